From an optimization exercise on the open Yosys and OpenROAD flow, aimed at small area, a short achievable clock period and few clock cycles; shortcuts taken in it are not production practice. Only simulation tests tie the RTL to the original design; equivalence was not proved. The runs stand in the order in which they began. Some may have run side by side, so a run need not build on the results above it, and the first need not be the original design. Some runs may be left out. An edit can pass the tests and still lose a function that they never use. Power and IR drop assume default switching activity.

===== flow/design.v =====
module cnn_core (
    input             clk,
    input             rst,           
    input             start,
    input      [31:0] cmd,
    input      [7:0]  dim,
    input      [7:0]  cin,
    input      [7:0]  cout,
    input      [7:0]  ksize,
    input      [7:0]  pad,
    input      [7:0]  bias_shift,
    input      [7:0]  out_shift,
    input      [15:0] in_addr,
    input      [15:0] w_addr,
    input      [15:0] bias_addr,
    input      [15:0] out_addr,
    output reg        busy,
    output            done,
    output reg [3:0]  err_code,
    output reg [31:0] err_info,
    output reg        acc_ovf,
    output            mem_req,
    output            mem_we,
    output     [13:0] mem_addr,
    output     [3:0]  mem_be,
    output     [31:0] mem_wdata,
    input             mem_gnt,
    input      [31:0] mem_rdata
);
    localparam OP_CONV = 3'd1, OP_DW = 3'd2, OP_PW = 3'd3, OP_PWF = 3'd4, OP_POOL = 3'd5;
    localparam E_NONE = 4'd0, E_ILLEGAL = 4'd1, E_DIM = 4'd2, E_CHAN = 4'd3,
               E_KERNEL = 4'd4, E_SHIFT = 4'd5;
    localparam S_IDLE    = 4'd0,
               S_CHECK   = 4'd1,
               S_BIAS_RQ = 4'd2,
               S_BIAS_WT = 4'd3,
               S_TAP     = 4'd4,
               S_IN_RQ   = 4'd5,
               S_IN_WT   = 4'd6,
               S_W_RQ    = 4'd7,
               S_W_WT    = 4'd8,
               S_TAP_NX  = 4'd9,
               S_WR      = 4'd10,
               S_OUT_NX  = 4'd11,
               S_DONE    = 4'd12;
    reg [3:0] state;
    reg [31:0] cmd_q;
    reg [7:0]  d_q, cin_q, cout_q, k_q, p_q, bs_q, os_q;
    reg [15:0] in_q, w_q, b_q, out_q;
    wire [2:0] op = cmd_q[2:0];
    wire is_conv = (op == OP_CONV);
    wire is_dw   = (op == OP_DW);
    wire is_pw   = (op == OP_PW);
    wire is_pwf  = (op == OP_PWF);
    wire is_pool = (op == OP_POOL);
    wire has_bias = is_conv | is_pw | is_pwf;
    wire k_ok   = (k_q != 8'd0) && k_q[0];
    wire p_ok   = (p_q == ((k_q - 8'd1) >> 1));
    wire bs_ok  = (bs_q <= 8'd31);
    wire os_ok  = (os_q <= 8'd31);
    reg [3:0]  chk_code;
    reg [31:0] chk_info;
    always @(*) begin
        chk_code = E_NONE;
        chk_info = 32'd0;
        if (cmd_q[31:3] != 29'd0 || op == 3'd0 || op > 3'd5) begin
            chk_code = E_ILLEGAL; chk_info = cmd_q;
        end else if (is_conv) begin
            if (d_q < 8'd2 || d_q[0])              begin chk_code = E_DIM;    chk_info = 32'h18; end
            else if (cin_q < 8'd2 || cin_q[0])     begin chk_code = E_CHAN;   chk_info = 32'h1C; end
            else if (cout_q < 8'd2 || cout_q[0])   begin chk_code = E_CHAN;   chk_info = 32'h20; end
            else if (!k_ok)                        begin chk_code = E_KERNEL; chk_info = 32'h24; end
            else if (!p_ok)                        begin chk_code = E_KERNEL; chk_info = 32'h28; end
            else if (!bs_ok)                       begin chk_code = E_SHIFT;  chk_info = 32'h2C; end
            else if (!os_ok)                       begin chk_code = E_SHIFT;  chk_info = 32'h30; end
        end else if (is_dw) begin
            if (d_q == 8'd0)                       begin chk_code = E_DIM;    chk_info = 32'h18; end
            else if (cin_q == 8'd0)                begin chk_code = E_CHAN;   chk_info = 32'h1C; end
            else if (!k_ok)                        begin chk_code = E_KERNEL; chk_info = 32'h24; end
            else if (!p_ok)                        begin chk_code = E_KERNEL; chk_info = 32'h28; end
            else if (!os_ok)                       begin chk_code = E_SHIFT;  chk_info = 32'h30; end
        end else if (is_pw) begin
            if (d_q == 8'd0)                       begin chk_code = E_DIM;    chk_info = 32'h18; end
            else if (cin_q == 8'd0)                begin chk_code = E_CHAN;   chk_info = 32'h1C; end
            else if (cout_q == 8'd0)               begin chk_code = E_CHAN;   chk_info = 32'h20; end
            else if (!bs_ok)                       begin chk_code = E_SHIFT;  chk_info = 32'h2C; end
            else if (!os_ok)                       begin chk_code = E_SHIFT;  chk_info = 32'h30; end
        end else if (is_pwf) begin
            if (d_q == 8'd0)                       begin chk_code = E_DIM;    chk_info = 32'h18; end
            else if (cin_q < 8'd4 || cin_q[1:0] != 2'd0)
                                                   begin chk_code = E_CHAN;   chk_info = 32'h1C; end
            else if (cout_q < 8'd2 || cout_q[0])   begin chk_code = E_CHAN;   chk_info = 32'h20; end
            else if (!bs_ok)                       begin chk_code = E_SHIFT;  chk_info = 32'h2C; end
            else if (!os_ok)                       begin chk_code = E_SHIFT;  chk_info = 32'h30; end
        end else begin  
            if (d_q < 8'd2 || d_q[0])              begin chk_code = E_DIM;    chk_info = 32'h18; end
            else if (cin_q < 8'd4 || cin_q[1:0] != 2'd0)
                                                   begin chk_code = E_CHAN;   chk_info = 32'h1C; end
        end
    end
    wire [7:0] n_od  = is_pool ? {1'b0, d_q[7:1]} : d_q;            
    wire [7:0] n_oc  = (is_dw | is_pool) ? cin_q : cout_q;          
    wire [7:0] n_ci  = (is_dw | is_pool) ? 8'd1 : cin_q;            
    wire [7:0] n_k   = is_pool ? 8'd2 : (is_pw | is_pwf) ? 8'd1 : k_q;
    wire [7:0] p_eff = (is_conv | is_dw) ? p_q : 8'd0;
    reg [7:0] oy, ox, oc;      
    reg [7:0] ky, kx, ci;      
    wire signed [10:0] row = is_pool ? $signed({2'b00, oy, 1'b0} + {3'b000, ky})
                                     : $signed({3'b000, oy} + {3'b000, ky} - {3'b000, p_eff});
    wire signed [10:0] col = is_pool ? $signed({2'b00, ox, 1'b0} + {3'b000, kx})
                                     : $signed({3'b000, ox} + {3'b000, kx} - {3'b000, p_eff});
    wire in_bounds = (row >= 0) && (row < $signed({3'b000, d_q})) &&
                     (col >= 0) && (col < $signed({3'b000, d_q}));
    wire [7:0]  in_ch   = (is_dw | is_pool) ? oc : ci;
    wire [15:0] pix_in  = row[7:0] * d_q + {8'd0, col[7:0]};
    wire [15:0] in_off  = pix_in * cin_q + {8'd0, in_ch};
    wire [15:0] tap     = ky * k_q + {8'd0, kx};
    wire [15:0] w_conv  = (tap * cin_q + {8'd0, ci}) * cout_q + {8'd0, oc};
    wire [15:0] w_dw    = tap * cin_q + {8'd0, oc};
    wire [7:0]  f_p     = {1'b0, oc[7:1]};
    wire [7:0]  f_g     = {2'b00, ci[7:2]};
    wire [1:0]  f_k     = ci[1:0];
    wire [1:0]  f_sig   = {f_k[0], f_k[1]};
    wire [15:0] w_pwf   = (((f_p * {2'b00, cin_q[7:2]} + {8'd0, f_g}) << 1) + {15'd0, oc[0]}) * 16'd4
                          + {14'd0, f_sig};
    wire [15:0] w_off   = is_dw ? w_dw : is_pwf ? w_pwf : w_conv;
    wire [15:0] out_off = (oy * n_od + {8'd0, ox}) * n_oc + {8'd0, oc};
    wire [15:0] rd_in   = in_q + in_off;
    wire [15:0] rd_w    = w_q + w_off;
    wire [15:0] rd_b    = b_q + {8'd0, oc};
    wire [15:0] wr_a    = out_q + out_off;
    reg  [15:0] byte_addr;
    always @(*) begin
        case (state)
            S_BIAS_RQ: byte_addr = rd_b;
            S_IN_RQ:   byte_addr = rd_in;
            S_W_RQ:    byte_addr = rd_w;
            default:   byte_addr = wr_a;
        endcase
    end
    reg  [1:0]         lane;            
    wire [7:0]         rbyte = mem_rdata[8*lane +: 8];
    reg  signed [47:0] acc;
    reg  signed [7:0]  xval;
    reg  signed [7:0]  pv0, pv1, pv2;   
    wire signed [15:0] prod = xval * $signed(rbyte);
    wire signed [47:0] bias_term = $signed({{40{rbyte[7]}}, rbyte}) <<< bs_q[4:0];
    wire signed [31:0] acc32   = acc[31:0];
    wire signed [31:0] shifted = acc32 >>> os_q[4:0];
    wire [7:0] q_out = (shifted > 32'sd127)  ? 8'h7f :
                       (shifted < -32'sd128) ? 8'h80 : shifted[7:0];
    wire acc_out_of_range = (acc > 48'sd2147483647) || (acc < -48'sd2147483648);
    function [7:0] hadd;
        input [7:0] a, b;
        reg signed [9:0] s;
        begin
            s = $signed({{2{a[7]}}, a}) + $signed({{2{b[7]}}, b}) + 10'sd1;
            hadd = s[8:1];
        end
    endfunction
    wire [7:0] pool_top = hadd(pv0, pv1);
    wire [7:0] pool_bot = hadd(pv2, xval);
    wire [7:0] pool_out = hadd(pool_top, pool_bot);
    wire [7:0] out_byte = is_pool ? pool_out : q_out;
    assign mem_req   = (state == S_BIAS_RQ) || (state == S_IN_RQ) ||
                       (state == S_W_RQ) || (state == S_WR);
    assign mem_we    = (state == S_WR);
    assign mem_addr  = byte_addr[15:2];
    assign mem_be    = (state == S_WR) ? (4'b0001 << byte_addr[1:0]) : 4'b1111;
    assign mem_wdata = {4{out_byte}};
    assign done = (state == S_DONE);
    wire last_ci = (ci == n_ci - 8'd1);
    wire last_kx = (kx == n_k - 8'd1);
    wire last_ky = (ky == n_k - 8'd1);
    wire last_tap = last_ci && last_kx && last_ky;
    wire last_oc = (oc == n_oc - 8'd1);
    wire last_ox = (ox == n_od - 8'd1);
    wire last_oy = (oy == n_od - 8'd1);
    wire [1:0] tap_idx = {ky[0], kx[0]};
    always @(posedge clk) begin
        if (rst) begin
            state    <= S_IDLE;
            busy     <= 1'b0;
            err_code <= 4'd0;
            err_info <= 32'd0;
            acc_ovf  <= 1'b0;
        end else begin
            case (state)
            S_IDLE: begin
                if (start) begin
                    cmd_q  <= cmd;
                    d_q    <= dim;   cin_q <= cin;  cout_q <= cout;
                    k_q    <= ksize; p_q   <= pad;
                    bs_q   <= bias_shift; os_q <= out_shift;
                    in_q   <= in_addr; w_q <= w_addr; b_q <= bias_addr; out_q <= out_addr;
                    busy     <= 1'b1;
                    err_code <= 4'd0;
                    err_info <= 32'd0;
                    acc_ovf  <= 1'b0;
                    state    <= S_CHECK;
                end
            end
            S_CHECK: begin
                oy <= 8'd0; ox <= 8'd0; oc <= 8'd0;
                ky <= 8'd0; kx <= 8'd0; ci <= 8'd0;
                acc <= 48'sd0;
                if (chk_code != E_NONE) begin
                    err_code <= chk_code;
                    err_info <= chk_info;
                    state    <= S_DONE;
                end else begin
                    state <= has_bias ? S_BIAS_RQ : S_TAP;
                end
            end
            S_BIAS_RQ: begin
                if (mem_gnt) begin
                    lane  <= byte_addr[1:0];
                    state <= S_BIAS_WT;
                end
            end
            S_BIAS_WT: begin
                acc   <= bias_term;
                state <= S_TAP;
            end
            S_TAP: begin
                if (in_bounds) state <= S_IN_RQ;
                else           state <= S_TAP_NX;
            end
            S_IN_RQ: begin
                if (mem_gnt) begin
                    lane  <= byte_addr[1:0];
                    state <= S_IN_WT;
                end
            end
            S_IN_WT: begin
                xval <= $signed(rbyte);
                if (is_pool) begin
                    case (tap_idx)
                        2'd0: pv0 <= rbyte;
                        2'd1: pv1 <= rbyte;
                        2'd2: pv2 <= rbyte;
                        default: ;
                    endcase
                    state <= S_TAP_NX;
                end else begin
                    state <= S_W_RQ;
                end
            end
            S_W_RQ: begin
                if (mem_gnt) begin
                    lane  <= byte_addr[1:0];
                    state <= S_W_WT;
                end
            end
            S_W_WT: begin
                acc   <= acc + {{32{prod[15]}}, prod};
                state <= S_TAP_NX;
            end
            S_TAP_NX: begin
                if (last_tap) begin
                    state <= S_WR;
                end else begin
                    state <= S_TAP;
                    if (!last_ci) ci <= ci + 8'd1;
                    else begin
                        ci <= 8'd0;
                        if (!last_kx) kx <= kx + 8'd1;
                        else begin
                            kx <= 8'd0;
                            ky <= ky + 8'd1;
                        end
                    end
                end
            end
            S_WR: begin
                if (mem_gnt) begin
                    if (!is_pool && acc_out_of_range) acc_ovf <= 1'b1;
                    state <= S_OUT_NX;
                end
            end
            S_OUT_NX: begin
                ky <= 8'd0; kx <= 8'd0; ci <= 8'd0;
                acc <= 48'sd0;
                if (last_oc && last_ox && last_oy) begin
                    state <= S_DONE;
                end else begin
                    state <= has_bias ? S_BIAS_RQ : S_TAP;
                    if (!last_oc) oc <= oc + 8'd1;
                    else begin
                        oc <= 8'd0;
                        if (!last_ox) ox <= ox + 8'd1;
                        else begin
                            ox <= 8'd0;
                            oy <= oy + 8'd1;
                        end
                    end
                end
            end
            S_DONE: begin
                busy  <= 1'b0;
                state <= S_IDLE;
            end
            default: state <= S_IDLE;
            endcase
        end
    end
endmodule

===== flow/run.sh =====
#!/bin/bash
# synth_recipe.tcl (not shown) runs the flow's synth.tcl, then flattens the netlist and writes it again
# the make line also repeats each setting of config.mk as NAME=value (left out here)
make -C /OpenROAD-flow-scripts/flow DESIGN_CONFIG=/design/flow/config.mk WORK_HOME=/design/flow/orfs CLKGATE_MAP_FILE= SYNTH_SCRIPT=/design/flow/synth_recipe.tcl finish

===== flow/config.mk =====
export PLATFORM = sky130hd
export DESIGN_NAME = cnn_core
export DESIGN_NICKNAME = cnn_core
export VERILOG_FILES = /design/flow/design.v
export SDC_FILE = /design/flow/constraint.sdc
export NUM_CORES = 4
export LEC_CHECK = 0
export CAP_MARGIN = 20
export CORE_MARGIN = 2
export CORE_UTILIZATION = 40
export SLEW_MARGIN = 20

===== flow/constraint.sdc =====
create_clock -name core_clock -period 20.0 [get_ports {clk}]
set_input_delay 4.0000 -clock core_clock [delete_from_list [all_inputs] [get_ports {clk}]]
set_output_delay 4.0000 -clock core_clock [all_outputs]
set_load 0.01 [all_outputs]

==> results of run 1 <==
-- layout by cell type (no fill, tap or decap), types with 17 or more instances in the layout --
cell type	netlist	final
a211oi_1	43	42
a21o_1	99	99
a21oi_1	252	251
a22oi_1	39	39
a31oi_1	31	31
and2_1	231	231
and3_1	33	33
buf_4	44	66
clkbuf_16	0	46
clkdlybuf4s50_1	0	276
dfxtp_1	41	41
edfxtp_1	282	282
fa_1	522	522
ha_1	471	471
inv_1	825	825
mux2i_1	63	63
mux4_2	23	23
nand2_1	531	531
nand2b_1	71	71
nand3_1	85	85
nand4_1	29	29
nor2_1	400	398
nor2b_1	82	82
nor3_1	82	80
nor4_1	37	36
o211ai_1	20	20
o21a_1	35	35
o21ai_0	208	208
o21bai_1	47	47
o22ai_1	24	24
o31ai_1	18	18
or2_2	18	18
or3_1	17	17
xnor2_1	251	248
xor2_1	106	106
-- worst min-delay path: cells and delay by family, from the launching register on --
family,cells,cell delay (ps)
DFF,1,300
and+or+nand+nor,1,50
AOI/OAI and AO/OA,1,50
-- metrics by stage --
step / worst slack (ps) / util, %
2_1_floorplan: 3180 / -
3_3_place_gp: 1550 / 44.0
3_5_place_dp: 1340 / 44.0
4_1_cts: 579 / 45.2
5_1_grt: -12.8 / 45.2
6_report: 816 / 45.2
-- kinds of logic after synthesis --
family	Yosys count
adders and majority gates	993
muxes	101
AOI/OAI and AO/OA	954
xor gates and xnor gates	368
buffers and inverters	1071
other	1
DFF	323
and+or+nand+nor	1660
-- cell type report --
| type | count | share of cell area (%) |
|---|---|---|
| multi-input combinational | 4077 | 64.7 |
| sequential | 323 | 17.1 |
| timing repair buffer | 345 | 6.06 |
| inverter | 837 | 5.79 |
| tap | 1612 | 3.71 |
| clock buffer | 56 | 2.20 |
| clock inverter | 24 | 0.421 |
| antenna | 2 | 0.00920 |
-- registers in the layout (all words and copies together), names as in the netlist, 16 cells and up --
register  count
cmd_q        32
out_q        16
in_q         16
b_q          16
w_q          16
err_info     32
acc          48
-- what timing repair did --
action,4_1_cts,5_1_grt
setup buffers,0,6
hold endpoints to repair,0,0
setup endpoints to repair,0,1
gates resized for setup,0,5
-- worst max path at each step --
| stage | startpoint | endpoint | slack [ps] | depth (start not counted) |
|---|---|---|---|---|
| detailed placement | k_q[1]$_DFFE_PP_ | mem_addr[13] | 1340 | 53 |
| global route | ky[5]$_SDFFCE_PP0P_ | mem_addr[13] | -10 | 52 |
| finish | ky[5]$_SDFFCE_PP0P_ | mem_addr[13] | 820 | 52 |
| CTS | k_q[1]$_DFFE_PP_ | mem_addr[13] | 580 | 53 |
| global placement | k_q[1]$_DFFE_PP_ | mem_addr[13] | 1550 | 53 |
| floorplan | ky[3]$_SDFFCE_PP0P_ | mem_addr[13] | 3180 | 55 |
-- metal layers --
| metal | up-vias | track usage, % | wire, um |
|---|---|---|---|
| met1 | 19421 | 33.4 | 66500 |
| li1 | 18486 | - | - |
| met3 | 192 | 2.86 | 9150 |
| met4 | 0 | 8.02 | 5280 |
| met5 | - | 0 | 0 |
| met2 | 1251 | 38.4 | 68000 |
==> key figures, run 1 <==
Run status
  – Status: timing/DRC/antenna clean

Run
  – Max Cap Viol: 0

Synthesis
  – YS warnings: 1
  – Syn Inst Count: 5,471
  – Async SR Flop Fraction: 0%
  – Area share of the largest cell type after synthesis: 21.5%
  – Post-synthesis simple-gate area fraction: 16.3%
  – Syn avg cell area: 8.89 um^2
  – Post-synth EDFFs: 282
  – Distinct cell type count after synthesis: 99
  – Complex-gate fraction of the synthesized area: 12.7%
  – Post-synth top area cell: fa_1
  – Syn_nets: 6,652
  – Main combinational cell family by area after synthesis: adder cells
  – Mapped cell area: 48,600 um^2
  – Post-synthesis xor/xnor area fraction: 6.95%
  – Post-synth top cells: inv_1 (825), nand2_1 (531), fa_1 (522)
  – Primary FF master, synth: edfxtp_1
  – Synthesized-area fraction occupied by adder cells: 33.6%
  – Synth top area cells: fa_1 (21%), edfxtp_1 (17%), ha_1 (12%)
  – Multiplexer share of the synthesized area: 2.71%
  – Cell with the most instances after synthesis: inv_1
  – Register bit total from synthesis: 323
  – Seq/Total Area, Yosys: 19.1%

Worst setup path
  – CP Max Fanout: 9
  – CP arrival: 15,180 ps
  – Buf+Inv Stages, Crit Path: 10
  – Largest delay share family, worst path: adder cells
  – Crit-path slowest cell: edfxtp_1
  – Critical Path Most Common Cell: fa_1
  – Crit end category: output pin
  – WP data required: 16,000 ps
  – Startpoint types: flip-flop
  – R2R setup slack: 10,540 ps
  – Worst Path Class, Setup: reg -> out
  – FF-to-FF End: acc[46]$_DFFE_PP_
  – R2r startpoint: lane[0]$_DFFE_PP_
  – CP max stage delay: 580 ps
  – FF-to-FF path depth: 32

Worst hold path
  – WHS Path Cells: 2
  – WHS Endpoint: err_info[4]$_SDFFE_PP0P_
  – Hold Crit Start: err_info[4]$_SDFFE_PP0P_
  – HP Class: reg -> reg

STA
  – Final setup violation count: 0
  – Max-slew violation count: 0
  – Final Critical Period: 19,180 ps
  – Worst Clk Skew: 21.6 ps
  – Min Hold Slack: 455 ps
  – Total negative setup slack: 0 ps
  – Fin. Hold Viols: 0
  – Slew Limit Headroom: 29.6%
  – Highest clock rate: 0.0521 GHz
  – Worst Tran Pin Value: 1050 ps
  – Final period util: 95.9%

Final layout
  – Fin cells: 7,276
  – Reg area: 9290 um^2
  – Layout cell share with drive strength beyond 1: 4.12%
  – Area Growth Syn to Fin: 11.9%
  – Multi-input gate area: 35,200 um^2
  – Design Area, Final: 54,400 um^2
  – Fillers: 11,673
  – Layout Nets: 6,808

Die
  – Horiz. Die Dim: 353 um
  – Chip Height: 353 um
  – Io pins: 279
  – Initial Util: 40.4%
  – Full die area: 124,000 um^2
  – Core area: 120,000 um^2
  – Rows: 127

GRT
  – Vias in the first global route: 39,449
  – Overflow after GRT: 0
  – Initial antenna violation count: 5
  – Largest net degree at the start of global routing: 138
  – Gr usage total: 23.9%
  – Global-route wire length before repair: 233,000 um

Clocking
  – H-tree levels: 2
  – CTS Hold Buffers Added: 0
  – TritonCTS clock tree: built
  – CTS clk-pin slew, worst paths: 60 ps
  – Latest clock arrival within the worst-skew pair: 630 ps
  – Cts bufs inserted: 43
  – Clock Sinks: 323
  – Maximum buffer depth of the clock tree: 3
  – Clk root buf: clkbuf_16

Placement
  – Placed cell area: 52,900 um^2
  – Dpl hpwl: 119,000 um
  – Placed cells: 7,187
  – Port Buffer Count: 277
  – Final GP Congestion: 0.912

Detailed routing
  – Vias per std cell: 5.41
  – Vias post-DR: 39,350
  – DRT iter0 DRCs: 3,067
  – Drt drc: 0
  – Post-route ant nets: 0
  – Wire length per cell: 20.5 um
  – Drt total wl: 149,000 um
  – DR pass1 iterations: 8
Testbench counts, summed over its fixed seeds: cycles 1,260,688.
Power of run 1 is not shown: default switching activity piles up to over one toggle a cycle in this logic, so the estimate is an artifact.
==> run 2, diff against run 1 <==
==> flow/design.v (replaced) <==
module cnn_core (
    input             clk,
    input             rst,           
    input             start,
    input      [31:0] cmd,
    input      [7:0]  dim,
    input      [7:0]  cin,
    input      [7:0]  cout,
    input      [7:0]  ksize,
    input      [7:0]  pad,
    input      [7:0]  bias_shift,
    input      [7:0]  out_shift,
    input      [15:0] in_addr,
    input      [15:0] w_addr,
    input      [15:0] bias_addr,
    input      [15:0] out_addr,
    output reg        busy,
    output            done,
    output reg [3:0]  err_code,
    output reg [31:0] err_info,
    output reg        acc_ovf,
    output            mem_req,
    output            mem_we,
    output     [13:0] mem_addr,
    output     [3:0]  mem_be,
    output     [31:0] mem_wdata,
    input             mem_gnt,
    input      [31:0] mem_rdata
);
    localparam OP_CONV = 3'd1, OP_DW = 3'd2, OP_PW = 3'd3, OP_PWF = 3'd4, OP_POOL = 3'd5;
    localparam E_NONE = 4'd0, E_ILLEGAL = 4'd1, E_DIM = 4'd2, E_CHAN = 4'd3,
               E_KERNEL = 4'd4, E_SHIFT = 4'd5;
    localparam T_IDLE = 3'd0, T_CHECK = 3'd1, T_SETUP = 3'd2, T_RUN = 3'd3, T_DONE = 3'd4;
    reg [2:0] tst;
    reg [31:0] cmd_q;
    reg [7:0]  d_q, cin_q, cout_q, k_q, p_q, bs_q, os_q;
    reg [15:0] w_q, b_q;
    wire [2:0] op = cmd_q[2:0];
    wire is_conv = (op == OP_CONV);
    wire is_dw   = (op == OP_DW);
    wire is_pw   = (op == OP_PW);
    wire is_pwf  = (op == OP_PWF);
    wire is_pool = (op == OP_POOL);
    wire has_bias = is_conv | is_pw | is_pwf;
    wire m_bc = is_conv | is_pw;      
    wire m_ln = is_dw;                
    wire m_dt = is_pwf;               
    wire m_pl = is_pool;              
    wire k_ok   = (k_q != 8'd0) && k_q[0];
    wire p_ok   = (p_q == ((k_q - 8'd1) >> 1));
    wire bs_ok  = (bs_q <= 8'd31);
    wire os_ok  = (os_q <= 8'd31);
    reg [3:0]  chk_code;
    reg [31:0] chk_info;
    always @(*) begin
        chk_code = E_NONE;
        chk_info = 32'd0;
        if (cmd_q[31:3] != 29'd0 || op == 3'd0 || op > 3'd5) begin
            chk_code = E_ILLEGAL; chk_info = cmd_q;
        end else if (is_conv) begin
            if (d_q < 8'd2 || d_q[0])              begin chk_code = E_DIM;    chk_info = 32'h18; end
            else if (cin_q < 8'd2 || cin_q[0])     begin chk_code = E_CHAN;   chk_info = 32'h1C; end
            else if (cout_q < 8'd2 || cout_q[0])   begin chk_code = E_CHAN;   chk_info = 32'h20; end
            else if (!k_ok)                        begin chk_code = E_KERNEL; chk_info = 32'h24; end
            else if (!p_ok)                        begin chk_code = E_KERNEL; chk_info = 32'h28; end
            else if (!bs_ok)                       begin chk_code = E_SHIFT;  chk_info = 32'h2C; end
            else if (!os_ok)                       begin chk_code = E_SHIFT;  chk_info = 32'h30; end
        end else if (is_dw) begin
            if (d_q == 8'd0)                       begin chk_code = E_DIM;    chk_info = 32'h18; end
            else if (cin_q == 8'd0)                begin chk_code = E_CHAN;   chk_info = 32'h1C; end
            else if (!k_ok)                        begin chk_code = E_KERNEL; chk_info = 32'h24; end
            else if (!p_ok)                        begin chk_code = E_KERNEL; chk_info = 32'h28; end
            else if (!os_ok)                       begin chk_code = E_SHIFT;  chk_info = 32'h30; end
        end else if (is_pw) begin
            if (d_q == 8'd0)                       begin chk_code = E_DIM;    chk_info = 32'h18; end
            else if (cin_q == 8'd0)                begin chk_code = E_CHAN;   chk_info = 32'h1C; end
            else if (cout_q == 8'd0)               begin chk_code = E_CHAN;   chk_info = 32'h20; end
            else if (!bs_ok)                       begin chk_code = E_SHIFT;  chk_info = 32'h2C; end
            else if (!os_ok)                       begin chk_code = E_SHIFT;  chk_info = 32'h30; end
        end else if (is_pwf) begin
            if (d_q == 8'd0)                       begin chk_code = E_DIM;    chk_info = 32'h18; end
            else if (cin_q < 8'd4 || cin_q[1:0] != 2'd0)
                                                   begin chk_code = E_CHAN;   chk_info = 32'h1C; end
            else if (cout_q < 8'd2 || cout_q[0])   begin chk_code = E_CHAN;   chk_info = 32'h20; end
            else if (!bs_ok)                       begin chk_code = E_SHIFT;  chk_info = 32'h2C; end
            else if (!os_ok)                       begin chk_code = E_SHIFT;  chk_info = 32'h30; end
        end else begin  
            if (d_q < 8'd2 || d_q[0])              begin chk_code = E_DIM;    chk_info = 32'h18; end
            else if (cin_q < 8'd4 || cin_q[1:0] != 2'd0)
                                                   begin chk_code = E_CHAN;   chk_info = 32'h1C; end
        end
    end
    wire [7:0] kc = (is_conv | is_dw) ? k_q : 8'd1;               
    wire [7:0] pc = (is_conv | is_dw) ? {1'b0, k_q[7:1]} : 8'd0;  
    wire [7:0] od = is_pool ? {1'b0, d_q[7:1]} : d_q;             
    wire [7:0] nc = (is_dw | is_pool) ? cin_q : cout_q;
    wire [7:0] chn = m_bc ? cout_q : cin_q;
    wire [3:0] gsz = chn[0] ? 4'd1 : chn[1] ? 4'd2 : chn[2] ? 4'd4 : 4'd8;
    wire contig = (chn == 8'd4) || (chn == 8'd8);    
    wire g8 = (gsz == 4'd8);
    wire [3:0] gmask = (gsz == 4'd1) ? 4'b0001 : (gsz == 4'd2) ? 4'b0011 : 4'b1111;
    function [13:0] hi14;
        input [15:0] a;
        hi14 = a[15:2];
    endfunction
    function [1:0] lo2;
        input [15:0] a;
        lo2 = a[1:0];
    endfunction
    reg [15:0] rs;       
    reg [15:0] wts;      
    reg [15:0] wrs_s;    
    reg [15:0] pwrs;     
    reg [15:0] pwts;     
    localparam K_IN = 2'd1, K_W = 2'd2, K_B = 2'd3;
    reg        rq_v, rq_we;
    reg [13:0] rq_a;
    reg [3:0]  rq_be;
    reg [31:0] rq_wd;
    reg [1:0]  rq_kind;
    reg        rq_emit, rq_bank, rq_iws, rq_gend, rq_fin;
    reg [1:0]  rq_o, rq_xb;
    reg [3:0]  rq_mask, rq_glen;
    reg [2:0]  rq_aidx;
    assign mem_req   = rq_v;
    assign mem_we    = rq_we;
    assign mem_addr  = rq_a;
    assign mem_be    = rq_be;
    assign mem_wdata = rq_wd;
    assign done      = (tst == T_DONE);
    wire slot = !rq_v || mem_gnt;
    reg        t1_v;  reg [1:0] t1_kind; reg t1_emit, t1_bank, t1_iws, t1_gend, t1_fin;
    reg [1:0]  t1_o, t1_xb; reg [3:0] t1_mask, t1_glen; reg [2:0] t1_aidx;
    reg        t2_v;  reg [1:0] t2_kind; reg t2_emit, t2_bank, t2_iws, t2_gend, t2_fin;
    reg [1:0]  t2_o, t2_xb; reg [3:0] t2_mask, t2_glen; reg [2:0] t2_aidx;
    reg [31:0] raw, prev_i, prev_w, iw0, iw1;
    reg        t3_v, t3_bank, t3_gend, t3_fin; reg [2:0] t3_aidx; reg [3:0] t3_glen;
    reg [31:0] xop, wop;
    reg        t4_v, t4_bank, t4_gend, t4_fin; reg [2:0] t4_aidx; reg [3:0] t4_glen;
    reg signed [15:0] pr0, pr1, pr2, pr3;
    always @(posedge clk) begin
        if (rst) begin
            t1_v <= 1'b0; t2_v <= 1'b0;
        end else begin
            t1_v <= rq_v && mem_gnt && !rq_we;
            t2_v <= t1_v;
        end
        t1_kind <= rq_kind; t1_emit <= rq_emit; t1_bank <= rq_bank; t1_iws <= rq_iws;
        t1_gend <= rq_gend; t1_fin <= rq_fin; t1_o <= rq_o; t1_xb <= rq_xb;
        t1_mask <= rq_mask; t1_glen <= rq_glen; t1_aidx <= rq_aidx;
        t2_kind <= t1_kind; t2_emit <= t1_emit; t2_bank <= t1_bank; t2_iws <= t1_iws;
        t2_gend <= t1_gend; t2_fin <= t1_fin; t2_o <= t1_o; t2_xb <= t1_xb;
        t2_mask <= t1_mask; t2_glen <= t1_glen; t2_aidx <= t1_aidx;
        raw <= mem_rdata;
    end
    wire [31:0] prev_sel = (t2_kind == K_IN) ? prev_i : prev_w;
    wire [63:0] fun = {raw, prev_sel};
    reg  [31:0] alw;
    always @(*) begin
        case (t2_o)
            2'd0: alw = raw;
            2'd1: alw = fun[39:8];
            2'd2: alw = fun[47:16];
            default: alw = fun[55:24];
        endcase
    end
    wire [31:0] alw_m = alw & {{8{t2_mask[3]}}, {8{t2_mask[2]}}, {8{t2_mask[1]}}, {8{t2_mask[0]}}};
    reg [31:0] xsel;
    wire [31:0] iwd = t2_iws ? iw1 : iw0;
    reg  [7:0]  xbyte;
    always @(*) begin
        case (t2_xb)
            2'd0: xbyte = iw0[7:0];
            2'd1: xbyte = iw0[15:8];
            2'd2: xbyte = iw0[23:16];
            default: xbyte = iw0[31:24];
        endcase
        if (m_bc)       xsel = {4{xbyte}};
        else if (m_ln)  xsel = iw0;
        else if (m_dt)  xsel = {iwd[31:24], iwd[15:8], iwd[23:16], iwd[7:0]};
        else            xsel = {4{8'd1}};
    end
    reg [7:0] bias [0:7];
    integer bi;
    always @(posedge clk) begin
        if (rst) begin
            t3_v <= 1'b0;
        end else begin
            t3_v <= t2_v && t2_emit && (t2_kind == K_W);
        end
        if (t2_v) begin
            if (t2_kind == K_IN) prev_i <= raw; else prev_w <= raw;
        end
        if (t2_v && t2_emit && t2_kind == K_IN) begin
            if (t2_iws) iw1 <= alw; else iw0 <= alw;
        end
        if (t2_v && t2_emit && t2_kind == K_B) begin
            if (t2_bank) begin
                bias[4] <= alw_m[7:0]; bias[5] <= alw_m[15:8]; bias[6] <= alw_m[23:16]; bias[7] <= alw_m[31:24];
            end else begin
                bias[0] <= alw_m[7:0]; bias[1] <= alw_m[15:8]; bias[2] <= alw_m[23:16]; bias[3] <= alw_m[31:24];
            end
        end
        wop <= alw_m;
        xop <= xsel;
        t3_bank <= t2_bank; t3_gend <= t2_gend; t3_fin <= t2_fin; t3_aidx <= t2_aidx; t3_glen <= t2_glen;
    end
    always @(posedge clk) begin
        if (rst) t4_v <= 1'b0;
        else     t4_v <= t3_v;
        pr0 <= $signed(xop[7:0])   * $signed(wop[7:0]);
        pr1 <= $signed(xop[15:8])  * $signed(wop[15:8]);
        pr2 <= $signed(xop[23:16]) * $signed(wop[23:16]);
        pr3 <= $signed(xop[31:24]) * $signed(wop[31:24]);
        t4_bank <= t3_bank; t4_gend <= t3_gend; t4_fin <= t3_fin; t4_aidx <= t3_aidx; t4_glen <= t3_glen;
    end
    reg signed [39:0] acc [0:7];
    reg [7:0] fresh;
    wire signed [17:0] psum = pr0 + pr1 + pr2 + pr3;
    reg signed [17:0] addv [0:7];
    reg [7:0] awr;
    integer ai, aj;
    always @(*) begin
        for (aj = 0; aj < 8; aj = aj + 1) begin
            awr[aj] = 1'b0;
            addv[aj] = 18'sd0;
        end
        if (t4_v) begin
            if (m_dt) begin
                awr[t4_aidx] = 1'b1;
                addv[t4_aidx] = psum;
            end else begin
                awr[{t4_bank, 2'd0}] = 1'b1; addv[{t4_bank, 2'd0}] = pr0;
                awr[{t4_bank, 2'd1}] = 1'b1; addv[{t4_bank, 2'd1}] = pr1;
                awr[{t4_bank, 2'd2}] = 1'b1; addv[{t4_bank, 2'd2}] = pr2;
                awr[{t4_bank, 2'd3}] = 1'b1; addv[{t4_bank, 2'd3}] = pr3;
            end
        end
    end
    reg        rq_act;         
    reg [2:0]  rq_l;
    reg [3:0]  rq_n;
    reg        rq_f;           
    reg        r1_v, r1_last; reg signed [39:0] r1_a; reg [7:0] r1_b; reg [8:0] r1_pa;
    reg        r2_v, r2_last; reg signed [39:0] r2_e; reg [7:0] r2_pool;
    reg        r3_v, r3_last, r3_ovf; reg [7:0] r3_byte;
    wire       rq_stall;
    reg [15:0] op_ptr;
    reg [31:0] pk_d; reg [3:0] pk_be;
    reg [31:0] wb_d; reg [3:0] wb_be; reg [13:0] wb_a; reg wb_v;
    wire [1:0] pk_lane = op_ptr[1:0];
    wire pk_complete = (pk_lane == 2'd3) || r3_last;
    assign rq_stall = r3_v && pk_complete && wb_v;
    wire pk_take = r3_v && !rq_stall;
    wire rd_acc = rq_act && !rq_stall;
    wire [2:0] rq_lp = {1'b1, rq_l[1:0]};
    always @(posedge clk) begin
        for (ai = 0; ai < 8; ai = ai + 1) begin
            if (awr[ai])
                acc[ai] <= (fresh[ai] ? 40'sd0 : acc[ai]) + {{22{addv[ai][17]}}, addv[ai]};
        end
        if (tst == T_SETUP) begin
            fresh <= 8'hFF;
        end else begin
            for (ai = 0; ai < 8; ai = ai + 1) begin
                if (awr[ai]) fresh[ai] <= 1'b0;
                else if (rd_acc && (rq_l == ai[2:0] || (m_pl && rq_lp == ai[2:0]))) fresh[ai] <= 1'b1;
            end
        end
    end
    wire signed [39:0] bsx = $signed({{32{r1_b[7]}}, r1_b}) <<< bs_q[4:0];
    wire signed [31:0] e32 = r2_e[31:0];
    wire signed [31:0] shd = e32 >>> os_q[4:0];
    wire e_ovf = (r2_e[39:31] != 9'd0) && (r2_e[39:31] != 9'h1FF);
    wire [7:0] q_out = (shd > 32'sd127) ? 8'h7f : (shd < -32'sd128) ? 8'h80 : shd[7:0];
    wire [8:0] pl_a = r1_a[8:0];
    wire [8:0] pl_t = ($signed({pl_a[8], pl_a}) + 10'sd1) >>> 1;
    wire [8:0] pl_u = ($signed({r1_pa[8], r1_pa}) + 10'sd1) >>> 1;
    wire [9:0] pl_s = $signed({pl_t[8], pl_t}) + $signed({pl_u[8], pl_u}) + 10'sd1;
    wire [7:0] pl_o = pl_s[8:1];
    always @(posedge clk) begin
        if (rst || tst == T_IDLE) begin
            rq_act <= 1'b0; r1_v <= 1'b0; r2_v <= 1'b0; r3_v <= 1'b0;
        end else begin
            if (t4_v && t4_gend) begin
                rq_act <= 1'b1; rq_l <= 3'd0; rq_n <= t4_glen; rq_f <= t4_fin;
            end else if (rd_acc) begin
                rq_l <= rq_l + 3'd1;
                if ({1'b0, rq_l} == rq_n - 4'd1) rq_act <= 1'b0;
            end
            if (!rq_stall) begin
                r1_v <= rq_act;
                r2_v <= r1_v;
                r3_v <= r2_v;
            end
        end
        if (!rq_stall) begin
            r1_a <= fresh[rq_l] ? 40'sd0 : acc[rq_l];
            r1_pa <= acc[rq_lp][8:0];
            r1_b <= has_bias ? bias[rq_l] : 8'd0;
            r1_last <= rq_f && ({1'b0, rq_l} == rq_n - 4'd1);
            r2_e <= r1_a + bsx;
            r2_pool <= pl_o;
            r2_last <= r1_last;
            r3_byte <= m_pl ? r2_pool : q_out;
            r3_last <= r2_last;
            r3_ovf  <= r2_v && e_ovf;
        end
    end
    localparam F_IDLE = 5'd0, F_NEXTG = 5'd1, F_PIX = 5'd2, F_GRP = 5'd3, F_RSTART = 5'd4,
               F_BPRE = 5'd5, F_BEMIT = 5'd6,
               F_BIPRE = 5'd7, F_BIEM0 = 5'd8, F_BWPRE = 5'd9, F_BWEM = 5'd10, F_BINX = 5'd11,
               F_LELEM = 5'd12, F_LIPRE = 5'd13, F_LWPRE = 5'd14, F_LIEM = 5'd15, F_LWEM = 5'd16,
               F_DHST = 5'd17, F_DIPRE = 5'd18, F_DIEM0 = 5'd19, F_DIEM1 = 5'd20, F_DPST = 5'd21,
               F_DWPRE = 5'd22, F_DWEM = 5'd23,
               F_PCH = 5'd24, F_PWPRE = 5'd25, F_PWEM = 5'd26, F_END = 5'd27;
    reg [4:0]  fst;
    reg [7:0]  y, x, co0;
    reg [15:0] inrow0, wrow0, qcol, wcol, ib, wb;
    reg [7:0]  nr, nq;
    reg [15:0] irs, wrs;            
    reg [7:0]  ri, kxi, cii;        
    reg        sidx;                
    reg [1:0]  xb;                  
    reg [13:0] ipw, wpw;            
    reg [1:0]  i_o, w_o;            
    reg [15:0] ich, wch;            
    reg        gfirst;              
    reg [7:0]  hoff;                
    reg [7:0]  pp;                  
    reg [1:0]  uu;                  
    reg [1:0]  tt;                  
    reg [15:0] dwg;                 
    wire [8:0] yv = {1'b0, y};
    wire [8:0] xv = {1'b0, x};
    wire [8:0] pv = {1'b0, pc};
    wire [8:0] hi_base = {1'b0, d_q} - 9'd1 + pv;                  
    wire [8:0] hy = hi_base - yv;
    wire [8:0] hx = hi_base - xv;
    wire [8:0] kcm1 = {1'b0, kc} - 9'd1;
    wire [8:0] loy = (yv < pv) ? (pv - yv) : 9'd0;
    wire [8:0] lox = (xv < pv) ? (pv - xv) : 9'd0;
    wire [8:0] hiy = (hy < kcm1) ? hy : kcm1;
    wire [8:0] hix = (hx < kcm1) ? hx : kcm1;
    wire [8:0] nr_c = hiy - loy + 9'd1;
    wire [8:0] nq_c = hix - lox + 9'd1;
    wire [7:0] npair_rem = {1'b0, cout_q[7:1]} - {1'b0, co0[7:1]};    
    wire [3:0] dt_np = (npair_rem >= 8'd4) ? 4'd4 : npair_rem[3:0];
    wire [3:0] glen = m_dt ? {dt_np[2:0], 1'b0} : m_pl ? 4'd4 : gsz;
    wire [7:0] gstep = {4'd0, glen};
    wire last_grp = ({1'b0, co0} + {1'b0, gstep}) >= {1'b0, nc};
    wire last_pix = (y == od - 8'd1) && (x == od - 8'd1);
    wire first_pix = (y == 8'd0) && (x == 8'd0);
    wire single_grp = m_dt ? (cout_q <= 8'd8) : contig;
    wire need_bias = has_bias && (!single_grp || first_pix);
    wire last_s   = (sidx == g8);
    wire last_ci  = (cii == cin_q - 8'd1);
    wire last_kx  = (kxi == nq - 8'd1);
    wire last_row = (ri == nr - 8'd1);
    wire bc_last_elem = last_ci && last_kx;
    wire [15:0] irs_n = irs + rs;
    wire [15:0] wrs_n = wrs + wrs_s;
    wire [15:0] wch_bc = wch + {8'd0, cout_q};
    wire [15:0] ich_ln = ich + {8'd0, cin_q};
    wire [15:0] wch_ln = wch + {8'd0, cin_q};
    wire [8:0]  cin_rem = {1'b0, cin_q} - {1'b0, hoff};
    wire        nch8 = (cin_rem >= 9'd8);
    wire        dt_contig = (cin_q <= 8'd8);
    wire [15:0] cin2 = {7'd0, cin_q, 1'b0};
    wire        last_u = nch8 ? (uu == 2'd3) : (uu == 2'd1);
    wire        last_p = ({4'd0, pp} == {4'd0, dt_np} - 8'd1);
    wire        last_h = !nch8 || (cin_rem == 9'd8);
    reg  [15:0] pl_off;
    always @(*) begin
        case (tt)
            2'd0: pl_off = {8'd0, cin_q};
            2'd1: pl_off = rs;
            default: pl_off = wts;
        endcase
    end
    wire [15:0] pl_next = ib + {8'd0, co0} + pl_off;    
    wire gend_fly = (rq_v && !rq_we && rq_gend) || (t1_v && t1_gend) || (t2_v && t2_gend) ||
                    (t3_v && t3_gend) || (t4_v && t4_gend);
    wire drain_ok = !gend_fly && !rq_act;
    reg        f_rd;            
    reg        f_acc;           
    reg [1:0]  f_kind;
    reg        f_emit;
    reg [13:0] f_a;
    reg [1:0]  f_o;
    reg [3:0]  f_mask;
    reg        f_bank, f_iws, f_gend;
    reg [1:0]  f_xb;
    reg [2:0]  f_aidx;
    always @(*) begin
        f_rd = 1'b0; f_acc = 1'b0; f_kind = K_W; f_emit = 1'b0; f_a = wpw; f_o = w_o;
        f_mask = 4'b1111; f_bank = 1'b0; f_iws = 1'b0; f_gend = 1'b0; f_xb = xb; f_aidx = 3'd0;
        case (fst)
            F_BPRE:  begin f_rd = 1'b1; f_kind = K_B; end
            F_BEMIT: begin
                f_rd = 1'b1; f_kind = K_B; f_emit = 1'b1; f_acc = 1'b1; f_bank = sidx;
                f_mask = (sidx == 1'b0) ? ((glen >= 4'd4) ? 4'b1111 : (glen == 4'd2) ? 4'b0011 : 4'b0001)
                                         : ((glen == 4'd8) ? 4'b1111 : 4'b0011);
            end
            F_BIPRE: begin f_rd = 1'b1; f_kind = K_IN; f_a = ipw; f_o = i_o; end
            F_BIEM0, F_BINX: begin f_rd = 1'b1; f_kind = K_IN; f_emit = 1'b1; f_a = ipw; f_o = i_o; end
            F_BWPRE: begin f_rd = 1'b1; end
            F_BWEM:  begin
                f_rd = 1'b1; f_acc = 1'b1; f_emit = 1'b1; f_bank = sidx; f_mask = gmask;
                f_gend = last_s && bc_last_elem && last_row;
            end
            F_LIPRE: begin f_rd = 1'b1; f_kind = K_IN; f_a = ipw; f_o = i_o; end
            F_LWPRE: begin f_rd = 1'b1; end
            F_LIEM:  begin f_rd = 1'b1; f_kind = K_IN; f_emit = 1'b1; f_a = ipw; f_o = i_o; end
            F_LWEM:  begin
                f_rd = 1'b1; f_acc = 1'b1; f_emit = 1'b1; f_bank = sidx; f_mask = gmask;
                f_gend = last_s && last_kx && last_row;
            end
            F_DIPRE: begin f_rd = 1'b1; f_kind = K_IN; f_a = ipw; f_o = i_o; end
            F_DIEM0: begin f_rd = 1'b1; f_kind = K_IN; f_emit = 1'b1; f_a = ipw; f_o = i_o; end
            F_DIEM1: begin f_rd = 1'b1; f_kind = K_IN; f_emit = 1'b1; f_a = ipw; f_o = i_o; f_iws = 1'b1; end
            F_DWPRE: begin f_rd = 1'b1; end
            F_DWEM:  begin
                f_rd = 1'b1; f_acc = 1'b1; f_emit = 1'b1; f_iws = uu[1];
                f_aidx = {pp[1:0], uu[0]};
                f_gend = last_u && last_p && last_h;
            end
            F_PWPRE: begin f_rd = 1'b1; end
            F_PWEM:  begin
                f_rd = 1'b1; f_acc = 1'b1; f_emit = 1'b1; f_bank = tt[1];
                f_gend = (tt == 2'd3);
            end
            default: ;
        endcase
    end
    wire f_block = f_acc && gfirst && !drain_ok;
    wire wr_issue = slot && wb_v;
    wire rd_issue = slot && !wb_v && f_rd && !f_block;
    wire f_go = rd_issue || (!f_rd && fst != F_IDLE && fst != F_END);
    always @(posedge clk) begin
        if (rst) begin
            rq_v <= 1'b0;
        end else if (slot) begin
            rq_v <= wr_issue || rd_issue;
        end
        if (slot) begin
            if (wb_v) begin
                rq_we <= 1'b1; rq_a <= wb_a; rq_be <= wb_be; rq_wd <= wb_d;
                rq_gend <= 1'b0;
            end else begin
                rq_we <= 1'b0; rq_a <= f_a; rq_be <= 4'b1111;
                rq_gend <= f_gend;
            end
            rq_kind <= f_kind; rq_emit <= f_emit; rq_o <= f_o; rq_mask <= f_mask;
            rq_bank <= f_bank; rq_iws <= f_iws; rq_xb <= f_xb; rq_aidx <= f_aidx;
            rq_fin <= last_grp && last_pix; rq_glen <= glen;
        end
    end
    wire [31:0] pk_dn = pk_lane == 2'd0 ? {pk_d[31:8], r3_byte} :
                        pk_lane == 2'd1 ? {pk_d[31:16], r3_byte, pk_d[7:0]} :
                        pk_lane == 2'd2 ? {pk_d[31:24], r3_byte, pk_d[15:0]} :
                                          {r3_byte, pk_d[23:0]};
    wire [3:0]  pk_ben = pk_be | (4'b0001 << pk_lane);
    always @(posedge clk) begin
        if (rst) begin
            wb_v <= 1'b0; pk_be <= 4'd0;
        end else begin
            if (tst == T_IDLE && start) begin
                op_ptr <= out_addr;
                pk_be <= 4'd0;
            end
            if (pk_take) begin
                op_ptr <= op_ptr + 16'd1;
                if (pk_complete) begin
                    wb_d <= pk_dn; wb_be <= pk_ben; wb_a <= op_ptr[15:2];
                    pk_be <= 4'd0;
                end else begin
                    pk_d <= pk_dn; pk_be <= pk_ben;
                end
            end
            if (pk_take && pk_complete) wb_v <= 1'b1;
            else if (wr_issue)          wb_v <= 1'b0;
        end
    end
    reg [2:0]  su;          
    reg        su_ld;       
    reg [7:0]  mu_cnt;
    reg [15:0] mu_acc, mu_m;
    wire quiet = !rq_v && !t1_v && !t2_v && !t3_v && !t4_v && !rq_act &&
                 !r1_v && !r2_v && !r3_v && !wb_v && (pk_be == 4'd0);
    always @(posedge clk) begin
        if (rst) begin
            tst      <= T_IDLE;
            busy     <= 1'b0;
            err_code <= 4'd0;
            err_info <= 32'd0;
            acc_ovf  <= 1'b0;
            fst      <= F_IDLE;
        end else begin
            case (tst)
            T_IDLE: begin
                if (start) begin
                    cmd_q  <= cmd;
                    d_q    <= dim;   cin_q <= cin;  cout_q <= cout;
                    k_q    <= ksize; p_q   <= pad;
                    bs_q   <= bias_shift; os_q <= out_shift;
                    w_q    <= w_addr; b_q <= bias_addr;
                    inrow0 <= in_addr;
                    busy     <= 1'b1;
                    err_code <= 4'd0;
                    err_info <= 32'd0;
                    acc_ovf  <= 1'b0;
                    tst      <= T_CHECK;
                end
            end
            T_CHECK: begin
                if (chk_code != E_NONE) begin
                    err_code <= chk_code;
                    err_info <= chk_info;
                    tst      <= T_DONE;
                end else begin
                    tst   <= T_SETUP;
                    su    <= 3'd0;
                    su_ld <= 1'b1;
                end
            end
            T_SETUP: begin
                if (su_ld) begin
                    su_ld  <= 1'b0;
                    mu_acc <= 16'd0;
                    case (su)
                        3'd0: begin mu_cnt <= cin_q; mu_m <= {8'd0, d_q}; end                   
                        3'd1: begin mu_cnt <= m_bc ? cin_q : 8'd1;
                                    mu_m <= m_bc ? {8'd0, cout_q} : {8'd0, cin_q}; end          
                        3'd2: begin mu_cnt <= kc; mu_m <= wts; end                              
                        3'd3: begin mu_cnt <= pc; mu_m <= wrs_s; end                            
                        default: begin mu_cnt <= pc; mu_m <= wts; end                           
                    endcase
                end else if (mu_cnt != 8'd0) begin
                    mu_acc <= mu_acc + mu_m;
                    mu_cnt <= mu_cnt - 8'd1;
                end else begin
                    su_ld <= 1'b1;
                    su    <= su + 3'd1;
                    case (su)
                        3'd0: rs    <= mu_acc;
                        3'd1: wts   <= m_pl ? (rs + {8'd0, cin_q}) : mu_acc;
                        3'd2: wrs_s <= mu_acc;
                        3'd3: pwrs  <= mu_acc;
                        default: begin
                            pwts <= mu_acc;
                            tst    <= T_RUN;
                            fst    <= F_PIX;
                            y <= 8'd0; x <= 8'd0; co0 <= 8'd0;
                            wrow0 <= w_q + pwrs;
                            qcol  <= 16'd0;
                            wcol  <= mu_acc;
                            dwg   <= w_q;
                        end
                    endcase
                end
            end
            T_RUN: begin
                if (fst == F_END && quiet) tst <= T_DONE;
            end
            T_DONE: begin
                busy <= 1'b0;
                fst  <= F_IDLE;
                tst  <= T_IDLE;
            end
            default: tst <= T_IDLE;
            endcase
            if (r3_v && !rq_stall && !m_pl && r3_ovf) acc_ovf <= 1'b1;
            if (tst == T_RUN && f_go) begin
                if (f_rd && f_acc && f_emit) gfirst <= 1'b0;
                case (fst)
                F_NEXTG: begin
                    if (last_grp) begin
                        co0 <= 8'd0;
                        dwg <= w_q;
                        if (last_pix) begin
                            fst <= F_END;
                        end else begin
                            fst <= F_PIX;
                            if (x == od - 8'd1) begin
                                x <= 8'd0;
                                y <= y + 8'd1;
                                qcol <= 16'd0;
                                wcol <= pwts;
                                if (m_pl)            inrow0 <= inrow0 + {rs[14:0], 1'b0};
                                else if (y >= pc)    inrow0 <= inrow0 + rs;
                                if (y < pc)          wrow0 <= wrow0 - wrs_s;
                            end else begin
                                x <= x + 8'd1;
                                if (m_pl)            qcol <= qcol + {7'd0, cin_q, 1'b0};
                                else if (x >= pc)    qcol <= qcol + {8'd0, cin_q};
                                if (x < pc)          wcol <= wcol - wts;
                            end
                        end
                    end else begin
                        co0 <= co0 + gstep;
                        dwg <= dwg + {5'd0, cin_q, 3'd0};
                        fst <= F_GRP;
                    end
                end
                F_PIX: begin
                    nr <= nr_c[7:0];
                    nq <= nq_c[7:0];
                    ib <= inrow0 + qcol;
                    wb <= wrow0 + wcol;
                    fst <= F_GRP;
                end
                F_GRP: begin
                    gfirst <= 1'b1;
                    ri <= 8'd0; kxi <= 8'd0; cii <= 8'd0; sidx <= 1'b0; xb <= 2'd0;
                    hoff <= 8'd0; pp <= 8'd0; uu <= 2'd0; tt <= 2'd0;
                    irs <= ib + (m_ln ? {8'd0, co0} : 16'd0);
                    wrs <= wb + {8'd0, co0};
                    if (need_bias) begin
                        wpw <= (b_q + {8'd0, co0}) >> 2;
                        w_o <= b_q[1:0] + co0[1:0];
                        fst <= ((b_q[1:0] + co0[1:0]) != 2'd0) ? F_BPRE : F_BEMIT;
                    end else begin
                        fst <= F_RSTART;
                    end
                end
                F_BPRE: begin
                    wpw <= wpw + 14'd1;
                    fst <= F_BEMIT;
                end
                F_BEMIT: begin
                    wpw <= wpw + 14'd1;
                    if (sidx == 1'b0 && glen > 4'd4) sidx <= 1'b1;
                    else begin
                        sidx <= 1'b0;
                        fst  <= F_RSTART;
                    end
                end
                F_RSTART: begin
                    if (m_dt) begin
                        fst <= F_DHST;
                    end else if (m_pl) begin
                        begin wpw <= hi14(ib + {8'd0, co0}); w_o <= lo2(ib + {8'd0, co0}); wch <= ib + {8'd0, co0}; end
                        fst <= F_PCH;
                    end else begin
                        begin ipw <= hi14(irs); i_o <= lo2(irs); ich <= irs; end
                        begin wpw <= hi14(wrs); w_o <= lo2(wrs); wch <= wrs; end
                        fst <= m_bc ? ((irs[1:0] != 2'd0) ? F_BIPRE : F_BIEM0) : F_LELEM;
                    end
                end
                F_BIPRE: begin
                    ipw <= ipw + 14'd1;
                    fst <= F_BIEM0;
                end
                F_BIEM0: begin
                    ipw <= ipw + 14'd1;
                    fst <= (w_o != 2'd0) ? F_BWPRE : F_BWEM;
                end
                F_BWPRE: begin
                    wpw <= wpw + 14'd1;
                    fst <= F_BWEM;
                end
                F_BWEM: begin
                    wpw <= wpw + 14'd1;
                    if (!last_s) begin
                        sidx <= 1'b1;
                    end else begin
                        sidx <= 1'b0;
                        xb   <= xb + 2'd1;
                        if (last_ci) begin
                            cii <= 8'd0;
                            kxi <= kxi + 8'd1;
                        end else begin
                            cii <= cii + 8'd1;
                        end
                        if (bc_last_elem) begin
                            kxi <= 8'd0; cii <= 8'd0; xb <= 2'd0;
                            if (last_row) begin
                                fst <= F_NEXTG;
                            end else begin
                                ri  <= ri + 8'd1;
                                irs <= irs_n;
                                wrs <= wrs_n;
                                begin ipw <= hi14(irs_n); i_o <= lo2(irs_n); ich <= irs_n; end
                                begin wpw <= hi14(wrs_n); w_o <= lo2(wrs_n); wch <= wrs_n; end
                                fst <= (irs_n[1:0] != 2'd0) ? F_BIPRE : F_BIEM0;
                            end
                        end else begin
                            if (!contig) begin
                                begin wpw <= hi14(wch_bc); w_o <= lo2(wch_bc); wch <= wch_bc; end
                            end
                            if (xb == 2'd3)
                                fst <= F_BINX;
                            else if (!contig && wch_bc[1:0] != 2'd0)
                                fst <= F_BWPRE;
                            else
                                fst <= F_BWEM;
                        end
                    end
                end
                F_BINX: begin
                    ipw <= ipw + 14'd1;
                    fst <= (!contig && w_o != 2'd0) ? F_BWPRE : F_BWEM;
                end
                F_LELEM: begin
                    fst <= (i_o != 2'd0) ? F_LIPRE : (w_o != 2'd0) ? F_LWPRE : F_LIEM;
                end
                F_LIPRE: begin
                    ipw <= ipw + 14'd1;
                    fst <= (w_o != 2'd0) ? F_LWPRE : F_LIEM;
                end
                F_LWPRE: begin
                    wpw <= wpw + 14'd1;
                    fst <= F_LIEM;
                end
                F_LIEM: begin
                    ipw <= ipw + 14'd1;
                    fst <= F_LWEM;
                end
                F_LWEM: begin
                    wpw <= wpw + 14'd1;
                    if (!last_s) begin
                        sidx <= 1'b1;
                        fst  <= F_LIEM;
                    end else begin
                        sidx <= 1'b0;
                        if (last_kx) begin
                            kxi <= 8'd0;
                            if (last_row) begin
                                fst <= F_NEXTG;
                            end else begin
                                ri  <= ri + 8'd1;
                                irs <= irs_n;
                                wrs <= wrs_n;
                                begin ipw <= hi14(irs_n); i_o <= lo2(irs_n); ich <= irs_n; end
                                begin wpw <= hi14(wrs_n); w_o <= lo2(wrs_n); wch <= wrs_n; end
                                fst <= F_LELEM;
                            end
                        end else begin
                            kxi <= kxi + 8'd1;
                            if (!contig) begin
                                begin ipw <= hi14(ich_ln); i_o <= lo2(ich_ln); ich <= ich_ln; end
                                begin wpw <= hi14(wch_ln); w_o <= lo2(wch_ln); wch <= wch_ln; end
                                fst <= F_LELEM;
                            end else begin
                                fst <= F_LIEM;
                            end
                        end
                    end
                end
                F_DHST: begin
                    begin ipw <= hi14(ib + {8'd0, hoff}); i_o <= lo2(ib + {8'd0, hoff}); ich <= ib + {8'd0, hoff}; end
                    fst <= ((ib[1:0] + hoff[1:0]) != 2'd0) ? F_DIPRE : F_DIEM0;
                end
                F_DIPRE: begin
                    ipw <= ipw + 14'd1;
                    fst <= F_DIEM0;
                end
                F_DIEM0: begin
                    ipw <= ipw + 14'd1;
                    fst <= nch8 ? F_DIEM1 : F_DPST;
                end
                F_DIEM1: begin
                    ipw <= ipw + 14'd1;
                    fst <= F_DPST;
                end
                F_DPST: begin
                    begin wpw <= hi14(dwg + {7'd0, hoff, 1'b0}); w_o <= lo2(dwg + {7'd0, hoff, 1'b0}); wch <= dwg + {7'd0, hoff, 1'b0}; end
                    fst <= ((dwg[1:0]) != 2'd0) ? F_DWPRE : F_DWEM;
                end
                F_DWPRE: begin
                    wpw <= wpw + 14'd1;
                    fst <= F_DWEM;
                end
                F_DWEM: begin
                    wpw <= wpw + 14'd1;
                    uu  <= uu + 2'd1;
                    if (last_u) begin
                        uu <= 2'd0;
                        if (last_p) begin
                            pp <= 8'd0;
                            if (last_h) begin
                                fst <= F_NEXTG;
                            end else begin
                                hoff <= hoff + 8'd8;
                                fst  <= F_DHST;
                            end
                        end else begin
                            pp <= pp + 8'd1;
                            if (!dt_contig) begin
                                begin wpw <= hi14(wch + cin2); w_o <= lo2(wch + cin2); wch <= wch + cin2; end
                                fst <= ((wch[1:0] + cin2[1:0]) != 2'd0) ? F_DWPRE : F_DWEM;
                            end
                        end
                    end
                end
                F_PCH: begin
                    fst <= (w_o != 2'd0) ? F_PWPRE : F_PWEM;
                end
                F_PWPRE: begin
                    wpw <= wpw + 14'd1;
                    fst <= F_PWEM;
                end
                F_PWEM: begin
                    wpw <= wpw + 14'd1;
                    tt  <= tt + 2'd1;
                    if (tt == 2'd3) begin
                        fst <= F_NEXTG;
                    end else begin
                        begin wpw <= hi14(pl_next); w_o <= lo2(pl_next); wch <= pl_next; end
                        fst <= F_PCH;
                    end
                end
                default: ;
                endcase
            end
        end
    end
endmodule
==> run 2 against run 1 <==
  * Still clean on timing, DRC and antenna
  * Fmax grew 140%
  * Global-route usage rose by 2.7 points
  * Synthesized area up 140%
  * Final cell count increased by 120%
  * Synthesized cell count grew 120%
  * Final area grew 140%
  * Critical path depth decreased by 17
  * Via count is 150% higher
  * Wire length rose to 2.8 times the previous value
  * Sequential share of layout area is 17 points higher
  * Critical endpoint is now nr[7]$_DFFE_PP_
  * Highest routed layer is now met5
==> key figures, run 2 <==
Detailed routing
  – DR pass1 iterations: 10 (+2)
  – Vias per std cell: 5.91 (+9.3%)
  – DRT iter0 DRCs: 9,537 (+210%)
  – Wire length per cell: 25.2 um (+23%)
  – Post-route ant nets: 0 (unchanged)
  – Drt drc: 0 (unchanged)
  – Vias post-DR: 96,626 (+150%)
  – Drt total wl: 411,000 um (+180%)

Run status
  – Status: timing/DRC/antenna clean

Synthesis
  – YS warnings: 4 (+3)
  – Post-synth top cells: edfxtp_1 (1,327), nand2_1 (1,074), ha_1 (914)
  – Synth top area cells: edfxtp_1 (34%), ha_1 (9.7%), fa_1 (5.0%)
  – Syn_nets: 13,451 (+100%)
  – Area share of the largest cell type after synthesis: 33.7% (+12 points)
  – Seq/Total Area, Yosys: 38.7% (+20 points)
  – Post-synth top area cell: edfxtp_1
  – Mapped cell area: 118,000 um^2 (+140%)
  – Primary FF master, synth: edfxtp_1
  – Cell with the most instances after synthesis: edfxtp_1
  – Register bit total from synthesis: 1,622 (+400%)
  – Syn Inst Count: 12,052 (+120%)
  – Distinct cell type count after synthesis: 98 (-1.0%)
  – Post-synth EDFFs: 1,327 (+370%)
  – Async SR Flop Fraction: 0% (unchanged)
  – Syn avg cell area: 9.81 um^2 (+10%)

Pwr
  – Leak: 52.6 nW
  – Sequential Power Share: 35.1%
  – Power Total: 11.4 mW
  – Int Pwr: 7.29 mW
  – Pwr per Cell Area: 85.7 nW/um^2
  – Clk network pwr share: 32.4%
  – Switching power total: 4.07 mW
  – Sw Ratio: 35.8%
  – Combinational Power Share: 32.5%
  – Maximum VDD drop: 350 uV

Die
  – Horiz. Die Dim: 548 um (+55%)
  – Full die area: 300,000 um^2 (+140%)
  – Core area: 294,000 um^2 (+140%)
  – Chip Height: 548 um (+55%)
  – Io pins: 279 (unchanged)
  – Rows: 199 (+57%)
  – Initial Util: 40.2% (-0.22 points)

GRT
  – Global-route wire length before repair: 609,000 um (+160%)
  – Grt met2 use: 41.8% (+3.4 points)
  – Gr usage total: 26.6% (+2.7 points)
  – Overflow after GRT: 0 (unchanged)
  – Met3 usage: 4.36% (+1.5 points)
  – Layer with the highest usage: met2
  – M1 GR Usage: 35.9% (+2.5 points)
  – Largest net degree at the start of global routing: 73 (-47%)
  – Vias in the first global route: 94,610 (+140%)
  – Initial antenna violation count: 37 (+32)

Clocking
  – CTS clk-pin slew, worst paths: 60 ps (about the same)
  – Postcts setup bufs: 0 (unchanged)
  – Latest clock arrival within the worst-skew pair: 890 ps (+260 ps)
  – Clk root buf: clkbuf_16
  – TritonCTS clock tree: built
  – Clock Sinks: 1,622 (+400%)
  – H-tree levels: 4 (+2)
  – Cts bufs inserted: 197 (+360%)
  – CTS Hold Buffers Added: 0 (unchanged)
  – Maximum buffer depth of the clock tree: 4 (+1)
  – # resized after CTS: 0 (unchanged)

Final layout
  – Design Area, Final: 133,000 um^2 (+140%)
  – Most frequent cells in the layout: edfxtp_1 (1,327), nand2_1 (1,073), ha_1 (910)
  – Fin cells: 16,347 (+120%)
  – Top Registers: acc: 320 flops, bias: 64 flops
  – Layout Nets: 13,654 (+100%)
  – Layout cell share with drive strength beyond 1: 6.99% (+2.9 points)
  – Final Core Density: 45.1% (-0.18 points)
  – Biggest register: acc
  – Max reg flops: 320 (+570%)
  – Area Growth Syn to Fin: 12.1%
  – Most common cell after layout, fill and taps aside: edfxtp_1

STA
  – Final setup violation count: 0 (unchanged)
  – Max-slew violation count: 0 (unchanged)
  – Total negative setup slack: 0 ps (unchanged)
  – Highest clock rate: 0.125 GHz (+140%)
  – Worst Clk Skew: 57.9 ps (+36.3 ps)
  – Final period util: 40.1% (-56 points)
  – Worst Tran Pin Value: 1280 ps (+236 ps)
  – Fin. Hold Viols: 0 (unchanged)
  – RSZ-0062 raised after global routing: false
  – Slew Limit Headroom: 14.2% (-15 points)
  – Final Critical Period: 8030 ps (-11,160 ps)

Worst setup path
  – Crit-path slowest cell: edfxtp_1
  – R2R setup slack: 11,970 ps (+1430 ps)
  – CP Max Fanout: 16 (+7)
  – Largest delay share family, worst path: adder cells
  – CP arrival: 8650 ps (-6530 ps)
  – FF-to-FF End: nr[7]$_DFFE_PP_
  – WP data required: 20,630 ps (+4630 ps)
  – Startpoint types: flip-flop
  – Crit end category: flip-flop
  – R2r startpoint: cmd_q[0]$_DFFE_PP_
  – Worst Path Class, Setup: reg -> reg
  – FF-to-FF path depth: 35 (+9.4%)
  – Buf+Inv Stages, Crit Path: 4 (-6)
  – CP max stage delay: 790 ps (+210 ps)

Worst hold path
  – HP Class: reg -> reg
  – Hold Crit Start: t2_glen[2]$_DFF_P_
  – WHS Path Cells: 0 (-2)
  – WHS Endpoint: t3_glen[2]$_DFF_P_

Placement
  – Placed cells: 15,971 (+120%)
  – Dpl hpwl: 318,000 um (+170%)
  – Port Buffer Count: 277 (unchanged)
  – Final GP Congestion: 0.994 (+8.9%)
  – Placed cell area: 126,000 um^2 (+140%)

Run
  – Max Cap Viol: 0 (unchanged)
-- run 2: routing by layer --
layer  vias up  wire (um)
li1      44402          -
met5         -        233
met3       884      31500
met2      4001     183000
met4        36      20600
met1     47303     176000
-- run 2: worst max path at each step --
stage | start | end | cells past startpoint
finish | cmd_q[0]$_DFFE_PP_ | nr[7]$_DFFE_PP_ | 35
global route | cmd_q[0]$_DFFE_PP_ | nr[7]$_DFFE_PP_ | 34
CTS | cmd_q[0]$_DFFE_PP_ | nr[7]$_DFFE_PP_ | 35
detailed placement | cmd_q[0]$_DFFE_PP_ | nr[7]$_DFFE_PP_ | 35
global placement | cmd_q[0]$_DFFE_PP_ | nq[7]$_DFFE_PP_ | 35
floorplan | mem_gnt | ib[0]$_DFFE_PP_ | 6
-- run 2: final cells by class --
| class | count | area (um^2) |
|---|---|---|
| fillers | 27713 | 162000 |
| multi-input cells | 9271 | 68500 |
| flip-flops and latches | 1622 | 45800 |
| clock buffers | 263 | 5480 |
| well taps | 3919 | 4900 |
| repair buffers | 452 | 4110 |
| inverters | 711 | 2670 |
| clock inverters | 100 | 1040 |
| diodes | 9 | 22.5 |
-- run 2: cell families after synthesis --
logic type | Yosys count | synth area share (%)
multiplexers | 359 | 3.88
adder cells (fa/ha/maj) | 1211 | 14.7
other | 1 | 0.00317
AND/OR/NAND/NOR | 3726 | 15.4
buffers and inverters | 1159 | 3.72
flip-flops | 1622 | 38.7
XOR/XNOR | 885 | 6.58
AO/OA/AOI/OAI | 3089 | 17.1
-- run 2: power groups by stage --
stage / Sequential [mW] / Combinational [mW] / Clock [mW]
2_1_floorplan: 3.95 / 2.29 / 0
3_3_place_gp: 4.05 / 3.56 / 0
3_5_place_dp: 4.05 / 3.60 / 0
4_1_cts: 3.98 / 3.62 / 3.76
5_1_grt: 3.99 / 3.98 / 3.88
6_report: 3.99 / 3.69 / 3.68
-- run 2: worst register-to-register path: cells and delay by family (launching register included) --
family                     cells  cell delay [ps]
DFF                            1              790
AOI/OAI and AO/OA             10             1520
buffers and inverters          4              230
and+or+nand+nor                8             1820
xor gates and xnor gates       5              800
adders and majority gates      8             2660
-- run 2: stage by stage --
stage	hold slack (ps)	setup slack (ps)
floorplan	310	9280
global placement	311	12110
detailed placement	312	12130
CTS	324	12100
global route	329	11370
finish	319	11970
Testbench counts for the RTL of run 2, summed over its fixed seeds: cycles 97,041.
==> run 3, diff against run 2 <==
--- a/flow/design.v
+++ b/flow/design.v
@@ -41,11 +41,7 @@
     wire is_pw   = (op == OP_PW);
     wire is_pwf  = (op == OP_PWF);
     wire is_pool = (op == OP_POOL);
-    wire has_bias = is_conv | is_pw | is_pwf;
-    wire m_bc = is_conv | is_pw;      
-    wire m_ln = is_dw;                
-    wire m_dt = is_pwf;               
-    wire m_pl = is_pool;              
+    reg has_bias, m_bc, m_ln, m_dt, m_pl;
     wire k_ok   = (k_q != 8'd0) && k_q[0];
     wire p_ok   = (p_q == ((k_q - 8'd1) >> 1));
     wire bs_ok  = (bs_q <= 8'd31);
@@ -90,15 +86,17 @@
                                                    begin chk_code = E_CHAN;   chk_info = 32'h1C; end
         end
     end
-    wire [7:0] kc = (is_conv | is_dw) ? k_q : 8'd1;               
-    wire [7:0] pc = (is_conv | is_dw) ? {1'b0, k_q[7:1]} : 8'd0;  
-    wire [7:0] od = is_pool ? {1'b0, d_q[7:1]} : d_q;             
-    wire [7:0] nc = (is_dw | is_pool) ? cin_q : cout_q;
-    wire [7:0] chn = m_bc ? cout_q : cin_q;
-    wire [3:0] gsz = chn[0] ? 4'd1 : chn[1] ? 4'd2 : chn[2] ? 4'd4 : 4'd8;
-    wire contig = (chn == 8'd4) || (chn == 8'd8);    
-    wire g8 = (gsz == 4'd8);
-    wire [3:0] gmask = (gsz == 4'd1) ? 4'b0001 : (gsz == 4'd2) ? 4'b0011 : 4'b1111;
+    wire [7:0] c_kc = (is_conv | is_dw) ? k_q : 8'd1;               
+    wire [7:0] c_pc = (is_conv | is_dw) ? {1'b0, k_q[7:1]} : 8'd0;  
+    wire [7:0] c_od = is_pool ? {1'b0, d_q[7:1]} : d_q;             
+    wire [7:0] c_chn = (is_conv | is_pw) ? cout_q : cin_q;
+    wire [3:0] c_gsz = c_chn[0] ? 4'd1 : c_chn[1] ? 4'd2 : c_chn[2] ? 4'd4 : 4'd8;
+    wire [7:0] c_lg = is_pwf ? ((cout_q > 8'd8) ? cout_q - 8'd8 : 8'd0) :
+                      is_pool ? cin_q - 8'd4 : c_chn - {4'd0, c_gsz};
+    reg  [7:0] kc, pc, odm1, lg;
+    reg  [8:0] hib, kcm1;           
+    reg  [3:0] gsz, gmask;
+    reg        contig, g8, single_grp;
     function [13:0] hi14;
         input [15:0] a;
         hi14 = a[15:2];
@@ -110,7 +108,6 @@
     reg [15:0] rs;       
     reg [15:0] wts;      
     reg [15:0] wrs_s;    
-    reg [15:0] pwrs;     
     reg [15:0] pwts;     
     localparam K_IN = 2'd1, K_W = 2'd2, K_B = 2'd3;
     reg        rq_v, rq_we;
@@ -247,24 +244,30 @@
     wire       rq_stall;
     reg [15:0] op_ptr;
     reg [31:0] pk_d; reg [3:0] pk_be;
-    reg [31:0] wb_d; reg [3:0] wb_be; reg [13:0] wb_a; reg wb_v;
+    reg [31:0] wa_d, wq_d; reg [3:0] wa_be, wq_be; reg [13:0] wa_a, wq_a; reg wa_v, wq_v;
+    wire wb_v = wa_v;
     wire [1:0] pk_lane = op_ptr[1:0];
     wire pk_complete = (pk_lane == 2'd3) || r3_last;
-    assign rq_stall = r3_v && pk_complete && wb_v;
+    assign rq_stall = r3_v && pk_complete && wa_v && wq_v;
     wire pk_take = r3_v && !rq_stall;
     wire rd_acc = rq_act && !rq_stall;
     wire [2:0] rq_lp = {1'b1, rq_l[1:0]};
+    reg [7:0] rd_now;
+    always @(*) begin
+        for (aj = 0; aj < 8; aj = aj + 1)
+            rd_now[aj] = rd_acc && (rq_l == aj[2:0] || (m_pl && rq_lp == aj[2:0]));
+    end
     always @(posedge clk) begin
         for (ai = 0; ai < 8; ai = ai + 1) begin
             if (awr[ai])
-                acc[ai] <= (fresh[ai] ? 40'sd0 : acc[ai]) + {{22{addv[ai][17]}}, addv[ai]};
+                acc[ai] <= ((fresh[ai] || rd_now[ai]) ? 40'sd0 : acc[ai]) + {{22{addv[ai][17]}}, addv[ai]};
         end
         if (tst == T_SETUP) begin
             fresh <= 8'hFF;
         end else begin
             for (ai = 0; ai < 8; ai = ai + 1) begin
                 if (awr[ai]) fresh[ai] <= 1'b0;
-                else if (rd_acc && (rq_l == ai[2:0] || (m_pl && rq_lp == ai[2:0]))) fresh[ai] <= 1'b1;
+                else if (rd_now[ai]) fresh[ai] <= 1'b1;
             end
         end
     end
@@ -307,16 +310,15 @@
             r3_ovf  <= r2_v && e_ovf;
         end
     end
-    localparam F_IDLE = 5'd0, F_NEXTG = 5'd1, F_PIX = 5'd2, F_GRP = 5'd3, F_RSTART = 5'd4,
-               F_BPRE = 5'd5, F_BEMIT = 5'd6,
-               F_BIPRE = 5'd7, F_BIEM0 = 5'd8, F_BWPRE = 5'd9, F_BWEM = 5'd10, F_BINX = 5'd11,
-               F_LELEM = 5'd12, F_LIPRE = 5'd13, F_LWPRE = 5'd14, F_LIEM = 5'd15, F_LWEM = 5'd16,
-               F_DHST = 5'd17, F_DIPRE = 5'd18, F_DIEM0 = 5'd19, F_DIEM1 = 5'd20, F_DPST = 5'd21,
-               F_DWPRE = 5'd22, F_DWEM = 5'd23,
-               F_PCH = 5'd24, F_PWPRE = 5'd25, F_PWEM = 5'd26, F_END = 5'd27;
+    localparam F_IDLE = 5'd0, F_NEXTG = 5'd1, F_PG = 5'd2, F_RSTART = 5'd3,
+               F_BPRE = 5'd4, F_BEMIT = 5'd5,
+               F_BIPRE = 5'd6, F_BIEM0 = 5'd7, F_BWPRE = 5'd8, F_BWEM = 5'd9, F_BINX = 5'd10,
+               F_LIPRE = 5'd11, F_LWPRE = 5'd12, F_LIEM = 5'd13, F_LWEM = 5'd14,
+               F_DIPRE = 5'd15, F_DIEM0 = 5'd16, F_DIEM1 = 5'd17, F_DWPRE = 5'd18, F_DWEM = 5'd19,
+               F_PWPRE = 5'd20, F_PWEM = 5'd21, F_END = 5'd22;
     reg [4:0]  fst;
     reg [7:0]  y, x, co0;
-    reg [15:0] inrow0, wrow0, qcol, wcol, ib, wb;
+    reg [15:0] inrow0, wrow0, qcol, wcol;
     reg [7:0]  nr, nq;
     reg [15:0] irs, wrs;            
     reg [7:0]  ri, kxi, cii;        
@@ -326,50 +328,58 @@
     reg [1:0]  i_o, w_o;            
     reg [15:0] ich, wch;            
     reg        gfirst;              
+    reg        wskip;               
     reg [7:0]  hoff;                
     reg [7:0]  pp;                  
     reg [1:0]  uu;                  
     reg [1:0]  tt;                  
     reg [15:0] dwg;                 
+    reg [3:0]  glen;                
+    reg [1:0]  bo;                  
     wire [8:0] yv = {1'b0, y};
     wire [8:0] xv = {1'b0, x};
     wire [8:0] pv = {1'b0, pc};
-    wire [8:0] hi_base = {1'b0, d_q} - 9'd1 + pv;                  
-    wire [8:0] hy = hi_base - yv;
-    wire [8:0] hx = hi_base - xv;
-    wire [8:0] kcm1 = {1'b0, kc} - 9'd1;
+    wire [8:0] hy = hib - yv;
+    wire [8:0] hx = hib - xv;
     wire [8:0] loy = (yv < pv) ? (pv - yv) : 9'd0;
     wire [8:0] lox = (xv < pv) ? (pv - xv) : 9'd0;
     wire [8:0] hiy = (hy < kcm1) ? hy : kcm1;
     wire [8:0] hix = (hx < kcm1) ? hx : kcm1;
     wire [8:0] nr_c = hiy - loy + 9'd1;
     wire [8:0] nq_c = hix - lox + 9'd1;
-    wire [7:0] npair_rem = {1'b0, cout_q[7:1]} - {1'b0, co0[7:1]};    
-    wire [3:0] dt_np = (npair_rem >= 8'd4) ? 4'd4 : npair_rem[3:0];
-    wire [3:0] glen = m_dt ? {dt_np[2:0], 1'b0} : m_pl ? 4'd4 : gsz;
-    wire [7:0] gstep = {4'd0, glen};
-    wire last_grp = ({1'b0, co0} + {1'b0, gstep}) >= {1'b0, nc};
-    wire last_pix = (y == od - 8'd1) && (x == od - 8'd1);
+    wire last_grp  = (co0 >= lg);
+    wire last_x    = (x == odm1);
+    wire last_pix  = (y == odm1) && last_x;
     wire first_pix = (y == 8'd0) && (x == 8'd0);
-    wire single_grp = m_dt ? (cout_q <= 8'd8) : contig;
     wire need_bias = has_bias && (!single_grp || first_pix);
+    wire [7:0] npair_rem = {1'b0, cout_q[7:1]} - {1'b0, co0[7:1]};    
+    wire [3:0] glen_c = m_dt ? ((npair_rem >= 8'd4) ? 4'd8 : {npair_rem[2:0], 1'b0}) :
+                        m_pl ? 4'd4 : gsz;
     wire last_s   = (sidx == g8);
     wire last_ci  = (cii == cin_q - 8'd1);
     wire last_kx  = (kxi == nq - 8'd1);
     wire last_row = (ri == nr - 8'd1);
+    wire wcont    = contig && (nq == kc);       
     wire bc_last_elem = last_ci && last_kx;
     wire [15:0] irs_n = irs + rs;
     wire [15:0] wrs_n = wrs + wrs_s;
     wire [15:0] wch_bc = wch + {8'd0, cout_q};
     wire [15:0] ich_ln = ich + {8'd0, cin_q};
     wire [15:0] wch_ln = wch + {8'd0, cin_q};
+    wire [15:0] ibv = inrow0 + qcol;
+    wire [15:0] irs_g = ibv + ((m_ln | m_pl) ? {8'd0, co0} : 16'd0);
+    wire [15:0] wrs_g = wrow0 + wcol + {8'd0, co0};
+    wire [15:0] bias_a = b_q + {8'd0, co0};
     wire [8:0]  cin_rem = {1'b0, cin_q} - {1'b0, hoff};
     wire        nch8 = (cin_rem >= 9'd8);
     wire        dt_contig = (cin_q <= 8'd8);
     wire [15:0] cin2 = {7'd0, cin_q, 1'b0};
     wire        last_u = nch8 ? (uu == 2'd3) : (uu == 2'd1);
-    wire        last_p = ({4'd0, pp} == {4'd0, dt_np} - 8'd1);
+    wire        last_p = (pp[2:0] == glen[3:1] - 3'd1);
     wire        last_h = !nch8 || (cin_rem == 9'd8);
+    wire [15:0] dt_wa = dwg + {7'd0, hoff, 1'b0};
+    wire [15:0] dt_wn = wch + cin2;
+    wire [15:0] dt_in = ich + 16'd8;
     reg  [15:0] pl_off;
     always @(*) begin
         case (tt)
@@ -378,10 +388,24 @@
             default: pl_off = wts;
         endcase
     end
-    wire [15:0] pl_next = ib + {8'd0, co0} + pl_off;    
+    wire [15:0] pl_next = irs + pl_off;
     wire gend_fly = (rq_v && !rq_we && rq_gend) || (t1_v && t1_gend) || (t2_v && t2_gend) ||
                     (t3_v && t3_gend) || (t4_v && t4_gend);
     wire drain_ok = !gend_fly && !rq_act;
+    reg [2:0] dcnt; reg glast8, slip;
+    wire gend_grant = rq_v && mem_gnt && !rq_we && rq_gend;
+    always @(posedge clk) begin
+        if (rst) begin
+            dcnt <= 3'd7; glast8 <= 1'b0; slip <= 1'b1;
+        end else if (gend_grant) begin
+            dcnt <= 3'd1; glast8 <= (rq_glen > 4'd4); slip <= 1'b0;
+        end else begin
+            if (dcnt != 3'd7) dcnt <= dcnt + 3'd1;
+            if (rq_stall) slip <= 1'b1;
+        end
+    end
+    wire early_ok = !slip && !wa_v && !(rq_v && !rq_we && rq_gend) &&
+                    (dcnt >= (glast8 ? 3'd6 : 3'd3));
     reg        f_rd;            
     reg        f_acc;           
     reg [1:0]  f_kind;
@@ -433,7 +457,8 @@
             default: ;
         endcase
     end
-    wire f_block = f_acc && gfirst && !drain_ok;
+    wire f_block = (f_acc && gfirst && !drain_ok && (f_kind == K_B || !early_ok)) ||
+                   (f_gend && !drain_ok);
     wire wr_issue = slot && wb_v;
     wire rd_issue = slot && !wb_v && f_rd && !f_block;
     wire f_go = rd_issue || (!f_rd && fst != F_IDLE && fst != F_END);
@@ -445,7 +470,7 @@
         end
         if (slot) begin
             if (wb_v) begin
-                rq_we <= 1'b1; rq_a <= wb_a; rq_be <= wb_be; rq_wd <= wb_d;
+                rq_we <= 1'b1; rq_a <= wa_a; rq_be <= wa_be; rq_wd <= wa_d;
                 rq_gend <= 1'b0;
             end else begin
                 rq_we <= 1'b0; rq_a <= f_a; rq_be <= 4'b1111;
@@ -461,9 +486,10 @@
                         pk_lane == 2'd2 ? {pk_d[31:24], r3_byte, pk_d[15:0]} :
                                           {r3_byte, pk_d[23:0]};
     wire [3:0]  pk_ben = pk_be | (4'b0001 << pk_lane);
+    wire wpush = pk_take && pk_complete;
     always @(posedge clk) begin
         if (rst) begin
-            wb_v <= 1'b0; pk_be <= 4'd0;
+            wa_v <= 1'b0; wq_v <= 1'b0; pk_be <= 4'd0;
         end else begin
             if (tst == T_IDLE && start) begin
                 op_ptr <= out_addr;
@@ -471,15 +497,30 @@
             end
             if (pk_take) begin
                 op_ptr <= op_ptr + 16'd1;
-                if (pk_complete) begin
-                    wb_d <= pk_dn; wb_be <= pk_ben; wb_a <= op_ptr[15:2];
-                    pk_be <= 4'd0;
-                end else begin
+                if (pk_complete) pk_be <= 4'd0;
+                else begin
                     pk_d <= pk_dn; pk_be <= pk_ben;
                 end
             end
-            if (pk_take && pk_complete) wb_v <= 1'b1;
-            else if (wr_issue)          wb_v <= 1'b0;
+            if (wr_issue) begin
+                if (wq_v) begin
+                    wa_d <= wq_d; wa_be <= wq_be; wa_a <= wq_a;
+                end else begin
+                    wa_d <= pk_dn; wa_be <= pk_ben; wa_a <= op_ptr[15:2];
+                end
+                wa_v <= wq_v || wpush;
+                if (wq_v && wpush) begin
+                    wq_d <= pk_dn; wq_be <= pk_ben; wq_a <= op_ptr[15:2];
+                end else begin
+                    wq_v <= 1'b0;
+                end
+            end else if (wpush) begin
+                if (!wa_v) begin
+                    wa_d <= pk_dn; wa_be <= pk_ben; wa_a <= op_ptr[15:2]; wa_v <= 1'b1;
+                end else begin
+                    wq_d <= pk_dn; wq_be <= pk_ben; wq_a <= op_ptr[15:2]; wq_v <= 1'b1;
+                end
+            end
         end
     end
     reg [2:0]  su;          
@@ -487,7 +528,7 @@
     reg [7:0]  mu_cnt;
     reg [15:0] mu_acc, mu_m;
     wire quiet = !rq_v && !t1_v && !t2_v && !t3_v && !t4_v && !rq_act &&
-                 !r1_v && !r2_v && !r3_v && !wb_v && (pk_be == 4'd0);
+                 !r1_v && !r2_v && !r3_v && !wa_v && !wq_v && (pk_be == 4'd0);
     always @(posedge clk) begin
         if (rst) begin
             tst      <= T_IDLE;
@@ -514,6 +555,22 @@
                 end
             end
             T_CHECK: begin
+                has_bias <= is_conv | is_pw | is_pwf;
+                m_bc <= is_conv | is_pw;
+                m_ln <= is_dw;
+                m_dt <= is_pwf;
+                m_pl <= is_pool;
+                kc   <= c_kc;
+                pc   <= c_pc;
+                odm1 <= c_od - 8'd1;
+                lg   <= c_lg;
+                hib  <= {1'b0, d_q} - 9'd1 + {1'b0, c_pc};
+                kcm1 <= {1'b0, c_kc} - 9'd1;
+                gsz  <= c_gsz;
+                g8   <= (c_gsz == 4'd8);
+                gmask <= (c_gsz == 4'd1) ? 4'b0001 : (c_gsz == 4'd2) ? 4'b0011 : 4'b1111;
+                contig <= (c_chn == 8'd4) || (c_chn == 8'd8);
+                single_grp <= is_pwf ? (cout_q <= 8'd8) : ((c_chn == 8'd4) || (c_chn == 8'd8));
                 if (chk_code != E_NONE) begin
                     err_code <= chk_code;
                     err_info <= chk_info;
@@ -533,7 +590,7 @@
                         3'd1: begin mu_cnt <= m_bc ? cin_q : 8'd1;
                                     mu_m <= m_bc ? {8'd0, cout_q} : {8'd0, cin_q}; end          
                         3'd2: begin mu_cnt <= kc; mu_m <= wts; end                              
-                        3'd3: begin mu_cnt <= pc; mu_m <= wrs_s; end                            
+                        3'd3: begin mu_cnt <= pc; mu_m <= wrs_s; mu_acc <= w_q; end             
                         default: begin mu_cnt <= pc; mu_m <= wts; end                           
                     endcase
                 end else if (mu_cnt != 8'd0) begin
@@ -546,13 +603,12 @@
                         3'd0: rs    <= mu_acc;
                         3'd1: wts   <= m_pl ? (rs + {8'd0, cin_q}) : mu_acc;
                         3'd2: wrs_s <= mu_acc;
-                        3'd3: pwrs  <= mu_acc;
+                        3'd3: wrow0 <= mu_acc;
                         default: begin
                             pwts <= mu_acc;
                             tst    <= T_RUN;
-                            fst    <= F_PIX;
+                            fst    <= F_PG;
                             y <= 8'd0; x <= 8'd0; co0 <= 8'd0;
-                            wrow0 <= w_q + pwrs;
                             qcol  <= 16'd0;
                             wcol  <= mu_acc;
                             dwg   <= w_q;
@@ -573,6 +629,7 @@
             if (r3_v && !rq_stall && !m_pl && r3_ovf) acc_ovf <= 1'b1;
             if (tst == T_RUN && f_go) begin
                 if (f_rd && f_acc && f_emit) gfirst <= 1'b0;
+                if (f_rd && f_emit && f_kind == K_W) wskip <= 1'b0;
                 case (fst)
                 F_NEXTG: begin
                     if (last_grp) begin
@@ -581,8 +638,8 @@
                         if (last_pix) begin
                             fst <= F_END;
                         end else begin
-                            fst <= F_PIX;
-                            if (x == od - 8'd1) begin
+                            fst <= F_PG;
+                            if (last_x) begin
                                 x <= 8'd0;
                                 y <= y + 8'd1;
                                 qcol <= 16'd0;
@@ -598,30 +655,38 @@
                             end
                         end
                     end else begin
-                        co0 <= co0 + gstep;
+                        co0 <= co0 + {4'd0, glen};
                         dwg <= dwg + {5'd0, cin_q, 3'd0};
-                        fst <= F_GRP;
+                        fst <= F_PG;
                     end
                 end
-                F_PIX: begin
+                F_PG: begin
                     nr <= nr_c[7:0];
                     nq <= nq_c[7:0];
-                    ib <= inrow0 + qcol;
-                    wb <= wrow0 + wcol;
-                    fst <= F_GRP;
-                end
-                F_GRP: begin
+                    glen <= glen_c;
                     gfirst <= 1'b1;
+                    wskip <= 1'b0;
                     ri <= 8'd0; kxi <= 8'd0; cii <= 8'd0; sidx <= 1'b0; xb <= 2'd0;
                     hoff <= 8'd0; pp <= 8'd0; uu <= 2'd0; tt <= 2'd0;
-                    irs <= ib + (m_ln ? {8'd0, co0} : 16'd0);
-                    wrs <= wb + {8'd0, co0};
+                    irs <= irs_g;
+                    wrs <= wrs_g;
                     if (need_bias) begin
-                        wpw <= (b_q + {8'd0, co0}) >> 2;
-                        w_o <= b_q[1:0] + co0[1:0];
-                        fst <= ((b_q[1:0] + co0[1:0]) != 2'd0) ? F_BPRE : F_BEMIT;
+                        wpw <= bias_a[15:2];
+                        w_o <= bias_a[1:0];
+                        fst <= (bias_a[1:0] != 2'd0) ? F_BPRE : F_BEMIT;
+                    end else if (m_dt) begin
+                        ipw <= ibv[15:2]; i_o <= ibv[1:0]; ich <= ibv;
+                        fst <= (ibv[1:0] != 2'd0) ? F_DIPRE : F_DIEM0;
+                    end else if (m_pl) begin
+                        wpw <= irs_g[15:2]; w_o <= irs_g[1:0]; wch <= irs_g;
+                        fst <= (irs_g[1:0] != 2'd0) ? F_PWPRE : F_PWEM;
                     end else begin
-                        fst <= F_RSTART;
+                        ipw <= irs_g[15:2]; i_o <= irs_g[1:0]; ich <= irs_g;
+                        wpw <= wrs_g[15:2]; w_o <= wrs_g[1:0]; wch <= wrs_g;
+                        if (m_bc)
+                            fst <= (irs_g[1:0] != 2'd0) ? F_BIPRE : F_BIEM0;
+                        else
+                            fst <= (irs_g[1:0] != 2'd0) ? F_LIPRE : (wrs_g[1:0] != 2'd0) ? F_LWPRE : F_LIEM;
                     end
                 end
                 F_BPRE: begin
@@ -638,14 +703,12 @@
                 end
                 F_RSTART: begin
                     if (m_dt) begin
-                        fst <= F_DHST;
-                    end else if (m_pl) begin
-                        begin wpw <= hi14(ib + {8'd0, co0}); w_o <= lo2(ib + {8'd0, co0}); wch <= ib + {8'd0, co0}; end
-                        fst <= F_PCH;
+                        ipw <= irs[15:2]; i_o <= irs[1:0]; ich <= irs;
+                        fst <= (irs[1:0] != 2'd0) ? F_DIPRE : F_DIEM0;
                     end else begin
-                        begin ipw <= hi14(irs); i_o <= lo2(irs); ich <= irs; end
-                        begin wpw <= hi14(wrs); w_o <= lo2(wrs); wch <= wrs; end
-                        fst <= m_bc ? ((irs[1:0] != 2'd0) ? F_BIPRE : F_BIEM0) : F_LELEM;
+                        ipw <= irs[15:2]; i_o <= irs[1:0]; ich <= irs;
+                        wpw <= wrs[15:2]; w_o <= wrs[1:0]; wch <= wrs;
+                        fst <= (irs[1:0] != 2'd0) ? F_BIPRE : F_BIEM0;
                     end
                 end
                 F_BIPRE: begin
@@ -654,7 +717,7 @@
                 end
                 F_BIEM0: begin
                     ipw <= ipw + 14'd1;
-                    fst <= (w_o != 2'd0) ? F_BWPRE : F_BWEM;
+                    fst <= (w_o != 2'd0 && !wskip) ? F_BWPRE : F_BWEM;
                 end
                 F_BWPRE: begin
                     wpw <= wpw + 14'd1;
@@ -681,13 +744,17 @@
                                 ri  <= ri + 8'd1;
                                 irs <= irs_n;
                                 wrs <= wrs_n;
-                                begin ipw <= hi14(irs_n); i_o <= lo2(irs_n); ich <= irs_n; end
-                                begin wpw <= hi14(wrs_n); w_o <= lo2(wrs_n); wch <= wrs_n; end
+                                ipw <= irs_n[15:2]; i_o <= irs_n[1:0]; ich <= irs_n;
+                                if (wcont) begin
+                                    wskip <= 1'b1;
+                                end else begin
+                                    wpw <= wrs_n[15:2]; w_o <= wrs_n[1:0]; wch <= wrs_n;
+                                end
                                 fst <= (irs_n[1:0] != 2'd0) ? F_BIPRE : F_BIEM0;
                             end
                         end else begin
                             if (!contig) begin
-                                begin wpw <= hi14(wch_bc); w_o <= lo2(wch_bc); wch <= wch_bc; end
+                                wpw <= wch_bc[15:2]; w_o <= wch_bc[1:0]; wch <= wch_bc;
                             end
                             if (xb == 2'd3)
                                 fst <= F_BINX;
@@ -702,12 +769,9 @@
                     ipw <= ipw + 14'd1;
                     fst <= (!contig && w_o != 2'd0) ? F_BWPRE : F_BWEM;
                 end
-                F_LELEM: begin
-                    fst <= (i_o != 2'd0) ? F_LIPRE : (w_o != 2'd0) ? F_LWPRE : F_LIEM;
-                end
                 F_LIPRE: begin
                     ipw <= ipw + 14'd1;
-                    fst <= (w_o != 2'd0) ? F_LWPRE : F_LIEM;
+                    fst <= (w_o != 2'd0 && !wskip) ? F_LWPRE : F_LIEM;
                 end
                 F_LWPRE: begin
                     wpw <= wpw + 14'd1;
@@ -732,41 +796,46 @@
                                 ri  <= ri + 8'd1;
                                 irs <= irs_n;
                                 wrs <= wrs_n;
-                                begin ipw <= hi14(irs_n); i_o <= lo2(irs_n); ich <= irs_n; end
-                                begin wpw <= hi14(wrs_n); w_o <= lo2(wrs_n); wch <= wrs_n; end
-                                fst <= F_LELEM;
+                                ipw <= irs_n[15:2]; i_o <= irs_n[1:0]; ich <= irs_n;
+                                if (wcont) begin
+                                    wskip <= 1'b1;
+                                    fst <= (irs_n[1:0] != 2'd0) ? F_LIPRE : F_LIEM;
+                                end else begin
+                                    wpw <= wrs_n[15:2]; w_o <= wrs_n[1:0]; wch <= wrs_n;
+                                    fst <= (irs_n[1:0] != 2'd0) ? F_LIPRE :
+                                           (wrs_n[1:0] != 2'd0) ? F_LWPRE : F_LIEM;
+                                end
                             end
                         end else begin
                             kxi <= kxi + 8'd1;
                             if (!contig) begin
-                                begin ipw <= hi14(ich_ln); i_o <= lo2(ich_ln); ich <= ich_ln; end
-                                begin wpw <= hi14(wch_ln); w_o <= lo2(wch_ln); wch <= wch_ln; end
-                                fst <= F_LELEM;
+                                ipw <= ich_ln[15:2]; i_o <= ich_ln[1:0]; ich <= ich_ln;
+                                wpw <= wch_ln[15:2]; w_o <= wch_ln[1:0]; wch <= wch_ln;
+                                fst <= (ich_ln[1:0] != 2'd0) ? F_LIPRE :
+                                       (wch_ln[1:0] != 2'd0) ? F_LWPRE : F_LIEM;
                             end else begin
                                 fst <= F_LIEM;
                             end
                         end
                     end
                 end
-                F_DHST: begin
-                    begin ipw <= hi14(ib + {8'd0, hoff}); i_o <= lo2(ib + {8'd0, hoff}); ich <= ib + {8'd0, hoff}; end
-                    fst <= ((ib[1:0] + hoff[1:0]) != 2'd0) ? F_DIPRE : F_DIEM0;
-                end
                 F_DIPRE: begin
                     ipw <= ipw + 14'd1;
                     fst <= F_DIEM0;
                 end
                 F_DIEM0: begin
                     ipw <= ipw + 14'd1;
-                    fst <= nch8 ? F_DIEM1 : F_DPST;
+                    if (nch8) begin
+                        fst <= F_DIEM1;
+                    end else begin
+                        wpw <= dt_wa[15:2]; w_o <= dt_wa[1:0]; wch <= dt_wa;
+                        fst <= (dt_wa[1:0] != 2'd0) ? F_DWPRE : F_DWEM;
+                    end
                 end
                 F_DIEM1: begin
                     ipw <= ipw + 14'd1;
-                    fst <= F_DPST;
-                end
-                F_DPST: begin
-                    begin wpw <= hi14(dwg + {7'd0, hoff, 1'b0}); w_o <= lo2(dwg + {7'd0, hoff, 1'b0}); wch <= dwg + {7'd0, hoff, 1'b0}; end
-                    fst <= ((dwg[1:0]) != 2'd0) ? F_DWPRE : F_DWEM;
+                    wpw <= dt_wa[15:2]; w_o <= dt_wa[1:0]; wch <= dt_wa;
+                    fst <= (dt_wa[1:0] != 2'd0) ? F_DWPRE : F_DWEM;
                 end
                 F_DWPRE: begin
                     wpw <= wpw + 14'd1;
@@ -783,20 +852,18 @@
                                 fst <= F_NEXTG;
                             end else begin
                                 hoff <= hoff + 8'd8;
-                                fst  <= F_DHST;
+                                ipw <= dt_in[15:2]; i_o <= dt_in[1:0]; ich <= dt_in;
+                                fst <= (dt_in[1:0] != 2'd0) ? F_DIPRE : F_DIEM0;
                             end
                         end else begin
                             pp <= pp + 8'd1;
                             if (!dt_contig) begin
-                                begin wpw <= hi14(wch + cin2); w_o <= lo2(wch + cin2); wch <= wch + cin2; end
-                                fst <= ((wch[1:0] + cin2[1:0]) != 2'd0) ? F_DWPRE : F_DWEM;
+                                wpw <= dt_wn[15:2]; w_o <= dt_wn[1:0]; wch <= dt_wn;
+                                fst <= (dt_wn[1:0] != 2'd0) ? F_DWPRE : F_DWEM;
                             end
                         end
                     end
                 end
-                F_PCH: begin
-                    fst <= (w_o != 2'd0) ? F_PWPRE : F_PWEM;
-                end
                 F_PWPRE: begin
                     wpw <= wpw + 14'd1;
                     fst <= F_PWEM;
@@ -807,8 +874,8 @@
                     if (tt == 2'd3) begin
                         fst <= F_NEXTG;
                     end else begin
-                        begin wpw <= hi14(pl_next); w_o <= lo2(pl_next); wch <= pl_next; end
-                        fst <= F_PCH;
+                        wpw <= pl_next[15:2]; w_o <= pl_next[1:0]; wch <= pl_next;
+                        fst <= (pl_next[1:0] != 2'd0) ? F_PWPRE : F_PWEM;
                     end
                 end
                 default: ;
==> run 3 against run 2 <==
  * Still clean
  * Sequential share of layout area grew 0.42 points
  * Sequential power grew 4%
  * Die area grew 3.1%
  * Register-to-register slack lost 630 ps
  * First-iteration DRC count grew 17%
==> key figures, run 3 <==
STA
  – Slew Limit Headroom: 21.2% (+7.0 points)
  – Worst Clk Skew: 57.7 ps (-0.157 ps)
  – Worst Tran Pin Value: 1180 ps (-106 ps)
  – Final period util: 43.3% (+3.1 points)
  – Total negative setup slack: 0 ps (unchanged)
  – Final setup violation count: 0 (unchanged)
  – Final Critical Period: 8650 ps (+629 ps)
  – Highest clock rate: 0.116 GHz (-7.3%)
  – Fin. Hold Viols: 0 (unchanged)
  – Max-slew violation count: 0 (unchanged)
  – RSZ-0062 raised after global routing: false

Pwr
  – Pwr per Cell Area: 89.2 nW/um^2 (+4.0%)
  – Maximum VDD drop: 280 uV (-20%)
  – Leak: 53.6 nW (+2.0%)
  – Power Total: 12.1 mW (+7.0%)

Clocking
  – Maximum buffer depth of the clock tree: 4 (unchanged)
  – Latest clock arrival within the worst-skew pair: 910 ps (+20 ps)
  – Cts bufs inserted: 205 (+4.1%)
  – Clk root buf: clkbuf_16
  – # resized after CTS: 0 (unchanged)
  – Postcts setup bufs: 0 (unchanged)
  – H-tree levels: 4 (unchanged)
  – CTS Hold Buffers Added: 0 (unchanged)
  – Clock Sinks: 1,686 (+3.9%)
  – TritonCTS clock tree: built
  – CTS clk-pin slew, worst paths: 60 ps (about the same)

Run
  – Max Cap Viol: 0 (unchanged)

GRT
  – M1 GR Usage: 36.4% (+0.45 points)
  – Overflow after GRT: 0 (unchanged)
  – Vias in the first global route: 93,548 (-1.1%)
  – Initial antenna violation count: 34 (-8.1%)
  – Layer with the highest usage: met2
  – Gr usage total: 25.8% (-0.84 points)
  – Global-route wire length before repair: 606,000 um (-0.49%)
  – Largest net degree at the start of global routing: 75 (+2.7%)
  – Grt met2 use: 38.7% (-3.2 points)
  – Met3 usage: 4.73% (+0.37 points)

Placement
  – Port Buffer Count: 277 (unchanged)
  – Final GP Congestion: 1.01 (+1.2%)
  – Dpl hpwl: 312,000 um (-1.9%)

Synthesis
  – Cell with the most instances after synthesis: edfxtp_1
  – Post-synth top area cell: edfxtp_1
  – Synth top area cells: edfxtp_1 (34%), ha_1 (8.3%), dfxtp_1 (4.9%)
  – Seq/Total Area, Yosys: 39.0% (+0.35 points)
  – Post-synth EDFFs: 1,385 (+4.4%)
  – Post-synth top cells: edfxtp_1 (1,385), nand2_1 (1,139), nor2_1 (990)
  – Primary FF master, synth: edfxtp_1
  – Distinct cell type count after synthesis: 107 (+9.2%)
  – YS warnings: 4 (unchanged)
  – Mapped cell area: 122,000 um^2 (+3.1%)
  – Syn avg cell area: 9.64 um^2 (-1.8%)
  – Area share of the largest cell type after synthesis: 34.1% (+0.40 points)
  – Syn_nets: 13,954 (+3.7%)
  – Register bit total from synthesis: 1,686 (+3.9%)
  – Async SR Flop Fraction: 0% (unchanged)
  – Syn Inst Count: 12,657 (+5.0%)

Final layout
  – Max reg flops: 320 (unchanged)
  – Most frequent cells in the layout: edfxtp_1 (1,385), nand2_1 (1,136), nor2_1 (976)
  – Final Core Density: 45.0% (-0.099 points)
  – Layout Nets: 14,062 (+3.0%)
  – Biggest register: acc
  – Fillers: 28,771 (+3.8%)
  – Area Growth Syn to Fin: 11.7%
  – Most common cell after layout, fill and taps aside: edfxtp_1
  – Top Registers: acc: 320 flops, bias: 64 flops
  – Layout cell share with drive strength beyond 1: 7.45% (+0.46 points)

Die
  – Full die area: 309,000 um^2 (+3.1%)
  – Core area: 303,000 um^2 (+3.1%)
  – Initial Util: 40.3% (about the same)
  – Horiz. Die Dim: 556 um (+1.6%)
  – Rows: 202 (+1.5%)
  – Chip Height: 556 um (+1.6%)
  – Io pins: 279 (unchanged)

Worst setup path
  – CP Max Fanout: 9 (-7)
  – Worst Path Class, Setup: reg -> reg
  – CP arrival: 9240 ps (+590 ps)
  – Crit path launch: pr0[1]$_DFF_P_
  – WP data required: 20,580 ps (-50 ps)
  – Crit end category: flip-flop
  – CP max stage delay: 650 ps (-140 ps)
  – Crit-path slowest cell: nand4b_1
  – Startpoint types: flip-flop
  – R2r startpoint: pr0[1]$_DFF_P_
  – Critical Path Most Common Cell: o21ai_0

Detailed routing
  – Drt drc: 0 (unchanged)
  – Vias per std cell: 5.87 (-0.75%)
  – DRT iter0 DRCs: 11,198 (+17%)
  – DR pass1 iterations: 10 (unchanged)
  – Post-route ant nets: 0 (unchanged)
  – Drt total wl: 411,000 um (about the same)
  – Wire length per cell: 24.3 um (-3.4%)
  – Vias post-DR: 99,230 (+2.7%)

Worst hold path
  – Hold Crit Start: t2_aidx[1]$_DFF_P_
  – HP Class: reg -> reg

Run status
  – Status: timing/DRC/antenna clean
run 3: final timing paths:
check,end,slack [ps],cells past startpoint
max,acc[7][34]$_DFFE_PP_,11350,34
min reg2reg,t3_aidx[1]$_DFF_P_,300,0
max reg2reg,acc[7][34]$_DFFE_PP_,11350,34
min,t3_aidx[1]$_DFF_P_,300,0
run 3: area by class of cell:
cell class / instances / area [um^2] / area share, %
timing repair buffer: 464 / 4180 / 3.07
tap: 3978 / 4980 / 3.65
multi-input combinational: 9533 / 69300 / 50.8
antenna: 3 / 7.51 / 0.00551
inverter: 875 / 3290 / 2.42
sequential: 1686 / 47600 / 35.0
clock inverter: 111 / 1280 / 0.937
clock buffer: 265 / 5630 / 4.13
run 3: logic make-up (layout without fill, tap and decap cells):
group	after synthesis	after routing	share of synthesized area (%)
adders and majority gates	1113	1113	13.3
muxes	444	444	4.39
other	1	4	0.00307
xor gates and xnor gates	918	918	6.62
buffers and inverters	1438	1715	4.45
DFF	1686	1686	39.0
AOI/OAI and AO/OA	3261	3261	17.5
and+or+nand+nor	3796	3796	14.8
run 3: power by group:
part	leakage (nW)	switching [mW]	internal, mW
Clock	3.38	1.63	2.28
Combinational	34.8	2.62	1.49
Sequential	15.5	0.157	3.98
Total	53.6	4.40	7.75
run 3: per-layer routing:
layer  wire, um  vias to the layer above  part of all wire, %
met5        253                        -                0.062
met4      18700                       28                  4.6
met3      36900                      776                  9.0
met2     176000                     4335                   43
met1     179000                    48043                   44
li1           -                    46048                    -
run 3: critical path, delay by kind of cell (launching register included):
family | cells | cell delay (ps)
compound gates | 19 | 3980
fa+ha+maj | 6 | 2190
buf+inv | 3 | 210
flops | 1 | 350
simple gates | 6 | 1590
run 3: through the flow:
step	hold slack, ps	worst slack [ps]	std cells	instance area, um^2
final	297	11350	16915	136000
after global placement	310	11580	16535	129000
after floorplan	310	9780	12657	122000
after detailed placement	312	11610	16535	129000
after global routing	297	10720	16913	136000
after CTS	288	11510	16911	136000
Testbench counts for the RTL of run 3, summed over its fixed seeds: cycles 80,631.
==> run 4, diff against run 3 <==
--- a/flow/design.v
+++ b/flow/design.v
@@ -94,7 +94,6 @@
     wire [7:0] c_lg = is_pwf ? ((cout_q > 8'd8) ? cout_q - 8'd8 : 8'd0) :
                       is_pool ? cin_q - 8'd4 : c_chn - {4'd0, c_gsz};
     reg  [7:0] kc, pc, odm1, lg;
-    reg  [8:0] hib, kcm1;           
     reg  [3:0] gsz, gmask;
     reg        contig, g8, single_grp;
     function [13:0] hi14;
@@ -124,7 +123,8 @@
     assign mem_addr  = rq_a;
     assign mem_be    = rq_be;
     assign mem_wdata = rq_wd;
-    assign done      = (tst == T_DONE);
+    reg done_r;
+    assign done      = done_r;
     wire slot = !rq_v || mem_gnt;
     reg        t1_v;  reg [1:0] t1_kind; reg t1_emit, t1_bank, t1_iws, t1_gend, t1_fin;
     reg [1:0]  t1_o, t1_xb; reg [3:0] t1_mask, t1_glen; reg [2:0] t1_aidx;
@@ -211,45 +211,51 @@
         pr3 <= $signed(xop[31:24]) * $signed(wop[31:24]);
         t4_bank <= t3_bank; t4_gend <= t3_gend; t4_fin <= t3_fin; t4_aidx <= t3_aidx; t4_glen <= t3_glen;
     end
-    reg signed [39:0] acc [0:7];
-    reg [7:0] fresh;
+    reg        t5_v, t5_bank, t5_gend, t5_fin; reg [2:0] t5_aidx; reg [3:0] t5_glen;
+    reg signed [17:0] ad0, ad1, ad2, ad3;
     wire signed [17:0] psum = pr0 + pr1 + pr2 + pr3;
-    reg signed [17:0] addv [0:7];
+    always @(posedge clk) begin
+        if (rst) t5_v <= 1'b0;
+        else     t5_v <= t4_v;
+        if (m_dt) begin
+            ad0 <= (t4_aidx[1:0] == 2'd0) ? psum : 18'sd0;
+            ad1 <= (t4_aidx[1:0] == 2'd1) ? psum : 18'sd0;
+            ad2 <= (t4_aidx[1:0] == 2'd2) ? psum : 18'sd0;
+            ad3 <= (t4_aidx[1:0] == 2'd3) ? psum : 18'sd0;
+        end else begin
+            ad0 <= pr0; ad1 <= pr1; ad2 <= pr2; ad3 <= pr3;
+        end
+        t5_bank <= t4_bank; t5_gend <= t4_gend; t5_fin <= t4_fin; t5_aidx <= t4_aidx; t5_glen <= t4_glen;
+    end
+    reg [19:0] accL [0:7];
+    reg signed [19:0] accH [0:7];
+    reg signed [1:0]  accP [0:7];
+    reg [7:0] fresh;
     reg [7:0] awr;
     integer ai, aj;
     always @(*) begin
-        for (aj = 0; aj < 8; aj = aj + 1) begin
-            awr[aj] = 1'b0;
-            addv[aj] = 18'sd0;
-        end
-        if (t4_v) begin
-            if (m_dt) begin
-                awr[t4_aidx] = 1'b1;
-                addv[t4_aidx] = psum;
-            end else begin
-                awr[{t4_bank, 2'd0}] = 1'b1; addv[{t4_bank, 2'd0}] = pr0;
-                awr[{t4_bank, 2'd1}] = 1'b1; addv[{t4_bank, 2'd1}] = pr1;
-                awr[{t4_bank, 2'd2}] = 1'b1; addv[{t4_bank, 2'd2}] = pr2;
-                awr[{t4_bank, 2'd3}] = 1'b1; addv[{t4_bank, 2'd3}] = pr3;
-            end
-        end
+        for (aj = 0; aj < 8; aj = aj + 1)
+            awr[aj] = t5_v && (m_dt ? (t5_aidx == aj[2:0]) : (t5_bank == aj[2]));
     end
+    wire [17:0] adw [0:3];
+    assign adw[0] = ad0; assign adw[1] = ad1; assign adw[2] = ad2; assign adw[3] = ad3;
     reg        rq_act;         
     reg [2:0]  rq_l;
     reg [3:0]  rq_n;
     reg        rq_f;           
-    reg        r1_v, r1_last; reg signed [39:0] r1_a; reg [7:0] r1_b; reg [8:0] r1_pa;
-    reg        r2_v, r2_last; reg signed [39:0] r2_e; reg [7:0] r2_pool;
-    reg        r3_v, r3_last, r3_ovf; reg [7:0] r3_byte;
+    reg        r1_v, r1_last; reg [19:0] r1_lo; reg signed [19:0] r1_hi; reg [39:0] r1_bsx; reg [8:0] r1_pa, r1_pb;
+    reg        r2_v, r2_last, r2_c; reg [19:0] r2_lo; reg signed [19:0] r2_hi; reg [7:0] r2_pool;
+    reg        r3_v, r3_last; reg signed [39:0] r3_e; reg [7:0] r3_pool;
+    reg        r4_v, r4_last, r4_ovf; reg [7:0] r4_byte;
     wire       rq_stall;
     reg [15:0] op_ptr;
     reg [31:0] pk_d; reg [3:0] pk_be;
     reg [31:0] wa_d, wq_d; reg [3:0] wa_be, wq_be; reg [13:0] wa_a, wq_a; reg wa_v, wq_v;
     wire wb_v = wa_v;
     wire [1:0] pk_lane = op_ptr[1:0];
-    wire pk_complete = (pk_lane == 2'd3) || r3_last;
-    assign rq_stall = r3_v && pk_complete && wa_v && wq_v;
-    wire pk_take = r3_v && !rq_stall;
+    wire pk_complete = (pk_lane == 2'd3) || r4_last;
+    assign rq_stall = r4_v && pk_complete && wa_v && wq_v;
+    wire pk_take = r4_v && !rq_stall;
     wire rd_acc = rq_act && !rq_stall;
     wire [2:0] rq_lp = {1'b1, rq_l[1:0]};
     reg [7:0] rd_now;
@@ -257,10 +263,20 @@
         for (aj = 0; aj < 8; aj = aj + 1)
             rd_now[aj] = rd_acc && (rq_l == aj[2:0] || (m_pl && rq_lp == aj[2:0]));
     end
+    reg [20:0] lsum;
+    reg signed [17:0] adl;
     always @(posedge clk) begin
         for (ai = 0; ai < 8; ai = ai + 1) begin
-            if (awr[ai])
-                acc[ai] <= ((fresh[ai] || rd_now[ai]) ? 40'sd0 : acc[ai]) + {{22{addv[ai][17]}}, addv[ai]};
+            adl = adw[ai % 4];
+            if (awr[ai]) begin
+                lsum = ((fresh[ai] || rd_now[ai]) ? 21'd0 : {1'b0, accL[ai]}) + {1'b0, {2{adl[17]}}, adl};
+                accL[ai] <= lsum[19:0];
+                accP[ai] <= $signed({1'b0, lsum[20]}) - $signed({1'b0, adl[17]});
+                accH[ai] <= (fresh[ai] || rd_now[ai]) ? 20'sd0 : accH[ai] + accP[ai];
+            end else begin
+                accH[ai] <= accH[ai] + accP[ai];
+                accP[ai] <= 2'sd0;
+            end
         end
         if (tst == T_SETUP) begin
             fresh <= 8'hFF;
@@ -271,22 +287,24 @@
             end
         end
     end
-    wire signed [39:0] bsx = $signed({{32{r1_b[7]}}, r1_b}) <<< bs_q[4:0];
-    wire signed [31:0] e32 = r2_e[31:0];
+    wire [7:0] bsel = bias[rq_l];
+    wire signed [39:0] bsx = $signed({{32{bsel[7]}}, bsel}) <<< bs_q[4:0];
+    wire [20:0] r2_lsum = {1'b0, r1_lo} + {1'b0, r1_bsx[19:0]};
+    wire signed [31:0] e32 = r3_e[31:0];
     wire signed [31:0] shd = e32 >>> os_q[4:0];
-    wire e_ovf = (r2_e[39:31] != 9'd0) && (r2_e[39:31] != 9'h1FF);
+    wire e_ovf = (r3_e[39:31] != 9'd0) && (r3_e[39:31] != 9'h1FF);
     wire [7:0] q_out = (shd > 32'sd127) ? 8'h7f : (shd < -32'sd128) ? 8'h80 : shd[7:0];
-    wire [8:0] pl_a = r1_a[8:0];
-    wire [8:0] pl_t = ($signed({pl_a[8], pl_a}) + 10'sd1) >>> 1;
-    wire [8:0] pl_u = ($signed({r1_pa[8], r1_pa}) + 10'sd1) >>> 1;
+    wire [8:0] pl_t = ($signed({r1_pa[8], r1_pa}) + 10'sd1) >>> 1;
+    wire [8:0] pl_u = ($signed({r1_pb[8], r1_pb}) + 10'sd1) >>> 1;
     wire [9:0] pl_s = $signed({pl_t[8], pl_t}) + $signed({pl_u[8], pl_u}) + 10'sd1;
     wire [7:0] pl_o = pl_s[8:1];
+    wire fr_l = fresh[rq_l];
     always @(posedge clk) begin
         if (rst || tst == T_IDLE) begin
-            rq_act <= 1'b0; r1_v <= 1'b0; r2_v <= 1'b0; r3_v <= 1'b0;
+            rq_act <= 1'b0; r1_v <= 1'b0; r2_v <= 1'b0; r3_v <= 1'b0; r4_v <= 1'b0;
         end else begin
-            if (t4_v && t4_gend) begin
-                rq_act <= 1'b1; rq_l <= 3'd0; rq_n <= t4_glen; rq_f <= t4_fin;
+            if (t5_v && t5_gend) begin
+                rq_act <= 1'b1; rq_l <= 3'd0; rq_n <= t5_glen; rq_f <= t5_fin;
             end else if (rd_acc) begin
                 rq_l <= rq_l + 3'd1;
                 if ({1'b0, rq_l} == rq_n - 4'd1) rq_act <= 1'b0;
@@ -295,19 +313,27 @@
                 r1_v <= rq_act;
                 r2_v <= r1_v;
                 r3_v <= r2_v;
+                r4_v <= r3_v;
             end
         end
         if (!rq_stall) begin
-            r1_a <= fresh[rq_l] ? 40'sd0 : acc[rq_l];
-            r1_pa <= acc[rq_lp][8:0];
-            r1_b <= has_bias ? bias[rq_l] : 8'd0;
+            r1_lo  <= fr_l ? 20'd0 : accL[rq_l];
+            r1_hi  <= fr_l ? 20'sd0 : accH[rq_l] + accP[rq_l];
+            r1_pa  <= accL[rq_l][8:0];
+            r1_pb  <= accL[rq_lp][8:0];
+            r1_bsx <= has_bias ? bsx : 40'd0;
             r1_last <= rq_f && ({1'b0, rq_l} == rq_n - 4'd1);
-            r2_e <= r1_a + bsx;
+            r2_lo  <= r2_lsum[19:0];
+            r2_c   <= r2_lsum[20];
+            r2_hi  <= r1_hi + $signed(r1_bsx[39:20]);
             r2_pool <= pl_o;
             r2_last <= r1_last;
-            r3_byte <= m_pl ? r2_pool : q_out;
+            r3_e   <= {r2_hi + $signed({19'd0, r2_c}), r2_lo};
+            r3_pool <= r2_pool;
             r3_last <= r2_last;
-            r3_ovf  <= r2_v && e_ovf;
+            r4_byte <= m_pl ? r3_pool : q_out;
+            r4_last <= r3_last;
+            r4_ovf  <= r3_v && e_ovf;
         end
     end
     localparam F_IDLE = 5'd0, F_NEXTG = 5'd1, F_PG = 5'd2, F_RSTART = 5'd3,
@@ -336,17 +362,12 @@
     reg [15:0] dwg;                 
     reg [3:0]  glen;                
     reg [1:0]  bo;                  
-    wire [8:0] yv = {1'b0, y};
-    wire [8:0] xv = {1'b0, x};
-    wire [8:0] pv = {1'b0, pc};
-    wire [8:0] hy = hib - yv;
-    wire [8:0] hx = hib - xv;
-    wire [8:0] loy = (yv < pv) ? (pv - yv) : 9'd0;
-    wire [8:0] lox = (xv < pv) ? (pv - xv) : 9'd0;
-    wire [8:0] hiy = (hy < kcm1) ? hy : kcm1;
-    wire [8:0] hix = (hx < kcm1) ? hx : kcm1;
-    wire [8:0] nr_c = hiy - loy + 9'd1;
-    wire [8:0] nq_c = hix - lox + 9'd1;
+    reg  [7:0] n0;
+    reg signed [8:0] thr;        
+    wire x_lo = (x < pc);
+    wire y_lo = (y < pc);
+    wire x_hi = ($signed({1'b0, x}) >= thr);
+    wire y_hi = ($signed({1'b0, y}) >= thr);
     wire last_grp  = (co0 >= lg);
     wire last_x    = (x == odm1);
     wire last_pix  = (y == odm1) && last_x;
@@ -390,7 +411,7 @@
     end
     wire [15:0] pl_next = irs + pl_off;
     wire gend_fly = (rq_v && !rq_we && rq_gend) || (t1_v && t1_gend) || (t2_v && t2_gend) ||
-                    (t3_v && t3_gend) || (t4_v && t4_gend);
+                    (t3_v && t3_gend) || (t4_v && t4_gend) || (t5_v && t5_gend);
     wire drain_ok = !gend_fly && !rq_act;
     reg [2:0] dcnt; reg glast8, slip;
     wire gend_grant = rq_v && mem_gnt && !rq_we && rq_gend;
@@ -481,17 +502,17 @@
             rq_fin <= last_grp && last_pix; rq_glen <= glen;
         end
     end
-    wire [31:0] pk_dn = pk_lane == 2'd0 ? {pk_d[31:8], r3_byte} :
-                        pk_lane == 2'd1 ? {pk_d[31:16], r3_byte, pk_d[7:0]} :
-                        pk_lane == 2'd2 ? {pk_d[31:24], r3_byte, pk_d[15:0]} :
-                                          {r3_byte, pk_d[23:0]};
+    wire [31:0] pk_dn = pk_lane == 2'd0 ? {pk_d[31:8], r4_byte} :
+                        pk_lane == 2'd1 ? {pk_d[31:16], r4_byte, pk_d[7:0]} :
+                        pk_lane == 2'd2 ? {pk_d[31:24], r4_byte, pk_d[15:0]} :
+                                          {r4_byte, pk_d[23:0]};
     wire [3:0]  pk_ben = pk_be | (4'b0001 << pk_lane);
     wire wpush = pk_take && pk_complete;
     always @(posedge clk) begin
         if (rst) begin
             wa_v <= 1'b0; wq_v <= 1'b0; pk_be <= 4'd0;
         end else begin
-            if (tst == T_IDLE && start) begin
+            if (tst == T_IDLE) begin
                 op_ptr <= out_addr;
                 pk_be <= 4'd0;
             end
@@ -527,8 +548,8 @@
     reg        su_ld;       
     reg [7:0]  mu_cnt;
     reg [15:0] mu_acc, mu_m;
-    wire quiet = !rq_v && !t1_v && !t2_v && !t3_v && !t4_v && !rq_act &&
-                 !r1_v && !r2_v && !r3_v && !wa_v && !wq_v && (pk_be == 4'd0);
+    wire quiet = !rq_v && !t1_v && !t2_v && !t3_v && !t4_v && !t5_v && !rq_act &&
+                 !r1_v && !r2_v && !r3_v && !r4_v && !wa_v && !wq_v && (pk_be == 4'd0);
     always @(posedge clk) begin
         if (rst) begin
             tst      <= T_IDLE;
@@ -537,16 +558,18 @@
             err_info <= 32'd0;
             acc_ovf  <= 1'b0;
             fst      <= F_IDLE;
+            done_r   <= 1'b0;
         end else begin
+            done_r <= (tst == T_CHECK && chk_code != E_NONE) || (tst == T_RUN && fst == F_END && quiet);
             case (tst)
             T_IDLE: begin
+                cmd_q  <= cmd;
+                d_q    <= dim;   cin_q <= cin;  cout_q <= cout;
+                k_q    <= ksize; p_q   <= pad;
+                bs_q   <= bias_shift; os_q <= out_shift;
+                w_q    <= w_addr; b_q <= bias_addr;
+                inrow0 <= in_addr;
                 if (start) begin
-                    cmd_q  <= cmd;
-                    d_q    <= dim;   cin_q <= cin;  cout_q <= cout;
-                    k_q    <= ksize; p_q   <= pad;
-                    bs_q   <= bias_shift; os_q <= out_shift;
-                    w_q    <= w_addr; b_q <= bias_addr;
-                    inrow0 <= in_addr;
                     busy     <= 1'b1;
                     err_code <= 4'd0;
                     err_info <= 32'd0;
@@ -564,8 +587,8 @@
                 pc   <= c_pc;
                 odm1 <= c_od - 8'd1;
                 lg   <= c_lg;
-                hib  <= {1'b0, d_q} - 9'd1 + {1'b0, c_pc};
-                kcm1 <= {1'b0, c_kc} - 9'd1;
+                n0   <= ((c_pc < d_q) ? c_pc : d_q - 8'd1) + 8'd1;
+                thr  <= $signed({1'b0, d_q}) - 9'sd1 - $signed({1'b0, c_pc});
                 gsz  <= c_gsz;
                 g8   <= (c_gsz == 4'd8);
                 gmask <= (c_gsz == 4'd1) ? 4'b0001 : (c_gsz == 4'd2) ? 4'b0011 : 4'b1111;
@@ -609,6 +632,7 @@
                             tst    <= T_RUN;
                             fst    <= F_PG;
                             y <= 8'd0; x <= 8'd0; co0 <= 8'd0;
+                            nr <= n0; nq <= n0;
                             qcol  <= 16'd0;
                             wcol  <= mu_acc;
                             dwg   <= w_q;
@@ -626,7 +650,7 @@
             end
             default: tst <= T_IDLE;
             endcase
-            if (r3_v && !rq_stall && !m_pl && r3_ovf) acc_ovf <= 1'b1;
+            if (r4_v && !rq_stall && !m_pl && r4_ovf) acc_ovf <= 1'b1;
             if (tst == T_RUN && f_go) begin
                 if (f_rd && f_acc && f_emit) gfirst <= 1'b0;
                 if (f_rd && f_emit && f_kind == K_W) wskip <= 1'b0;
@@ -642,6 +666,8 @@
                             if (last_x) begin
                                 x <= 8'd0;
                                 y <= y + 8'd1;
+                                nq <= n0;
+                                nr <= nr + {7'd0, y_lo} - {7'd0, y_hi};
                                 qcol <= 16'd0;
                                 wcol <= pwts;
                                 if (m_pl)            inrow0 <= inrow0 + {rs[14:0], 1'b0};
@@ -649,6 +675,7 @@
                                 if (y < pc)          wrow0 <= wrow0 - wrs_s;
                             end else begin
                                 x <= x + 8'd1;
+                                nq <= nq + {7'd0, x_lo} - {7'd0, x_hi};
                                 if (m_pl)            qcol <= qcol + {7'd0, cin_q, 1'b0};
                                 else if (x >= pc)    qcol <= qcol + {8'd0, cin_q};
                                 if (x < pc)          wcol <= wcol - wts;
@@ -661,8 +688,6 @@
                     end
                 end
                 F_PG: begin
-                    nr <= nr_c[7:0];
-                    nq <= nq_c[7:0];
                     glen <= glen_c;
                     gfirst <= 1'b1;
                     wskip <= 1'b0;
==> run 4 against run 3 <==
  * Sequential power rose by 15%
  * Flip-flop and latch count rose by 189
  * Sequential share of layout area rose by 2.0 points
  * Largest cell class unchanged
  * Highest routed layer unchanged
  * Clock skew rose by 21 ps
==> key figures, run 4 <==
STA
  – Setup ws final: 12,840 ps (+1490 ps)
  – Worst Clk Skew: 78.7 ps (+21.0 ps)
  – Total negative setup slack: 0 ps (unchanged)
  – RSZ-0062 raised after global routing: false
  – Fin. Hold Viols: 0 (unchanged)
  – Highest clock rate: 0.140 GHz (+21%)
  – Final Critical Period: 7160 ps (-1490 ps)
  – Worst Tran Pin Value: 1180 ps (+3.13 ps)
  – Final period util: 35.8% (-7.5 points)
  – Slew Limit Headroom: 20.2% (-0.96 points)
  – Max-slew violation count: 0 (unchanged)
  – Final setup violation count: 0 (unchanged)

Clocking
  – Latest clock arrival within the worst-skew pair: 920 ps (about the same)
  – TritonCTS clock tree: built
  – H-tree levels: 4 (unchanged)
  – Postcts setup bufs: 0 (unchanged)
  – Maximum buffer depth of the clock tree: 4 (unchanged)
  – CTS Hold Buffers Added: 0 (unchanged)
  – Clk root buf: clkbuf_16
  – # resized after CTS: 0 (unchanged)
  – Cts bufs inserted: 214 (+4.4%)
  – CTS clk-pin slew, worst paths: 60 ps (about the same)
  – Clock Sinks: 1,875 (+11%)

Synthesis
  – Synthesized-area fraction occupied by adder cells: 14.4% (+1.1 points)
  – Main combinational cell family by area after synthesis: compound AO/OA/AOI/OAI gates
  – Mapped cell area: 122,000 um^2 (+0.42%)
  – Distinct cell type count after synthesis: 119 (+11%)
  – Multiplexer share of the synthesized area: 4.78% (+0.39 points)
  – Complex-gate fraction of the synthesized area: 15.1% (-2.3 points)
  – YS warnings: 5 (+1)
  – Area share of the largest cell type after synthesis: 32.4% (-1.7 points)
  – Async SR Flop Fraction: 0% (unchanged)
  – Post-synth top cells: edfxtp_1 (1,321), nor2_1 (1,005), nand2_1 (960)
  – Syn avg cell area: 10.2 um^2 (+5.8%)
  – Synth top area cells: edfxtp_1 (32%), ha_1 (9.4%), dfxtp_1 (9.1%)
  – Seq/Total Area, Yosys: 41.4% (+2.4 points)
  – Register bit total from synthesis: 1,875 (+11%)
  – Post-synth EDFFs: 1,321 (-4.6%)
  – Post-synthesis xor/xnor area fraction: 6.00% (-0.62 points)
  – Cell with the most instances after synthesis: edfxtp_1
  – Syn_nets: 13,431 (-3.7%)
  – Post-synthesis simple-gate area fraction: 14.7% (-0.041 points)
  – Syn Inst Count: 12,019 (-5.0%)
  – Primary FF master, synth: edfxtp_1
  – Post-synth top area cell: edfxtp_1

Worst setup path
  – Largest delay share family, worst path: simple AND/OR/NAND/NOR gates
  – Worst Path Class, Setup: in -> reg
  – Crit end category: flip-flop
  – CP Cell Sequence: clkdlybuf4s50_1 > nor2b_1 > nor2_1 > nand3_1 > nor2_1 > o2111ai_1 > a21oi_2 > nand2_1 > inv_2 > nand3_1 > a21oi_1 > buf_4
  – WP data required: 20,560 ps (-20 ps)
  – Startpoint types: primary input
  – CP arrival: 7720 ps (-1520 ps)
  – Crit-path slowest cell: clkdlybuf4s50_1
  – CP Max Fanout: 13 (+4)
  – Buf+Inv Stages, Crit Path: 3 (unchanged)
  – CP max stage delay: 730 ps (+80 ps)

Die
  – Full die area: 311,000 um^2 (+0.42%)
  – Rows: 203 (+0.50%)
  – Core area: 305,000 um^2 (+0.75%)
  – Initial Util: 40.1% (-0.13 points)
  – Horiz. Die Dim: 557 um (+0.21%)
  – Io pins: 279 (unchanged)
  – Chip Height: 557 um (+0.21%)

Placement
  – Placed cell area: 130,000 um^2 (+0.83%)
  – Final GP Congestion: 0.983 (-2.2%)
  – Placed cells: 16,189 (-2.1%)
  – Port Buffer Count: 277 (unchanged)
  – Dpl hpwl: 299,000 um (-4.1%)
  – Pre-CTS setup slack: 12,030 ps (+415 ps)

Pwr
  – Pwr per Cell Area: 92.1 nW/um^2 (+3.3%)
  – Maximum VDD drop: 120 uV (-57%)
  – Power Total: 12.7 mW (+4.3%)
  – Leak: 54.2 nW (+1.0%)

Detailed routing
  – Drt drc: 0 (unchanged)
  – Post-route ant nets: 0 (unchanged)
  – Wire length per cell: 23.5 um (-3.4%)
  – DRT iter0 DRCs: 10,670 (-4.7%)
  – Drt total wl: 390,000 um (-5.2%)
  – Vias post-DR: 95,301 (-4.0%)
  – Vias per std cell: 5.74 (-2.1%)
  – DR pass1 iterations: 9 (-1)

GRT
  – Overflow after GRT: 0 (unchanged)
  – Vias in the first global route: 90,043 (-3.7%)
  – Largest net degree at the start of global routing: 85 (+13%)
  – Gr usage total: 24.5% (-1.3 points)
  – Grt met2 use: 35.9% (-2.8 points)
  – M1 GR Usage: 36.1% (-0.26 points)
  – Met3 usage: 4.60% (-0.13 points)
  – Initial antenna violation count: 25 (-26%)
  – Layer with the highest usage: met1
  – Global-route wire length before repair: 579,000 um (-4.5%)

Final layout
  – Top Registers: accH: 160 flops, accL: 160 flops, bias: 64 flops
  – Multi-input gate area: 67,600 um^2 (-2.4%)
  – Reg area: 50,800 um^2 (+6.6%)
  – Most frequent cells in the layout: edfxtp_1 (1,321), nor2_1 (996), nand2_1 (959)
  – Design Area, Final: 138,000 um^2 (+0.95%)
  – Most common cell after layout, fill and taps aside: edfxtp_1
  – Layout Nets: 13,717 (-2.5%)
  – Area Growth Syn to Fin: 12.3%
  – Layout cell share with drive strength beyond 1: 8.26% (+0.81 points)
  – Fillers: 28,880 (+0.38%)
  – Fin cells: 16,593 (-1.9%)

Worst hold path
  – HP Class: reg -> reg

Run
  – Max Cap Viol: 0 (unchanged)

Run status
  – Status: timing/DRC/antenna clean
==> run 4: cell types whose count changed after synthesis, moves of 106 or more <==
cell and delta:
dfxtp_1 +253, o21ai_0 -108, nand2_1 -179, a21o_1 -106, a21oi_1 -194, ha_1 +109, clkbuf_1 -173, inv_1 -144
a22oi_1 -127
==> run 4: worst register-to-register path: stages, from the launching register on <==
cell and delay (ps):
edfxtp_1 520, ha_1 580, ha_2 690, or4_1 570, or2_2 780, nor2_1 120, a41oi_2 790, ha_1 380
a21o_1 180, a21o_1 210, a2111oi_0 640, nor4_1 220, nor3_1 430, nor3_1 170, nor3_1 240, xor2_1 160
nor2_1 50
==> run 4: kinds of logic after synthesis <==
group / Yosys count
simple gates: 3735
compound gates: 2760
flops: 1875
fa+ha+maj: 1224
buf+inv: 1120
xor+xnor: 834
mux: 470
other cells: 1
==> run 4: metal layers <==
metal,wire length (um),share of wire [%],vias to the layer above
met4,14100,3.6,6
li1,-,-,44533
met5,39,0.010,-
met3,37100,9.5,666
met2,162000,42,4010
met1,176000,45,46086
==> run 4: final cells by class <==
class / instances / share of cell area [%]
Sequential cell: 1875 / 36.9
Multi-Input combinational cell: 9024 / 49.1
Inverter: 724 / 1.98
Timing Repair Buffer: 466 / 3.05
Tap cell: 4100 / 3.73
Clock inverter: 119 / 0.855
Antenna cell: 9 / 0.0164
Clock buffer: 276 / 4.31
==> run 4: worst paths after layout <==
check,slack (ps),from,to,cells past startpoint
hold reg to reg,320,t4_aidx[2]$_DFF_P_,t5_aidx[2]$_DFF_P_,0
setup / recovery,12840,mem_gnt,ich[13]$_DFFE_PP_,12
hold / removal,320,t4_aidx[2]$_DFF_P_,t5_aidx[2]$_DFF_P_,0
setup reg to reg,13000,rq_l[0]$_SDFFCE_PP0P_,r1_hi[17]$_SDFFCE_PP0N_,16
==> run 4: power breakdown <==
part	total (mW)	leakage, nW	internal (mW)	switching (mW)
sequential	4.77	17.2	4.48	0.290
clock	4.02	3.50	2.32	1.70
combinational	3.88	33.5	1.59	2.28
==> run 4: through the flow <==
stage / util, % / hold slack [ps]
3_5_place_dp: 42.7 / 312
4_1_cts: 45.0 / 323
6_report: 45.1 / 322
3_3_place_gp: 42.7 / 311
2_1_floorplan: - / 310
5_1_grt: 45.0 / 333
Testbench counts for the RTL of run 4, summed over its fixed seeds: cycles 80,868.
==> run 5, diff against run 4 <==
--- a/flow/design.v
+++ b/flow/design.v
@@ -93,43 +93,30 @@
     wire [3:0] c_gsz = c_chn[0] ? 4'd1 : c_chn[1] ? 4'd2 : c_chn[2] ? 4'd4 : 4'd8;
     wire [7:0] c_lg = is_pwf ? ((cout_q > 8'd8) ? cout_q - 8'd8 : 8'd0) :
                       is_pool ? cin_q - 8'd4 : c_chn - {4'd0, c_gsz};
-    reg  [7:0] kc, pc, odm1, lg;
+    reg  [7:0] kcm1, pc, odm1, lg, cinm1;
     reg  [3:0] gsz, gmask;
     reg        contig, g8, single_grp;
-    function [13:0] hi14;
-        input [15:0] a;
-        hi14 = a[15:2];
-    endfunction
-    function [1:0] lo2;
-        input [15:0] a;
-        lo2 = a[1:0];
-    endfunction
     reg [15:0] rs;       
     reg [15:0] wts;      
     reg [15:0] wrs_s;    
     reg [15:0] pwts;     
     localparam K_IN = 2'd1, K_W = 2'd2, K_B = 2'd3;
-    reg        rq_v, rq_we;
-    reg [13:0] rq_a;
-    reg [3:0]  rq_be;
-    reg [31:0] rq_wd;
-    reg [1:0]  rq_kind;
-    reg        rq_emit, rq_bank, rq_iws, rq_gend, rq_fin;
-    reg [1:0]  rq_o, rq_xb;
-    reg [3:0]  rq_mask, rq_glen;
-    reg [2:0]  rq_aidx;
-    assign mem_req   = rq_v;
-    assign mem_we    = rq_we;
-    assign mem_addr  = rq_a;
-    assign mem_be    = rq_be;
-    assign mem_wdata = rq_wd;
+    localparam TW = 25;
+    reg          q0_v, q0_we, q1_v, q1_we;
+    reg  [13:0]  q0_a, q1_a;
+    reg  [3:0]   q0_be, q1_be;
+    reg  [31:0]  q0_wd, q1_wd;
+    reg  [TW-1:0] q0_tag, q1_tag;
+    assign mem_req   = q0_v;
+    assign mem_we    = q0_we;
+    assign mem_addr  = q0_a;
+    assign mem_be    = q0_be;
+    assign mem_wdata = q0_wd;
     reg done_r;
     assign done      = done_r;
-    wire slot = !rq_v || mem_gnt;
-    reg        t1_v;  reg [1:0] t1_kind; reg t1_emit, t1_bank, t1_iws, t1_gend, t1_fin;
-    reg [1:0]  t1_o, t1_xb; reg [3:0] t1_mask, t1_glen; reg [2:0] t1_aidx;
-    reg        t2_v;  reg [1:0] t2_kind; reg t2_emit, t2_bank, t2_iws, t2_gend, t2_fin;
-    reg [1:0]  t2_o, t2_xb; reg [3:0] t2_mask, t2_glen; reg [2:0] t2_aidx;
+    wire pop = q0_v && mem_gnt;
+    reg        t1_v, t2_v;
+    reg [TW-1:0] t1_tag, t2_tag;
     reg [31:0] raw, prev_i, prev_w, iw0, iw1;
     reg        t3_v, t3_bank, t3_gend, t3_fin; reg [2:0] t3_aidx; reg [3:0] t3_glen;
     reg [31:0] xop, wop;
@@ -139,17 +126,20 @@
         if (rst) begin
             t1_v <= 1'b0; t2_v <= 1'b0;
         end else begin
-            t1_v <= rq_v && mem_gnt && !rq_we;
+            t1_v <= pop && !q0_we;
             t2_v <= t1_v;
         end
-        t1_kind <= rq_kind; t1_emit <= rq_emit; t1_bank <= rq_bank; t1_iws <= rq_iws;
-        t1_gend <= rq_gend; t1_fin <= rq_fin; t1_o <= rq_o; t1_xb <= rq_xb;
-        t1_mask <= rq_mask; t1_glen <= rq_glen; t1_aidx <= rq_aidx;
-        t2_kind <= t1_kind; t2_emit <= t1_emit; t2_bank <= t1_bank; t2_iws <= t1_iws;
-        t2_gend <= t1_gend; t2_fin <= t1_fin; t2_o <= t1_o; t2_xb <= t1_xb;
-        t2_mask <= t1_mask; t2_glen <= t1_glen; t2_aidx <= t1_aidx;
+        t1_tag <= q0_tag;
+        t2_tag <= t1_tag;
         raw <= mem_rdata;
     end
+    wire [1:0] t2_kind = t2_tag[1:0];
+    wire       t2_emit = t2_tag[2];
+    wire [1:0] t2_o    = t2_tag[4:3];
+    wire [3:0] t2_mask = t2_tag[8:5];
+    wire       t2_bank = t2_tag[9];
+    wire       t2_iws  = t2_tag[10];
+    wire [1:0] t2_xb   = t2_tag[14:13];
     wire [31:0] prev_sel = (t2_kind == K_IN) ? prev_i : prev_w;
     wire [63:0] fun = {raw, prev_sel};
     reg  [31:0] alw;
@@ -178,7 +168,6 @@
         else            xsel = {4{8'd1}};
     end
     reg [7:0] bias [0:7];
-    integer bi;
     always @(posedge clk) begin
         if (rst) begin
             t3_v <= 1'b0;
@@ -200,7 +189,8 @@
         end
         wop <= alw_m;
         xop <= xsel;
-        t3_bank <= t2_bank; t3_gend <= t2_gend; t3_fin <= t2_fin; t3_aidx <= t2_aidx; t3_glen <= t2_glen;
+        t3_bank <= t2_bank; t3_gend <= t2_tag[11]; t3_fin <= t2_tag[12];
+        t3_aidx <= t2_tag[21:19]; t3_glen <= t2_tag[18:15];
     end
     always @(posedge clk) begin
         if (rst) t4_v <= 1'b0;
@@ -241,9 +231,11 @@
     assign adw[0] = ad0; assign adw[1] = ad1; assign adw[2] = ad2; assign adw[3] = ad3;
     reg        rq_act;         
     reg [2:0]  rq_l;
+    reg [7:0]  rq_sel;         
     reg [3:0]  rq_n;
     reg        rq_f;           
-    reg        r1_v, r1_last; reg [19:0] r1_lo; reg signed [19:0] r1_hi; reg [39:0] r1_bsx; reg [8:0] r1_pa, r1_pb;
+    reg        r1_v, r1_last; reg [19:0] r1_lo; reg signed [19:0] r1_hi; reg signed [1:0] r1_p;
+    reg [7:0]  r1_b; reg [8:0] r1_pb;
     reg        r2_v, r2_last, r2_c; reg [19:0] r2_lo; reg signed [19:0] r2_hi; reg [7:0] r2_pool;
     reg        r3_v, r3_last; reg signed [39:0] r3_e; reg [7:0] r3_pool;
     reg        r4_v, r4_last, r4_ovf; reg [7:0] r4_byte;
@@ -257,11 +249,10 @@
     assign rq_stall = r4_v && pk_complete && wa_v && wq_v;
     wire pk_take = r4_v && !rq_stall;
     wire rd_acc = rq_act && !rq_stall;
-    wire [2:0] rq_lp = {1'b1, rq_l[1:0]};
     reg [7:0] rd_now;
     always @(*) begin
         for (aj = 0; aj < 8; aj = aj + 1)
-            rd_now[aj] = rd_acc && (rq_l == aj[2:0] || (m_pl && rq_lp == aj[2:0]));
+            rd_now[aj] = rq_act && (rq_sel[aj] || (m_pl && aj >= 4 && rq_sel[aj & 3]));
     end
     reg [20:0] lsum;
     reg signed [17:0] adl;
@@ -273,9 +264,6 @@
                 accL[ai] <= lsum[19:0];
                 accP[ai] <= $signed({1'b0, lsum[20]}) - $signed({1'b0, adl[17]});
                 accH[ai] <= (fresh[ai] || rd_now[ai]) ? 20'sd0 : accH[ai] + accP[ai];
-            end else begin
-                accH[ai] <= accH[ai] + accP[ai];
-                accP[ai] <= 2'sd0;
             end
         end
         if (tst == T_SETUP) begin
@@ -287,27 +275,44 @@
             end
         end
     end
-    wire [7:0] bsel = bias[rq_l];
-    wire signed [39:0] bsx = $signed({{32{bsel[7]}}, bsel}) <<< bs_q[4:0];
-    wire [20:0] r2_lsum = {1'b0, r1_lo} + {1'b0, r1_bsx[19:0]};
+    reg [19:0] sel_lo; reg [19:0] sel_hi; reg [1:0] sel_p; reg [7:0] sel_b; reg [8:0] sel_pb;
+    always @(*) begin
+        sel_lo = 20'd0; sel_hi = 20'd0; sel_p = 2'd0; sel_b = 8'd0; sel_pb = 9'd0;
+        for (aj = 0; aj < 8; aj = aj + 1) begin
+            if (rq_sel[aj]) begin
+                sel_lo = sel_lo | accL[aj];
+                sel_hi = sel_hi | accH[aj];
+                sel_p  = sel_p  | accP[aj];
+                sel_b  = sel_b  | bias[aj];
+            end
+            if (aj < 4 && rq_sel[aj]) sel_pb = sel_pb | accL[aj + 4][8:0];
+        end
+    end
+    wire signed [39:0] bsx = $signed({{32{r1_b[7]}}, r1_b}) <<< bs_q[4:0];
+    wire [20:0] r2_lsum = {1'b0, r1_lo} + {1'b0, bsx[19:0]};
     wire signed [31:0] e32 = r3_e[31:0];
     wire signed [31:0] shd = e32 >>> os_q[4:0];
     wire e_ovf = (r3_e[39:31] != 9'd0) && (r3_e[39:31] != 9'h1FF);
     wire [7:0] q_out = (shd > 32'sd127) ? 8'h7f : (shd < -32'sd128) ? 8'h80 : shd[7:0];
-    wire [8:0] pl_t = ($signed({r1_pa[8], r1_pa}) + 10'sd1) >>> 1;
+    wire [8:0] pl_t = ($signed({r1_lo[8], r1_lo[8:0]}) + 10'sd1) >>> 1;
     wire [8:0] pl_u = ($signed({r1_pb[8], r1_pb}) + 10'sd1) >>> 1;
     wire [9:0] pl_s = $signed({pl_t[8], pl_t}) + $signed({pl_u[8], pl_u}) + 10'sd1;
     wire [7:0] pl_o = pl_s[8:1];
-    wire fr_l = fresh[rq_l];
+    wire rq_lastl = ({1'b0, rq_l} == rq_n - 4'd1);
     always @(posedge clk) begin
         if (rst || tst == T_IDLE) begin
             rq_act <= 1'b0; r1_v <= 1'b0; r2_v <= 1'b0; r3_v <= 1'b0; r4_v <= 1'b0;
+            rq_sel <= 8'd0;
         end else begin
             if (t5_v && t5_gend) begin
-                rq_act <= 1'b1; rq_l <= 3'd0; rq_n <= t5_glen; rq_f <= t5_fin;
+                rq_act <= 1'b1; rq_l <= 3'd0; rq_sel <= 8'd1; rq_n <= t5_glen; rq_f <= t5_fin;
             end else if (rd_acc) begin
                 rq_l <= rq_l + 3'd1;
-                if ({1'b0, rq_l} == rq_n - 4'd1) rq_act <= 1'b0;
+                rq_sel <= {rq_sel[6:0], 1'b0};
+                if (rq_lastl) begin
+                    rq_act <= 1'b0;
+                    rq_sel <= 8'd0;
+                end
             end
             if (!rq_stall) begin
                 r1_v <= rq_act;
@@ -317,15 +322,15 @@
             end
         end
         if (!rq_stall) begin
-            r1_lo  <= fr_l ? 20'd0 : accL[rq_l];
-            r1_hi  <= fr_l ? 20'sd0 : accH[rq_l] + accP[rq_l];
-            r1_pa  <= accL[rq_l][8:0];
-            r1_pb  <= accL[rq_lp][8:0];
-            r1_bsx <= has_bias ? bsx : 40'd0;
-            r1_last <= rq_f && ({1'b0, rq_l} == rq_n - 4'd1);
+            r1_lo  <= sel_lo;
+            r1_hi  <= sel_hi;
+            r1_p   <= sel_p;
+            r1_pb  <= sel_pb;
+            r1_b   <= has_bias ? sel_b : 8'd0;
+            r1_last <= rq_f && rq_lastl;
             r2_lo  <= r2_lsum[19:0];
             r2_c   <= r2_lsum[20];
-            r2_hi  <= r1_hi + $signed(r1_bsx[39:20]);
+            r2_hi  <= r1_hi + $signed(bsx[39:20]) + r1_p;
             r2_pool <= pl_o;
             r2_last <= r1_last;
             r3_e   <= {r2_hi + $signed({19'd0, r2_c}), r2_lo};
@@ -341,18 +346,21 @@
                F_BIPRE = 5'd6, F_BIEM0 = 5'd7, F_BWPRE = 5'd8, F_BWEM = 5'd9, F_BINX = 5'd10,
                F_LIPRE = 5'd11, F_LWPRE = 5'd12, F_LIEM = 5'd13, F_LWEM = 5'd14,
                F_DIPRE = 5'd15, F_DIEM0 = 5'd16, F_DIEM1 = 5'd17, F_DWPRE = 5'd18, F_DWEM = 5'd19,
-               F_PWPRE = 5'd20, F_PWEM = 5'd21, F_END = 5'd22;
+               F_PWPRE = 5'd20, F_PWEM = 5'd21, F_END = 5'd22,
+               F_BCH = 5'd23, F_LCH = 5'd24, F_DCH = 5'd25, F_PCH = 5'd26;
     reg [4:0]  fst;
     reg [7:0]  y, x, co0;
     reg [15:0] inrow0, wrow0, qcol, wcol;
-    reg [7:0]  nr, nq;
+    reg [7:0]  nrm1, nqm1;          
     reg [15:0] irs, wrs;            
+    reg [15:0] irs_nx, wrs_nx;      
     reg [7:0]  ri, kxi, cii;        
     reg        sidx;                
     reg [1:0]  xb;                  
     reg [13:0] ipw, wpw;            
     reg [1:0]  i_o, w_o;            
     reg [15:0] ich, wch;            
+    reg [15:0] ich_nx, wch_nx;      
     reg        gfirst;              
     reg        wskip;               
     reg [7:0]  hoff;                
@@ -361,8 +369,7 @@
     reg [1:0]  tt;                  
     reg [15:0] dwg;                 
     reg [3:0]  glen;                
-    reg [1:0]  bo;                  
-    reg  [7:0] n0;
+    reg  [7:0] n0m1;
     reg signed [8:0] thr;        
     wire x_lo = (x < pc);
     wire y_lo = (y < pc);
@@ -377,16 +384,11 @@
     wire [3:0] glen_c = m_dt ? ((npair_rem >= 8'd4) ? 4'd8 : {npair_rem[2:0], 1'b0}) :
                         m_pl ? 4'd4 : gsz;
     wire last_s   = (sidx == g8);
-    wire last_ci  = (cii == cin_q - 8'd1);
-    wire last_kx  = (kxi == nq - 8'd1);
-    wire last_row = (ri == nr - 8'd1);
-    wire wcont    = contig && (nq == kc);       
+    wire last_ci  = (cii == cinm1);
+    wire last_kx  = (kxi == nqm1);
+    wire last_row = (ri == nrm1);
+    wire wcont    = contig && (nqm1 == kcm1);       
     wire bc_last_elem = last_ci && last_kx;
-    wire [15:0] irs_n = irs + rs;
-    wire [15:0] wrs_n = wrs + wrs_s;
-    wire [15:0] wch_bc = wch + {8'd0, cout_q};
-    wire [15:0] ich_ln = ich + {8'd0, cin_q};
-    wire [15:0] wch_ln = wch + {8'd0, cin_q};
     wire [15:0] ibv = inrow0 + qcol;
     wire [15:0] irs_g = ibv + ((m_ln | m_pl) ? {8'd0, co0} : 16'd0);
     wire [15:0] wrs_g = wrow0 + wcol + {8'd0, co0};
@@ -394,13 +396,12 @@
     wire [8:0]  cin_rem = {1'b0, cin_q} - {1'b0, hoff};
     wire        nch8 = (cin_rem >= 9'd8);
     wire        dt_contig = (cin_q <= 8'd8);
-    wire [15:0] cin2 = {7'd0, cin_q, 1'b0};
     wire        last_u = nch8 ? (uu == 2'd3) : (uu == 2'd1);
     wire        last_p = (pp[2:0] == glen[3:1] - 3'd1);
     wire        last_h = !nch8 || (cin_rem == 9'd8);
     wire [15:0] dt_wa = dwg + {7'd0, hoff, 1'b0};
-    wire [15:0] dt_wn = wch + cin2;
-    wire [15:0] dt_in = ich + 16'd8;
+    wire [15:0] wstep = m_bc ? {8'd0, cout_q} : m_ln ? {8'd0, cin_q} : m_dt ? {7'd0, cin_q, 1'b0} : 16'd0;
+    wire [15:0] istep = m_ln ? {8'd0, cin_q} : 16'd8;
     reg  [15:0] pl_off;
     always @(*) begin
         case (tt)
@@ -409,24 +410,30 @@
             default: pl_off = wts;
         endcase
     end
-    wire [15:0] pl_next = irs + pl_off;
-    wire gend_fly = (rq_v && !rq_we && rq_gend) || (t1_v && t1_gend) || (t2_v && t2_gend) ||
+    always @(posedge clk) begin
+        irs_nx <= irs + rs;
+        wrs_nx <= wrs + wrs_s;
+        wch_nx <= m_pl ? irs + pl_off : wch + wstep;
+        ich_nx <= ich + istep;
+    end
+    wire gend_q = (q0_v && !q0_we && q0_tag[11]) || (q1_v && !q1_we && q1_tag[11]);
+    wire gend_fly = gend_q || (t1_v && t1_tag[11]) || (t2_v && t2_tag[11]) ||
                     (t3_v && t3_gend) || (t4_v && t4_gend) || (t5_v && t5_gend);
     wire drain_ok = !gend_fly && !rq_act;
-    reg [2:0] dcnt; reg glast8, slip;
-    wire gend_grant = rq_v && mem_gnt && !rq_we && rq_gend;
+    reg [2:0] dcnt, dthr; reg slip;
+    wire gend_grant = pop && !q0_we && q0_tag[11];
     always @(posedge clk) begin
         if (rst) begin
-            dcnt <= 3'd7; glast8 <= 1'b0; slip <= 1'b1;
+            dcnt <= 3'd7; dthr <= 3'd6; slip <= 1'b1;
         end else if (gend_grant) begin
-            dcnt <= 3'd1; glast8 <= (rq_glen > 4'd4); slip <= 1'b0;
+            dcnt <= 3'd1; slip <= 1'b0;
+            dthr <= m_dt ? 3'd2 : (q0_tag[18:15] > 4'd4) ? (m_ln ? 3'd5 : 3'd6) : 3'd3;
         end else begin
             if (dcnt != 3'd7) dcnt <= dcnt + 3'd1;
             if (rq_stall) slip <= 1'b1;
         end
     end
-    wire early_ok = !slip && !wa_v && !(rq_v && !rq_we && rq_gend) &&
-                    (dcnt >= (glast8 ? 3'd6 : 3'd3));
+    wire early_ok = !slip && !wa_v && !gend_q && (dcnt >= dthr);
     reg        f_rd;            
     reg        f_acc;           
     reg [1:0]  f_kind;
@@ -480,26 +487,46 @@
     end
     wire f_block = (f_acc && gfirst && !drain_ok && (f_kind == K_B || !early_ok)) ||
                    (f_gend && !drain_ok);
-    wire wr_issue = slot && wb_v;
-    wire rd_issue = slot && !wb_v && f_rd && !f_block;
+    wire can_push = !q1_v;
+    wire wr_issue = can_push && wb_v;
+    wire rd_issue = can_push && !wb_v && f_rd && !f_block;
+    wire push = wr_issue || rd_issue;
     wire f_go = rd_issue || (!f_rd && fst != F_IDLE && fst != F_END);
+    wire          n_we  = wb_v;
+    wire [13:0]   n_a   = wb_v ? wa_a : f_a;
+    wire [3:0]    n_be  = wb_v ? wa_be : 4'b1111;
+    wire [TW-1:0] n_tag;
+    assign n_tag[1:0] = f_kind;
+    assign n_tag[2] = f_emit;
+    assign n_tag[4:3]    = f_o;
+    assign n_tag[8:5] = f_mask;
+    assign n_tag[9] = f_bank;
+    assign n_tag[10]  = f_iws;
+    assign n_tag[11] = f_gend && !wb_v;
+    assign n_tag[12]  = last_grp && last_pix;
+    assign n_tag[14:13]   = f_xb;
+    assign n_tag[18:15] = glen;
+    assign n_tag[21:19] = f_aidx;
+    assign n_tag[TW-1:22]  = 3'd0;
     always @(posedge clk) begin
         if (rst) begin
-            rq_v <= 1'b0;
-        end else if (slot) begin
-            rq_v <= wr_issue || rd_issue;
-        end
-        if (slot) begin
-            if (wb_v) begin
-                rq_we <= 1'b1; rq_a <= wa_a; rq_be <= wa_be; rq_wd <= wa_d;
-                rq_gend <= 1'b0;
+            q0_v <= 1'b0; q1_v <= 1'b0;
+        end else begin
+            if (!q0_v || pop) begin
+                q0_v <= q1_v || push;
+                q1_v <= 1'b0;
+            end else if (push) begin
+                q1_v <= 1'b1;
+            end
+        end
+        if (!q0_v || pop) begin
+            if (q1_v) begin
+                q0_we <= q1_we; q0_a <= q1_a; q0_be <= q1_be; q0_wd <= q1_wd; q0_tag <= q1_tag;
             end else begin
-                rq_we <= 1'b0; rq_a <= f_a; rq_be <= 4'b1111;
-                rq_gend <= f_gend;
+                q0_we <= n_we; q0_a <= n_a; q0_be <= n_be; q0_wd <= wa_d; q0_tag <= n_tag;
             end
-            rq_kind <= f_kind; rq_emit <= f_emit; rq_o <= f_o; rq_mask <= f_mask;
-            rq_bank <= f_bank; rq_iws <= f_iws; rq_xb <= f_xb; rq_aidx <= f_aidx;
-            rq_fin <= last_grp && last_pix; rq_glen <= glen;
+        end else if (push) begin
+            q1_we <= n_we; q1_a <= n_a; q1_be <= n_be; q1_wd <= wa_d; q1_tag <= n_tag;
         end
     end
     wire [31:0] pk_dn = pk_lane == 2'd0 ? {pk_d[31:8], r4_byte} :
@@ -548,7 +575,7 @@
     reg        su_ld;       
     reg [7:0]  mu_cnt;
     reg [15:0] mu_acc, mu_m;
-    wire quiet = !rq_v && !t1_v && !t2_v && !t3_v && !t4_v && !t5_v && !rq_act &&
+    wire quiet = !q0_v && !q1_v && !t1_v && !t2_v && !t3_v && !t4_v && !t5_v && !rq_act &&
                  !r1_v && !r2_v && !r3_v && !r4_v && !wa_v && !wq_v && (pk_be == 4'd0);
     always @(posedge clk) begin
         if (rst) begin
@@ -583,11 +610,12 @@
                 m_ln <= is_dw;
                 m_dt <= is_pwf;
                 m_pl <= is_pool;
-                kc   <= c_kc;
+                kcm1 <= c_kc - 8'd1;
                 pc   <= c_pc;
                 odm1 <= c_od - 8'd1;
                 lg   <= c_lg;
-                n0   <= ((c_pc < d_q) ? c_pc : d_q - 8'd1) + 8'd1;
+                cinm1 <= cin_q - 8'd1;
+                n0m1 <= (c_pc < d_q) ? c_pc : d_q - 8'd1;
                 thr  <= $signed({1'b0, d_q}) - 9'sd1 - $signed({1'b0, c_pc});
                 gsz  <= c_gsz;
                 g8   <= (c_gsz == 4'd8);
@@ -612,7 +640,7 @@
                         3'd0: begin mu_cnt <= cin_q; mu_m <= {8'd0, d_q}; end                   
                         3'd1: begin mu_cnt <= m_bc ? cin_q : 8'd1;
                                     mu_m <= m_bc ? {8'd0, cout_q} : {8'd0, cin_q}; end          
-                        3'd2: begin mu_cnt <= kc; mu_m <= wts; end                              
+                        3'd2: begin mu_cnt <= kcm1 + 8'd1; mu_m <= wts; end                     
                         3'd3: begin mu_cnt <= pc; mu_m <= wrs_s; mu_acc <= w_q; end             
                         default: begin mu_cnt <= pc; mu_m <= wts; end                           
                     endcase
@@ -632,7 +660,7 @@
                             tst    <= T_RUN;
                             fst    <= F_PG;
                             y <= 8'd0; x <= 8'd0; co0 <= 8'd0;
-                            nr <= n0; nq <= n0;
+                            nrm1 <= n0m1; nqm1 <= n0m1;
                             qcol  <= 16'd0;
                             wcol  <= mu_acc;
                             dwg   <= w_q;
@@ -655,38 +683,6 @@
                 if (f_rd && f_acc && f_emit) gfirst <= 1'b0;
                 if (f_rd && f_emit && f_kind == K_W) wskip <= 1'b0;
                 case (fst)
-                F_NEXTG: begin
-                    if (last_grp) begin
-                        co0 <= 8'd0;
-                        dwg <= w_q;
-                        if (last_pix) begin
-                            fst <= F_END;
-                        end else begin
-                            fst <= F_PG;
-                            if (last_x) begin
-                                x <= 8'd0;
-                                y <= y + 8'd1;
-                                nq <= n0;
-                                nr <= nr + {7'd0, y_lo} - {7'd0, y_hi};
-                                qcol <= 16'd0;
-                                wcol <= pwts;
-                                if (m_pl)            inrow0 <= inrow0 + {rs[14:0], 1'b0};
-                                else if (y >= pc)    inrow0 <= inrow0 + rs;
-                                if (y < pc)          wrow0 <= wrow0 - wrs_s;
-                            end else begin
-                                x <= x + 8'd1;
-                                nq <= nq + {7'd0, x_lo} - {7'd0, x_hi};
-                                if (m_pl)            qcol <= qcol + {7'd0, cin_q, 1'b0};
-                                else if (x >= pc)    qcol <= qcol + {8'd0, cin_q};
-                                if (x < pc)          wcol <= wcol - wts;
-                            end
-                        end
-                    end else begin
-                        co0 <= co0 + {4'd0, glen};
-                        dwg <= dwg + {5'd0, cin_q, 3'd0};
-                        fst <= F_PG;
-                    end
-                end
                 F_PG: begin
                     glen <= glen_c;
                     gfirst <= 1'b1;
@@ -727,11 +723,10 @@
                     end
                 end
                 F_RSTART: begin
+                    ipw <= irs[15:2]; i_o <= irs[1:0]; ich <= irs;
                     if (m_dt) begin
-                        ipw <= irs[15:2]; i_o <= irs[1:0]; ich <= irs;
                         fst <= (irs[1:0] != 2'd0) ? F_DIPRE : F_DIEM0;
                     end else begin
-                        ipw <= irs[15:2]; i_o <= irs[1:0]; ich <= irs;
                         wpw <= wrs[15:2]; w_o <= wrs[1:0]; wch <= wrs;
                         fst <= (irs[1:0] != 2'd0) ? F_BIPRE : F_BIEM0;
                     end
@@ -767,29 +762,30 @@
                                 fst <= F_NEXTG;
                             end else begin
                                 ri  <= ri + 8'd1;
-                                irs <= irs_n;
-                                wrs <= wrs_n;
-                                ipw <= irs_n[15:2]; i_o <= irs_n[1:0]; ich <= irs_n;
+                                irs <= irs_nx;
+                                wrs <= wrs_nx;
+                                ipw <= irs_nx[15:2]; i_o <= irs_nx[1:0]; ich <= irs_nx;
                                 if (wcont) begin
                                     wskip <= 1'b1;
                                 end else begin
-                                    wpw <= wrs_n[15:2]; w_o <= wrs_n[1:0]; wch <= wrs_n;
+                                    wpw <= wrs_nx[15:2]; w_o <= wrs_nx[1:0]; wch <= wrs_nx;
                                 end
-                                fst <= (irs_n[1:0] != 2'd0) ? F_BIPRE : F_BIEM0;
-                            end
-                        end else begin
-                            if (!contig) begin
-                                wpw <= wch_bc[15:2]; w_o <= wch_bc[1:0]; wch <= wch_bc;
+                                fst <= (irs_nx[1:0] != 2'd0) ? F_BIPRE : F_BIEM0;
                             end
-                            if (xb == 2'd3)
-                                fst <= F_BINX;
-                            else if (!contig && wch_bc[1:0] != 2'd0)
-                                fst <= F_BWPRE;
-                            else
-                                fst <= F_BWEM;
+                        end else if (!contig) begin
+                            fst <= F_BCH;
+                        end else if (xb == 2'd3) begin
+                            fst <= F_BINX;
                         end
                     end
                 end
+                F_BCH: begin
+                    wpw <= wch_nx[15:2]; w_o <= wch_nx[1:0]; wch <= wch_nx;
+                    if (xb == 2'd0)
+                        fst <= F_BINX;
+                    else
+                        fst <= (wch_nx[1:0] != 2'd0) ? F_BWPRE : F_BWEM;
+                end
                 F_BINX: begin
                     ipw <= ipw + 14'd1;
                     fst <= (!contig && w_o != 2'd0) ? F_BWPRE : F_BWEM;
@@ -819,31 +815,30 @@
                                 fst <= F_NEXTG;
                             end else begin
                                 ri  <= ri + 8'd1;
-                                irs <= irs_n;
-                                wrs <= wrs_n;
-                                ipw <= irs_n[15:2]; i_o <= irs_n[1:0]; ich <= irs_n;
+                                irs <= irs_nx;
+                                wrs <= wrs_nx;
+                                ipw <= irs_nx[15:2]; i_o <= irs_nx[1:0]; ich <= irs_nx;
                                 if (wcont) begin
                                     wskip <= 1'b1;
-                                    fst <= (irs_n[1:0] != 2'd0) ? F_LIPRE : F_LIEM;
+                                    fst <= (irs_nx[1:0] != 2'd0) ? F_LIPRE : F_LIEM;
                                 end else begin
-                                    wpw <= wrs_n[15:2]; w_o <= wrs_n[1:0]; wch <= wrs_n;
-                                    fst <= (irs_n[1:0] != 2'd0) ? F_LIPRE :
-                                           (wrs_n[1:0] != 2'd0) ? F_LWPRE : F_LIEM;
+                                    wpw <= wrs_nx[15:2]; w_o <= wrs_nx[1:0]; wch <= wrs_nx;
+                                    fst <= (irs_nx[1:0] != 2'd0) ? F_LIPRE :
+                                           (wrs_nx[1:0] != 2'd0) ? F_LWPRE : F_LIEM;
                                 end
                             end
                         end else begin
                             kxi <= kxi + 8'd1;
-                            if (!contig) begin
-                                ipw <= ich_ln[15:2]; i_o <= ich_ln[1:0]; ich <= ich_ln;
-                                wpw <= wch_ln[15:2]; w_o <= wch_ln[1:0]; wch <= wch_ln;
-                                fst <= (ich_ln[1:0] != 2'd0) ? F_LIPRE :
-                                       (wch_ln[1:0] != 2'd0) ? F_LWPRE : F_LIEM;
-                            end else begin
-                                fst <= F_LIEM;
-                            end
+                            fst <= contig ? F_LIEM : F_LCH;
                         end
                     end
                 end
+                F_LCH: begin
+                    ipw <= ich_nx[15:2]; i_o <= ich_nx[1:0]; ich <= ich_nx;
+                    wpw <= wch_nx[15:2]; w_o <= wch_nx[1:0]; wch <= wch_nx;
+                    fst <= (ich_nx[1:0] != 2'd0) ? F_LIPRE :
+                           (wch_nx[1:0] != 2'd0) ? F_LWPRE : F_LIEM;
+                end
                 F_DIPRE: begin
                     ipw <= ipw + 14'd1;
                     fst <= F_DIEM0;
@@ -877,18 +872,23 @@
                                 fst <= F_NEXTG;
                             end else begin
                                 hoff <= hoff + 8'd8;
-                                ipw <= dt_in[15:2]; i_o <= dt_in[1:0]; ich <= dt_in;
-                                fst <= (dt_in[1:0] != 2'd0) ? F_DIPRE : F_DIEM0;
+                                fst  <= F_DCH;
                             end
                         end else begin
                             pp <= pp + 8'd1;
-                            if (!dt_contig) begin
-                                wpw <= dt_wn[15:2]; w_o <= dt_wn[1:0]; wch <= dt_wn;
-                                fst <= (dt_wn[1:0] != 2'd0) ? F_DWPRE : F_DWEM;
-                            end
+                            if (!dt_contig) fst <= F_DCH;
                         end
                     end
                 end
+                F_DCH: begin
+                    if (pp == 8'd0) begin
+                        ipw <= ich_nx[15:2]; i_o <= ich_nx[1:0]; ich <= ich_nx;
+                        fst <= (ich_nx[1:0] != 2'd0) ? F_DIPRE : F_DIEM0;
+                    end else begin
+                        wpw <= wch_nx[15:2]; w_o <= wch_nx[1:0]; wch <= wch_nx;
+                        fst <= (wch_nx[1:0] != 2'd0) ? F_DWPRE : F_DWEM;
+                    end
+                end
                 F_PWPRE: begin
                     wpw <= wpw + 14'd1;
                     fst <= F_PWEM;
@@ -896,16 +896,48 @@
                 F_PWEM: begin
                     wpw <= wpw + 14'd1;
                     tt  <= tt + 2'd1;
-                    if (tt == 2'd3) begin
-                        fst <= F_NEXTG;
-                    end else begin
-                        wpw <= pl_next[15:2]; w_o <= pl_next[1:0]; wch <= pl_next;
-                        fst <= (pl_next[1:0] != 2'd0) ? F_PWPRE : F_PWEM;
-                    end
+                    if (tt == 2'd3) fst <= F_NEXTG;
+                    else            fst <= F_PCH;
+                end
+                F_PCH: begin
+                    wpw <= wch_nx[15:2]; w_o <= wch_nx[1:0]; wch <= wch_nx;
+                    fst <= (wch_nx[1:0] != 2'd0) ? F_PWPRE : F_PWEM;
                 end
                 default: ;
                 endcase
             end
+            if (tst == T_RUN && f_go && (fst == F_NEXTG || (f_rd && f_gend))) begin
+                if (last_grp) begin
+                    co0 <= 8'd0;
+                    dwg <= w_q;
+                    if (last_pix) begin
+                        fst <= F_END;
+                    end else begin
+                        fst <= F_PG;
+                        if (last_x) begin
+                            x <= 8'd0;
+                            y <= y + 8'd1;
+                            nqm1 <= n0m1;
+                            nrm1 <= nrm1 + {7'd0, y_lo} - {7'd0, y_hi};
+                            qcol <= 16'd0;
+                            wcol <= pwts;
+                            if (m_pl)            inrow0 <= inrow0 + {rs[14:0], 1'b0};
+                            else if (y >= pc)    inrow0 <= inrow0 + rs;
+                            if (y < pc)          wrow0 <= wrow0 - wrs_s;
+                        end else begin
+                            x <= x + 8'd1;
+                            nqm1 <= nqm1 + {7'd0, x_lo} - {7'd0, x_hi};
+                            if (m_pl)            qcol <= qcol + {7'd0, cin_q, 1'b0};
+                            else if (x >= pc)    qcol <= qcol + {8'd0, cin_q};
+                            if (x < pc)          wcol <= wcol - wts;
+                        end
+                    end
+                end else begin
+                    co0 <= co0 + {4'd0, glen};
+                    dwg <= dwg + {5'd0, cin_q, 3'd0};
+                    fst <= F_PG;
+                end
+            end
         end
     end
 endmodule
==> flow/flow/run.sh (new file) <==
#!/bin/bash
# The standard layout, except that the port buffers are regular
# buffers (buffer_ports otherwise picks a slow delay cell).
cp standard.sh standard_sh_copy.log
cp config.mk config_mk_copy.log
export BUFFER_PORTS_ARGS="-buffer_cell sky130_fd_sc_hd__buf_4"
bash standard.sh > standard.log 2>&1
==> flow/standard.sh (new file) <==
#!/bin/bash
# synth_recipe.tcl (not shown) runs the flow's synth.tcl, then flattens the netlist and writes it again
# the make line also repeats each setting of config.mk as NAME=value (left out here)
make -C /OpenROAD-flow-scripts/flow DESIGN_CONFIG=/design/flow/config.mk WORK_HOME=/design/flow/orfs CLKGATE_MAP_FILE= SYNTH_SCRIPT=/design/flow/synth_recipe.tcl "${@:-finish}"
removed: flow/run.sh
==> run 5 against run 4 <==
  * Synthesized area grew 0.69%
  * Flip-flop and latch count grew 119
  * Worst hold slack lost 22 ps
  * Still clean on timing, DRC and antenna
  * Die area grew 0.68%
  * Largest power group unchanged
==> key figures, run 5 <==
Run status
  – Status: timing/DRC/antenna clean

Synthesis
  – Distinct cell type count after synthesis: 102 (-14%)
  – Post-synthesis simple-gate area fraction: 13.6% (-1.2 points)
  – Post-synthesis xor/xnor area fraction: 5.47% (-0.53 points)
  – Complex-gate fraction of the synthesized area: 13.8% (-1.3 points)
  – Seq/Total Area, Yosys: 44.9% (+3.4 points)
  – Post-synth EDFFs: 1,541 (+17%)
  – Post-synth top cells: edfxtp_1 (1,541), nor2_1 (864), ha_1 (861)
  – Area share of the largest cell type after synthesis: 37.5% (+5.1 points)
  – Syn Inst Count: 11,568 (-3.8%)
  – Multiplexer share of the synthesized area: 4.61% (-0.17 points)
  – Synthesized-area fraction occupied by adder cells: 14.0% (-0.41 points)
  – Synth top area cells: edfxtp_1 (38%), ha_1 (8.7%), dfxtp_1 (7.4%)
  – Syn avg cell area: 10.7 um^2 (+4.6%)
  – Post-synth top area cell: edfxtp_1
  – Async SR Flop Fraction: 0% (unchanged)
  – Register bit total from synthesis: 1,994 (+6.3%)
  – Main combinational cell family by area after synthesis: adder cells
  – Syn_nets: 12,940 (-3.7%)
  – Mapped cell area: 123,000 um^2 (+0.69%)
  – Primary FF master, synth: edfxtp_1
  – YS warnings: 5 (unchanged)
  – Cell with the most instances after synthesis: edfxtp_1

Die
  – Initial Util: 40.3% (+0.14 points)
  – Rows: 203 (unchanged)
  – Core area: 306,000 um^2 (+0.33%)
  – Horiz. Die Dim: 559 um (+0.34%)
  – Io pins: 279 (unchanged)
  – Full die area: 313,000 um^2 (+0.68%)
  – Chip Height: 559 um (+0.34%)

Clocking
  – Cts bufs inserted: 229 (+7.0%)
  – CTS clk-pin slew, worst paths: 60 ps (about the same)
  – Clk root buf: clkbuf_16
  – TritonCTS clock tree: built
  – Latest clock arrival within the worst-skew pair: 940 ps (+20 ps)
  – Maximum buffer depth of the clock tree: 4 (unchanged)
  – # resized after CTS: 0 (unchanged)
  – CTS Hold Buffers Added: 0 (unchanged)
  – H-tree levels: 4 (unchanged)
  – Clock Sinks: 1,994 (+6.3%)
  – Postcts setup bufs: 0 (unchanged)

STA
  – Final period util: 30.5% (-5.3 points)
  – Highest clock rate: 0.164 GHz (+17%)
  – Fin. Hold Viols: 0 (unchanged)
  – Worst Tran Pin Value: 1220 ps (+41.9 ps)
  – Slew Limit Headroom: 17.5% (-2.8 points)
  – Worst Clk Skew: 82.1 ps (+3.45 ps)
  – Setup ws final: 13,900 ps (+1060 ps)
  – Total negative setup slack: 0 ps (unchanged)
  – Final setup violation count: 0 (unchanged)
  – Final Critical Period: 6100 ps (-1060 ps)
  – Max-slew violation count: 0 (unchanged)
  – RSZ-0062 raised after global routing: false

Pwr
  – Combinational Power Share: 25.6% (-5.0 points)
  – Maximum VDD drop: 171 uV (+43%)
  – Leak: 54.6 nW (+0.78%)
  – Clk network pwr share: 35.2% (+3.4 points)
  – Sequential Power Share: 39.2% (+1.6 points)
  – Pwr per Cell Area: 90.6 nW/um^2 (-1.6%)
  – Sw Ratio: 31.5% (-2.2 points)
  – Int Pwr: 8.59 mW (+2.3%)
  – Switching power total: 3.95 mW (-7.6%)

Detailed routing
  – Wire length per cell: 24.2 um (+2.9%)
  – Vias post-DR: 92,853 (-2.6%)
  – DR pass1 iterations: 9 (unchanged)
  – Drt total wl: 390,000 um (about the same)
  – Post-route ant nets: 0 (unchanged)
  – Drt drc: 0 (unchanged)
  – Vias per std cell: 5.75 (+0.16%)
  – DRT iter0 DRCs: 8,676 (-19%)

Worst setup path
  – Worst Path Class, Setup: in -> reg
  – WP data required: 20,500 ps (-60 ps)
  – Critical Path Most Common Cell: buf_4
  – Largest delay share family, worst path: buffers and inverters
  – Crit end category: flip-flop
  – CP Max Fanout: 32 (+19)
  – Buf+Inv Stages, Crit Path: 4 (+1)
  – CP max stage delay: 650 ps (-80 ps)
  – Startpoint types: primary input
  – CP arrival: 6600 ps (-1120 ps)
  – CP Cell Sequence: buf_4 > inv_4 > nand3_1 > inv_1 > nand2_1 > a211oi_4 > buf_4
  – Crit-path slowest cell: nand3_1

GRT
  – Initial antenna violation count: 20 (-20%)
  – Overflow after GRT: 0 (unchanged)
  – Global-route wire length before repair: 582,000 um (+0.57%)
  – Vias in the first global route: 92,580 (+2.8%)
  – Largest net degree at the start of global routing: 116 (+36%)
  – Gr usage total: 24.2% (-0.28 points)

Final layout
  – Top Registers: accH: 160 flops, accL: 160 flops, bias: 64 flops
  – Most common cell after layout, fill and taps aside: edfxtp_1
  – Fillers: 28,368 (-1.8%)
  – Final Core Density: 45.2% (+0.12 points)
  – Reg area: 55,400 um^2 (+9.1%)
  – Layout Nets: 13,205 (-3.7%)
  – Area Growth Syn to Fin: 12.2% (about the same)
  – Most frequent cells in the layout: edfxtp_1 (1,541), ha_1 (861), nor2_1 (856)
  – Layout cell share with drive strength beyond 1: 10.4% (+2.1 points)
  – Multi-input gate area: 63,800 um^2 (-5.6%)

Placement
  – Pre-CTS setup slack: 13,090 ps (+1060 ps)
  – Final GP Congestion: 0.956 (-2.8%)
  – Port Buffer Count: 277 (unchanged)
  – Dpl hpwl: 295,000 um (-1.3%)

Run
  – Max Cap Viol: 0 (unchanged)

Worst hold path
  – HP Class: reg -> reg
-- run 5: cell count changes after synthesis, sizes merged, moves of 45 or more --
cell     before   now
a21oi       642   532
a22oi        68   275
dfxtp       554   453
edfxtp     1321  1541
ha          917   861
inv         719   781
nand2       960   848
nor2       1005   865
nor3        304   259
o21ai       624   535
o22ai        48    98
o2bb2ai      67    10
or3         127    81
-- run 5: metrics by stage --
stage	hold slack (ps)	cell area, um^2	total power [mW]	instances
floorplan	310	123000	7.28	11568
detailed placement	312	130000	8.16	15701
global placement	313	130000	8.07	15701
finish	300	138000	12.5	16141
CTS	308	138000	12.6	16132
global route	309	138000	13.2	16136
-- run 5: logic make-up after synthesis --
| group | Yosys count |
|---|---|
| AOI/OAI and AO/OA | 2561 |
| and+or+nand+nor | 3437 |
| muxes | 452 |
| adders and majority gates | 1184 |
| DFF | 1994 |
| other | 1 |
| buffers and inverters | 1177 |
| xor gates and xnor gates | 762 |
-- run 5: routing by layer --
layer	vias to the layer above	track usage, %	wire (um)
met2	3417	40.2	184000
met1	45814	31.1	160000
li1	42840	-	-
met4	2	11.3	19800
met3	780	3.60	26400
met5	-	0	11
-- run 5: cell type report --
cell class	count	area share, %
diodes	8	0.0145
clock buffers	303	4.71
clock inverters	128	0.994
inverters	787	2.14
multi-input cells	8397	46.1
flip-flops and latches	1994	40.0
well taps	4100	3.71
repair buffers	424	2.32
-- run 5: path summary, 6_finish.rpt --
path,start,endpoint,slack [ps],cells past startpoint
max reg2reg,fst[2]$_SDFF_PP0_,irs[13]$_DFFE_PP_,14260,13
max,rst,irs[13]$_DFFE_PP_,13900,7
min reg2reg,t3_aidx[2]$_DFF_P_,t4_aidx[2]$_DFF_P_,300,0
min,t3_aidx[2]$_DFF_P_,t4_aidx[2]$_DFF_P_,300,0
-- run 5: worst register-to-register path: cells and delay by family (launching register included) --
kind                   cells  cell delay, ps
flip-flops                 1             890
AO/OA/AOI/OAI              5            1390
buffers and inverters      4            1820
AND/OR/NAND/NOR            4            1180
-- run 5: power by group through the flow --
| stage | Sequential (mW) | Combinational (mW) | Clock (mW) |
|---|---|---|---|
| finish | 4.92 | 3.20 | 4.42 |
| global route | 4.93 | 3.58 | 4.65 |
| CTS | 4.92 | 3.18 | 4.49 |
| detailed placement | 5.01 | 3.15 | 0 |
| global placement | 5.01 | 3.07 | 0 |
| floorplan | 4.88 | 2.40 | 0 |
Testbench counts for the RTL of run 5, summed over its fixed seeds: cycles 79,812.
==> run 6, diff against run 5 <==
--- a/flow/design.v
+++ b/flow/design.v
@@ -536,9 +536,7 @@
     wire [3:0]  pk_ben = pk_be | (4'b0001 << pk_lane);
     wire wpush = pk_take && pk_complete;
     always @(posedge clk) begin
-        if (rst) begin
-            wa_v <= 1'b0; wq_v <= 1'b0; pk_be <= 4'd0;
-        end else begin
+        begin
             if (tst == T_IDLE) begin
                 op_ptr <= out_addr;
                 pk_be <= 4'd0;
@@ -570,6 +568,9 @@
                 end
             end
         end
+        if (rst) begin
+            wa_v <= 1'b0; wq_v <= 1'b0; pk_be <= 4'd0;
+        end
     end
     reg [2:0]  su;          
     reg        su_ld;       
@@ -578,15 +579,7 @@
     wire quiet = !q0_v && !q1_v && !t1_v && !t2_v && !t3_v && !t4_v && !t5_v && !rq_act &&
                  !r1_v && !r2_v && !r3_v && !r4_v && !wa_v && !wq_v && (pk_be == 4'd0);
     always @(posedge clk) begin
-        if (rst) begin
-            tst      <= T_IDLE;
-            busy     <= 1'b0;
-            err_code <= 4'd0;
-            err_info <= 32'd0;
-            acc_ovf  <= 1'b0;
-            fst      <= F_IDLE;
-            done_r   <= 1'b0;
-        end else begin
+        begin
             done_r <= (tst == T_CHECK && chk_code != E_NONE) || (tst == T_RUN && fst == F_END && quiet);
             case (tst)
             T_IDLE: begin
@@ -939,5 +932,14 @@
                 end
             end
         end
+        if (rst) begin
+            tst      <= T_IDLE;
+            busy     <= 1'b0;
+            err_code <= 4'd0;
+            err_info <= 32'd0;
+            acc_ovf  <= 1'b0;
+            fst      <= F_IDLE;
+            done_r   <= 1'b0;
+        end
     end
 endmodule
==> run 6 against run 5 <==
  * Combinational power rose by 27%
  * Still clean on timing, DRC and antenna
  * Critical path depth down 6
  * Critical endpoint is now mem_req
  * Global-route usage fell by 0.56 points
  * Clock-buffer cell count decreased by 18
  * Power is 6.4% higher
==> key figures, run 6 <==
GRT
  – Initial antenna violation count: 24 (+20%)
  – Overflow after GRT: 0 (unchanged)
  – Largest net degree at the start of global routing: 80 (-31%)
  – Gr usage total: 23.7% (-0.56 points)
  – Global-route wire length before repair: 558,000 um (-4.1%)
  – Vias in the first global route: 88,335 (-4.6%)

Synthesis
  – Synth top area cells: edfxtp_1 (36%), dfxtp_1 (9.0%), ha_1 (8.9%)
  – Complex-gate fraction of the synthesized area: 13.9% (+0.11 points)
  – Post-synth EDFFs: 1,447 (-6.1%)
  – Cell with the most instances after synthesis: edfxtp_1
  – Syn_nets: 12,735 (-1.6%)
  – Distinct cell type count after synthesis: 113 (+11%)
  – Post-synth top area cell: edfxtp_1
  – YS warnings: 5 (unchanged)
  – Async SR Flop Fraction: 0% (unchanged)
  – Post-synthesis simple-gate area fraction: 13.2% (-0.39 points)
  – Primary FF master, synth: edfxtp_1
  – Syn avg cell area: 10.7 um^2 (about the same)
  – Synthesized-area fraction occupied by adder cells: 14.2% (+0.25 points)
  – Seq/Total Area, Yosys: 44.9% (about the same)
  – Mapped cell area: 121,000 um^2 (-1.8%)
  – Register bit total from synthesis: 1,994 (unchanged)
  – Post-synth top cells: edfxtp_1 (1,447), nand2_1 (867), ha_1 (861)
  – Main combinational cell family by area after synthesis: adder cells
  – Post-synthesis xor/xnor area fraction: 6.01% (+0.54 points)
  – Syn Inst Count: 11,363 (-1.8%)
  – Multiplexer share of the synthesized area: 4.22% (-0.39 points)
  – Area share of the largest cell type after synthesis: 35.9% (-1.7 points)

Die
  – Rows: 202 (-0.49%)
  – Io pins: 279 (unchanged)
  – Chip Height: 554 um (-0.87%)
  – Initial Util: 40.1% (-0.14 points)
  – Core area: 302,000 um^2 (-1.4%)
  – Full die area: 307,000 um^2 (-1.7%)
  – Horiz. Die Dim: 554 um (-0.87%)

Run
  – Max Cap Viol: 0 (unchanged)

Pwr
  – Switching power total: 4.48 mW (+13%)
  – Int Pwr: 8.87 mW (+3.3%)
  – Clk network pwr share: 31.8% (-3.4 points)
  – Combinational Power Share: 30.4% (+4.8 points)
  – Sequential Power Share: 37.8% (-1.4 points)
  – Leak: 54.4 nW (-0.42%)
  – Pwr per Cell Area: 98.5 nW/um^2 (+8.7%)
  – Maximum VDD drop: 160 uV (-6.6%)
  – Sw Ratio: 33.5% (+2.0 points)

Worst setup path
  – Buf+Inv Stages, Crit Path: 1 (-3)
  – CP max stage delay: 490 ps (-160 ps)
  – CP Cell Sequence: buf_4
  – Crit-path slowest cell: dfxtp_1
  – CP Max Fanout: 5 (-84%)
  – Crit end category: output pin
  – Startpoint types: flip-flop
  – Worst Path Class, Setup: reg -> out
  – Largest delay share family, worst path: flip-flops
  – WP data required: 16,000 ps (-4500 ps)
  – CP arrival: 1630 ps (-4970 ps)

Final layout
  – Top Registers: accH: 160 flops, accL: 160 flops, bias: 64 flops
  – Most common cell after layout, fill and taps aside: edfxtp_1
  – Final Core Density: 44.9% (-0.30 points)
  – Layout cell share with drive strength beyond 1: 9.95% (-0.41 points)
  – Fin cells: 15,816 (-2.0%)
  – Layout Nets: 13,001 (-1.5%)
  – Most frequent cells in the layout: edfxtp_1 (1,447), nand2_1 (864), ha_1 (861)
  – Area Growth Syn to Fin: 11.9%

STA
  – Worst Tran Pin Value: 1170 ps (-50.4 ps)
  – Final period util: 28.1% (-2.4 points)
  – Final setup violation count: 0 (unchanged)
  – Min Hold Slack: 321 ps (+21.8 ps)
  – Worst Clk Skew: 60.1 ps (-22.1 ps)
  – Final Critical Period: 5630 ps (-474 ps)
  – Slew Limit Headroom: 20.9% (+3.4 points)
  – Highest clock rate: 0.178 GHz (+8.4%)
  – Max-slew violation count: 0 (unchanged)
  – RSZ-0062 raised after global routing: false
  – Total negative setup slack: 0 ps (unchanged)
  – Fin. Hold Viols: 0 (unchanged)

Run status
  – Status: timing/DRC/antenna clean

Placement
  – Final GP Congestion: 0.944 (-1.2%)
  – Placed cells: 15,379 (-2.1%)
  – Port Buffer Count: 277 (unchanged)
  – Dpl hpwl: 281,000 um (-4.9%)

Clocking
  – Clock Sinks: 1,994 (unchanged)
  – CTS clk-pin slew, worst paths: 60 ps (about the same)
  – CTS Hold Buffers Added: 0 (unchanged)
  – Maximum buffer depth of the clock tree: 4 (unchanged)
  – Postcts setup bufs: 0 (unchanged)
  – Clk root buf: clkbuf_16
  – Cts bufs inserted: 225 (-1.7%)
  – # resized after CTS: 0 (unchanged)
  – TritonCTS clock tree: built
  – Latest clock arrival within the worst-skew pair: 910 ps (-30 ps)
  – H-tree levels: 4 (unchanged)

Detailed routing
  – Drt drc: 0 (unchanged)
  – Vias post-DR: 90,042 (-3.0%)
  – Post-route ant nets: 0 (unchanged)
  – DRT iter0 DRCs: 8,828 (+1.8%)
  – Vias per std cell: 5.69 (-1.0%)
  – Drt total wl: 373,000 um (-4.4%)
  – DR pass1 iterations: 9 (unchanged)
  – Wire length per cell: 23.6 um (-2.4%)

Worst hold path
  – HP Class: reg -> reg
-- run 6: cell families (layout without fill, tap and decap cells) --
group,after synthesis,after routing
buffers and inverters,1098,1556
XOR/XNOR,829,829
adder cells (fa/ha/maj),1184,1184
other,1,18
flip-flops,1994,1994
AO/OA/AOI/OAI,2571,2571
multiplexers,417,417
AND/OR/NAND/NOR,3269,3269
-- run 6: routing by layer --
metal  vias to the layer above  share of wire [%]  routed length [um]  global-route usage [%]
li1                      41829                  -                   -                       -
met1                     44392                 44              163000                    32.3
met2                      3204                 45              169000                    37.7
met3                       615                6.8               25200                    3.43
met4                         2                4.2               15700                    9.49
met5                         -             0.0035                  13                       0
-- run 6: final timing paths --
kind                      start                   to  slack [ps]  cells past startpoint
max           q0_v$_SDFFE_PP0P_              mem_req       14370                      1
min          t1_tag[17]$_DFF_P_   t2_tag[17]$_DFF_P_         320                      0
max reg2reg   bs_q[1]$_DFFE_PP_  r2_hi[19]$_DFFE_PN_       14540                     18
min reg2reg  t1_tag[17]$_DFF_P_   t2_tag[17]$_DFF_P_         320                      0
-- run 6: power groups by stage --
stage	Clock (mW)	Sequential, mW	Combinational, mW
global route	4.48	5.06	4.54
finish	4.24	5.04	4.06
floorplan	0	4.97	3.02
detailed placement	0	5.13	4.00
CTS	4.33	5.04	4.03
global placement	0	5.13	3.91
-- run 6: cell type report --
cell class | instances | area, um^2
Fill cell | 27877 | 166000
Multi-Input combinational cell | 8271 | 62800
Sequential cell | 1994 | 54400
Clock buffer | 285 | 6160
Tap cell | 3978 | 4980
Timing Repair Buffer | 415 | 3120
Inverter | 722 | 2720
Clock inverter | 134 | 1330
Antenna cell | 17 | 42.5
-- run 6: through the flow --
stage	power, mW	worst slack, ps	instance area [um^2]
floorplan	7.99	10600	121000
global placement	9.03	14010	128000
detailed placement	9.12	13980	128000
CTS	13.4	14290	135000
global route	14.1	13970	136000
finish	13.3	14370	136000
Testbench counts for the RTL of run 6, summed over its fixed seeds: cycles 79,812.
==> run 7, diff against run 6 <==
--- a/flow/design.v
+++ b/flow/design.v
@@ -235,7 +235,7 @@
     reg [3:0]  rq_n;
     reg        rq_f;           
     reg        r1_v, r1_last; reg [19:0] r1_lo; reg signed [19:0] r1_hi; reg signed [1:0] r1_p;
-    reg [7:0]  r1_b; reg [8:0] r1_pb;
+    reg [39:0] r1_bsx; reg [8:0] r1_pb;
     reg        r2_v, r2_last, r2_c; reg [19:0] r2_lo; reg signed [19:0] r2_hi; reg [7:0] r2_pool;
     reg        r3_v, r3_last; reg signed [39:0] r3_e; reg [7:0] r3_pool;
     reg        r4_v, r4_last, r4_ovf; reg [7:0] r4_byte;
@@ -288,8 +288,9 @@
             if (aj < 4 && rq_sel[aj]) sel_pb = sel_pb | accL[aj + 4][8:0];
         end
     end
-    wire signed [39:0] bsx = $signed({{32{r1_b[7]}}, r1_b}) <<< bs_q[4:0];
-    wire [20:0] r2_lsum = {1'b0, r1_lo} + {1'b0, bsx[19:0]};
+    wire [7:0] bsel = has_bias ? sel_b : 8'd0;
+    wire signed [39:0] bsx = $signed({{32{bsel[7]}}, bsel}) <<< bs_q[4:0];
+    wire [20:0] r2_lsum = {1'b0, r1_lo} + {1'b0, r1_bsx[19:0]};
     wire signed [31:0] e32 = r3_e[31:0];
     wire signed [31:0] shd = e32 >>> os_q[4:0];
     wire e_ovf = (r3_e[39:31] != 9'd0) && (r3_e[39:31] != 9'h1FF);
@@ -326,11 +327,11 @@
             r1_hi  <= sel_hi;
             r1_p   <= sel_p;
             r1_pb  <= sel_pb;
-            r1_b   <= has_bias ? sel_b : 8'd0;
+            r1_bsx <= bsx;
             r1_last <= rq_f && rq_lastl;
             r2_lo  <= r2_lsum[19:0];
             r2_c   <= r2_lsum[20];
-            r2_hi  <= r1_hi + $signed(bsx[39:20]) + r1_p;
+            r2_hi  <= r1_hi + $signed(r1_bsx[39:20]) + r1_p;
             r2_pool <= pl_o;
             r2_last <= r1_last;
             r3_e   <= {r2_hi + $signed({19'd0, r2_c}), r2_lo};
@@ -525,7 +526,8 @@
             end else begin
                 q0_we <= n_we; q0_a <= n_a; q0_be <= n_be; q0_wd <= wa_d; q0_tag <= n_tag;
             end
-        end else if (push) begin
+        end
+        if (push) begin
             q1_we <= n_we; q1_a <= n_a; q1_be <= n_be; q1_wd <= wa_d; q1_tag <= n_tag;
         end
     end
@@ -889,8 +891,14 @@
                 F_PWEM: begin
                     wpw <= wpw + 14'd1;
                     tt  <= tt + 2'd1;
-                    if (tt == 2'd3) fst <= F_NEXTG;
-                    else            fst <= F_PCH;
+                    if (tt == 2'd3) begin
+                        fst <= F_NEXTG;
+                    end else if (w_o != 2'd0) begin
+                        wpw <= wch_nx[15:2]; w_o <= wch_nx[1:0]; wch <= wch_nx;
+                        fst <= F_PWPRE;
+                    end else begin
+                        fst <= F_PCH;
+                    end
                 end
                 F_PCH: begin
                     wpw <= wch_nx[15:2]; w_o <= wch_nx[1:0]; wch <= wch_nx;
--- a/flow/config.mk
+++ b/flow/config.mk
@@ -7,5 +7,5 @@
 export LEC_CHECK = 0
 export CAP_MARGIN = 20
 export CORE_MARGIN = 2
-export CORE_UTILIZATION = 40
+export CORE_UTILIZATION = 55
 export SLEW_MARGIN = 20
==> run 7 against run 6 <==
  * Clock skew up 7.0 ps
  * Final cell count down 4.8%
  * Worst hold slack worse by 22 ps
  * Final area up 1.3%
  * Fmax down 0.13%
  * Largest power group unchanged
  * Via count up 4.9%
  * First-iteration DRC count up 16%
  * Clock power up 3%
  * Sequential share of layout area up 0.18 points
  * Non-clock buffer count down 3
  * Register-to-register slack better by 80 ps
==> key figures, run 7 <==
STA
  – Worst Clk Skew: 67.1 ps (+7.00 ps)
  – Setup ws final: 14,360 ps (-7.30 ps)
  – Fin. Hold Viols: 0 (unchanged)
  – Highest clock rate: 0.177 GHz (-0.13%)
  – Final setup violation count: 0 (unchanged)
  – Final period util: 28.2% (+0.037 points)
  – Max-slew violation count: 0 (unchanged)
  – Total negative setup slack: 0 ps (unchanged)
  – RSZ-0062 raised after global routing: false
  – Slew Limit Headroom: 20.2% (-0.70 points)
  – Final Critical Period: 5640 ps (+7.30 ps)
  – Worst Tran Pin Value: 1200 ps (+25.4 ps)

GRT
  – Initial antenna violation count: 30 (+25%)
  – Largest net degree at the start of global routing: 82 (+2.5%)
  – Overflow after GRT: 0 (unchanged)
  – Gr usage total: 33.1% (+9.4 points)
  – Global-route wire length before repair: 576,000 um (+3.2%)
  – Vias in the first global route: 91,996 (+4.1%)

Pwr
  – Clk network pwr share: 34.3% (+2.5 points)
  – Leak: 55.3 nW (+1.7%)
  – Switching power total: 4.05 mW (-9.6%)
  – Maximum VDD drop: 124 uV (-22%)
  – Int Pwr: 8.66 mW (-2.4%)
  – Power Total: 12.7 mW (-4.8%)
  – Sequential Power Share: 39.3% (+1.5 points)
  – Pwr per Cell Area: 92.6 nW/um^2 (-6.0%)
  – Sw Ratio: 31.8% (-1.7 points)
  – Combinational Power Share: 26.4% (-4.0 points)

Die
  – Rows: 174 (-14%)
  – Io pins: 279 (unchanged)
  – Horiz. Die Dim: 478 um (-14%)
  – Core area: 224,000 um^2 (-26%)
  – Initial Util: 55.2% (+15 points)
  – Chip Height: 478 um (-14%)
  – Full die area: 229,000 um^2 (-26%)

Worst setup path
  – CP Cell Sequence: buf_4
  – FF-to-FF End: accP[3][0]$_DFFE_PP_
  – FF-to-FF path depth: 17 (-1)
  – WP data required: 16,000 ps (about the same)
  – R2R setup slack: 14,620 ps (+80 ps)
  – Crit end category: output pin
  – Levels on crit path: 1 (unchanged)
  – Crit-path slowest cell: edfxtp_1
  – Startpoint types: flip-flop
  – R2r startpoint: rq_sel[3]$_SDFFE_PP0P_
  – Worst Path Class, Setup: reg -> out
  – Crit path launch: q0_we$_DFFE_PP_
  – Largest delay share family, worst path: flip-flops
  – Critical Path End: mem_we
  – Buf+Inv Stages, Crit Path: 1 (unchanged)
  – CP Max Fanout: 2 (-3)
  – CP arrival: 1640 ps (about the same)
  – CP max stage delay: 560 ps (+70 ps)

Synthesis
  – Cell with the most instances after synthesis: edfxtp_1
  – Syn avg cell area: 10.6 um^2 (-0.14%)
  – YS warnings: 5 (unchanged)
  – Primary FF master, synth: edfxtp_1
  – Seq/Total Area, Yosys: 44.7% (-0.19 points)
  – Post-synth EDFFs: 1,478 (+2.1%)
  – Synth top area cells: edfxtp_1 (36%), dfxtp_1 (8.8%), ha_1 (8.7%)
  – Distinct cell type count after synthesis: 113 (unchanged)
  – Syn_nets: 12,995 (+2.0%)
  – Async SR Flop Fraction: 0% (unchanged)
  – Area share of the largest cell type after synthesis: 35.9% (about the same)
  – Post-synth top cells: edfxtp_1 (1,478), nand2_1 (862), ha_1 (861)
  – Mapped cell area: 124,000 um^2 (+2.1%)
  – Register bit total from synthesis: 2,025 (+1.6%)
  – Syn Inst Count: 11,623 (+2.3%)
  – Post-synth top area cell: edfxtp_1

Worst hold path
  – HP Class: reg -> reg

Placement
  – Port Buffer Count: 277 (unchanged)
  – Placed cells: 14,639 (-4.8%)
  – Dpl hpwl: 294,000 um (+4.5%)
  – Pre-CTS setup slack: 14,060 ps (+82.9 ps)
  – Final GP Congestion: 1.01 (+6.9%)

Clocking
  – # resized after CTS: 0 (unchanged)
  – Cts bufs inserted: 217 (-3.6%)
  – CTS Hold Buffers Added: 0 (unchanged)
  – Latest clock arrival within the worst-skew pair: 910 ps (about the same)
  – Clock Sinks: 2,025 (+1.6%)
  – Postcts setup bufs: 0 (unchanged)
  – Clk root buf: clkbuf_16
  – TritonCTS clock tree: built
  – H-tree levels: 4 (unchanged)
  – CTS clk-pin slew, worst paths: 60 ps (about the same)
  – Maximum buffer depth of the clock tree: 3 (-1)

Final layout
  – Reg area: 55,400 um^2 (+1.7%)
  – Top Registers: accH: 160 flops, accL: 160 flops, bias: 64 flops
  – Multi-input gate area: 64,300 um^2 (+2.4%)
  – Most frequent cells in the layout: edfxtp_1 (1,478), ha_1 (861), nand2_1 (859)
  – Area Growth Syn to Fin: 10.9%
  – Most common cell after layout, fill and taps aside: edfxtp_1
  – Fillers: 18,397 (-34%)
  – Layout Nets: 13,241 (+1.8%)
  – Fin cells: 15,062 (-4.8%)
  – Layout cell share with drive strength beyond 1: 10.4% (+0.46 points)

Detailed routing
  – Vias per std cell: 6.27 (+10%)
  – Post-route ant nets: 0 (unchanged)
  – DRT iter0 DRCs: 10,257 (+16%)
  – Wire length per cell: 25.5 um (+8.3%)
  – Vias post-DR: 94,429 (+4.9%)
  – Drt total wl: 385,000 um (+3.2%)
  – Drt drc: 0 (unchanged)
  – DR pass1 iterations: 7 (-2)

Run
  – Max Cap Viol: 0 (unchanged)

Run status
  – Status: timing/DRC/antenna clean
run 7: cell types whose count changed in the layout (fill, tap and decap cells not counted), moves of 31 or more:
cell	change
nand3_1	+63
a21oi_1	-33
xor2_1	-56
edfxtp_1	+31
and3_1	+38
or3_1	+39
inv_1	+37
o21ai_0	-50
run 7: how the worst min path moves through the flow:
stage	startpoint	to	slack (ps)	depth (start not counted)
4_1_cts	t4_glen[1]$_DFF_P_	t5_glen[1]$_DFF_P_	310	0
3_5_place_dp	t2_tag[12]$_DFF_P_	t3_fin$_DFF_P_	310	0
6_report	t4_glen[1]$_DFF_P_	t5_glen[1]$_DFF_P_	300	0
3_3_place_gp	t4_fin$_DFF_P_	t5_fin$_DFF_P_	310	0
5_1_grt	t4_glen[1]$_DFF_P_	t5_glen[1]$_DFF_P_	310	0
2_1_floorplan	t1_tag[0]$_DFF_P_	t2_tag[0]$_DFF_P_	310	0
run 7: per-stage QoR:
| step | utilization, % | hold WS [ps] | area (um^2) |
|---|---|---|---|
| 5_1_grt | 61.2 | 306 | 137000 |
| 3_5_place_dp | 57.7 | 312 | 129000 |
| 3_3_place_gp | 57.7 | 312 | 129000 |
| 4_1_cts | 61.2 | 306 | 137000 |
| 2_1_floorplan | - | 310 | 124000 |
| 6_report | 61.2 | 300 | 137000 |
run 7: cells by family (layout without fill, tap and decap cells):
family                   Yosys count  in the layout  share of synthesized area (%)
other                              1              9                        0.00303
AND/OR/NAND/NOR                 3445           3445                           13.8
adder cells (fa/ha/maj)         1184           1184                           13.9
AO/OA/AOI/OAI                   2628           2628                           14.2
flip-flops                      2025           2025                           44.7
multiplexers                     423            423                           4.31
buffers and inverters           1145           1584                           3.54
XOR/XNOR                         772            772                           5.51
run 7: power by group through the flow:
stage / registers [mW] / logic [mW] / clock network (mW)
5_1_grt: 5.00 / 3.78 / 4.57
4_1_cts: 4.98 / 3.33 / 4.41
3_3_place_gp: 5.07 / 3.20 / 0
3_5_place_dp: 5.07 / 3.30 / 0
6_report: 4.99 / 3.36 / 4.36
2_1_floorplan: 4.94 / 2.51 / 0
run 7: layer usage:
layer  global-route usage (%)  wire length, um  up-vias
met5                        0              172        -
met3                     6.76            37300      728
li1                         -                -    43054
met4                     11.0            13900       26
met2                     50.4           168000     4159
met1                     47.3           165000    46462
run 7: area by class of cell:
| cell class | count | share of cell area (%) |
|---|---|---|
| Antenna cell | 8 | 0.0146 |
| Clock buffer | 274 | 4.50 |
| Clock inverter | 138 | 1.22 |
| Inverter | 760 | 2.08 |
| Multi-Input combinational cell | 8453 | 46.8 |
| Sequential cell | 2025 | 40.3 |
| Tap cell | 2992 | 2.73 |
| Timing Repair Buffer | 412 | 2.29 |
Testbench counts for the RTL of run 7, summed over its fixed seeds: cycles 79,233.
==> run 8, diff against run 7 <==
--- a/flow/config.mk
+++ b/flow/config.mk
@@ -8,4 +8,6 @@
 export CAP_MARGIN = 20
 export CORE_MARGIN = 2
 export CORE_UTILIZATION = 55
+export CTS_CLUSTER_DIAMETER = 100
+export CTS_CLUSTER_SIZE = 30
 export SLEW_MARGIN = 20
==> run 8 against run 7 <==
  * Power down 14%
  * Clock power down 41%
  * Synthesized cell count unchanged
  * Clock-buffer cell count down 146
  * First-iteration DRC count down 0.26%
  * Combinational power about the same
  * Clock skew down 27 ps
  * Wire length down 0.83%
  * Synthesized area unchanged
==> key figures, run 8 <==
Run status
  – Status: timing/DRC/antenna clean

Pwr
  – Power Total: 10.9 mW (-14%)
  – Maximum VDD drop: 123 uV (-1.4%)
  – Leak: 53.1 nW (-3.9%)
  – Pwr per Cell Area: 82.2 nW/um^2 (-11%)

Synthesis
  – Mapped cell area: 124,000 um^2 (unchanged)
  – Post-synth top area cell: edfxtp_1
  – Distinct cell type count after synthesis: 113 (unchanged)
  – Area share of the largest cell type after synthesis: 35.9% (unchanged)
  – Syn_nets: 12,995 (unchanged)
  – Synth top area cells: edfxtp_1 (36%), dfxtp_1 (8.8%), ha_1 (8.7%)
  – Syn avg cell area: 10.6 um^2 (unchanged)
  – Post-synth top cells: edfxtp_1 (1,478), nand2_1 (862), ha_1 (861)
  – YS warnings: 5 (unchanged)
  – Seq/Total Area, Yosys: 44.7% (unchanged)
  – Cell with the most instances after synthesis: edfxtp_1
  – Post-synth EDFFs: 1,478 (unchanged)
  – Async SR Flop Fraction: 0% (unchanged)
  – Syn Inst Count: 11,623 (unchanged)
  – Primary FF master, synth: edfxtp_1
  – Register bit total from synthesis: 2,025 (unchanged)

Final layout
  – Layout Nets: 13,120 (-0.91%)
  – Fin cells: 14,834 (-1.5%)
  – Reg area: 55,400 um^2 (unchanged)
  – Most frequent cells in the layout: edfxtp_1 (1,478), ha_1 (861), nand2_1 (859)
  – Layout cell share with drive strength beyond 1: 8.84% (-1.6 points)
  – Most common cell after layout, fill and taps aside: edfxtp_1
  – Area Growth Syn to Fin: 7.34%
  – Top Registers: accH: 160 flops, accL: 160 flops, bias: 64 flops
  – Fillers: 18,845 (+2.4%)
  – Design Area, Final: 133,000 um^2 (-3.2%)
  – Multi-input gate area: 64,300 um^2 (unchanged)

GRT
  – Largest net degree at the start of global routing: 82 (unchanged)
  – Initial antenna violation count: 23 (-23%)
  – Vias in the first global route: 90,686 (-1.4%)
  – Overflow after GRT: 0 (unchanged)
  – Gr usage total: 32.8% (-0.33 points)
  – Global-route wire length before repair: 571,000 um (-0.89%)

Detailed routing
  – Vias post-DR: 93,672 (-0.80%)
  – Drt total wl: 382,000 um (-0.83%)
  – Wire length per cell: 25.7 um (+0.70%)
  – Drt drc: 0 (unchanged)
  – Post-route ant nets: 0 (unchanged)
  – DR pass1 iterations: 8 (+1)
  – DRT iter0 DRCs: 10,230 (-0.26%)
  – Vias per std cell: 6.31 (+0.72%)

STA
  – Final setup violation count: 0 (unchanged)
  – Final Critical Period: 5600 ps (-35.4 ps)
  – Total negative setup slack: 0 ps (unchanged)
  – Slew Limit Headroom: 22.1% (+1.9 points)
  – Worst Tran Pin Value: 1170 ps (-29.1 ps)
  – Fin. Hold Viols: 0 (unchanged)
  – Worst Clk Skew: 39.8 ps (-27.3 ps)
  – Highest clock rate: 0.179 GHz (+0.63%)
  – Max-slew violation count: 0 (unchanged)
  – Final period util: 28.0% (-0.18 points)
  – RSZ-0062 raised after global routing: false

Clocking
  – CTS clk-pin slew, worst paths: 110 ps (+50 ps)
  – Clock Sinks: 2,025 (unchanged)
  – CTS Hold Buffers Added: 0 (unchanged)
  – Maximum buffer depth of the clock tree: 3 (unchanged)
  – Latest clock arrival within the worst-skew pair: 810 ps (-100 ps)
  – # resized after CTS: 0 (unchanged)
  – TritonCTS clock tree: built
  – H-tree levels: 3 (-1)
  – Cts bufs inserted: 96 (-56%)
  – Postcts setup bufs: 0 (unchanged)
  – Clk root buf: clkbuf_16

Worst hold path
  – HP Class: reg -> reg

Placement
  – Port Buffer Count: 277 (unchanged)
  – Placed cells: 14,639 (unchanged)
  – Placed cell area: 129,000 um^2 (unchanged)
  – Final GP Congestion: 1.01 (unchanged)
  – Dpl hpwl: 294,000 um (unchanged)

Worst setup path
  – Startpoint types: flip-flop
  – Largest delay share family, worst path: flip-flops
  – Crit-path slowest cell: edfxtp_1
  – Buf+Inv Stages, Crit Path: 1 (unchanged)
  – CP arrival: 1600 ps (-40 ps)
  – CP Cell Sequence: buf_4
  – Worst Path Class, Setup: reg -> out
  – CP Max Fanout: 2 (unchanged)
  – CP max stage delay: 570 ps (about the same)
  – Crit end category: output pin
  – WP data required: 16,000 ps (about the same)

Die
  – Io pins: 279 (unchanged)
  – Core area: 224,000 um^2 (unchanged)
  – Rows: 174 (unchanged)
  – Full die area: 229,000 um^2 (unchanged)
  – Initial Util: 55.2% (unchanged)
  – Horiz. Die Dim: 478 um (unchanged)
  – Chip Height: 478 um (unchanged)

Run
  – Max Cap Viol: 0 (unchanged)
## run 8: cell counts after synthesis
No cell type changed its count.
## run 8: layer usage
layer / part of all wire [%] / track usage [%] / vias to the layer above
met5: 0.022 / 0 / -
met4: 3.1 / 9.85 / 12
met3: 9.2 / 5.90 / 576
met2: 44 / 50.3 / 4036
met1: 44 / 47.4 / 46354
li1: - / - / 42694
## run 8: kinds of logic after synthesis
| kind of cell | after synthesis | synth area share (%) |
|---|---|---|
| XOR/XNOR | 772 | 5.51 |
| adder cells (fa/ha/maj) | 1184 | 13.9 |
| buffers and inverters | 1145 | 3.54 |
| other | 1 | 0.00303 |
| flip-flops | 2025 | 44.7 |
| multiplexers | 423 | 4.31 |
| AND/OR/NAND/NOR | 3445 | 13.8 |
| AO/OA/AOI/OAI | 2628 | 14.2 |
## run 8: power by group
part | internal, mW | leakage (nW) | switching (mW) | total, mW
clock network | 1.04 | 1.64 | 1.54 | 2.58
registers | 4.74 | 18.8 | 0.238 | 4.98
logic | 1.37 | 32.7 | 1.98 | 3.36
## run 8: area by class of cell
cell class	instances	area share, %
multi-input combinational	8453	48.4
sequential	2025	41.7
tap	2992	2.82
timing repair buffer	412	2.36
inverter	760	2.15
clock buffer	128	1.98
clock inverter	51	0.610
antenna	13	0.0245
## run 8: metrics by stage
| stage | util, % | hold slack (ps) | setup slack, ps |
|---|---|---|---|
| after floorplan | - | 310 | 13020 |
| after global placement | 57.7 | 312 | 14080 |
| after detailed placement | 57.7 | 312 | 14060 |
| after CTS | 59.2 | 338 | 14330 |
| after global routing | 59.2 | 343 | 14320 |
| final | 59.2 | 337 | 14400 |
## run 8: path summary, 6_finish.rpt
kind                          start                   end  slack (ps)  cells after the start
max                 q0_we$_DFFE_PP_                mem_we       14400                      1
max reg2reg  rq_sel[3]$_SDFFE_PP0P_  accP[3][0]$_DFFE_PP_       14550                     17
min              t3_glen[2]$_DFF_P_    t4_glen[2]$_DFF_P_         340                      0
min reg2reg      t3_glen[2]$_DFF_P_    t4_glen[2]$_DFF_P_         340                      0
==> run 9, diff against run 8 <==
--- a/flow/design.v
+++ b/flow/design.v
@@ -103,6 +103,7 @@
     localparam K_IN = 2'd1, K_W = 2'd2, K_B = 2'd3;
     localparam TW = 25;
     reg          q0_v, q0_we, q1_v, q1_we;
+    reg          q0_e, q0_r;
     reg  [13:0]  q0_a, q1_a;
     reg  [3:0]   q0_be, q1_be;
     reg  [31:0]  q0_wd, q1_wd;
@@ -114,7 +115,7 @@
     assign mem_wdata = q0_wd;
     reg done_r;
     assign done      = done_r;
-    wire pop = q0_v && mem_gnt;
+    wire pop = !q0_e && mem_gnt;
     reg        t1_v, t2_v;
     reg [TW-1:0] t1_tag, t2_tag;
     reg [31:0] raw, prev_i, prev_w, iw0, iw1;
@@ -126,7 +127,7 @@
         if (rst) begin
             t1_v <= 1'b0; t2_v <= 1'b0;
         end else begin
-            t1_v <= pop && !q0_we;
+            t1_v <= q0_r && mem_gnt;
             t2_v <= t1_v;
         end
         t1_tag <= q0_tag;
@@ -417,12 +418,12 @@
         wch_nx <= m_pl ? irs + pl_off : wch + wstep;
         ich_nx <= ich + istep;
     end
-    wire gend_q = (q0_v && !q0_we && q0_tag[11]) || (q1_v && !q1_we && q1_tag[11]);
+    wire gend_q = (q0_r && q0_tag[11]) || (q1_v && !q1_we && q1_tag[11]);
     wire gend_fly = gend_q || (t1_v && t1_tag[11]) || (t2_v && t2_tag[11]) ||
                     (t3_v && t3_gend) || (t4_v && t4_gend) || (t5_v && t5_gend);
     wire drain_ok = !gend_fly && !rq_act;
     reg [2:0] dcnt, dthr; reg slip;
-    wire gend_grant = pop && !q0_we && q0_tag[11];
+    wire gend_grant = q0_r && mem_gnt && q0_tag[11];
     always @(posedge clk) begin
         if (rst) begin
             dcnt <= 3'd7; dthr <= 3'd6; slip <= 1'b1;
@@ -511,16 +512,18 @@
     assign n_tag[TW-1:22]  = 3'd0;
     always @(posedge clk) begin
         if (rst) begin
-            q0_v <= 1'b0; q1_v <= 1'b0;
+            q0_v <= 1'b0; q1_v <= 1'b0; q0_e <= 1'b1; q0_r <= 1'b0;
         end else begin
-            if (!q0_v || pop) begin
+            if (q0_e || pop) begin
                 q0_v <= q1_v || push;
+                q0_e <= !(q1_v || push);
+                q0_r <= q1_v ? !q1_we : (push && !n_we);
                 q1_v <= 1'b0;
             end else if (push) begin
                 q1_v <= 1'b1;
             end
         end
-        if (!q0_v || pop) begin
+        if (q0_e || pop) begin
             if (q1_v) begin
                 q0_we <= q1_we; q0_a <= q1_a; q0_be <= q1_be; q0_wd <= q1_wd; q0_tag <= q1_tag;
             end else begin
@@ -578,7 +581,7 @@
     reg        su_ld;       
     reg [7:0]  mu_cnt;
     reg [15:0] mu_acc, mu_m;
-    wire quiet = !q0_v && !q1_v && !t1_v && !t2_v && !t3_v && !t4_v && !t5_v && !rq_act &&
+    wire quiet = q0_e && !q1_v && !t1_v && !t2_v && !t3_v && !t4_v && !t5_v && !rq_act &&
                  !r1_v && !r2_v && !r3_v && !r4_v && !wa_v && !wq_v && (pk_be == 4'd0);
     always @(posedge clk) begin
         begin
--- a/flow/config.mk
+++ b/flow/config.mk
@@ -9,5 +9,5 @@
 export CORE_MARGIN = 2
 export CORE_UTILIZATION = 55
 export CTS_CLUSTER_DIAMETER = 100
-export CTS_CLUSTER_SIZE = 30
+export CTS_CLUSTER_SIZE = 22
 export SLEW_MARGIN = 20
==> run 9 against run 8 <==
  * Combinational power up 25%
  * Still clean on timing, DRC and antenna
  * Global-route usage down 0.45 points
  * Die area down 0.25%
  * Sequential power up 3%
  * Via count down 1.3%
  * Clock power up 4%
  * Wire length down 1.9%
  * Worst hold slack worse by 11 ps
  * Register-to-register slack better by 210 ps
  * Clock skew up 21 ps
  * Final cell count about the same
  * Flip-flop and latch count up 2
==> key figures, run 9 <==
Run
  – Max Cap Viol: 0 (unchanged)

Clocking
  – # resized after CTS: 0 (unchanged)
  – Clock Sinks: 2,027 (+0.099%)
  – Latest clock arrival within the worst-skew pair: 840 ps (+30 ps)
  – Clk root buf: clkbuf_16
  – Maximum buffer depth of the clock tree: 3 (unchanged)
  – Cts bufs inserted: 114 (+19%)
  – Postcts setup bufs: 0 (unchanged)
  – CTS Hold Buffers Added: 0 (unchanged)
  – CTS clk-pin slew, worst paths: 90 ps (-20 ps)
  – H-tree levels: 3 (unchanged)
  – TritonCTS clock tree: built

Synthesis
  – Syn Inst Count: 11,600 (-0.20%)
  – Register bit total from synthesis: 2,027 (+0.099%)
  – Seq/Total Area, Yosys: 44.9% (+0.15 points)
  – Post-synth EDFFs: 1,478 (unchanged)
  – Async SR Flop Fraction: 0% (unchanged)
  – Synth top area cells: edfxtp_1 (36%), dfxtp_1 (8.9%), ha_1 (8.7%)
  – Cell with the most instances after synthesis: edfxtp_1
  – Area share of the largest cell type after synthesis: 36.0% (+0.091 points)
  – Post-synth top area cell: edfxtp_1
  – Primary FF master, synth: edfxtp_1
  – Syn_nets: 12,972 (-0.18%)
  – Post-synth top cells: edfxtp_1 (1,478), nor2_1 (892), ha_1 (861), nand2_1 (861), inv_1 (729)
  – Mapped cell area: 123,000 um^2 (-0.25%)
  – Syn avg cell area: 10.6 um^2 (about the same)
  – Distinct cell type count after synthesis: 110 (-2.7%)
  – YS warnings: 5 (unchanged)

STA
  – Fin. Hold Viols: 0 (unchanged)
  – Worst Clk Skew: 61.0 ps (+21.2 ps)
  – Max-slew violation count: 0 (unchanged)
  – Final Critical Period: 5680 ps (+82.7 ps)
  – Total negative setup slack: 0 ps (unchanged)
  – Worst Tran Pin Value: 1180 ps (+16.2 ps)
  – Final setup violation count: 0 (unchanged)
  – Highest clock rate: 0.176 GHz (-1.5%)
  – Final period util: 28.4% (+0.41 points)
  – Setup ws final: 14,320 ps (-82.7 ps)
  – Slew Limit Headroom: 21.1% (-1.1 points)
  – RSZ-0062 raised after global routing: false

Detailed routing
  – Post-route ant nets: 0 (unchanged)
  – Vias post-DR: 92,425 (-1.3%)
  – DRT iter0 DRCs: 9,885 (-3.4%)
  – DR pass1 iterations: 6 (-2)
  – Wire length per cell: 25.3 um (-1.8%)
  – Drt drc: 0 (unchanged)
  – Vias per std cell: 6.24 (-1.2%)
  – Drt total wl: 374,000 um (-1.9%)

Die
  – Horiz. Die Dim: 478 um (-0.13%)
  – Rows: 173 (-0.57%)
  – Initial Util: 55.4% (+0.23 points)
  – Chip Height: 478 um (-0.13%)
  – Io pins: 279 (unchanged)
  – Full die area: 228,000 um^2 (-0.25%)
  – Core area: 223,000 um^2 (-0.67%)

GRT
  – Overflow after GRT: 0 (unchanged)
  – Largest net degree at the start of global routing: 113 (+38%)
  – Global-route wire length before repair: 565,000 um (-1.1%)
  – Gr usage total: 32.3% (-0.45 points)
  – Initial antenna violation count: 35 (+52%)
  – Vias in the first global route: 89,517 (-1.3%)

Worst hold path
  – HP Class: reg -> reg

Worst setup path
  – FF-to-FF End: wch_nx[15]$_DFF_P_
  – Levels on crit path: 1 (unchanged)
  – Crit-path slowest cell: dfxtp_1
  – R2R setup slack: 14,760 ps (+210 ps)
  – CP arrival: 1680 ps (+80 ps)
  – Critical Path End: done
  – CP Max Fanout: 1 (-1)
  – Buf+Inv Stages, Crit Path: 1 (unchanged)
  – Worst Path Class, Setup: reg -> out
  – CP Cell Sequence: buf_4
  – Largest delay share family, worst path: flip-flops
  – WP data required: 16,000 ps (about the same)
  – FF-to-FF path depth: 15 (-2)
  – CP max stage delay: 650 ps (+80 ps)
  – R2r startpoint: m_dt$_DFFE_PP_
  – Startpoint types: flip-flop
  – Crit path launch: done_r$_SDFF_PP0_
  – Crit end category: output pin

Final layout
  – Design Area, Final: 133,000 um^2 (about the same)
  – Fillers: 18,645 (-1.1%)
  – Most common cell after layout, fill and taps aside: edfxtp_1
  – Layout cell share with drive strength beyond 1: 8.83% (-0.014 points)
  – Area Growth Syn to Fin: 7.57%
  – Layout Nets: 13,107 (-0.099%)
  – Top Registers: accH: 160 flops, accL: 160 flops, bias: 64 flops
  – Most frequent cells in the layout: edfxtp_1 (1,478), nor2_1 (886), ha_1 (861)

Pwr
  – Leak: 53.1 nW (about the same)
  – Pwr per Cell Area: 90.5 nW/um^2 (+10%)
  – Maximum VDD drop: 370 uV (+200%)
  – Power Total: 12.0 mW (+10%)

Placement
  – Final GP Congestion: 0.947 (-6.2%)
  – Port Buffer Count: 277 (unchanged)
  – Placed cell area: 129,000 um^2 (-0.25%)
  – Dpl hpwl: 285,000 um (-2.8%)
  – Pre-CTS setup slack: 14,360 ps (+296 ps)

Run status
  – Status: timing/DRC/antenna clean
[run 9: final cells by class]
cell class              instances  area (um^2)  area share (%)
diodes                          8         20.0          0.0151
clock buffers                 181         3270            2.46
clock inverters                37          429           0.323
inverters                     738         2780            2.09
multi-input cells            8446        64100            48.2
flip-flops and latches       2027        55400            41.7
well taps                    2975         3720            2.80
repair buffers                408         3110            2.35
[run 9: worst min-delay path by stage]
stage	start	end	depth (start not counted)
after CTS	t4_glen[3]$_DFF_P_	t5_glen[3]$_DFF_P_	0
after detailed placement	t1_tag[21]$_DFF_P_	t2_tag[21]$_DFF_P_	0
final	t4_fin$_DFF_P_	t5_fin$_DFF_P_	0
after global placement	t3_bank$_DFF_P_	t4_bank$_DFF_P_	0
after floorplan	t1_tag[0]$_DFF_P_	t2_tag[0]$_DFF_P_	0
after global routing	t1_tag[15]$_DFF_P_	t2_tag[15]$_DFF_P_	0
[run 9: logic make-up after synthesis]
family | count (synthesis) | synth area share [%]
and+or+nand+nor | 3420 | 13.5
AOI/OAI and AO/OA | 2616 | 14.1
DFF | 2027 | 44.9
adders and majority gates | 1185 | 14.0
buffers and inverters | 1127 | 3.50
xor gates and xnor gates | 786 | 5.59
muxes | 438 | 4.47
other | 1 | 0.00304
[run 9: per-layer routing]
metal  part of all wire, %  wire, um  global-route usage [%]  up-vias
li1                      -         -                       -    42469
met1                    44    163000                    46.1    45679
met2                    45    168000                    50.6     3637
met3                   7.4     27600                    4.19      622
met4                   4.1     15500                    11.6       18
met5                 0.034       126                       0        -
[run 9: report_power, final]
part | internal (mW) | total (mW) | switching [mW]
sequential | 4.84 | 5.12 | 0.289
clock | 1.17 | 2.68 | 1.51
combinational | 1.72 | 4.21 | 2.48
total | 7.73 | 12.0 | 4.29
[run 9: through the flow]
stage | cells | hold slack, ps | util, %
2_1_floorplan | 11600 | 310 | -
3_3_place_gp | 14590 | 311 | 57.9
3_5_place_dp | 14591 | 312 | 57.9
4_1_cts | 14809 | 331 | 59.6
5_1_grt | 14815 | 336 | 59.6
6_report | 14820 | 327 | 59.6
Testbench counts for the RTL of run 9, summed over its fixed seeds: cycles 79,233.
==> run 10, diff against run 9 <==
--- a/flow/design.v
+++ b/flow/design.v
@@ -236,7 +236,7 @@
     reg [3:0]  rq_n;
     reg        rq_f;           
     reg        r1_v, r1_last; reg [19:0] r1_lo; reg signed [19:0] r1_hi; reg signed [1:0] r1_p;
-    reg [39:0] r1_bsx; reg [8:0] r1_pb;
+    reg [7:0]  r1_b; reg [8:0] r1_pb;
     reg        r2_v, r2_last, r2_c; reg [19:0] r2_lo; reg signed [19:0] r2_hi; reg [7:0] r2_pool;
     reg        r3_v, r3_last; reg signed [39:0] r3_e; reg [7:0] r3_pool;
     reg        r4_v, r4_last, r4_ovf; reg [7:0] r4_byte;
@@ -289,9 +289,8 @@
             if (aj < 4 && rq_sel[aj]) sel_pb = sel_pb | accL[aj + 4][8:0];
         end
     end
-    wire [7:0] bsel = has_bias ? sel_b : 8'd0;
-    wire signed [39:0] bsx = $signed({{32{bsel[7]}}, bsel}) <<< bs_q[4:0];
-    wire [20:0] r2_lsum = {1'b0, r1_lo} + {1'b0, r1_bsx[19:0]};
+    wire signed [39:0] bsx = $signed({{32{r1_b[7]}}, r1_b}) <<< bs_q[4:0];
+    wire [20:0] r2_lsum = {1'b0, r1_lo} + {1'b0, bsx[19:0]};
     wire signed [31:0] e32 = r3_e[31:0];
     wire signed [31:0] shd = e32 >>> os_q[4:0];
     wire e_ovf = (r3_e[39:31] != 9'd0) && (r3_e[39:31] != 9'h1FF);
@@ -328,11 +327,11 @@
             r1_hi  <= sel_hi;
             r1_p   <= sel_p;
             r1_pb  <= sel_pb;
-            r1_bsx <= bsx;
+            r1_b   <= has_bias ? sel_b : 8'd0;
             r1_last <= rq_f && rq_lastl;
             r2_lo  <= r2_lsum[19:0];
             r2_c   <= r2_lsum[20];
-            r2_hi  <= r1_hi + $signed(r1_bsx[39:20]) + r1_p;
+            r2_hi  <= r1_hi + $signed(bsx[39:20]) + r1_p;
             r2_pool <= pl_o;
             r2_last <= r1_last;
             r3_e   <= {r2_hi + $signed({19'd0, r2_c}), r2_lo};
@@ -529,8 +528,7 @@
             end else begin
                 q0_we <= n_we; q0_a <= n_a; q0_be <= n_be; q0_wd <= wa_d; q0_tag <= n_tag;
             end
-        end
-        if (push) begin
+        end else if (push) begin
             q1_we <= n_we; q1_a <= n_a; q1_be <= n_be; q1_wd <= wa_d; q1_tag <= n_tag;
         end
     end
--- a/flow/config.mk
+++ b/flow/config.mk
@@ -9,5 +9,5 @@
 export CORE_MARGIN = 2
 export CORE_UTILIZATION = 55
 export CTS_CLUSTER_DIAMETER = 100
-export CTS_CLUSTER_SIZE = 22
+export CTS_CLUSTER_SIZE = 24
 export SLEW_MARGIN = 20
==> run 10 against run 9 <==
  * Still clean on timing, DRC and antenna
  * Flip-flop and latch count is 31 lower
  * Final area is 1.0% lower
  * Synthesized area is 0.97% lower
  * Clock-buffer cell count is 23 lower
  * Synthesized cell count is 0.53% lower
  * Global-route usage is 0.47 points lower
  * Worst setup slack worse by 200 ps
  * Sequential share of layout area is 0.27 points lower
  * Power is 43% higher
  * Wire length is 1.7% lower
  * First-iteration DRC count is 7.1% lower
==> key figures, run 10 <==
Synthesis
  – Cell with the most instances after synthesis: edfxtp_1
  – Post-synth EDFFs: 1,447 (-2.1%)
  – Mapped cell area: 122,000 um^2 (-0.97%)
  – Async SR Flop Fraction: 0% (unchanged)
  – Post-synth top cells: edfxtp_1 (1,447), nor2_1 (899), ha_1 (861)
  – Synthesized-area fraction occupied by adder cells: 14.1% (+0.13 points)
  – Complex-gate fraction of the synthesized area: 14.2% (+0.090 points)
  – Register bit total from synthesis: 1,996 (-1.5%)
  – Synth top area cells: edfxtp_1 (36%), dfxtp_1 (9.0%), ha_1 (8.8%)
  – Distinct cell type count after synthesis: 103 (-6.4%)
  – Post-synth top area cell: edfxtp_1
  – Primary FF master, synth: edfxtp_1
  – Main combinational cell family by area after synthesis: compound AO/OA/AOI/OAI gates
  – Post-synthesis simple-gate area fraction: 13.5% (+0.025 points)
  – Syn Inst Count: 11,539 (-0.53%)
  – Post-synthesis xor/xnor area fraction: 5.67% (+0.087 points)
  – Area share of the largest cell type after synthesis: 35.5% (-0.41 points)
  – YS warnings: 5 (unchanged)
  – Multiplexer share of the synthesized area: 4.48% (+0.0058 points)
  – Seq/Total Area, Yosys: 44.5% (-0.32 points)
  – Syn avg cell area: 10.6 um^2 (-0.44%)
  – Syn_nets: 12,911 (-0.47%)

Die
  – Core area: 222,000 um^2 (-0.49%)
  – Chip Height: 475 um (-0.48%)
  – Horiz. Die Dim: 475 um (-0.48%)
  – Io pins: 279 (unchanged)
  – Rows: 173 (unchanged)
  – Initial Util: 55.2% (-0.27 points)
  – Full die area: 226,000 um^2 (-0.96%)

Worst hold path
  – Hold Crit Start: t3_bank$_DFF_P_
  – WHS Path Cells: 0 (unchanged)
  – WHS Endpoint: t4_bank$_DFF_P_
  – HP Class: reg -> reg

STA
  – Final Critical Period: 5890 ps (+203 ps)
  – RSZ-0062 raised after global routing: false
  – Total negative setup slack: 0 ps (unchanged)
  – Fin. Hold Viols: 0 (unchanged)
  – Final setup violation count: 0 (unchanged)
  – Slew Limit Headroom: 13.8% (-7.2 points)
  – Worst Tran Pin Value: 1280 ps (+91.7 ps)
  – Max-slew violation count: 0 (unchanged)
  – Final period util: 29.4% (+1.0 points)
  – Min Hold Slack: 312 ps (-14.8 ps)
  – Highest clock rate: 0.170 GHz (-3.4%)
  – Worst Clk Skew: 37.8 ps (-23.2 ps)

GRT
  – Largest net degree at the start of global routing: 92 (-19%)
  – Gr usage total: 31.9% (-0.47 points)
  – Initial antenna violation count: 21 (-40%)
  – Vias in the first global route: 88,194 (-1.5%)
  – Global-route wire length before repair: 547,000 um (-3.1%)
  – Overflow after GRT: 0 (unchanged)

Detailed routing
  – Drt total wl: 368,000 um (-1.7%)
  – Post-route ant nets: 0 (unchanged)
  – DRT iter0 DRCs: 9,183 (-7.1%)
  – Drt drc: 0 (unchanged)
  – Vias post-DR: 91,767 (-0.71%)
  – DR pass1 iterations: 11 (+5)
  – Vias per std cell: 6.22 (-0.29%)
  – Wire length per cell: 24.9 um (-1.3%)

Worst setup path
  – Worst Path Class, Setup: reg -> reg
  – R2r startpoint: rq_sel[3]$_SDFFE_PP0P_
  – Startpoint types: flip-flop
  – FF-to-FF path depth: 18 (+3)
  – Crit end category: flip-flop
  – WP data required: 20,700 ps (+4700 ps)
  – FF-to-FF End: accP[3][0]$_DFFE_PP_
  – CP arrival: 6580 ps (+4900 ps)
  – R2R setup slack: 14,110 ps (-650 ps)
  – CP Max Fanout: 36 (+35)

Clocking
  – H-tree levels: 3 (unchanged)
  – Maximum buffer depth of the clock tree: 3 (unchanged)
  – Clk root buf: clkbuf_16
  – TritonCTS clock tree: built
  – CTS clk-pin slew, worst paths: 110 ps (+20 ps)
  – # resized after CTS: 0 (unchanged)
  – Latest clock arrival within the worst-skew pair: 830 ps (about the same)
  – Postcts setup bufs: 0 (unchanged)
  – Clock Sinks: 1,996 (-1.5%)
  – Cts bufs inserted: 104 (-8.8%)
  – CTS Hold Buffers Added: 0 (unchanged)

Final layout
  – Multi-input gate area: 63,800 um^2 (-0.37%)
  – Reg area: 54,500 um^2 (-1.7%)
  – Most frequent cells in the layout: edfxtp_1 (1,447), nor2_1 (890), ha_1 (861)
  – Fin cells: 14,758 (-0.42%)
  – Most common cell after layout, fill and taps aside: edfxtp_1
  – Top Registers: accH: 160 flops, accL: 160 flops, bias: 64 flops
  – Area Growth Syn to Fin: 7.48% (about the same)
  – Layout cell share with drive strength beyond 1: 8.61% (-0.22 points)
  – Fillers: 18,699 (+0.29%)
  – Layout Nets: 13,059 (-0.37%)

Pwr
  – Int Pwr: 9.87 mW (+28%)
  – Combinational Power Share: 50.2% (+15 points)
  – Pwr per Cell Area: 131 nW/um^2 (+44%)
  – Clk network pwr share: 14.8% (-7.5 points)
  – Maximum VDD drop: 169 uV (-54%)
  – Sw Ratio: 42.4% (+6.8 points)
  – Switching power total: 7.28 mW (+70%)
  – Power Total: 17.2 mW (+43%)
  – Sequential Power Share: 35.0% (-7.7 points)
  – Leak: 52.2 nW (-1.8%)

Placement
  – Port Buffer Count: 277 (unchanged)
  – Dpl hpwl: 283,000 um (-0.78%)
  – Final GP Congestion: 0.977 (+3.2%)
  – Placed cells: 14,555 (-0.25%)

Run status
  – Status: timing/DRC/antenna clean

Run
  – Max Cap Viol: 0 (unchanged)
==> run 10: worst max path at each step <==
stage | startpoint | end | slack (ps) | depth (start not counted)
CTS | rq_sel[3]$_SDFFE_PP0P_ | accP[3][0]$_DFFE_PP_ | 14210 | 18
global route | rq_sel[3]$_SDFFE_PP0P_ | accP[3][0]$_DFFE_PP_ | 13760 | 18
global placement | mem_gnt | q1_wd[8]$_DFFE_PP_ | 13640 | 4
floorplan | mem_gnt | q1_a[0]$_DFFE_PP_ | 10170 | 3
detailed placement | mem_gnt | q1_wd[16]$_DFFE_PP_ | 13600 | 4
finish | rq_sel[3]$_SDFFE_PP0P_ | accP[3][0]$_DFFE_PP_ | 14110 | 18
==> run 10: layer usage <==
layer / global-route usage [%] / vias to the layer above / share of wire, % / wire (um)
li1: - / 42375 / - / -
met1: 45.6 / 45285 / 44 / 161000
met2: 50.0 / 3587 / 45 / 165000
met3: 5.29 / 504 / 8.3 / 30400
met4: 8.97 / 16 / 3.1 / 11300
met5: 0 / - / 0.029 / 105
==> run 10: area by class of cell <==
cell class | instances | area share, %
clock buffer | 158 | 2.20
antenna | 8 | 0.0152
tap | 2975 | 2.83
clock inverter | 36 | 0.388
multi-input combinational | 8420 | 48.6
timing repair buffer | 424 | 2.43
inverter | 741 | 2.12
sequential | 1996 | 41.4
==> run 10: critical path: stages, from the launching register on <==
cell      delay [ps]
dfxtp_2          930
buf_4            670
a21oi_2          400
and2_1           290
ha_1             190
inv_1             80
fa_1             200
nor2b_1           60
o21ai_0          220
a21boi_0         200
o41ai_1          450
o21ai_0          260
o41ai_1          460
buf_4            230
o211ai_1         130
a2111o_1         470
a31oi_1          200
ha_1             250
inv_1             50
==> run 10: power groups by stage <==
stage	clock (mW)	combinational (mW)	sequential (mW)
after floorplan	0	6.42	5.71
after detailed placement	0	8.53	6.08
after global placement	0	8.30	6.07
after global routing	2.72	9.63	6.05
final	2.54	8.61	6.00
after CTS	2.58	8.59	5.99
==> run 10: cell families after synthesis <==
kind of cell             count (synthesis)
AO/OA/AOI/OAI                         2611
XOR/XNOR                               789
adder cells (fa/ha/maj)               1184
buffers and inverters                 1123
flip-flops                            1996
multiplexers                           438
other                                    1
AND/OR/NAND/NOR                       3397
==> run 10: stage by stage <==
| stage | area (um^2) | util (%) | worst slack (ps) |
|---|---|---|---|
| 2_1_floorplan | 122000 | - | 10170 |
| 3_3_place_gp | 128000 | 57.7 | 13640 |
| 3_5_place_dp | 128000 | 57.7 | 13600 |
| 4_1_cts | 131000 | 59.3 | 14210 |
| 5_1_grt | 131000 | 59.3 | 13760 |
| 6_report | 131000 | 59.3 | 14110 |
Testbench counts for the RTL of run 10, summed over its fixed seeds: cycles 79,233.
==> run 11, diff against run 10 <==
--- a/flow/design.v
+++ b/flow/design.v
@@ -219,7 +219,7 @@
         t5_bank <= t4_bank; t5_gend <= t4_gend; t5_fin <= t4_fin; t5_aidx <= t4_aidx; t5_glen <= t4_glen;
     end
     reg [19:0] accL [0:7];
-    reg signed [19:0] accH [0:7];
+    reg signed [11:0] accH [0:7];
     reg signed [1:0]  accP [0:7];
     reg [7:0] fresh;
     reg [7:0] awr;
@@ -264,7 +264,7 @@
                 lsum = ((fresh[ai] || rd_now[ai]) ? 21'd0 : {1'b0, accL[ai]}) + {1'b0, {2{adl[17]}}, adl};
                 accL[ai] <= lsum[19:0];
                 accP[ai] <= $signed({1'b0, lsum[20]}) - $signed({1'b0, adl[17]});
-                accH[ai] <= (fresh[ai] || rd_now[ai]) ? 20'sd0 : accH[ai] + accP[ai];
+                accH[ai] <= (fresh[ai] || rd_now[ai]) ? 12'sd0 : accH[ai] + accP[ai];
             end
         end
         if (tst == T_SETUP) begin
@@ -276,9 +276,9 @@
             end
         end
     end
-    reg [19:0] sel_lo; reg [19:0] sel_hi; reg [1:0] sel_p; reg [7:0] sel_b; reg [8:0] sel_pb;
+    reg [19:0] sel_lo; reg [11:0] sel_hi; reg [1:0] sel_p; reg [7:0] sel_b; reg [8:0] sel_pb;
     always @(*) begin
-        sel_lo = 20'd0; sel_hi = 20'd0; sel_p = 2'd0; sel_b = 8'd0; sel_pb = 9'd0;
+        sel_lo = 20'd0; sel_hi = 12'd0; sel_p = 2'd0; sel_b = 8'd0; sel_pb = 9'd0;
         for (aj = 0; aj < 8; aj = aj + 1) begin
             if (rq_sel[aj]) begin
                 sel_lo = sel_lo | accL[aj];
@@ -324,7 +324,7 @@
         end
         if (!rq_stall) begin
             r1_lo  <= sel_lo;
-            r1_hi  <= sel_hi;
+            r1_hi  <= {{8{sel_hi[11]}}, sel_hi};
             r1_p   <= sel_p;
             r1_pb  <= sel_pb;
             r1_b   <= has_bias ? sel_b : 8'd0;
==> run 11 against run 10 <==
  * Worst setup slack improved by 250 ps
  * Die area shrank 4.6%
  * Via count fell by 5.5%
  * Synthesized cell count decreased by 4.8%
  * Utilization up 0.30 points
  * Clock-buffer cell count fell by 2
  * Global-route usage is 0.082 points higher
  * Non-clock buffer count fell by 15
  * Power shrank 34%
  * First-iteration DRC count shrank 14%
  * Critical path depth is 1 lower
==> key figures, run 11 <==
Detailed routing
  – Vias post-DR: 86,682 (-5.5%)
  – Post-route ant nets: 0 (unchanged)
  – DR pass1 iterations: 8 (-3)
  – Vias per std cell: 6.17 (-0.71%)
  – DRT iter0 DRCs: 7,932 (-14%)
  – Drt total wl: 349,000 um (-5.2%)
  – Drt drc: 0 (unchanged)
  – Wire length per cell: 24.8 um (-0.38%)

Worst setup path
  – CP arrival: 6190 ps (-390 ps)
  – FF-to-FF path depth: 17 (-1)
  – R2R setup slack: 14,370 ps (+250 ps)
  – Startpoint types: flip-flop
  – FF-to-FF End: r2_hi[19]$_DFFE_PN_
  – WP data required: 20,560 ps (-140 ps)
  – Worst Path Class, Setup: reg -> reg
  – R2r startpoint: bs_q[1]$_DFFE_PP_
  – CP Max Fanout: 14 (-61%)
  – Crit end category: flip-flop

Synthesis
  – Post-synthesis simple-gate area fraction: 13.5% (-0.021 points)
  – Post-synth top cells: edfxtp_1 (1,375), nand2_1 (881), ha_1 (797)
  – Post-synthesis xor/xnor area fraction: 5.51% (-0.16 points)
  – Distinct cell type count after synthesis: 103 (unchanged)
  – Area share of the largest cell type after synthesis: 35.4% (-0.12 points)
  – Register bit total from synthesis: 1,924 (-3.6%)
  – Post-synth top area cell: edfxtp_1
  – Synthesized-area fraction occupied by adder cells: 14.1% (about the same)
  – Seq/Total Area, Yosys: 44.8% (+0.32 points)
  – Syn_nets: 12,298 (-4.7%)
  – Syn avg cell area: 10.6 um^2 (+0.11%)
  – Post-synth EDFFs: 1,375 (-5.0%)
  – Synth top area cells: edfxtp_1 (35%), dfxtp_1 (9.4%), ha_1 (8.6%)
  – Syn Inst Count: 10,990 (-4.8%)
  – Main combinational cell family by area after synthesis: adder cells
  – Async SR Flop Fraction: 0% (unchanged)
  – Multiplexer share of the synthesized area: 4.57% (+0.095 points)
  – Primary FF master, synth: edfxtp_1
  – Complex-gate fraction of the synthesized area: 13.7% (-0.51 points)
  – Cell with the most instances after synthesis: edfxtp_1
  – YS warnings: 5 (unchanged)
  – Mapped cell area: 117,000 um^2 (-4.7%)

STA
  – Total negative setup slack: 0 ps (unchanged)
  – Final period util: 28.2% (-1.3 points)
  – Final Critical Period: 5630 ps (-253 ps)
  – Worst Clk Skew: 43.8 ps (+5.98 ps)
  – Max-slew violation count: 0 (unchanged)
  – Highest clock rate: 0.178 GHz (+4.5%)
  – Final setup violation count: 0 (unchanged)
  – Fin. Hold Viols: 0 (unchanged)
  – Slew Limit Headroom: 23.1% (+9.2 points)
  – RSZ-0062 raised after global routing: false
  – Worst Tran Pin Value: 1150 ps (-128 ps)

Pwr
  – Power Total: 11.3 mW (-34%)
  – Leak: 50.4 nW (-3.3%)
  – Pwr per Cell Area: 90.1 nW/um^2 (-31%)
  – Maximum VDD drop: 336 uV (+99%)

GRT
  – Global-route wire length before repair: 527,000 um (-3.6%)
  – Largest net degree at the start of global routing: 94 (+2.2%)
  – Vias in the first global route: 84,765 (-3.9%)
  – Overflow after GRT: 0 (unchanged)
  – Initial antenna violation count: 15 (-29%)
  – Gr usage total: 31.9% (+0.082 points)

Clocking
  – H-tree levels: 3 (unchanged)
  – Clock Sinks: 1,924 (-3.6%)
  – Cts bufs inserted: 99 (-4.8%)
  – TritonCTS clock tree: built
  – Maximum buffer depth of the clock tree: 3 (unchanged)
  – Postcts setup bufs: 0 (unchanged)
  – Latest clock arrival within the worst-skew pair: 820 ps (about the same)
  – # resized after CTS: 0 (unchanged)
  – Clk root buf: clkbuf_16
  – CTS clk-pin slew, worst paths: 110 ps (about the same)
  – CTS Hold Buffers Added: 0 (unchanged)

Placement
  – Dpl hpwl: 267,000 um (-5.7%)
  – Port Buffer Count: 277 (unchanged)
  – Final GP Congestion: 0.959 (-1.8%)

Die
  – Horiz. Die Dim: 464 um (-2.3%)
  – Io pins: 279 (unchanged)
  – Full die area: 216,000 um^2 (-4.6%)
  – Rows: 168 (-2.9%)
  – Core area: 210,000 um^2 (-5.2%)
  – Chip Height: 464 um (-2.3%)
  – Initial Util: 55.5% (+0.30 points)

Final layout
  – Multi-input gate area: 60,100 um^2 (-5.8%)
  – Top Registers: accL: 160 flops, accH: 96 flops, bias: 64 flops
  – Layout Nets: 12,453 (-4.6%)
  – Reg area: 52,300 um^2 (-4.0%)
  – Most frequent cells in the layout: edfxtp_1 (1,375), nand2_1 (878), ha_1 (797)
  – Biggest register: accL
  – Fillers: 17,797 (-4.8%)
  – Area Growth Syn to Fin: 7.44% (about the same)
  – Layout cell share with drive strength beyond 1: 8.81% (+0.20 points)
  – Most common cell after layout, fill and taps aside: edfxtp_1
  – Max reg flops: 160

Run status
  – Status: timing/DRC/antenna clean

Worst hold path
  – HP Class: reg -> reg
  – Hold Crit Start: t1_tag[8]$_DFF_P_
  – WHS Path Cells: 0 (unchanged)
  – WHS Endpoint: t2_tag[8]$_DFF_P_

Run
  – Max Cap Viol: 0 (unchanged)
run 11: logic make-up after synthesis:
kind of cell / count (synthesis)
compound gates: 2429
xor+xnor: 729
fa+ha+maj: 1120
buf+inv: 1153
flops: 1924
mux: 424
other cells: 1
simple gates: 3210
run 11: final cells by class:
cell class | instances | area share [%]
Inverter | 798 | 2.40
Antenna cell | 4 | 0.00799
Tap cell | 2805 | 2.80
Clock inverter | 31 | 0.346
Sequential cell | 1924 | 41.8
Clock buffer | 156 | 2.22
Timing Repair Buffer | 409 | 2.45
Multi-Input combinational cell | 7913 | 48.0
run 11: metal layers:
layer | GRT usage (%) | wire, um | part of all wire [%]
met5 | 0 | 65 | 0.019
met4 | 14.9 | 19600 | 5.6
met3 | 3.66 | 20800 | 6.0
met2 | 52.1 | 162000 | 47
met1 | 42.7 | 146000 | 42
run 11: how the worst max path moves through the flow:
stage	from	to	slack, ps	cells after the start
2_1_floorplan	mem_gnt	q1_a[0]$_DFFE_PP_	10170	3
3_3_place_gp	mem_gnt	q1_wd[25]$_DFFE_PP_	13790	4
3_5_place_dp	mem_gnt	q1_wd[27]$_DFFE_PP_	13760	4
4_1_cts	bs_q[1]$_DFFE_PP_	r2_hi[19]$_DFFE_PN_	14450	17
5_1_grt	bs_q[1]$_DFFE_PP_	r2_hi[19]$_DFFE_PN_	13940	19
6_report	bs_q[1]$_DFFE_PP_	r2_hi[19]$_DFFE_PN_	14370	17
run 11: worst max-delay path, cell delays in order, from the launching register on:
cell and delay (ps):
edfxtp_1 660, mux2_2 420, a21o_1 200, o21ai_0 620, nor2_1 120, nor2_1 150, fa_1 430, inv_1 70
ha_1 260, nor2b_1 150, o21ai_0 190, a21oi_1 120, o41ai_1 550, o21ai_0 320, o41ai_1 450, o21ai_0 220
o41ai_1 350, xnor2_1 110
run 11: per-stage QoR:
stage               hold WS, ps  worst slack, ps  cell area [um^2]  utilization [%]  cells
detailed placement          312            13760            122000             58.0  13849
floorplan                   310            10170            117000                -  10990
global route                333            13940            125000             59.6  14038
finish                      333            14370            125000             59.6  14040
global placement            311            13790            122000             58.0  13849
CTS                         334            14450            125000             59.6  14036
run 11: where the power goes:
part	total, mW	switching (mW)	internal, mW	leakage (nW)
sequential	4.86	0.289	4.57	17.7
clock	2.43	1.42	1.01	1.54
combinational	4.00	2.32	1.67	31.2
Testbench counts for the RTL of run 11, summed over its fixed seeds: cycles 79,233.
==> run 12, diff against run 11 <==
==> flow/flow/run.sh (replaced) <==
#!/bin/bash
# The standard layout, except that the port buffers are regular
# buffers (buffer_ports otherwise picks a slow delay cell).
cp standard.sh standard_sh_copy.log
cp config.mk config_mk_copy.log
export BUFFER_PORTS_ARGS="-buffer_cell sky130_fd_sc_hd__buf_2"
bash standard.sh > standard.log 2>&1
--- a/flow/config.mk
+++ b/flow/config.mk
@@ -9,5 +9,5 @@
 export CORE_MARGIN = 2
 export CORE_UTILIZATION = 55
 export CTS_CLUSTER_DIAMETER = 100
-export CTS_CLUSTER_SIZE = 24
+export CTS_CLUSTER_SIZE = 22
 export SLEW_MARGIN = 20
==> run 12 against run 11 <==
  * Highest routed layer unchanged
  * Clock-buffer cell count up 15
  * Non-clock buffer count decreased by 5
  * Critical endpoint unchanged
  * Still clean
  * Utilization fell by 0.32 points
  * Sequential share of layout area grew 0.22 points
  * Final area is 0.53% lower
  * Synthesized area stayed put
  * Combinational power hardly changed
==> key figures, run 12 <==
STA
  – Setup ws final: 14,450 ps (+77.6 ps)
  – RSZ-0062 raised after global routing: false
  – Final setup violation count: 0 (unchanged)
  – Final period util: 27.8% (-0.39 points)
  – Highest clock rate: 0.180 GHz (+1.4%)
  – Total negative setup slack: 0 ps (unchanged)
  – Slew Limit Headroom: 21.3% (-1.7 points)
  – Final Critical Period: 5550 ps (-77.6 ps)
  – Min Hold Slack: 331 ps (-1.28 ps)
  – Worst Tran Pin Value: 1160 ps (+17.5 ps)
  – Fin. Hold Viols: 0 (unchanged)
  – Max-slew violation count: 0 (unchanged)
  – Worst Clk Skew: 76.9 ps (+33.1 ps)

Worst setup path
  – Buf+Inv Stages, Crit Path: 1 (unchanged)
  – Largest delay share family, worst path: compound AO/OA/AOI/OAI gates
  – FF-to-FF path depth: 17 (unchanged)
  – Worst Path Class, Setup: reg -> reg
  – R2R setup slack: 14,450 ps (+80 ps)
  – CP Cell Sequence: mux2_2 > a21o_1 > o21ai_0 > nor2_1 > nor2_1 > fa_1 > inv_1 > ha_1 > nor2b_1 > o21ai_0 > a21oi_1 > o41ai_1 > o21ai_0 > o41ai_1 > o21ai_0 > o41ai_1 > xnor2_1
  – Crit-path slowest cell: edfxtp_1
  – CP max stage delay: 680 ps (+20 ps)
  – CP arrival: 6090 ps (-100 ps)
  – FF-to-FF End: r2_hi[19]$_DFFE_PN_
  – R2r startpoint: bs_q[1]$_DFFE_PP_
  – Crit end category: flip-flop
  – Startpoint types: flip-flop
  – CP Max Fanout: 14 (unchanged)
  – Critical Path Most Common Cell: o21ai_0
  – WP data required: 20,530 ps (-30 ps)

Synthesis
  – Syn Inst Count: 10,990 (unchanged)
  – Primary FF master, synth: edfxtp_1
  – Syn_nets: 12,298 (unchanged)
  – Register bit total from synthesis: 1,924 (unchanged)
  – Async SR Flop Fraction: 0% (unchanged)
  – Synthesized-area fraction occupied by adder cells: 14.1% (unchanged)
  – Cell with the most instances after synthesis: edfxtp_1
  – Post-synth top cells: edfxtp_1 (1,375), nand2_1 (881), ha_1 (797)
  – Complex-gate fraction of the synthesized area: 13.7% (unchanged)
  – Post-synth top area cell: edfxtp_1
  – Post-synthesis simple-gate area fraction: 13.5% (unchanged)
  – Mapped cell area: 117,000 um^2 (unchanged)
  – Syn avg cell area: 10.6 um^2 (unchanged)
  – Distinct cell type count after synthesis: 103 (unchanged)
  – Main combinational cell family by area after synthesis: adder cells
  – Post-synth EDFFs: 1,375 (unchanged)
  – Post-synthesis xor/xnor area fraction: 5.51% (unchanged)
  – Synth top area cells: edfxtp_1 (35%), dfxtp_1 (9.4%), ha_1 (8.6%)
  – YS warnings: 5 (unchanged)
  – Multiplexer share of the synthesized area: 4.57% (unchanged)
  – Seq/Total Area, Yosys: 44.8% (unchanged)
  – Area share of the largest cell type after synthesis: 35.4% (unchanged)

Die
  – Rows: 168 (unchanged)
  – Initial Util: 55.5% (unchanged)
  – Io pins: 279 (unchanged)
  – Chip Height: 464 um (unchanged)
  – Core area: 210,000 um^2 (unchanged)
  – Horiz. Die Dim: 464 um (unchanged)
  – Full die area: 216,000 um^2 (unchanged)

Final layout
  – Most frequent cells in the layout: edfxtp_1 (1,375), nand2_1 (878), ha_1 (797)
  – Top Registers: accL: 160 flops, accH: 96 flops, bias: 64 flops
  – Max reg flops: 160 (unchanged)
  – Area Growth Syn to Fin: 6.87%
  – Biggest register: accL
  – Layout Nets: 12,451 (-0.016%)
  – Fin cells: 14,047 (+0.050%)
  – Most common cell after layout, fill and taps aside: edfxtp_1
  – Layout cell share with drive strength beyond 1: 8.70% (-0.12 points)

Run
  – Max Cap Viol: 0 (unchanged)

Pwr
  – Power Total: 11.3 mW (about the same)
  – Maximum VDD drop: 332 uV (-1.2%)
  – Leak: 50.2 nW (-0.41%)
  – Pwr per Cell Area: 90.6 nW/um^2 (+0.58%)

GRT
  – Largest net degree at the start of global routing: 87 (-7.4%)
  – Initial antenna violation count: 25 (+10)
  – Gr usage total: 31.8% (-0.15 points)
  – Vias in the first global route: 84,294 (-0.56%)
  – Global-route wire length before repair: 525,000 um (-0.39%)
  – Overflow after GRT: 0 (unchanged)

Clocking
  – TritonCTS clock tree: built
  – # resized after CTS: 0 (unchanged)
  – Clk root buf: clkbuf_16
  – Clock Sinks: 1,924 (unchanged)
  – CTS Hold Buffers Added: 0 (unchanged)
  – Postcts setup bufs: 0 (unchanged)
  – Maximum buffer depth of the clock tree: 3 (unchanged)
  – CTS clk-pin slew, worst paths: 90 ps (-20 ps)
  – H-tree levels: 3 (unchanged)
  – Cts bufs inserted: 102 (+3.0%)
  – Latest clock arrival within the worst-skew pair: 820 ps (about the same)

Detailed routing
  – Vias post-DR: 86,403 (-0.32%)
  – DR pass1 iterations: 8 (unchanged)
  – Drt total wl: 349,000 um (about the same)
  – DRT iter0 DRCs: 8,090 (+2.0%)
  – Drt drc: 0 (unchanged)
  – Post-route ant nets: 0 (unchanged)
  – Vias per std cell: 6.15 (-0.37%)
  – Wire length per cell: 24.8 um (about the same)

Worst hold path
  – HP Class: reg -> reg
  – WHS Endpoint: t3_glen[3]$_DFF_P_
  – Hold Crit Start: t2_tag[18]$_DFF_P_
  – WHS Path Cells: 0 (unchanged)

Placement
  – Port Buffer Count: 277 (unchanged)
  – Final GP Congestion: 0.962 (+0.22%)
  – Pre-CTS setup slack: 13,790 ps (+28.5 ps)
  – Dpl hpwl: 265,000 um (-0.51%)
  – Placed cells: 13,841 (-0.058%)

Run status
  – Status: timing/DRC/antenna clean
## run 12: cell counts after synthesis
No cell type changed its count.
## run 12: kinds of logic after synthesis
family                   count (synthesis)
buffers and inverters                 1153
flip-flops                            1924
AND/OR/NAND/NOR                       3210
adder cells (fa/ha/maj)               1120
multiplexers                           424
XOR/XNOR                               729
other                                    1
AO/OA/AOI/OAI                         2429
## run 12: worst max-delay path by stage
stage | depth (start not counted) | from | endpoint | slack (ps)
after floorplan | 3 | mem_gnt | q1_a[0]$_DFFE_PP_ | 10170
after global placement | 4 | mem_gnt | q1_wd[25]$_DFFE_PP_ | 13790
after detailed placement | 4 | mem_gnt | q1_wd[25]$_DFFE_PP_ | 13790
after CTS | 1 | q0_we$_DFFE_PP_ | mem_we | 14470
after global routing | 19 | bs_q[1]$_DFFE_PP_ | r2_hi[19]$_DFFE_PN_ | 14070
final | 17 | bs_q[1]$_DFFE_PP_ | r2_hi[19]$_DFFE_PN_ | 14450
## run 12: metal layers
layer  share of wire, %  GRT usage [%]
met5              0.011              0
met3                6.3           3.46
met2                 46           51.5
met1                 42           43.1
met4                5.1           14.5
## run 12: final cells by class
class | count | area [um^2]
clock inverters | 22 | 274
fillers | 17857 | 85600
clock buffers | 171 | 2940
well taps | 2805 | 3510
diodes | 10 | 25.0
multi-input cells | 7913 | 60200
inverters | 798 | 3000
repair buffers | 404 | 2380
flip-flops and latches | 1924 | 52300
## run 12: report_power, final
| group | internal [mW] | switching [mW] |
|---|---|---|
| Clock | 1.04 | 1.39 |
| Combinational | 1.66 | 2.34 |
| Sequential | 4.57 | 0.287 |
## run 12: stage by stage
| stage | util [%] | area [um^2] |
|---|---|---|
| after global routing | 59.3 | 125000 |
| after floorplan | - | 117000 |
| final | 59.3 | 125000 |
| after detailed placement | 57.7 | 121000 |
| after global placement | 57.7 | 121000 |
| after CTS | 59.2 | 124000 |
## run 12: worst register-to-register path, stage by stage (launching register included)
cell and delay (ps):
edfxtp_1 680, mux2_2 420, a21o_1 190, o21ai_0 560
nor2_1 110, nor2_1 150, fa_1 430, inv_1 60
ha_1 260, nor2b_1 150, o21ai_0 190, a21oi_1 120
o41ai_1 580, o21ai_0 280, o41ai_1 420, o21ai_0 200
o41ai_1 340, xnor2_1 140
==> run 13, diff against run 12 <==
--- a/flow/design.v
+++ b/flow/design.v
@@ -253,7 +253,7 @@
     reg [7:0] rd_now;
     always @(*) begin
         for (aj = 0; aj < 8; aj = aj + 1)
-            rd_now[aj] = rq_act && (rq_sel[aj] || (m_pl && aj >= 4 && rq_sel[aj & 3]));
+            rd_now[aj] = rq_act && (rq_l == aj[2:0] || (m_pl && aj >= 4 && rq_l[1:0] == aj[1:0]));
     end
     reg [20:0] lsum;
     reg signed [17:0] adl;
==> run 13 against run 12 <==
  * Still clean
  * Combinational power down 13%
  * Final area about the same
  * Utilization up 0.16 points
  * Clock power up 5%
  * Register-to-register slack better by 140 ps
  * Clock skew down 47 ps
  * Largest cell class unchanged
  * Largest power group unchanged
  * Highest routed layer unchanged
==> key figures, run 13 <==
Run status
  – Status: timing/DRC/antenna clean

Pwr
  – Power Total: 10.8 mW (-4.4%)
  – Leak: 49.8 nW (-0.80%)
  – Maximum VDD drop: 155 uV (-53%)
  – Pwr per Cell Area: 86.5 nW/um^2 (-4.5%)

Worst setup path
  – Buf+Inv Stages, Crit Path: 2 (+1)
  – Crit-path slowest cell: buf_4
  – Levels on crit path: 4 (-13)
  – Startpoint types: primary input
  – CP Max Fanout: 51 (+37)
  – CP arrival: 5960 ps (-130 ps)
  – Crit path launch: mem_gnt
  – Critical Path End: q1_wd[22]$_DFFE_PP_
  – CP Cell Sequence: buf_2 > or2_4 > a21oi_4 > buf_4
  – R2R setup slack: 14,590 ps (+140 ps)
  – R2r startpoint: rq_l[0]$_SDFFCE_PP0P_
  – Worst Path Class, Setup: in -> reg
  – FF-to-FF End: accP[2][0]$_DFFE_PP_
  – Crit end category: flip-flop
  – WP data required: 20,450 ps (-80 ps)
  – Largest delay share family, worst path: buffers and inverters
  – CP max stage delay: 680 ps (about the same)
  – FF-to-FF path depth: 19 (+2)

Final layout
  – Biggest register: accL
  – Most common cell after layout, fill and taps aside: edfxtp_1
  – Most frequent cells in the layout: edfxtp_1 (1,375), nand2_1 (870), ha_1 (802)
  – Fillers: 17,590 (-1.5%)
  – Top Registers: accL: 160 flops, accH: 96 flops, bias: 64 flops
  – Max reg flops: 160 (unchanged)
  – Fin cells: 13,950 (-0.69%)
  – Layout cell share with drive strength beyond 1: 9.10% (+0.40 points)
  – Area Growth Syn to Fin: 7.25%
  – Layout Nets: 12,352 (-0.80%)

Run
  – Max Cap Viol: 0 (unchanged)

Placement
  – Placed cells: 13,733 (-0.78%)
  – Final GP Congestion: 0.949 (-1.3%)
  – Dpl hpwl: 264,000 um (-0.71%)
  – Port Buffer Count: 277 (unchanged)

Clocking
  – H-tree levels: 3 (unchanged)
  – CTS Hold Buffers Added: 0 (unchanged)
  – Postcts setup bufs: 0 (unchanged)
  – # resized after CTS: 0 (unchanged)
  – CTS clk-pin slew, worst paths: 90 ps (about the same)
  – Clock Sinks: 1,924 (unchanged)
  – Maximum buffer depth of the clock tree: 3 (unchanged)
  – Cts bufs inserted: 108 (+5.9%)
  – Clk root buf: clkbuf_16
  – TritonCTS clock tree: built
  – Latest clock arrival within the worst-skew pair: 820 ps (about the same)

STA
  – Total negative setup slack: 0 ps (unchanged)
  – RSZ-0062 raised after global routing: false
  – Max-slew violation count: 0 (unchanged)
  – Worst Tran Pin Value: 1140 ps (-27.1 ps)
  – Final period util: 27.6% (-0.19 points)
  – Fin. Hold Viols: 0 (unchanged)
  – Final Critical Period: 5520 ps (-38.9 ps)
  – Slew Limit Headroom: 23.2% (+1.8 points)
  – Worst Clk Skew: 29.8 ps (-47.1 ps)
  – Final setup violation count: 0 (unchanged)
  – Highest clock rate: 0.181 GHz (+0.70%)

Die
  – Initial Util: 55.4% (about the same)
  – Io pins: 279 (unchanged)
  – Chip Height: 464 um (-0.14%)
  – Full die area: 215,000 um^2 (-0.27%)
  – Core area: 210,000 um^2 (-0.20%)
  – Horiz. Die Dim: 464 um (-0.14%)
  – Rows: 168 (unchanged)

GRT
  – Vias in the first global route: 83,229 (-1.3%)
  – Overflow after GRT: 0 (unchanged)
  – Global-route wire length before repair: 516,000 um (-1.8%)
  – Initial antenna violation count: 28 (+12%)
  – Gr usage total: 31.4% (-0.44 points)
  – Largest net degree at the start of global routing: 96 (+10%)

Synthesis
  – Distinct cell type count after synthesis: 103 (unchanged)
  – Post-synth top area cell: edfxtp_1
  – Syn_nets: 12,193 (-0.85%)
  – Post-synth EDFFs: 1,375 (unchanged)
  – YS warnings: 5 (unchanged)
  – Syn avg cell area: 10.7 um^2 (+0.73%)
  – Synth top area cells: edfxtp_1 (36%), dfxtp_1 (9.5%), ha_1 (8.6%)
  – Post-synth top cells: edfxtp_1 (1,375), nand2_1 (872), ha_1 (802)
  – Cell with the most instances after synthesis: edfxtp_1
  – Seq/Total Area, Yosys: 45.0% (+0.12 points)
  – Primary FF master, synth: edfxtp_1
  – Async SR Flop Fraction: 0% (unchanged)
  – Area share of the largest cell type after synthesis: 35.5% (+0.098 points)
  – Mapped cell area: 116,000 um^2 (-0.28%)
  – Syn Inst Count: 10,880 (-1.0%)
  – Register bit total from synthesis: 1,924 (unchanged)

Detailed routing
  – DRT iter0 DRCs: 8,985 (+11%)
  – Drt drc: 0 (unchanged)
  – DR pass1 iterations: 9 (+1)
  – Drt total wl: 344,000 um (-1.2%)
  – Vias per std cell: 6.18 (+0.43%)
  – Wire length per cell: 24.7 um (-0.53%)
  – Post-route ant nets: 0 (unchanged)
  – Vias post-DR: 86,178 (-0.26%)

Worst hold path
  – HP Class: reg -> reg
  – WHS Path Cells: 0 (unchanged)
## run 13: cell types whose count changed in the layout (fill, tap and decap cells not counted), sizes merged, moves of 12 or more
cell	before	now
nor2	711	682
o21ai	531	569
and3	119	102
o22ai	98	23
inv	806	769
a31oi	76	88
nand4	88	70
o2bb2ai	9	66
nand2b	134	116
a21oi	553	538
nand3	253	218
buf	403	416
## run 13: how the worst min path moves through the flow
stage / start / end / slack (ps)
3_5_place_dp: t3_bank$_DFF_P_ / t4_bank$_DFF_P_ / 310
5_1_grt: t1_tag[21]$_DFF_P_ / t2_tag[21]$_DFF_P_ / 340
4_1_cts: t1_tag[21]$_DFF_P_ / t2_tag[21]$_DFF_P_ / 330
3_3_place_gp: t1_tag[12]$_DFF_P_ / t2_tag[12]$_DFF_P_ / 310
6_report: t1_tag[21]$_DFF_P_ / t2_tag[21]$_DFF_P_ / 330
2_1_floorplan: t1_tag[0]$_DFF_P_ / t2_tag[0]$_DFF_P_ / 310
## run 13: area by class of cell
type / count / area (um^2) / share of cell area (%)
flip-flops and latches: 1924 / 52300 / 42.0
clock inverters: 34 / 468 / 0.375
clock buffers: 170 / 3040 / 2.44
inverters: 758 / 2850 / 2.29
multi-input cells: 7831 / 60000 / 48.1
well taps: 2805 / 3510 / 2.82
repair buffers: 416 / 2450 / 1.97
diodes: 12 / 30.0 / 0.0241
## run 13: stage by stage
stage / utilization, % / worst slack (ps) / hold WS [ps] / instance area (um^2)
finish: 59.4 / 14480 / 325 / 125000
floorplan: - / 10170 / 310 / 116000
CTS: 59.4 / 14490 / 330 / 125000
detailed placement: 57.7 / 13600 / 312 / 121000
global placement: 57.7 / 13620 / 310 / 121000
global route: 59.4 / 14300 / 336 / 125000
## run 13: worst reg2reg max path: cells and delay by family, from the launching register on
family                     cells  cell delay (ps)
AOI/OAI and AO/OA              9             2730
adders and majority gates      4             1130
buffers and inverters          4              570
DFF                            1              450
and+or+nand+nor                2              300
## run 13: cell families (layout without fill, tap and decap cells)
| logic type | Yosys count | count (layout) | share of synthesized area, % |
|---|---|---|---|
| simple gates | 3086 | 3086 | 13.0 |
| mux | 443 | 443 | 4.73 |
| compound gates | 2447 | 2447 | 14.0 |
| xor+xnor | 729 | 729 | 5.50 |
| fa+ha+maj | 1125 | 1125 | 14.2 |
| flops | 1924 | 1924 | 45.0 |
| other cells | 1 | 13 | 0.00323 |
| buf+inv | 1125 | 1378 | 3.66 |
## run 13: routing by layer
layer,up-vias,global-route usage [%],wire length (um)
met5,-,0,96
met4,16,7.62,9060
met3,475,5.52,29100
met2,3354,48.5,153000
met1,42521,45.8,154000
li1,39812,-,-
## run 13: power breakdown
part	total, mW	internal, mW	switching (mW)
combinational	3.48	1.42	2.06
sequential	4.77	4.53	0.247
clock	2.54	1.10	1.44
Testbench counts for the RTL of run 13, summed over its fixed seeds: cycles 79,233.
==> run 14, diff against run 13 <==
--- a/flow/design.v
+++ b/flow/design.v
@@ -236,7 +236,7 @@
     reg [3:0]  rq_n;
     reg        rq_f;           
     reg        r1_v, r1_last; reg [19:0] r1_lo; reg signed [19:0] r1_hi; reg signed [1:0] r1_p;
-    reg [7:0]  r1_b; reg [8:0] r1_pb;
+    reg [39:0] r1_bsx; reg [8:0] r1_pb;
     reg        r2_v, r2_last, r2_c; reg [19:0] r2_lo; reg signed [19:0] r2_hi; reg [7:0] r2_pool;
     reg        r3_v, r3_last; reg signed [39:0] r3_e; reg [7:0] r3_pool;
     reg        r4_v, r4_last, r4_ovf; reg [7:0] r4_byte;
@@ -289,8 +289,9 @@
             if (aj < 4 && rq_sel[aj]) sel_pb = sel_pb | accL[aj + 4][8:0];
         end
     end
-    wire signed [39:0] bsx = $signed({{32{r1_b[7]}}, r1_b}) <<< bs_q[4:0];
-    wire [20:0] r2_lsum = {1'b0, r1_lo} + {1'b0, bsx[19:0]};
+    wire [7:0] bsel = has_bias ? sel_b : 8'd0;
+    wire signed [39:0] bsx = $signed({{32{bsel[7]}}, bsel}) <<< bs_q[4:0];
+    wire [20:0] r2_lsum = {1'b0, r1_lo} + {1'b0, r1_bsx[19:0]};
     wire signed [31:0] e32 = r3_e[31:0];
     wire signed [31:0] shd = e32 >>> os_q[4:0];
     wire e_ovf = (r3_e[39:31] != 9'd0) && (r3_e[39:31] != 9'h1FF);
@@ -327,11 +328,11 @@
             r1_hi  <= {{8{sel_hi[11]}}, sel_hi};
             r1_p   <= sel_p;
             r1_pb  <= sel_pb;
-            r1_b   <= has_bias ? sel_b : 8'd0;
+            r1_bsx <= bsx;
             r1_last <= rq_f && rq_lastl;
             r2_lo  <= r2_lsum[19:0];
             r2_c   <= r2_lsum[20];
-            r2_hi  <= r1_hi + $signed(bsx[39:20]) + r1_p;
+            r2_hi  <= r1_hi + $signed(r1_bsx[39:20]) + r1_p;
             r2_pool <= pl_o;
             r2_last <= r1_last;
             r3_e   <= {r2_hi + $signed({19'd0, r2_c}), r2_lo};
==> run 14 against run 13 <==
  * Worst hold slack lost 10 ps
  * Die area grew 0.91%
  * Register-to-register slack lost 260 ps
  * Sequential power grew 1%
  * Critical path type is now reg -> reg
  * Largest power group unchanged
==> key figures, run 14 <==
GRT
  – Gr usage total: 31.5% (+0.15 points)
  – Overflow after GRT: 0 (unchanged)
  – Largest net degree at the start of global routing: 127 (+32%)
  – Global-route wire length before repair: 520,000 um (+0.93%)
  – Initial antenna violation count: 31 (+11%)
  – Vias in the first global route: 83,363 (+0.16%)

STA
  – Total negative setup slack: 0 ps (unchanged)
  – Fin. Hold Viols: 0 (unchanged)
  – Worst Clk Skew: 47.7 ps (+17.9 ps)
  – Worst Tran Pin Value: 1250 ps (+113 ps)
  – Max-slew violation count: 0 (unchanged)
  – Final period util: 28.3% (+0.75 points)
  – Highest clock rate: 0.176 GHz (-2.7%)
  – RSZ-0062 raised after global routing: false
  – Final Critical Period: 5670 ps (+150 ps)
  – Slew Limit Headroom: 15.5% (-7.6 points)
  – Final setup violation count: 0 (unchanged)

Worst setup path
  – Crit-path slowest cell: a31oi_4
  – Worst Path Class, Setup: reg -> reg
  – CP Cell Sequence: buf_4 > inv_2 > nand2_1 > a31oi_4 > and2_1 > ha_1 > inv_1 > fa_1 > nor2b_1 > o21a_1 > o31ai_1 > a21boi_0 > a311oi_1 > nor3_1 > a41oi_1 > a21oi_1 > a31oi_1 > ha_1 > inv_1
  – R2R setup slack: 14,330 ps (-260 ps)
  – FF-to-FF path depth: 19 (unchanged)
  – Startpoint types: flip-flop
  – Crit end category: flip-flop
  – FF-to-FF End: accP[4][0]$_DFFE_PP_
  – WP data required: 20,590 ps (+140 ps)
  – CP Max Fanout: 23 (-55%)
  – R2r startpoint: m_pl$_DFFE_PP_
  – CP arrival: 6250 ps (+290 ps)
  – CP max stage delay: 820 ps (+140 ps)

Synthesis
  – Seq/Total Area, Yosys: 45.4% (+0.38 points)
  – Post-synth EDFFs: 1,406 (+2.3%)
  – Cell with the most instances after synthesis: edfxtp_1
  – Distinct cell type count after synthesis: 105 (+1.9%)
  – Syn_nets: 12,220 (+0.22%)
  – Mapped cell area: 117,000 um^2 (+0.92%)
  – Primary FF master, synth: edfxtp_1
  – Post-synth top cells: edfxtp_1 (1,406), nand2_1 (832), ha_1 (802)
  – Multiplexer share of the synthesized area: 4.83% (+0.10 points)
  – Post-synthesis xor/xnor area fraction: 5.41% (-0.091 points)
  – Syn Inst Count: 10,907 (+0.25%)
  – Synth top area cells: edfxtp_1 (36%), dfxtp_1 (9.4%), ha_1 (8.6%)
  – Register bit total from synthesis: 1,955 (+1.6%)
  – Post-synthesis simple-gate area fraction: 13.2% (+0.20 points)
  – YS warnings: 5 (unchanged)
  – Async SR Flop Fraction: 0% (unchanged)
  – Area share of the largest cell type after synthesis: 36.0% (+0.47 points)
  – Complex-gate fraction of the synthesized area: 13.5% (-0.45 points)
  – Main combinational cell family by area after synthesis: adder cells
  – Post-synth top area cell: edfxtp_1
  – Synthesized-area fraction occupied by adder cells: 14.1% (-0.13 points)
  – Syn avg cell area: 10.8 um^2 (+0.67%)

Die
  – Io pins: 279 (unchanged)
  – Core area: 212,000 um^2 (+1.1%)
  – Initial Util: 55.3% (-0.099 points)
  – Chip Height: 466 um (+0.45%)
  – Horiz. Die Dim: 466 um (+0.45%)
  – Rows: 169 (+0.60%)
  – Full die area: 217,000 um^2 (+0.91%)

Final layout
  – Layout Nets: 12,369 (+0.14%)
  – Area Growth Syn to Fin: 7.11%
  – Biggest register: accL
  – Most frequent cells in the layout: edfxtp_1 (1,406), nand2_1 (829), ha_1 (802)
  – Max reg flops: 160 (unchanged)
  – Most common cell after layout, fill and taps aside: edfxtp_1
  – Fillers: 17,600 (+0.057%)
  – Layout cell share with drive strength beyond 1: 9.27% (+0.17 points)
  – Top Registers: accL: 160 flops, accH: 96 flops, bias: 64 flops

Detailed routing
  – Vias post-DR: 86,541 (+0.42%)
  – Drt drc: 0 (unchanged)
  – DR pass1 iterations: 25 (+16)
  – Vias per std cell: 6.19 (+0.14%)
  – Post-route ant nets: 0 (unchanged)
  – Drt total wl: 349,000 um (+1.3%)
  – DRT iter0 DRCs: 9,584 (+6.7%)
  – Wire length per cell: 24.9 um (+0.97%)

Worst hold path
  – HP Class: reg -> reg
  – WHS Endpoint: t5_glen[1]$_DFF_P_
  – Hold Crit Start: t4_glen[1]$_DFF_P_
  – WHS Path Cells: 0 (unchanged)

Clocking
  – Cts bufs inserted: 110 (+1.9%)
  – CTS clk-pin slew, worst paths: 100 ps (about the same)
  – Clk root buf: clkbuf_16
  – H-tree levels: 3 (unchanged)
  – Maximum buffer depth of the clock tree: 3 (unchanged)
  – CTS Hold Buffers Added: 0 (unchanged)
  – # resized after CTS: 0 (unchanged)
  – Latest clock arrival within the worst-skew pair: 830 ps (about the same)
  – Clock Sinks: 1,955 (+1.6%)
  – Postcts setup bufs: 0 (unchanged)
  – TritonCTS clock tree: built

Pwr
  – Power Total: 10.8 mW (+0.48%)
  – Maximum VDD drop: 166 uV (+7.7%)
  – Pwr per Cell Area: 86.3 nW/um^2 (-0.31%)
  – Leak: 50.1 nW (+0.48%)

Placement
  – Final GP Congestion: 0.973 (+2.6%)
  – Port Buffer Count: 277 (unchanged)
  – Dpl hpwl: 266,000 um (+0.80%)

Run status
  – Status: timing/DRC/antenna clean

Run
  – Max Cap Viol: 0 (unchanged)
run 14: how the worst max path moves through the flow:
stage,from,endpoint,slack (ps),cells past startpoint
after floorplan,mem_gnt,q1_a[0]$_DFFE_PP_,10170,3
after global placement,mem_gnt,q1_wd[22]$_DFFE_PP_,13590,4
after detailed placement,mem_gnt,q1_wd[22]$_DFFE_PP_,13530,4
after CTS,q0_a[1]$_DFFE_PP_,mem_addr[1],14310,1
after global routing,m_pl$_DFFE_PP_,accP[4][0]$_DFFE_PP_,14100,19
final,m_pl$_DFFE_PP_,accP[4][0]$_DFFE_PP_,14330,19
run 14: metrics by stage:
stage	setup WS [ps]	util (%)	instances	hold WS, ps	cell area, um^2
2_1_floorplan	10170	-	10907	310	117000
3_3_place_gp	13590	57.5	13761	313	122000
3_5_place_dp	13530	57.5	13761	312	122000
4_1_cts	14310	59.2	13969	315	126000
5_1_grt	14100	59.2	13978	323	126000
6_report	14330	59.3	13989	315	126000
run 14: logic make-up after synthesis:
family | after synthesis
and+or+nand+nor | 3160
AOI/OAI and AO/OA | 2377
DFF | 1955
other | 1
buffers and inverters | 1108
adders and majority gates | 1125
muxes | 459
xor gates and xnor gates | 722
run 14: metal layers:
layer | vias up | wire (um) | global-route usage [%]
li1 | 39885 | - | -
met1 | 42754 | 157000 | 46.7
met2 | 3415 | 152000 | 47.8
met3 | 471 | 29700 | 5.14
met4 | 16 | 10100 | 8.64
met5 | - | 114 | 0
run 14: layout make-up:
type                       count  area [um^2]  area share (%)
antenna                       16         40.0          0.0319
clock buffer                 170         3040            2.42
clock inverter                38          512           0.407
inverter                     740         2790            2.22
multi-input combinational   7844        60100            47.9
sequential                  1955        53200            42.4
tap                         2821         3530            2.81
timing repair buffer         405         2390            1.90
run 14: power breakdown:
| part | switching, mW | internal [mW] | total (mW) | leakage (nW) |
|---|---|---|---|---|
| Combinational | 2.01 | 1.41 | 3.41 | 30.3 |
| Clock | 1.47 | 1.12 | 2.59 | 1.70 |
| Sequential | 0.244 | 4.60 | 4.84 | 18.0 |
run 14: worst max-delay path: cells and delay by family (launching register included):
family,cells,cell delay (ps)
adders and majority gates,3,940
and+or+nand+nor,4,960
AOI/OAI and AO/OA,8,2360
DFF,1,430
buffers and inverters,4,640
Testbench counts for the RTL of run 14, summed over its fixed seeds: cycles 79,233.

[what the ideal ports hide]
How much do the figures lean on ideal ports? The routed layouts below were timed once more, with nothing changed but the port constraints.
Step 1: set_driving_cell puts a clkbuf_16 on clk and a buf_2 on each other input, an assumption about the parent block.
Step 2 times the ports against the registers' clock, not the clock port: input delays grow and output delays shrink by t, the midpoint of the rising clock arrivals with the driver on.
a / b / c = ideal / step 1 / step 2; a / b = the first two.
| run | t, ns | setup WS [ns] | hold slack, ns | worst data-port slew with drivers (ns) | pins driven straight from the clock port |
|---|---|---|---|---|---|
| run 1 | 0.681 | 0.816 / 0.748 / 1.430 | 0.455 / 0.455 / 0.455 | 0.14 | 1 |
| run 2 | 0.973 | 11.975 / 11.975 / 11.975 | 0.319 / 0.319 / 0.319 | 0.17 | 1 |
| run 3 | 0.979 | 11.346 / 11.346 / 11.346 | 0.297 / 0.297 / 0.297 | 0.13 | 1 |
| run 4 | 0.987 | 12.840 / 12.917 / 11.930 | 0.322 / 0.322 / 0.322 | 0.14 | 1 |
| run 5 | 0.998 | 13.897 / 13.969 / 12.970 | 0.300 / 0.300 / 0.300 | 0.16 | 1 |
| run 6 | 0.984 | 14.372 / 14.269 / 13.879 | 0.321 / 0.321 / 0.321 | 0.16 | 1 |
| run 7 | 0.967 | 14.365 / 14.274 / 13.968 | 0.300 / 0.300 / 0.300 | 0.18 | 1 |
| run 8 | 0.883 | 14.400 / 14.310 / 13.994 | 0.337 / 0.337 / 0.337 | 0.18 | 1 |
| run 9 | 0.900 | 14.317 / 14.229 / 14.222 | 0.327 / 0.327 / 0.327 | 0.12 | 1 |
| run 10 | 0.907 | 14.115 / 14.115 / 13.515 | 0.312 / 0.312 / 0.312 | 0.18 | 1 |
| run 11 | 0.893 | 14.367 / 14.367 / 13.678 | 0.333 / 0.333 / 0.333 | 0.18 | 1 |
| run 12 | 0.877 | 14.445 / 14.405 / 13.729 | 0.331 / 0.331 / 0.331 | 0.22 | 1 |
| run 13 | 0.895 | 14.484 / 14.453 / 13.558 | 0.325 / 0.325 / 0.325 | 0.18 | 1 |
| run 14 | 0.905 | 14.334 / 14.317 / 13.547 | 0.315 / 0.315 / 0.315 | 0.18 | 1 |
After both steps setup and hold are still met in every run listed. The setup slack of run 5, which loses most, moves by +0.072 ns with the drivers and by -0.927 ns with both steps.
